This is an optimization exercise on Yosys and OpenROAD, whose aim is small area, a short achievable clock period and few clock cycles per item, not a production implementation.
At most, simulation tests tie the RTL to the original design; equivalence was not proved.
Runs are listed by start time; runs that overlapped did not see each other's results, and the first one shown may already differ from the original design.
The series may have gaps, and a smaller design here may also do less where the tests do not look.
The RTL of run 2 was laid out without a check of its function.

**flow/config.mk**
```make
export PLATFORM = sky130hd
export DESIGN_NAME = aes256_cbc_dec
export DESIGN_NICKNAME = aes256_cbc_dec
export VERILOG_FILES = /design/flow/design.v
export SDC_FILE = /design/flow/constraint.sdc
export NUM_CORES = 8
export LEC_CHECK = 0
export CAP_MARGIN = 20
export CORE_MARGIN = 2
export CORE_UTILIZATION = 40
export SLEW_MARGIN = 20
```
**flow/constraint.sdc**
```tcl
create_clock -name core_clock -period 12.0 [get_ports {clk}]
set_input_delay 2.4000 -clock core_clock [delete_from_list [all_inputs] [get_ports {clk}]]
set_output_delay 2.4000 -clock core_clock [all_outputs]
set_load 0.01 [all_outputs]
```
**flow/design.v**
```verilog
module aes_sbox (
    input  wire [7:0] a,
    output reg  [7:0] y
);
    always @(*) begin
        case (a)
            8'h00: y = 8'h63;
            8'h01: y = 8'h7c;
            8'h02: y = 8'h77;
            8'h03: y = 8'h7b;
            8'h04: y = 8'hf2;
            8'h05: y = 8'h6b;
            8'h06: y = 8'h6f;
            8'h07: y = 8'hc5;
            8'h08: y = 8'h30;
            8'h09: y = 8'h01;
            8'h0a: y = 8'h67;
            8'h0b: y = 8'h2b;
            8'h0c: y = 8'hfe;
            8'h0d: y = 8'hd7;
            8'h0e: y = 8'hab;
            8'h0f: y = 8'h76;
            8'h10: y = 8'hca;
            8'h11: y = 8'h82;
            8'h12: y = 8'hc9;
            8'h13: y = 8'h7d;
            8'h14: y = 8'hfa;
            8'h15: y = 8'h59;
            8'h16: y = 8'h47;
            8'h17: y = 8'hf0;
            8'h18: y = 8'had;
            8'h19: y = 8'hd4;
            8'h1a: y = 8'ha2;
            8'h1b: y = 8'haf;
            8'h1c: y = 8'h9c;
            8'h1d: y = 8'ha4;
            8'h1e: y = 8'h72;
            8'h1f: y = 8'hc0;
            8'h20: y = 8'hb7;
            8'h21: y = 8'hfd;
            8'h22: y = 8'h93;
            8'h23: y = 8'h26;
            8'h24: y = 8'h36;
            8'h25: y = 8'h3f;
            8'h26: y = 8'hf7;
            8'h27: y = 8'hcc;
            8'h28: y = 8'h34;
            8'h29: y = 8'ha5;
            8'h2a: y = 8'he5;
            8'h2b: y = 8'hf1;
            8'h2c: y = 8'h71;
            8'h2d: y = 8'hd8;
            8'h2e: y = 8'h31;
            8'h2f: y = 8'h15;
            8'h30: y = 8'h04;
            8'h31: y = 8'hc7;
            8'h32: y = 8'h23;
            8'h33: y = 8'hc3;
            8'h34: y = 8'h18;
            8'h35: y = 8'h96;
            8'h36: y = 8'h05;
            8'h37: y = 8'h9a;
            8'h38: y = 8'h07;
            8'h39: y = 8'h12;
            8'h3a: y = 8'h80;
            8'h3b: y = 8'he2;
            8'h3c: y = 8'heb;
            8'h3d: y = 8'h27;
            8'h3e: y = 8'hb2;
            8'h3f: y = 8'h75;
            8'h40: y = 8'h09;
            8'h41: y = 8'h83;
            8'h42: y = 8'h2c;
            8'h43: y = 8'h1a;
            8'h44: y = 8'h1b;
            8'h45: y = 8'h6e;
            8'h46: y = 8'h5a;
            8'h47: y = 8'ha0;
            8'h48: y = 8'h52;
            8'h49: y = 8'h3b;
            8'h4a: y = 8'hd6;
            8'h4b: y = 8'hb3;
            8'h4c: y = 8'h29;
            8'h4d: y = 8'he3;
            8'h4e: y = 8'h2f;
            8'h4f: y = 8'h84;
            8'h50: y = 8'h53;
            8'h51: y = 8'hd1;
            8'h52: y = 8'h00;
            8'h53: y = 8'hed;
            8'h54: y = 8'h20;
            8'h55: y = 8'hfc;
            8'h56: y = 8'hb1;
            8'h57: y = 8'h5b;
            8'h58: y = 8'h6a;
            8'h59: y = 8'hcb;
            8'h5a: y = 8'hbe;
            8'h5b: y = 8'h39;
            8'h5c: y = 8'h4a;
            8'h5d: y = 8'h4c;
            8'h5e: y = 8'h58;
            8'h5f: y = 8'hcf;
            8'h60: y = 8'hd0;
            8'h61: y = 8'hef;
            8'h62: y = 8'haa;
            8'h63: y = 8'hfb;
            8'h64: y = 8'h43;
            8'h65: y = 8'h4d;
            8'h66: y = 8'h33;
            8'h67: y = 8'h85;
            8'h68: y = 8'h45;
            8'h69: y = 8'hf9;
            8'h6a: y = 8'h02;
            8'h6b: y = 8'h7f;
            8'h6c: y = 8'h50;
            8'h6d: y = 8'h3c;
            8'h6e: y = 8'h9f;
            8'h6f: y = 8'ha8;
            8'h70: y = 8'h51;
            8'h71: y = 8'ha3;
            8'h72: y = 8'h40;
            8'h73: y = 8'h8f;
            8'h74: y = 8'h92;
            8'h75: y = 8'h9d;
            8'h76: y = 8'h38;
            8'h77: y = 8'hf5;
            8'h78: y = 8'hbc;
            8'h79: y = 8'hb6;
            8'h7a: y = 8'hda;
            8'h7b: y = 8'h21;
            8'h7c: y = 8'h10;
            8'h7d: y = 8'hff;
            8'h7e: y = 8'hf3;
            8'h7f: y = 8'hd2;
            8'h80: y = 8'hcd;
            8'h81: y = 8'h0c;
            8'h82: y = 8'h13;
            8'h83: y = 8'hec;
            8'h84: y = 8'h5f;
            8'h85: y = 8'h97;
            8'h86: y = 8'h44;
            8'h87: y = 8'h17;
            8'h88: y = 8'hc4;
            8'h89: y = 8'ha7;
            8'h8a: y = 8'h7e;
            8'h8b: y = 8'h3d;
            8'h8c: y = 8'h64;
            8'h8d: y = 8'h5d;
            8'h8e: y = 8'h19;
            8'h8f: y = 8'h73;
            8'h90: y = 8'h60;
            8'h91: y = 8'h81;
            8'h92: y = 8'h4f;
            8'h93: y = 8'hdc;
            8'h94: y = 8'h22;
            8'h95: y = 8'h2a;
            8'h96: y = 8'h90;
            8'h97: y = 8'h88;
            8'h98: y = 8'h46;
            8'h99: y = 8'hee;
            8'h9a: y = 8'hb8;
            8'h9b: y = 8'h14;
            8'h9c: y = 8'hde;
            8'h9d: y = 8'h5e;
            8'h9e: y = 8'h0b;
            8'h9f: y = 8'hdb;
            8'ha0: y = 8'he0;
            8'ha1: y = 8'h32;
            8'ha2: y = 8'h3a;
            8'ha3: y = 8'h0a;
            8'ha4: y = 8'h49;
            8'ha5: y = 8'h06;
            8'ha6: y = 8'h24;
            8'ha7: y = 8'h5c;
            8'ha8: y = 8'hc2;
            8'ha9: y = 8'hd3;
            8'haa: y = 8'hac;
            8'hab: y = 8'h62;
            8'hac: y = 8'h91;
            8'had: y = 8'h95;
            8'hae: y = 8'he4;
            8'haf: y = 8'h79;
            8'hb0: y = 8'he7;
            8'hb1: y = 8'hc8;
            8'hb2: y = 8'h37;
            8'hb3: y = 8'h6d;
            8'hb4: y = 8'h8d;
            8'hb5: y = 8'hd5;
            8'hb6: y = 8'h4e;
            8'hb7: y = 8'ha9;
            8'hb8: y = 8'h6c;
            8'hb9: y = 8'h56;
            8'hba: y = 8'hf4;
            8'hbb: y = 8'hea;
            8'hbc: y = 8'h65;
            8'hbd: y = 8'h7a;
            8'hbe: y = 8'hae;
            8'hbf: y = 8'h08;
            8'hc0: y = 8'hba;
            8'hc1: y = 8'h78;
            8'hc2: y = 8'h25;
            8'hc3: y = 8'h2e;
            8'hc4: y = 8'h1c;
            8'hc5: y = 8'ha6;
            8'hc6: y = 8'hb4;
            8'hc7: y = 8'hc6;
            8'hc8: y = 8'he8;
            8'hc9: y = 8'hdd;
            8'hca: y = 8'h74;
            8'hcb: y = 8'h1f;
            8'hcc: y = 8'h4b;
            8'hcd: y = 8'hbd;
            8'hce: y = 8'h8b;
            8'hcf: y = 8'h8a;
            8'hd0: y = 8'h70;
            8'hd1: y = 8'h3e;
            8'hd2: y = 8'hb5;
            8'hd3: y = 8'h66;
            8'hd4: y = 8'h48;
            8'hd5: y = 8'h03;
            8'hd6: y = 8'hf6;
            8'hd7: y = 8'h0e;
            8'hd8: y = 8'h61;
            8'hd9: y = 8'h35;
            8'hda: y = 8'h57;
            8'hdb: y = 8'hb9;
            8'hdc: y = 8'h86;
            8'hdd: y = 8'hc1;
            8'hde: y = 8'h1d;
            8'hdf: y = 8'h9e;
            8'he0: y = 8'he1;
            8'he1: y = 8'hf8;
            8'he2: y = 8'h98;
            8'he3: y = 8'h11;
            8'he4: y = 8'h69;
            8'he5: y = 8'hd9;
            8'he6: y = 8'h8e;
            8'he7: y = 8'h94;
            8'he8: y = 8'h9b;
            8'he9: y = 8'h1e;
            8'hea: y = 8'h87;
            8'heb: y = 8'he9;
            8'hec: y = 8'hce;
            8'hed: y = 8'h55;
            8'hee: y = 8'h28;
            8'hef: y = 8'hdf;
            8'hf0: y = 8'h8c;
            8'hf1: y = 8'ha1;
            8'hf2: y = 8'h89;
            8'hf3: y = 8'h0d;
            8'hf4: y = 8'hbf;
            8'hf5: y = 8'he6;
            8'hf6: y = 8'h42;
            8'hf7: y = 8'h68;
            8'hf8: y = 8'h41;
            8'hf9: y = 8'h99;
            8'hfa: y = 8'h2d;
            8'hfb: y = 8'h0f;
            8'hfc: y = 8'hb0;
            8'hfd: y = 8'h54;
            8'hfe: y = 8'hbb;
            8'hff: y = 8'h16;
            default: y = 8'h00;
        endcase
    end
endmodule
module aes_inv_sbox (
    input  wire [7:0] a,
    output reg  [7:0] y
);
    always @(*) begin
        case (a)
            8'h00: y = 8'h52;
            8'h01: y = 8'h09;
            8'h02: y = 8'h6a;
            8'h03: y = 8'hd5;
            8'h04: y = 8'h30;
            8'h05: y = 8'h36;
            8'h06: y = 8'ha5;
            8'h07: y = 8'h38;
            8'h08: y = 8'hbf;
            8'h09: y = 8'h40;
            8'h0a: y = 8'ha3;
            8'h0b: y = 8'h9e;
            8'h0c: y = 8'h81;
            8'h0d: y = 8'hf3;
            8'h0e: y = 8'hd7;
            8'h0f: y = 8'hfb;
            8'h10: y = 8'h7c;
            8'h11: y = 8'he3;
            8'h12: y = 8'h39;
            8'h13: y = 8'h82;
            8'h14: y = 8'h9b;
            8'h15: y = 8'h2f;
            8'h16: y = 8'hff;
            8'h17: y = 8'h87;
            8'h18: y = 8'h34;
            8'h19: y = 8'h8e;
            8'h1a: y = 8'h43;
            8'h1b: y = 8'h44;
            8'h1c: y = 8'hc4;
            8'h1d: y = 8'hde;
            8'h1e: y = 8'he9;
            8'h1f: y = 8'hcb;
            8'h20: y = 8'h54;
            8'h21: y = 8'h7b;
            8'h22: y = 8'h94;
            8'h23: y = 8'h32;
            8'h24: y = 8'ha6;
            8'h25: y = 8'hc2;
            8'h26: y = 8'h23;
            8'h27: y = 8'h3d;
            8'h28: y = 8'hee;
            8'h29: y = 8'h4c;
            8'h2a: y = 8'h95;
            8'h2b: y = 8'h0b;
            8'h2c: y = 8'h42;
            8'h2d: y = 8'hfa;
            8'h2e: y = 8'hc3;
            8'h2f: y = 8'h4e;
            8'h30: y = 8'h08;
            8'h31: y = 8'h2e;
            8'h32: y = 8'ha1;
            8'h33: y = 8'h66;
            8'h34: y = 8'h28;
            8'h35: y = 8'hd9;
            8'h36: y = 8'h24;
            8'h37: y = 8'hb2;
            8'h38: y = 8'h76;
            8'h39: y = 8'h5b;
            8'h3a: y = 8'ha2;
            8'h3b: y = 8'h49;
            8'h3c: y = 8'h6d;
            8'h3d: y = 8'h8b;
            8'h3e: y = 8'hd1;
            8'h3f: y = 8'h25;
            8'h40: y = 8'h72;
            8'h41: y = 8'hf8;
            8'h42: y = 8'hf6;
            8'h43: y = 8'h64;
            8'h44: y = 8'h86;
            8'h45: y = 8'h68;
            8'h46: y = 8'h98;
            8'h47: y = 8'h16;
            8'h48: y = 8'hd4;
            8'h49: y = 8'ha4;
            8'h4a: y = 8'h5c;
            8'h4b: y = 8'hcc;
            8'h4c: y = 8'h5d;
            8'h4d: y = 8'h65;
            8'h4e: y = 8'hb6;
            8'h4f: y = 8'h92;
            8'h50: y = 8'h6c;
            8'h51: y = 8'h70;
            8'h52: y = 8'h48;
            8'h53: y = 8'h50;
            8'h54: y = 8'hfd;
            8'h55: y = 8'hed;
            8'h56: y = 8'hb9;
            8'h57: y = 8'hda;
            8'h58: y = 8'h5e;
            8'h59: y = 8'h15;
            8'h5a: y = 8'h46;
            8'h5b: y = 8'h57;
            8'h5c: y = 8'ha7;
            8'h5d: y = 8'h8d;
            8'h5e: y = 8'h9d;
            8'h5f: y = 8'h84;
            8'h60: y = 8'h90;
            8'h61: y = 8'hd8;
            8'h62: y = 8'hab;
            8'h63: y = 8'h00;
            8'h64: y = 8'h8c;
            8'h65: y = 8'hbc;
            8'h66: y = 8'hd3;
            8'h67: y = 8'h0a;
            8'h68: y = 8'hf7;
            8'h69: y = 8'he4;
            8'h6a: y = 8'h58;
            8'h6b: y = 8'h05;
            8'h6c: y = 8'hb8;
            8'h6d: y = 8'hb3;
            8'h6e: y = 8'h45;
            8'h6f: y = 8'h06;
            8'h70: y = 8'hd0;
            8'h71: y = 8'h2c;
            8'h72: y = 8'h1e;
            8'h73: y = 8'h8f;
            8'h74: y = 8'hca;
            8'h75: y = 8'h3f;
            8'h76: y = 8'h0f;
            8'h77: y = 8'h02;
            8'h78: y = 8'hc1;
            8'h79: y = 8'haf;
            8'h7a: y = 8'hbd;
            8'h7b: y = 8'h03;
            8'h7c: y = 8'h01;
            8'h7d: y = 8'h13;
            8'h7e: y = 8'h8a;
            8'h7f: y = 8'h6b;
            8'h80: y = 8'h3a;
            8'h81: y = 8'h91;
            8'h82: y = 8'h11;
            8'h83: y = 8'h41;
            8'h84: y = 8'h4f;
            8'h85: y = 8'h67;
            8'h86: y = 8'hdc;
            8'h87: y = 8'hea;
            8'h88: y = 8'h97;
            8'h89: y = 8'hf2;
            8'h8a: y = 8'hcf;
            8'h8b: y = 8'hce;
            8'h8c: y = 8'hf0;
            8'h8d: y = 8'hb4;
            8'h8e: y = 8'he6;
            8'h8f: y = 8'h73;
            8'h90: y = 8'h96;
            8'h91: y = 8'hac;
            8'h92: y = 8'h74;
            8'h93: y = 8'h22;
            8'h94: y = 8'he7;
            8'h95: y = 8'had;
            8'h96: y = 8'h35;
            8'h97: y = 8'h85;
            8'h98: y = 8'he2;
            8'h99: y = 8'hf9;
            8'h9a: y = 8'h37;
            8'h9b: y = 8'he8;
            8'h9c: y = 8'h1c;
            8'h9d: y = 8'h75;
            8'h9e: y = 8'hdf;
            8'h9f: y = 8'h6e;
            8'ha0: y = 8'h47;
            8'ha1: y = 8'hf1;
            8'ha2: y = 8'h1a;
            8'ha3: y = 8'h71;
            8'ha4: y = 8'h1d;
            8'ha5: y = 8'h29;
            8'ha6: y = 8'hc5;
            8'ha7: y = 8'h89;
            8'ha8: y = 8'h6f;
            8'ha9: y = 8'hb7;
            8'haa: y = 8'h62;
            8'hab: y = 8'h0e;
            8'hac: y = 8'haa;
            8'had: y = 8'h18;
            8'hae: y = 8'hbe;
            8'haf: y = 8'h1b;
            8'hb0: y = 8'hfc;
            8'hb1: y = 8'h56;
            8'hb2: y = 8'h3e;
            8'hb3: y = 8'h4b;
            8'hb4: y = 8'hc6;
            8'hb5: y = 8'hd2;
            8'hb6: y = 8'h79;
            8'hb7: y = 8'h20;
            8'hb8: y = 8'h9a;
            8'hb9: y = 8'hdb;
            8'hba: y = 8'hc0;
            8'hbb: y = 8'hfe;
            8'hbc: y = 8'h78;
            8'hbd: y = 8'hcd;
            8'hbe: y = 8'h5a;
            8'hbf: y = 8'hf4;
            8'hc0: y = 8'h1f;
            8'hc1: y = 8'hdd;
            8'hc2: y = 8'ha8;
            8'hc3: y = 8'h33;
            8'hc4: y = 8'h88;
            8'hc5: y = 8'h07;
            8'hc6: y = 8'hc7;
            8'hc7: y = 8'h31;
            8'hc8: y = 8'hb1;
            8'hc9: y = 8'h12;
            8'hca: y = 8'h10;
            8'hcb: y = 8'h59;
            8'hcc: y = 8'h27;
            8'hcd: y = 8'h80;
            8'hce: y = 8'hec;
            8'hcf: y = 8'h5f;
            8'hd0: y = 8'h60;
            8'hd1: y = 8'h51;
            8'hd2: y = 8'h7f;
            8'hd3: y = 8'ha9;
            8'hd4: y = 8'h19;
            8'hd5: y = 8'hb5;
            8'hd6: y = 8'h4a;
            8'hd7: y = 8'h0d;
            8'hd8: y = 8'h2d;
            8'hd9: y = 8'he5;
            8'hda: y = 8'h7a;
            8'hdb: y = 8'h9f;
            8'hdc: y = 8'h93;
            8'hdd: y = 8'hc9;
            8'hde: y = 8'h9c;
            8'hdf: y = 8'hef;
            8'he0: y = 8'ha0;
            8'he1: y = 8'he0;
            8'he2: y = 8'h3b;
            8'he3: y = 8'h4d;
            8'he4: y = 8'hae;
            8'he5: y = 8'h2a;
            8'he6: y = 8'hf5;
            8'he7: y = 8'hb0;
            8'he8: y = 8'hc8;
            8'he9: y = 8'heb;
            8'hea: y = 8'hbb;
            8'heb: y = 8'h3c;
            8'hec: y = 8'h83;
            8'hed: y = 8'h53;
            8'hee: y = 8'h99;
            8'hef: y = 8'h61;
            8'hf0: y = 8'h17;
            8'hf1: y = 8'h2b;
            8'hf2: y = 8'h04;
            8'hf3: y = 8'h7e;
            8'hf4: y = 8'hba;
            8'hf5: y = 8'h77;
            8'hf6: y = 8'hd6;
            8'hf7: y = 8'h26;
            8'hf8: y = 8'he1;
            8'hf9: y = 8'h69;
            8'hfa: y = 8'h14;
            8'hfb: y = 8'h63;
            8'hfc: y = 8'h55;
            8'hfd: y = 8'h21;
            8'hfe: y = 8'h0c;
            8'hff: y = 8'h7d;
            default: y = 8'h00;
        endcase
    end
endmodule
module aes256_cbc_dec (
    input  wire         clk,
    input  wire         rst,           
    input  wire         key_valid,
    output wire         key_ready,
    input  wire [255:0] key,
    input  wire [127:0] iv,
    input  wire         in_valid,
    output wire         in_ready,
    input  wire [127:0] in_block,
    input  wire         in_last,
    output wire         out_valid,
    input  wire         out_ready,
    output reg  [127:0] out_block,
    output reg          out_last,
    output reg          out_pad_ok,
    output reg  [4:0]   out_pad_len
);
    localparam [2:0] S_IDLE = 3'd0,    
                     S_KEXP = 3'd1,    
                     S_WAIT = 3'd2,    
                     S_RUN  = 3'd3,    
                     S_OUT  = 3'd4;    
    reg [2:0] state;
    reg [127:0] rk [0:14];
    reg [255:0] kwin;         
    reg [5:0]   kidx;         
    reg [7:0]   rcon;
    wire [31:0] kprev = kwin[31:0];       
    wire [31:0] kold  = kwin[255:224];    
    wire [31:0] krot  = (kidx[2:0] == 3'd0) ? {kprev[23:0], kprev[31:24]} : kprev;
    wire [31:0] ksub;
    aes_sbox u_ks0 (.a(krot[31:24]), .y(ksub[31:24]));
    aes_sbox u_ks1 (.a(krot[23:16]), .y(ksub[23:16]));
    aes_sbox u_ks2 (.a(krot[15:8]),  .y(ksub[15:8]));
    aes_sbox u_ks3 (.a(krot[7:0]),   .y(ksub[7:0]));
    wire [31:0] ktemp = (kidx[2:0] == 3'd0) ? (ksub ^ {rcon, 24'h0}) :
                        (kidx[2:0] == 3'd4) ? ksub : kprev;
    wire [31:0] knew  = kold ^ ktemp;
    function [7:0] xtime;
        input [7:0] b;
        xtime = {b[6:0], 1'b0} ^ (b[7] ? 8'h1b : 8'h00);
    endfunction
    reg [127:0] st;           
    reg [127:0] ct;           
    reg [127:0] prev;         
    reg         last;         
    reg [3:0]   round;        
    wire [127:0] rk_cur = rk[round];
    wire [127:0] sr;
    genvar gr, gc;
    generate
        for (gc = 0; gc < 4; gc = gc + 1) begin : g_sr_c
            for (gr = 0; gr < 4; gr = gr + 1) begin : g_sr_r
                assign sr[127 - 8*(gr + 4*gc) -: 8] =
                       st[127 - 8*(gr + 4*((gc - gr + 4) % 4)) -: 8];
            end
        end
    endgenerate
    wire [127:0] sb;
    genvar gb;
    generate
        for (gb = 0; gb < 16; gb = gb + 1) begin : g_sb
            aes_inv_sbox u_isb (.a(sr[8*gb +: 8]), .y(sb[8*gb +: 8]));
        end
    endgenerate
    wire [127:0] ark = sb ^ rk_cur;
    wire [127:0] mc;
    generate
        for (gc = 0; gc < 4; gc = gc + 1) begin : g_mc
            wire [7:0] a0 = ark[127 - 32*gc -: 8];
            wire [7:0] a1 = ark[119 - 32*gc -: 8];
            wire [7:0] a2 = ark[111 - 32*gc -: 8];
            wire [7:0] a3 = ark[103 - 32*gc -: 8];
            inv_mix_column u_imc (.a0(a0), .a1(a1), .a2(a2), .a3(a3),
                                  .y(mc[127 - 32*gc -: 32]));
        end
    endgenerate
    wire [127:0] pt = ark ^ prev;
    wire [7:0]   pad = pt[7:0];
    reg          pad_ok;
    integer      k;
    always @(*) begin
        pad_ok = (pad != 8'd0) && (pad <= 8'd16);
        for (k = 1; k <= 16; k = k + 1)
            if (k <= pad && pt[8*(k-1) +: 8] != pad)
                pad_ok = 1'b0;
    end
    assign key_ready = (state == S_IDLE);
    assign in_ready  = (state == S_WAIT);
    assign out_valid = (state == S_OUT);
    integer j;
    always @(posedge clk) begin
        if (rst) begin
            state <= S_IDLE;
        end else begin
            case (state)
                S_IDLE: begin
                    if (key_valid) begin
                        rk[0] <= key[255:128];
                        rk[1] <= key[127:0];
                        kwin  <= key;
                        kidx  <= 6'd8;
                        rcon  <= 8'h01;
                        prev  <= iv;
                        state <= S_KEXP;
                    end
                end
                S_KEXP: begin
                    case (kidx[1:0])
                        2'd0: rk[kidx[5:2]][127:96] <= knew;
                        2'd1: rk[kidx[5:2]][95:64]  <= knew;
                        2'd2: rk[kidx[5:2]][63:32]  <= knew;
                        2'd3: rk[kidx[5:2]][31:0]   <= knew;
                    endcase
                    kwin <= {kwin[223:0], knew};
                    if (kidx[2:0] == 3'd0)
                        rcon <= xtime(rcon);
                    kidx <= kidx + 6'd1;
                    if (kidx == 6'd59)
                        state <= S_WAIT;
                end
                S_WAIT: begin
                    if (in_valid) begin
                        st    <= in_block ^ rk[14];
                        ct    <= in_block;
                        last  <= in_last;
                        round <= 4'd13;
                        state <= S_RUN;
                    end
                end
                S_RUN: begin
                    if (round == 4'd0) begin
                        out_block   <= pt;
                        out_last    <= last;
                        out_pad_ok  <= last & pad_ok;
                        out_pad_len <= (last & pad_ok) ? pad[4:0] : 5'd0;
                        prev        <= ct;
                        state       <= S_OUT;
                    end else begin
                        st    <= mc;
                        round <= round - 4'd1;
                    end
                end
                S_OUT: begin
                    if (out_ready)
                        state <= out_last ? S_IDLE : S_WAIT;
                end
                default: state <= S_IDLE;
            endcase
        end
    end
endmodule
module inv_mix_column (
    input  wire [7:0]  a0,
    input  wire [7:0]  a1,
    input  wire [7:0]  a2,
    input  wire [7:0]  a3,
    output wire [31:0] y
);
    function [7:0] xtime;
        input [7:0] b;
        xtime = {b[6:0], 1'b0} ^ (b[7] ? 8'h1b : 8'h00);
    endfunction
    wire [7:0] a0x2 = xtime(a0), a0x4 = xtime(a0x2), a0x8 = xtime(a0x4);
    wire [7:0] a1x2 = xtime(a1), a1x4 = xtime(a1x2), a1x8 = xtime(a1x4);
    wire [7:0] a2x2 = xtime(a2), a2x4 = xtime(a2x2), a2x8 = xtime(a2x4);
    wire [7:0] a3x2 = xtime(a3), a3x4 = xtime(a3x2), a3x8 = xtime(a3x4);
    wire [7:0] a0e = a0x8 ^ a0x4 ^ a0x2, a0b = a0x8 ^ a0x2 ^ a0, a0d = a0x8 ^ a0x4 ^ a0, a09 = a0x8 ^ a0;
    wire [7:0] a1e = a1x8 ^ a1x4 ^ a1x2, a1b = a1x8 ^ a1x2 ^ a1, a1d = a1x8 ^ a1x4 ^ a1, a19 = a1x8 ^ a1;
    wire [7:0] a2e = a2x8 ^ a2x4 ^ a2x2, a2b = a2x8 ^ a2x2 ^ a2, a2d = a2x8 ^ a2x4 ^ a2, a29 = a2x8 ^ a2;
    wire [7:0] a3e = a3x8 ^ a3x4 ^ a3x2, a3b = a3x8 ^ a3x2 ^ a3, a3d = a3x8 ^ a3x4 ^ a3, a39 = a3x8 ^ a3;
    assign y[31:24] = a0e ^ a1b ^ a2d ^ a39;
    assign y[23:16] = a09 ^ a1e ^ a2b ^ a3d;
    assign y[15:8]  = a0d ^ a19 ^ a2e ^ a3b;
    assign y[7:0]   = a0b ^ a1d ^ a29 ^ a3e;
endmodule
```
**flow/run.sh**
```bash
#!/bin/bash
# synth_recipe.tcl (not shown) runs the flow's synth.tcl, then flattens the netlist and writes it again
# the make line also repeats each setting of config.mk as NAME=value (left out here)
make -C /OpenROAD-flow-scripts/flow DESIGN_CONFIG=/design/flow/config.mk WORK_HOME=/design/flow/orfs CLKGATE_MAP_FILE= SYNTH_SCRIPT=/design/flow/synth_recipe.tcl finish
```
==> results of run 1 <==
==> cell usage in the layout (no fill, tap or decap), types with 200 or more instances in the layout <==
cell and count:
nor3_1 505, a21oi_1 1306, nor2_1 1308, xor2_1 379
clkbuf_16 339, o22ai_1 200, a31oi_1 311, buf_4 631
nand2_1 2941, o211ai_1 352, edfxtp_1 2842, a211oi_1 328
nand3_1 505, clkdlybuf4s50_1 655, mux2_2 303, ha_1 391
mux2i_1 846, o21ai_0 1225, xnor2_1 552, a22oi_1 295
==> per-stage QoR <==
stage / hold WS, ns / cell area [um^2] / setup slack (ns)
after floorplan: 0.420 / 198000 / 1.13
after global placement: 0.466 / 212000 / 2.50
after detailed placement: 0.452 / 212000 / 2.99
after CTS: 0.444 / 223000 / 2.94
after global routing: 0.482 / 223000 / 2.51
final: 0.463 / 223000 / 2.53
==> metal layers <==
metal / global-route usage, % / up-vias / wire length [um]
met3: 12.5 / 2789 / 143000
met4: 21.0 / 56 / 69400
met1: 51.2 / 90500 / 381000
li1: - / 75100 / -
met2: 54.7 / 15000 / 414000
met5: 0 / - / 385
==> sequential cells by signal (all words and copies together), names as in the netlist, 5 cells and up, named ones only <==
signal and count:
rk 2048, kwin 256, ct 128, g_sb.u_isb.y 128
out_block 128, prev 128, st 128, rcon 8
kidx 6, out_pad_len 5
==> final timing paths <==
kind	from	to	slack (ns)	depth (start not counted)
max	flip-flop	g_sb[3].u_isb.y[4]	2.53	20
min	ct[121]	prev[121]	0.46	2
max reg2reg	flip-flop	g_sb[3].u_isb.y[4]	2.53	20
min reg2reg	ct[121]	prev[121]	0.46	2
==> worst max-delay path: stages (launching register included) <==
cell and delay [ns]:
dfxtp_4 0.77, and2_4 0.79, buf_4 0.44, a22oi_1 0.13, and3_1 0.21, a31oi_1 0.82, xnor2_2 0.39, xor2_2 0.64
xor2_1 0.33, xnor2_1 0.18, xnor2_1 0.25, o211ai_1 0.24, o21a_1 0.75, clkinv_1 0.80, ha_1 0.75, nand2_1 0.31
a21oi_1 0.22, o21bai_1 0.24, a221oi_1 0.38, o32ai_1 0.18, a211oi_1 0.42
==> kinds of logic (layout without fill, tap and decap cells) <==
logic type / count (synthesis) / in the layout / synth area share [%]
buffers and inverters: 1860 / 2063 / 4.63
adder cells (fa/ha/maj): 395 / 395 / 2.49
other: 0 / 68 / 0
flip-flops: 2977 / 2977 / 44.4
XOR/XNOR: 1258 / 1258 / 7.24
AND/OR/NAND/NOR: 6267 / 6267 / 13.8
AO/OA/AOI/OAI: 5707 / 5707 / 19.1
multiplexers: 1376 / 1376 / 8.29
==> final cells by class <==
type | count | share of cell area, %
Antenna cell | 68 | 0.0764
Clock buffer | 402 | 3.94
Timing Repair Buffer | 1316 | 5.31
Clock inverter | 206 | 0.950
Sequential cell | 2977 | 39.5
Multi-Input combinational cell | 15000 | 46.3
Inverter | 139 | 0.240
Tap cell | 6500 | 3.65
==> results.cfg, run 1 <==
[grt]
antenna_found_initial = 122
grt.total_usage_pct = 38.3
grt_max_degree = 162
gr-total-overflow = 0
first_global_vias = 166000
grt_pass1_wl_um = 1380000

[logic_synthesis]
synth_most_common_cell = nand2_1
synthDistinctLibCells = 132
seq_area_frac_synth_pct = 44.4
avgSynthCellArea_um2 = 10.0
yosys-top-cells-area = edfxtp_1 43%, nand2_1 5.6%, mux2i_1 4.4%
synth-warning-count = 4
syn_area_um2 = 198000
synth.top_cells.by_count = 2949 x nand2_1, 2842 x edfxtp_1, 1375 x nor2_1, 1313 x a21oi_1, 1230 x o21ai_0
ys_seq_elements = 2977
netlist.area_leader.share_pct = 43.0
synth_top_area_cell = edfxtp_1
synth_nets = 20800
synth_edf_count = 2842
ys.flop_type = edfxtp_1
synth_cells = 19800
async_flop_share_pct = 0

[die]
dieWidth_um = 708
initial_utilization_pct = 40.2
die_area_um2 = 502000
rows = 258
chipHeight_um = 708
fp.coreArea_um2 = 494000
pin_count = 656

[sta]
clock.fmax_ghz = 0.106
slew_violations = 0
worst_pin_slew_ns = 1.26
setup_viol = 0
final-hold-violation-count = 0
fin_tns_setup_ns = 0
slew_headroom_pct = 13.9
timing.final.crit_share_pct = 78.9
period_minus_slack_ns = 9.47
rsz0062_at_grt = false
fin_worst_skew_ns = 0.112

[route]
first_pass_iters = 11
vias = 184000
vias_per_cell = 6.90
drcViolationCount = 0
routed_wirelength_um = 1010000
wl_per_cell_um = 37.9
drtIter0Drc = 33900
ant_nets = 0

[clock_tree]
clk_path_buf_depth = 4
cts_root_buffer = clkbuf_16
h-tree-depth = 5
clock_sinks = 2977
cts_hold_buf = 0
cts_inserted_buffers = 334
cts.clk_slew.worst_paths_ns = 0.06
clk_latency_ns = 1.06
post_cts_resized = 0
cts_tree = built
post-cts-setup-buffer-count = 0

[placed_design]
dp_hpwl_um = 709000
io_buffer_count = 655
place_congestion = 1.09
dpl.cell_count = 25900

[setup_path]
startpoint_type = flip-flop
worstSetupEndpointType = flip-flop
arrival_ns = 10.36
crit_type = flip-flop to flip-flop
path_max_fanout = 33
critPathRequiredTime_ns = 12.90

[job]
drv_cap = 0

[layout]
nNetsFinal = 20700
drive_gt1_share_pct = 11.0
finalCoreUtilization_pct = 45.1
register_area_um2 = 88100
multi_input_area_um2 = 103000
area_growth_syn_to_layout_pct = 12.3
fill_cells = 46800
fin_cells = 26600

[outcome]
status = no timing/DRC/antenna violations

[min_path]
hold_class = flip-flop to flip-flop
Testbench counts, summed over its fixed seeds: cycles 41,472, blocks 2,062.
Power of run 1 is not shown: the default activity estimate is doubtful for this run.
==> run 2, diff against run 1 <==
==> flow/design.v (replaced) <==
module aes_sbox (
    input  wire [7:0] a,
    output wire [7:0] y
);
    function [1:0] m4;
        input [1:0] p, q;
        reg t;
        begin
            t = p[0] & q[0];
            m4 = {((p[1] ^ p[0]) & (q[1] ^ q[0])) ^ t, (p[1] & q[1]) ^ t};
        end
    endfunction
    function [3:0] m16;
        input [3:0] p, q;
        reg [1:0] h, l, s;
        begin
            h = m4(p[3:2], q[3:2]);
            l = m4(p[1:0], q[1:0]);
            s = m4(p[3:2] ^ p[1:0], q[3:2] ^ q[1:0]);
            m16 = {s ^ l, l ^ {h[1] ^ h[0], h[1]}};
        end
    endfunction
    function [3:0] i16;
        input [3:0] p;
        reg [1:0] d, di, ph2;
        begin
            ph2 = {p[3], p[3] ^ p[2]};
            d = {ph2[1] ^ ph2[0], ph2[1]} ^ m4(p[3:2], p[1:0]) ^ {p[1], p[1] ^ p[0]};
            di = {d[1], d[1] ^ d[0]};
            i16 = {m4(p[3:2], di), m4(p[3:2] ^ p[1:0], di)};
        end
    endfunction
    wire [7:0] t;
    assign t[0] = a[0] ^ a[2];
    assign t[1] = a[1] ^ a[6] ^ a[7];
    assign t[2] = a[2] ^ a[5];
    assign t[3] = a[1] ^ a[3] ^ a[6] ^ a[7];
    assign t[4] = a[1] ^ a[5] ^ a[7];
    assign t[5] = a[1] ^ a[4] ^ a[5] ^ a[6];
    assign t[6] = a[1] ^ a[2] ^ a[3] ^ a[4] ^ a[5] ^ a[6];
    assign t[7] = a[5] ^ a[7];
    wire [3:0] ah = t[7:4], al = t[3:0];
    wire [3:0] sh;
    assign sh[0] = ah[2];    
    assign sh[1] = ah[2] ^ ah[3];    
    assign sh[2] = ah[1] ^ ah[2] ^ ah[3];    
    assign sh[3] = ah[0] ^ ah[3];    
    wire [3:0] d  = sh ^ m16(ah, al) ^ m16(al, al);
    wire [3:0] di = i16(d);
    wire [7:0] v  = {m16(ah, di), m16(ah ^ al, di)};
    assign y[0] = ~(v[0] ^ v[2] ^ v[4] ^ v[5]);
    assign y[1] = ~(v[0] ^ v[1] ^ v[2]);
    assign y[2] = v[0] ^ v[1];
    assign y[3] = v[0] ^ v[2] ^ v[4] ^ v[5] ^ v[6];
    assign y[4] = v[0] ^ v[3] ^ v[4] ^ v[5];
    assign y[5] = ~(v[2] ^ v[3] ^ v[4] ^ v[5]);
    assign y[6] = ~(v[4] ^ v[6] ^ v[7]);
    assign y[7] = v[2] ^ v[4] ^ v[6];
endmodule
module aes_inv_sbox (
    input  wire [7:0] a,
    output wire [7:0] y
);
    function [1:0] m4;
        input [1:0] p, q;
        reg t;
        begin
            t = p[0] & q[0];
            m4 = {((p[1] ^ p[0]) & (q[1] ^ q[0])) ^ t, (p[1] & q[1]) ^ t};
        end
    endfunction
    function [3:0] m16;
        input [3:0] p, q;
        reg [1:0] h, l, s;
        begin
            h = m4(p[3:2], q[3:2]);
            l = m4(p[1:0], q[1:0]);
            s = m4(p[3:2] ^ p[1:0], q[3:2] ^ q[1:0]);
            m16 = {s ^ l, l ^ {h[1] ^ h[0], h[1]}};
        end
    endfunction
    function [3:0] i16;
        input [3:0] p;
        reg [1:0] d, di, ph2;
        begin
            ph2 = {p[3], p[3] ^ p[2]};
            d = {ph2[1] ^ ph2[0], ph2[1]} ^ m4(p[3:2], p[1:0]) ^ {p[1], p[1] ^ p[0]};
            di = {d[1], d[1] ^ d[0]};
            i16 = {m4(p[3:2], di), m4(p[3:2] ^ p[1:0], di)};
        end
    endfunction
    wire [7:0] t;
    assign t[0] = a[3];
    assign t[1] = a[2] ^ a[3] ^ a[5] ^ a[6];
    assign t[2] = a[1] ^ a[2] ^ a[6];
    assign t[3] = ~(a[5] ^ a[7]);
    assign t[4] = ~(a[1] ^ a[2] ^ a[7]);
    assign t[5] = a[3] ^ a[4] ^ a[5] ^ a[6];
    assign t[6] = ~(a[0] ^ a[3]);
    assign t[7] = a[1] ^ a[2] ^ a[6] ^ a[7];
    wire [3:0] ah = t[7:4], al = t[3:0];
    wire [3:0] sh;
    assign sh[0] = ah[0] ^ ah[1] ^ ah[2] ^ ah[3];    
    assign sh[1] = ah[1] ^ ah[3];    
    assign sh[2] = ah[1];    
    assign sh[3] = ah[0];    
    wire [3:0] d  = sh ^ m16(ah, al) ^ m16(al, al);
    wire [3:0] di = i16(d);
    wire [7:0] v  = {m16(ah, di), m16(ah ^ al, di)};
    assign y[0] = v[0] ^ v[1] ^ v[2] ^ v[4];
    assign y[1] = v[4] ^ v[6] ^ v[7];
    assign y[2] = v[1] ^ v[4] ^ v[5];
    assign y[3] = v[1] ^ v[4] ^ v[6] ^ v[7];
    assign y[4] = v[1] ^ v[3] ^ v[4];
    assign y[5] = v[1] ^ v[2] ^ v[5] ^ v[7];
    assign y[6] = v[2] ^ v[3] ^ v[6] ^ v[7];
    assign y[7] = v[1] ^ v[2] ^ v[5];
endmodule
module aes256_cbc_dec (
    input  wire         clk,
    input  wire         rst,           
    input  wire         key_valid,
    output wire         key_ready,
    input  wire [255:0] key,
    input  wire [127:0] iv,
    input  wire         in_valid,
    output wire         in_ready,
    input  wire [127:0] in_block,
    input  wire         in_last,
    output wire         out_valid,
    input  wire         out_ready,
    output wire [127:0] out_block,
    output wire         out_last,
    output wire         out_pad_ok,
    output wire [4:0]   out_pad_len
);
    reg        open;       
    reg        kgot;       
    reg        kexp;       
    reg        kvalid;     
    reg [3:0]  kcnt;       
    reg        busy;       
    reg [3:0]  rnd;        
    reg        outv;       
    reg        cur_last;   
    reg [127:0] st;        
    reg [127:0] prev;      
    reg [255:0] kf;        
    reg [255:0] kw;        
    function [7:0] xtime;
        input [7:0] b;
        xtime = {b[6:0], 1'b0} ^ (b[7] ? 8'h1b : 8'h00);
    endfunction
    wire [31:0] f7   = kf[31:0];
    wire [31:0] frot = kcnt[0] ? f7 : {f7[23:0], f7[31:24]};
    wire [31:0] fsub;
    aes_sbox u_fs0 (.a(frot[31:24]), .y(fsub[31:24]));
    aes_sbox u_fs1 (.a(frot[23:16]), .y(fsub[23:16]));
    aes_sbox u_fs2 (.a(frot[15:8]),  .y(fsub[15:8]));
    aes_sbox u_fs3 (.a(frot[7:0]),   .y(fsub[7:0]));
    wire [7:0]  frcon = kcnt[0] ? 8'h00 : (8'h01 << kcnt[3:1]);
    wire [31:0] fn0 = kf[255:224] ^ fsub ^ {frcon, 24'h0};
    wire [31:0] fn1 = kf[223:192] ^ fn0;
    wire [31:0] fn2 = kf[191:160] ^ fn1;
    wire [31:0] fn3 = kf[159:128] ^ fn2;
    wire [255:0] kf_next = {kf[127:0], fn0, fn1, fn2, fn3};
    wire [31:0] b3   = kw[159:128];
    wire [31:0] brot = rnd[0] ? {b3[23:0], b3[31:24]} : b3;
    wire [31:0] bsub;
    aes_sbox u_bs0 (.a(brot[31:24]), .y(bsub[31:24]));
    aes_sbox u_bs1 (.a(brot[23:16]), .y(bsub[23:16]));
    aes_sbox u_bs2 (.a(brot[15:8]),  .y(bsub[15:8]));
    aes_sbox u_bs3 (.a(brot[7:0]),   .y(bsub[7:0]));
    wire [7:0]  brcon = rnd[0] ? (8'h01 << rnd[3:1]) : 8'h00;
    wire [31:0] bp0 = kw[127:96] ^ bsub ^ {brcon, 24'h0};
    wire [31:0] bp1 = kw[127:96] ^ kw[95:64];
    wire [31:0] bp2 = kw[95:64]  ^ kw[63:32];
    wire [31:0] bp3 = kw[63:32]  ^ kw[31:0];
    wire [255:0] kw_next = {bp0, bp1, bp2, bp3, kw[255:128]};
    wire [127:0] sr;
    genvar gr, gc;
    generate
        for (gc = 0; gc < 4; gc = gc + 1) begin : g_sr_c
            for (gr = 0; gr < 4; gr = gr + 1) begin : g_sr_r
                assign sr[127 - 8*(gr + 4*gc) -: 8] =
                       st[127 - 8*(gr + 4*((gc - gr + 4) % 4)) -: 8];
            end
        end
    endgenerate
    wire [127:0] sb;
    genvar gb;
    generate
        for (gb = 0; gb < 16; gb = gb + 1) begin : g_sb
            aes_inv_sbox u_isb (.a(sr[8*gb +: 8]), .y(sb[8*gb +: 8]));
        end
    endgenerate
    wire [127:0] ark = sb ^ kw[255:128];
    wire [127:0] mc;
    generate
        for (gc = 0; gc < 4; gc = gc + 1) begin : g_mc
            inv_mix_column u_imc (.a0(ark[127 - 32*gc -: 8]), .a1(ark[119 - 32*gc -: 8]),
                                  .a2(ark[111 - 32*gc -: 8]), .a3(ark[103 - 32*gc -: 8]),
                                  .y(mc[127 - 32*gc -: 32]));
        end
    endgenerate
    assign key_ready = kgot && (!busy || rnd == 4'd0);
    assign in_ready  = busy && (cur_last ? (rnd == 4'd13) : (rnd == 4'd0));
    assign out_valid = outv;
    wire key_acc = key_valid && key_ready;
    wire kload   = key_valid && !open && !kgot;
    wire st_free = !busy && (!outv || out_ready);
    wire start   = in_valid && open && kvalid && st_free;
    always @(posedge clk) begin
        if (rst) begin
            open   <= 1'b0;
            kgot   <= 1'b0;
            kexp   <= 1'b0;
            kvalid <= 1'b0;
            busy   <= 1'b0;
            outv   <= 1'b0;
        end else begin
            if (kload) begin
                kgot   <= 1'b1;
                kexp   <= 1'b1;
                kvalid <= 1'b0;
                kcnt   <= 4'd0;
            end else if (kexp) begin
                kcnt <= kcnt + 4'd1;
                if (kcnt == 4'd12) begin
                    kexp   <= 1'b0;
                    kvalid <= 1'b1;
                end
            end
            if (key_acc) begin
                kgot <= 1'b0;
                open <= 1'b1;
            end
            if (busy && cur_last && rnd == 4'd13)
                open <= 1'b0;
            if (start) begin
                busy     <= 1'b1;
                rnd      <= 4'd13;
                cur_last <= in_last;
                outv     <= 1'b0;
            end else begin
                if (busy) begin
                    rnd <= rnd - 4'd1;
                    if (rnd == 4'd0) begin
                        busy <= 1'b0;
                        outv <= 1'b1;
                    end
                end
                if (outv && out_ready)
                    outv <= 1'b0;
            end
        end
    end
    always @(posedge clk) begin
        if (kload)
            kf <= key;
        else if (kexp)
            kf <= kf_next;
        if (start)
            kw <= kf;
        else if (busy && rnd != 4'd0)
            kw <= kw_next;
        if (start)
            st <= in_block ^ kf[127:0];
        else if (busy)
            st <= (rnd == 4'd0) ? (ark ^ prev) : mc;
        if (key_acc)
            prev <= iv;
        else if (busy && rnd == 4'd0 && !cur_last)
            prev <= in_block;
    end
    wire [7:0] pad = st[7:0];
    reg        pad_ok;
    integer    k;
    always @(*) begin
        pad_ok = (pad != 8'd0) && (pad <= 8'd16);
        for (k = 2; k <= 16; k = k + 1)
            if (k <= pad && st[8*(k-1) +: 8] != pad)
                pad_ok = 1'b0;
    end
    assign out_block   = st;
    assign out_last    = cur_last;
    assign out_pad_ok  = cur_last & pad_ok;
    assign out_pad_len = (cur_last & pad_ok) ? pad[4:0] : 5'd0;
endmodule
module inv_mix_column (
    input  wire [7:0]  a0,
    input  wire [7:0]  a1,
    input  wire [7:0]  a2,
    input  wire [7:0]  a3,
    output wire [31:0] y
);
    function [7:0] xtime;
        input [7:0] b;
        xtime = {b[6:0], 1'b0} ^ (b[7] ? 8'h1b : 8'h00);
    endfunction
    wire [7:0] a0x2 = xtime(a0), a0x4 = xtime(a0x2), a0x8 = xtime(a0x4);
    wire [7:0] a1x2 = xtime(a1), a1x4 = xtime(a1x2), a1x8 = xtime(a1x4);
    wire [7:0] a2x2 = xtime(a2), a2x4 = xtime(a2x2), a2x8 = xtime(a2x4);
    wire [7:0] a3x2 = xtime(a3), a3x4 = xtime(a3x2), a3x8 = xtime(a3x4);
    wire [7:0] a0e = a0x8 ^ a0x4 ^ a0x2, a0b = a0x8 ^ a0x2 ^ a0, a0d = a0x8 ^ a0x4 ^ a0, a09 = a0x8 ^ a0;
    wire [7:0] a1e = a1x8 ^ a1x4 ^ a1x2, a1b = a1x8 ^ a1x2 ^ a1, a1d = a1x8 ^ a1x4 ^ a1, a19 = a1x8 ^ a1;
    wire [7:0] a2e = a2x8 ^ a2x4 ^ a2x2, a2b = a2x8 ^ a2x2 ^ a2, a2d = a2x8 ^ a2x4 ^ a2, a29 = a2x8 ^ a2;
    wire [7:0] a3e = a3x8 ^ a3x4 ^ a3x2, a3b = a3x8 ^ a3x2 ^ a3, a3d = a3x8 ^ a3x4 ^ a3, a39 = a3x8 ^ a3;
    assign y[31:24] = a0e ^ a1b ^ a2d ^ a39;
    assign y[23:16] = a09 ^ a1e ^ a2b ^ a3d;
    assign y[15:8]  = a0d ^ a19 ^ a2e ^ a3b;
    assign y[7:0]   = a0b ^ a1d ^ a29 ^ a3e;
endmodule
==> run 2 against run 1 <==
Compared with the run above: routed wire length down 55%; critical path depth rose by 5; clock-buffer cell count decreased by 281; critical path type unchanged; global-route usage is 3.7 points lower; via count decreased by 51%; still clean on timing, DRC and antenna; worst hold slack better by 0.064 ns; highest routed layer unchanged.
==> results.cfg, run 2 <==
[sta]
clock.fmax_ghz = 0.0897
setup_viol = 0
holdWs_ns = 0.527
fin_tns_setup_ns = 0
rsz0062_at_grt = false
period_minus_slack_ns = 11.14
slew_headroom_pct = 14.6
fin_worst_skew_ns = 0.0547
final-hold-violation-count = 0
slew_violations = 0
timing.final.crit_share_pct = 92.9
worst_pin_slew_ns = 1.28

[placed_design]
place_congestion = 1.03
dpl.cell_count = 14700
dp_hpwl_um = 365000
io_buffer_count = 655

[grt]
first_global_vias = 83000
grt_max_degree = 200
grt.total_usage_pct = 34.6
antenna_found_initial = 37
gr-total-overflow = 0
grt_pass1_wl_um = 628000

[logic_synthesis]
synth-warning-count = 4
synth-xor-area-share_pct = 36.9
synthDistinctLibCells = 148
ys_seq_elements = 783
synth_most_common_cell = xnor2_1
yosys-top-cells-area = edfxtp_1 23%, xnor2_1 18%, xnor3_1 7.8%
synth_top_area_cell = edfxtp_1
seq_area_frac_synth_pct = 23.6
synth-compound-area-share_pct = 13.6
avgSynthCellArea_um2 = 8.93
synth_fa_ha_area_share_pct = 2.04
synth_cells = 11100
synth_edf_count = 777
ys.flop_type = edfxtp_1
syn_area_um2 = 99500
yosys.area_share.simple_pct = 15.6
netlist.area_leader.share_pct = 23.4
async_flop_share_pct = 0
synth_comb_area_leader = XOR/XNOR gates
synth_nets = 11800
synth.mux.area_fraction_pct = 4.38
synth.top_cells.by_count = 2017 x xnor2_1, 1867 x nand2_1, 818 x xor2_1, 777 x edfxtp_1, 586 x nor2_1

[outcome]
status = no timing/DRC/antenna violations

[die]
die_area_um2 = 253000
chipHeight_um = 503
initial_utilization_pct = 40.1
fp.coreArea_um2 = 248000
dieWidth_um = 503
pin_count = 656
rows = 183

[route]
first_pass_iters = 9
routed_wirelength_um = 455000
drtIter0Drc = 12900
ant_nets = 0
vias = 89800
vias_per_cell = 6.03
wl_per_cell_um = 30.6
drcViolationCount = 0

[layout]
multi_input_area_um2 = 72400
largestRegisters = kf (256), kw (256)
final_common_cell = xnor2_1
final_cell_mix = 2014 x xnor2_1, 1862 x nand2_1, 816 x xor2_1, 777 x edfxtp_1, 655 x clkdlybuf4s50_1
register_area_um2 = 23500
fill_cells = 23800
area_growth_syn_to_layout_pct = 13.0
drive_gt1_share_pct = 6.70
fin_cells = 14900
nNetsFinal = 12100

[clock_tree]
cts_inserted_buffers = 97
clk_latency_ns = 0.79
h-tree-depth = 3
post_cts_resized = 0
cts_hold_buf = 0
cts.clk_slew.worst_paths_ns = 0.06
clk_path_buf_depth = 3
clock_sinks = 783
cts_tree = built
post-cts-setup-buffer-count = 0
cts_root_buffer = clkbuf_16

[setup_path]
path_max_fanout = 13
cpMaxStageDelayCell = a222oi_1
worst_path_dominant_cell_family = XOR/XNOR gates
arrival_ns = 11.55
path_buf_inv = 1
startpoint_type = flip-flop
crit_type = flip-flop to flip-flop
critPathRequiredTime_ns = 12.40
worstSetupEndpointType = flip-flop
cpMostUsedCell = xnor3_1
cpPeakStageDelay_ns = 1.05

[min_path]
hold_class = flip-flop to flip-flop

[job]
drv_cap = 0
==> run 2: final timing paths <==
check                             from      to  slack, ns  cells after the start
worst max-delay path            st[98]  st[18]       0.86                     25
worst min-delay path              kexp  kvalid       0.53                      2
worst max register to register  st[98]  st[18]       0.86                     25
worst min register to register    kexp  kvalid       0.53                      2
==> run 2: worst min-delay path: stages, from the launching register on <==
cell     delay (ns)
dfxtp_1        0.32
a21oi_1        0.12
nor3_1         0.05
==> run 2: cell type report <==
cell class | instances | area share (%)
Multi-Input combinational cell | 9462 | 64.4
Clock inverter | 60 | 0.591
Antenna cell | 11 | 0.0245
Timing Repair Buffer | 854 | 7.22
Inverter | 264 | 0.897
Sequential cell | 783 | 20.9
Tap cell | 3330 | 3.71
Clock buffer | 121 | 2.30
==> run 2: cells by family (layout without fill, tap and decap cells) <==
logic type	Yosys count	in the layout
and+or+nand+nor	3479	3479
AOI/OAI and AO/OA	2029	2029
adders and majority gates	166	166
buffers and inverters	901	1299
xor gates and xnor gates	3381	3381
DFF	783	783
muxes	407	407
other	0	11
==> run 2: layer usage <==
metal	vias to the layer above	global-route usage, %	wire length [um]	part of all wire (%)
met2	5097	51.5	194000	43
met4	26	19.6	29900	6.6
met3	834	6.91	47300	10
met1	44100	46.6	184000	40
met5	-	0	165	0.036
li1	39800	-	-	-
==> run 2: per-stage QoR <==
step	cell area, um^2	worst slack, ns	utilization [%]
after global placement	109000	1.32	44.0
after detailed placement	109000	1.18	44.0
final	112000	0.858	45.3
after floorplan	99500	0.384	-
after global routing	112000	0.560	45.3
after CTS	112000	1.09	45.3
Power of run 2 is left out: the tool's default activity adds up to more than one toggle a clock period on the data nets, which glitch-free logic cannot reach.
==> run 3, diff against run 2 <==
==> flow/design.v (replaced) <==
module aes_sbox (
    input  wire [7:0] a,
    output wire [7:0] y
);
    wire n1 = a[0] ^ a[4];
    wire n2 = a[1] ^ a[4];
    wire n3 = n2 ^ a[6];
    wire n4 = a[3] ^ a[4];
    wire n5 = n4 ^ a[6];
    wire n6 = a[1] ^ a[2];
    wire n7 = n6 ^ a[6];
    wire n8 = n7 ^ a[7];
    wire n9 = a[2] ^ a[3];
    wire n10 = n9 ^ a[5];
    wire n11 = n10 ^ a[7];
    wire n12 = n6 ^ a[3];
    wire n13 = n12 ^ a[4];
    wire n14 = n13 ^ a[5];
    wire n15 = n14 ^ a[6];
    wire n16 = a[5] ^ a[7];
    wire n17 = n8 ^ n4;
    wire n18 = n3 ^ a[7];
    wire n19 = a[2] ^ a[5];
    wire n20 = n5 ^ n19;
    wire n21 = a[2] ^ a[7];
    wire n22 = n5 ^ n21;
    wire n23 = a[1] & n1;
    wire n24 = n11 & n3;
    wire n25 = n23 ^ n24;
    wire n26 = n11 ^ a[1];
    wire n27 = a[1] ^ a[6];
    wire n28 = a[0] ^ n27;
    wire n29 = n26 & n28;
    wire n30 = n23 ^ n29;
    wire n31 = a[3] ^ a[6];
    wire n32 = a[0] ^ n31;
    wire n33 = n21 ^ a[4];
    wire n34 = n20 & n32;
    wire n35 = n33 & n9;
    wire n36 = n34 ^ n35;
    wire n37 = a[5] ^ a[6];
    wire n38 = a[4] ^ n37;
    wire n39 = n22 ^ a[0];
    wire n40 = n38 & n39;
    wire n41 = n34 ^ n40;
    wire n42 = n25 ^ n36;
    wire n43 = n30 ^ n41;
    wire n44 = n15 & n5;
    wire n45 = n16 & n8;
    wire n46 = n44 ^ n45;
    wire n47 = n13 ^ a[7];
    wire n48 = n17 & n47;
    wire n49 = n44 ^ n48;
    wire n50 = n45 ^ n48;
    wire n51 = n25 ^ n50;
    wire n52 = n30 ^ n46;
    wire n53 = n17 ^ n51;
    wire n54 = n52 ^ n16;
    wire n55 = n18 ^ n42;
    wire n56 = n22 ^ n43;
    wire n57 = a[1] ^ a[3];
    wire n58 = n1 ^ n57;
    wire n59 = a[6] ^ a[7];
    wire n60 = n9 ^ n59;
    wire n61 = a[0] ^ a[6];
    wire n62 = n21 ^ n61;
    wire n63 = n51 ^ n62;
    wire n64 = n10 ^ a[6];
    wire n65 = n52 ^ n64;
    wire n66 = n9 ^ a[6];
    wire n67 = n42 ^ n66;
    wire n68 = n2 ^ a[3];
    wire n69 = n43 ^ n68;
    wire n70 = n24 ^ n29;
    wire n71 = n40 ^ a[2];
    wire n72 = n35 ^ n71;
    wire n73 = n70 ^ n72;
    wire n74 = n3 ^ n73;
    wire n75 = n63 & n67;
    wire n76 = n65 & n69;
    wire n77 = n75 ^ n76;
    wire n78 = a[0] ^ a[3];
    wire n79 = n70 ^ n78;
    wire n80 = n49 ^ n79;
    wire n81 = n16 ^ n80;
    wire n82 = n74 & n81;
    wire n83 = n75 ^ n82;
    wire n84 = n67 ^ n77;
    wire n85 = n74 ^ n83;
    wire n86 = n77 ^ a[5];
    wire n87 = n49 ^ n86;
    wire n88 = n36 ^ n87;
    wire n89 = n30 ^ n88;
    wire n90 = n62 ^ n89;
    wire n91 = n40 ^ a[5];
    wire n92 = n35 ^ n91;
    wire n93 = n83 ^ n92;
    wire n94 = n46 ^ n93;
    wire n95 = n25 ^ n94;
    wire n96 = n68 ^ n95;
    wire n97 = n82 ^ a[0];
    wire n98 = n76 ^ n97;
    wire n99 = n70 ^ n98;
    wire n100 = n50 ^ n99;
    wire n101 = n41 ^ n100;
    wire n102 = n17 ^ n101;
    wire n103 = n78 ^ a[7];
    wire n104 = n50 ^ n103;
    wire n105 = n36 ^ n104;
    wire n106 = n41 ^ n46;
    wire n107 = n19 ^ n106;
    wire n108 = n3 ^ n107;
    wire n109 = n102 & n105;
    wire n110 = n108 & n96;
    wire n111 = n109 ^ n110;
    wire n112 = n35 ^ n40;
    wire n113 = a[0] ^ a[7];
    wire n114 = n112 ^ n113;
    wire n115 = n49 ^ n114;
    wire n116 = n15 ^ n115;
    wire n117 = n116 & n90;
    wire n118 = n109 ^ n117;
    wire n119 = n102 & n67;
    wire n120 = n69 & n96;
    wire n121 = n119 ^ n120;
    wire n122 = n74 & n90;
    wire n123 = n119 ^ n122;
    wire n124 = n1 ^ a[1];
    wire n125 = n15 ^ a[7];
    wire n126 = n6 ^ a[5];
    wire n127 = n7 ^ a[5];
    wire n128 = n111 & n124;
    wire n129 = n118 & n125;
    wire n130 = n128 ^ n129;
    wire n131 = n11 ^ n61;
    wire n132 = n110 ^ n117;
    wire n133 = n131 & n132;
    wire n134 = n128 ^ n133;
    wire n135 = n1 ^ n19;
    wire n136 = n4 ^ a[7];
    wire n137 = n111 ^ n121;
    wire n138 = n118 ^ n123;
    wire n139 = n135 & n137;
    wire n140 = n136 & n138;
    wire n141 = n139 ^ n140;
    wire n142 = n11 ^ a[0];
    wire n143 = n120 ^ n122;
    wire n144 = n132 ^ n143;
    wire n145 = n142 & n144;
    wire n146 = n139 ^ n145;
    wire n147 = n130 ^ n141;
    wire n148 = n134 ^ n146;
    wire n149 = n121 & n126;
    wire n150 = n123 & n127;
    wire n151 = n149 ^ n150;
    wire n152 = a[6] & n143;
    wire n153 = n149 ^ n152;
    wire n154 = n150 ^ n152;
    wire n155 = n130 ^ n154;
    wire n156 = n134 ^ n151;
    wire n157 = a[1] & n111;
    wire n158 = n11 & n118;
    wire n159 = n157 ^ n158;
    wire n160 = n132 & n26;
    wire n161 = n157 ^ n160;
    wire n162 = n137 & n20;
    wire n163 = n138 & n9;
    wire n164 = n162 ^ n163;
    wire n165 = n144 & n38;
    wire n166 = n162 ^ n165;
    wire n167 = n159 ^ n164;
    wire n168 = n161 ^ n166;
    wire n169 = n121 & n15;
    wire n170 = n123 & n16;
    wire n171 = n169 ^ n170;
    wire n172 = n143 & n17;
    wire n173 = n169 ^ n172;
    wire n174 = n170 ^ n172;
    wire n175 = n159 ^ n174;
    wire n176 = n161 ^ n171;
    assign y[0] = ~(n155 ^ n147 ^ n148 ^ n167);
    assign y[1] = ~(n155 ^ n156 ^ n168);
    assign y[2] = n155 ^ n156 ^ n147 ^ n175 ^ n167 ^ n168;
    assign y[3] = n155 ^ n147 ^ n148;
    assign y[4] = n155 ^ n175 ^ n176 ^ n168;
    assign y[5] = ~(n147 ^ n148 ^ n168);
    assign y[6] = ~(n175 ^ n167);
    assign y[7] = n147 ^ n168;
endmodule
module inv_in_map (
    input  wire [7:0] a,
    output wire [7:0] y
);
    assign y[0] = ~(a[1] ^ a[2] ^ a[3] ^ a[7]);
    assign y[1] = a[2] ^ a[4];
    assign y[2] = ~(a[0] ^ a[1] ^ a[2] ^ a[3] ^ a[6]);
    assign y[3] = ~(a[1] ^ a[2] ^ a[5] ^ a[6]);
    assign y[4] = ~(a[1] ^ a[2] ^ a[7]);
    assign y[5] = a[3] ^ a[4] ^ a[5] ^ a[6];
    assign y[6] = ~(a[0] ^ a[3]);
    assign y[7] = a[1] ^ a[2] ^ a[6] ^ a[7];
endmodule
module inv_core (
    input  wire [7:0] a,
    output wire [7:0] y
);
    wire n1 = a[4] ^ a[5];
    wire n2 = n1 ^ a[6];
    wire n3 = n2 ^ a[7];
    wire n4 = a[5] ^ a[7];
    wire n5 = a[0] & a[4];
    wire n6 = a[1] & a[5];
    wire n7 = n5 ^ n6;
    wire n8 = a[0] ^ a[1];
    wire n9 = n1 & n8;
    wire n10 = n5 ^ n9;
    wire n11 = a[4] ^ a[6];
    wire n12 = a[0] ^ a[2];
    wire n13 = a[1] ^ a[3];
    wire n14 = n11 & n12;
    wire n15 = n13 & n4;
    wire n16 = n14 ^ n15;
    wire n17 = a[2] ^ a[3];
    wire n18 = n8 ^ n17;
    wire n19 = n18 & n3;
    wire n20 = n14 ^ n19;
    wire n21 = n7 ^ n16;
    wire n22 = n10 ^ n20;
    wire n23 = a[2] & a[6];
    wire n24 = a[3] & a[7];
    wire n25 = n23 ^ n24;
    wire n26 = a[6] ^ a[7];
    wire n27 = n17 & n26;
    wire n28 = n23 ^ n27;
    wire n29 = n24 ^ n27;
    wire n30 = n7 ^ n28;
    wire n31 = n10 ^ n29;
    wire n32 = n3 ^ n30;
    wire n33 = n31 ^ n4;
    wire n34 = n21 ^ a[5];
    wire n35 = n22 ^ a[4];
    wire n36 = n8 ^ a[3];
    wire n37 = a[1] ^ a[2];
    wire n38 = n32 ^ n36;
    wire n39 = n33 ^ n37;
    wire n40 = n34 ^ n17;
    wire n41 = n35 ^ a[3];
    wire n42 = n6 ^ n9;
    wire n43 = n19 ^ a[2];
    wire n44 = n15 ^ n43;
    wire n45 = n42 ^ n44;
    wire n46 = n1 ^ n45;
    wire n47 = n38 & n40;
    wire n48 = n39 & n41;
    wire n49 = n47 ^ n48;
    wire n50 = n42 ^ a[3];
    wire n51 = n25 ^ n50;
    wire n52 = n12 ^ n51;
    wire n53 = n11 ^ n52;
    wire n54 = n46 & n53;
    wire n55 = n47 ^ n54;
    wire n56 = n41 ^ n49;
    wire n57 = n40 ^ n55;
    wire n58 = n49 ^ a[6];
    wire n59 = n25 ^ n58;
    wire n60 = n20 ^ n59;
    wire n61 = n12 ^ n60;
    wire n62 = n7 ^ n61;
    wire n63 = a[1] ^ a[7];
    wire n64 = n55 ^ n63;
    wire n65 = n29 ^ n64;
    wire n66 = n16 ^ n65;
    wire n67 = n50 ^ n66;
    wire n68 = n15 ^ n19;
    wire n69 = n48 ^ n54;
    wire n70 = n68 ^ n69;
    wire n71 = n28 ^ n70;
    wire n72 = n26 ^ n71;
    wire n73 = n10 ^ n72;
    wire n74 = n18 ^ n73;
    wire n75 = a[2] ^ a[7];
    wire n76 = n28 ^ n75;
    wire n77 = n16 ^ n76;
    wire n78 = n11 ^ n77;
    wire n79 = n8 ^ n78;
    wire n80 = n29 ^ n75;
    wire n81 = n20 ^ n80;
    wire n82 = n13 ^ n81;
    wire n83 = n1 ^ n82;
    wire n84 = n74 & n79;
    wire n85 = n67 & n83;
    wire n86 = n84 ^ n85;
    wire n87 = a[0] ^ a[3];
    wire n88 = a[5] ^ a[6];
    wire n89 = n87 ^ n88;
    wire n90 = n68 ^ n89;
    wire n91 = n25 ^ n90;
    wire n92 = n62 & n91;
    wire n93 = n84 ^ n92;
    wire n94 = n40 & n74;
    wire n95 = n41 & n67;
    wire n96 = n94 ^ n95;
    wire n97 = n46 & n62;
    wire n98 = n94 ^ n97;
    wire n99 = a[0] ^ a[4];
    wire n100 = a[1] ^ a[5];
    wire n101 = a[2] ^ a[6];
    wire n102 = a[3] ^ a[7];
    wire n103 = n86 & n99;
    wire n104 = n100 & n93;
    wire n105 = n103 ^ n104;
    wire n106 = n1 ^ n8;
    wire n107 = n85 ^ n92;
    wire n108 = n106 & n107;
    wire n109 = n103 ^ n108;
    wire n110 = n11 ^ n12;
    wire n111 = n4 ^ n13;
    wire n112 = n86 ^ n96;
    wire n113 = n93 ^ n98;
    wire n114 = n110 & n112;
    wire n115 = n111 & n113;
    wire n116 = n114 ^ n115;
    wire n117 = n3 ^ n18;
    wire n118 = n95 ^ n97;
    wire n119 = n107 ^ n118;
    wire n120 = n117 & n119;
    wire n121 = n114 ^ n120;
    wire n122 = n105 ^ n116;
    wire n123 = n109 ^ n121;
    wire n124 = n101 & n96;
    wire n125 = n102 & n98;
    wire n126 = n124 ^ n125;
    wire n127 = n17 ^ n26;
    wire n128 = n118 & n127;
    wire n129 = n124 ^ n128;
    wire n130 = n125 ^ n128;
    wire n131 = n105 ^ n129;
    wire n132 = n109 ^ n130;
    wire n133 = a[4] & n86;
    wire n134 = a[5] & n93;
    wire n135 = n133 ^ n134;
    wire n136 = n1 & n107;
    wire n137 = n133 ^ n136;
    wire n138 = n11 & n112;
    wire n139 = n113 & n4;
    wire n140 = n138 ^ n139;
    wire n141 = n119 & n3;
    wire n142 = n138 ^ n141;
    wire n143 = n135 ^ n140;
    wire n144 = n137 ^ n142;
    wire n145 = a[6] & n96;
    wire n146 = a[7] & n98;
    wire n147 = n145 ^ n146;
    wire n148 = n118 & n26;
    wire n149 = n145 ^ n148;
    wire n150 = n146 ^ n148;
    wire n151 = n135 ^ n149;
    wire n152 = n137 ^ n150;
    assign y[0] = n131;
    assign y[1] = n132;
    assign y[2] = n122;
    assign y[3] = n123;
    assign y[4] = n151;
    assign y[5] = n152;
    assign y[6] = n143;
    assign y[7] = n144;
endmodule
module inv_out_map (
    input  wire [7:0] a,
    output wire [7:0] y
);
    assign y[0] = a[0] ^ a[1] ^ a[2] ^ a[5] ^ a[6];
    assign y[1] = a[4] ^ a[6] ^ a[7];
    assign y[2] = a[1] ^ a[4];
    assign y[3] = a[1] ^ a[4] ^ a[5] ^ a[6] ^ a[7];
    assign y[4] = a[1] ^ a[3] ^ a[4] ^ a[5] ^ a[7];
    assign y[5] = a[1] ^ a[2] ^ a[6] ^ a[7];
    assign y[6] = a[2] ^ a[3];
    assign y[7] = a[1] ^ a[2] ^ a[6];
endmodule
module inv_key_map (
    input  wire [7:0] a,
    output wire [7:0] y
);
    assign y[0] = a[0] ^ a[1] ^ a[4] ^ a[6];
    assign y[1] = a[3] ^ a[4] ^ a[6] ^ a[7];
    assign y[2] = a[1] ^ a[2] ^ a[5];
    assign y[3] = a[1] ^ a[2] ^ a[5] ^ a[6];
    assign y[4] = a[2] ^ a[3] ^ a[4] ^ a[6] ^ a[7];
    assign y[5] = a[1] ^ a[4] ^ a[6] ^ a[7];
    assign y[6] = a[1] ^ a[2] ^ a[3] ^ a[4] ^ a[5] ^ a[6];
    assign y[7] = a[5] ^ a[7];
endmodule
module inv_col_map (
    input  wire [31:0] a,
    output wire [31:0] y
);
    assign y[0] = ~(a[0] ^ a[2] ^ a[9] ^ a[17] ^ a[19] ^ a[20] ^ a[22] ^ a[23] ^ a[24] ^ a[25] ^ a[27] ^ a[29] ^ a[31]);
    assign y[1] = a[0] ^ a[2] ^ a[3] ^ a[6] ^ a[10] ^ a[11] ^ a[12] ^ a[15] ^ a[16] ^ a[23] ^ a[27] ^ a[28] ^ a[29] ^ a[30] ^ a[31];
    assign y[2] = ~(a[0] ^ a[4] ^ a[5] ^ a[8] ^ a[9] ^ a[11] ^ a[13] ^ a[14] ^ a[16] ^ a[17] ^ a[18] ^ a[19] ^ a[22] ^ a[25] ^ a[26] ^ a[27] ^ a[30]);
    assign y[3] = ~(a[2] ^ a[7] ^ a[8] ^ a[11] ^ a[13] ^ a[14] ^ a[15] ^ a[16] ^ a[26] ^ a[29] ^ a[30]);
    assign y[4] = ~(a[1] ^ a[3] ^ a[5] ^ a[6] ^ a[8] ^ a[9] ^ a[14] ^ a[16] ^ a[17] ^ a[20] ^ a[25] ^ a[26] ^ a[27] ^ a[28] ^ a[29] ^ a[31]);
    assign y[5] = a[0] ^ a[1] ^ a[2] ^ a[8] ^ a[9] ^ a[10] ^ a[11] ^ a[16] ^ a[19] ^ a[20] ^ a[24] ^ a[25] ^ a[28] ^ a[31];
    assign y[6] = ~(a[0] ^ a[1] ^ a[5] ^ a[6] ^ a[7] ^ a[9] ^ a[10] ^ a[13] ^ a[15] ^ a[18] ^ a[21] ^ a[22] ^ a[26] ^ a[28] ^ a[29] ^ a[31]);
    assign y[7] = a[1] ^ a[5] ^ a[7] ^ a[8] ^ a[10] ^ a[11] ^ a[12] ^ a[13] ^ a[16] ^ a[20] ^ a[25] ^ a[26];
    assign y[8] = ~(a[0] ^ a[1] ^ a[3] ^ a[5] ^ a[7] ^ a[8] ^ a[10] ^ a[17] ^ a[25] ^ a[27] ^ a[28] ^ a[30] ^ a[31]);
    assign y[9] = a[3] ^ a[4] ^ a[5] ^ a[6] ^ a[7] ^ a[8] ^ a[10] ^ a[11] ^ a[14] ^ a[18] ^ a[19] ^ a[20] ^ a[23] ^ a[24] ^ a[31];
    assign y[10] = ~(a[1] ^ a[2] ^ a[3] ^ a[6] ^ a[8] ^ a[12] ^ a[13] ^ a[16] ^ a[17] ^ a[19] ^ a[21] ^ a[22] ^ a[24] ^ a[25] ^ a[26] ^ a[27] ^ a[30]);
    assign y[11] = ~(a[2] ^ a[5] ^ a[6] ^ a[10] ^ a[15] ^ a[16] ^ a[19] ^ a[21] ^ a[22] ^ a[23] ^ a[24]);
    assign y[12] = ~(a[1] ^ a[2] ^ a[3] ^ a[4] ^ a[5] ^ a[7] ^ a[9] ^ a[11] ^ a[13] ^ a[14] ^ a[16] ^ a[17] ^ a[22] ^ a[24] ^ a[25] ^ a[28]);
    assign y[13] = a[0] ^ a[1] ^ a[4] ^ a[7] ^ a[8] ^ a[9] ^ a[10] ^ a[16] ^ a[17] ^ a[18] ^ a[19] ^ a[24] ^ a[27] ^ a[28];
    assign y[14] = ~(a[2] ^ a[4] ^ a[5] ^ a[7] ^ a[8] ^ a[9] ^ a[13] ^ a[14] ^ a[15] ^ a[17] ^ a[18] ^ a[21] ^ a[23] ^ a[26] ^ a[29] ^ a[30]);
    assign y[15] = a[1] ^ a[2] ^ a[9] ^ a[13] ^ a[15] ^ a[16] ^ a[18] ^ a[19] ^ a[20] ^ a[21] ^ a[24] ^ a[28];
    assign y[16] = ~(a[1] ^ a[3] ^ a[4] ^ a[6] ^ a[7] ^ a[8] ^ a[9] ^ a[11] ^ a[13] ^ a[15] ^ a[16] ^ a[18] ^ a[25]);
    assign y[17] = a[0] ^ a[7] ^ a[11] ^ a[12] ^ a[13] ^ a[14] ^ a[15] ^ a[16] ^ a[18] ^ a[19] ^ a[22] ^ a[26] ^ a[27] ^ a[28] ^ a[31];
    assign y[18] = ~(a[0] ^ a[1] ^ a[2] ^ a[3] ^ a[6] ^ a[9] ^ a[10] ^ a[11] ^ a[14] ^ a[16] ^ a[20] ^ a[21] ^ a[24] ^ a[25] ^ a[27] ^ a[29] ^ a[30]);
    assign y[19] = ~(a[0] ^ a[10] ^ a[13] ^ a[14] ^ a[18] ^ a[23] ^ a[24] ^ a[27] ^ a[29] ^ a[30] ^ a[31]);
    assign y[20] = ~(a[0] ^ a[1] ^ a[4] ^ a[9] ^ a[10] ^ a[11] ^ a[12] ^ a[13] ^ a[15] ^ a[17] ^ a[19] ^ a[21] ^ a[22] ^ a[24] ^ a[25] ^ a[30]);
    assign y[21] = a[0] ^ a[3] ^ a[4] ^ a[8] ^ a[9] ^ a[12] ^ a[15] ^ a[16] ^ a[17] ^ a[18] ^ a[24] ^ a[25] ^ a[26] ^ a[27];
    assign y[22] = ~(a[2] ^ a[5] ^ a[6] ^ a[10] ^ a[12] ^ a[13] ^ a[15] ^ a[16] ^ a[17] ^ a[21] ^ a[22] ^ a[23] ^ a[25] ^ a[26] ^ a[29] ^ a[31]);
    assign y[23] = a[0] ^ a[4] ^ a[9] ^ a[10] ^ a[17] ^ a[21] ^ a[23] ^ a[24] ^ a[26] ^ a[27] ^ a[28] ^ a[29];
    assign y[24] = ~(a[1] ^ a[9] ^ a[11] ^ a[12] ^ a[14] ^ a[15] ^ a[16] ^ a[17] ^ a[19] ^ a[21] ^ a[23] ^ a[24] ^ a[26]);
    assign y[25] = a[2] ^ a[3] ^ a[4] ^ a[7] ^ a[8] ^ a[15] ^ a[19] ^ a[20] ^ a[21] ^ a[22] ^ a[23] ^ a[24] ^ a[26] ^ a[27] ^ a[30];
    assign y[26] = ~(a[0] ^ a[1] ^ a[3] ^ a[5] ^ a[6] ^ a[8] ^ a[9] ^ a[10] ^ a[11] ^ a[14] ^ a[17] ^ a[18] ^ a[19] ^ a[22] ^ a[24] ^ a[28] ^ a[29]);
    assign y[27] = ~(a[0] ^ a[3] ^ a[5] ^ a[6] ^ a[7] ^ a[8] ^ a[18] ^ a[21] ^ a[22] ^ a[26] ^ a[31]);
    assign y[28] = ~(a[0] ^ a[1] ^ a[6] ^ a[8] ^ a[9] ^ a[12] ^ a[17] ^ a[18] ^ a[19] ^ a[20] ^ a[21] ^ a[23] ^ a[25] ^ a[27] ^ a[29] ^ a[30]);
    assign y[29] = a[0] ^ a[1] ^ a[2] ^ a[3] ^ a[8] ^ a[11] ^ a[12] ^ a[16] ^ a[17] ^ a[20] ^ a[23] ^ a[24] ^ a[25] ^ a[26];
    assign y[30] = ~(a[1] ^ a[2] ^ a[5] ^ a[7] ^ a[10] ^ a[13] ^ a[14] ^ a[18] ^ a[20] ^ a[21] ^ a[23] ^ a[24] ^ a[25] ^ a[29] ^ a[30] ^ a[31]);
    assign y[31] = a[0] ^ a[2] ^ a[3] ^ a[4] ^ a[5] ^ a[8] ^ a[12] ^ a[17] ^ a[18] ^ a[25] ^ a[29] ^ a[31];
endmodule
module aes_inv_sbox (
    input  wire [7:0] a,
    output wire [7:0] y
);
    wire n1 = a[1] ^ a[2];
    wire n2 = n1 ^ a[3];
    wire n3 = n2 ^ a[7];
    wire n4 = ~n3;
    wire n5 = a[2] ^ a[4];
    wire n6 = a[0] ^ a[1];
    wire n7 = n1 ^ a[0];
    wire n8 = n2 ^ a[0];
    wire n9 = n8 ^ a[6];
    wire n10 = ~n9;
    wire n11 = n1 ^ a[5];
    wire n12 = n11 ^ a[6];
    wire n13 = ~n12;
    wire n14 = n1 ^ a[7];
    wire n15 = ~n14;
    wire n16 = a[3] ^ a[4];
    wire n17 = n16 ^ a[5];
    wire n18 = n17 ^ a[6];
    wire n19 = a[0] ^ a[3];
    wire n20 = ~n19;
    wire n21 = n1 ^ a[6];
    wire n22 = n14 ^ a[6];
    wire n23 = n18 ^ n15;
    wire n24 = n23 ^ n20;
    wire n25 = n15 ^ n20;
    wire n26 = a[4] ^ a[5];
    wire n27 = n25 ^ n26;
    wire n28 = n3 ^ n27;
    wire n29 = n3 ^ n26;
    wire n30 = n15 & n4;
    wire n31 = n18 & n5;
    wire n32 = n30 ^ n31;
    wire n33 = n5 ^ n4;
    wire n34 = n23 & n33;
    wire n35 = n30 ^ n34;
    wire n36 = n4 ^ n10;
    wire n37 = n5 ^ n13;
    wire n38 = n25 & n36;
    wire n39 = n29 & n37;
    wire n40 = n38 ^ n39;
    wire n41 = n10 ^ n13;
    wire n42 = n33 ^ n41;
    wire n43 = n28 & n42;
    wire n44 = n38 ^ n43;
    wire n45 = n32 ^ n40;
    wire n46 = n35 ^ n44;
    wire n47 = n10 & n20;
    wire n48 = n13 & n22;
    wire n49 = n47 ^ n48;
    wire n50 = n22 ^ n20;
    wire n51 = n41 & n50;
    wire n52 = n47 ^ n51;
    wire n53 = n48 ^ n51;
    wire n54 = n32 ^ n52;
    wire n55 = n35 ^ n53;
    wire n56 = n28 ^ n54;
    wire n57 = n29 ^ n55;
    wire n58 = n18 ^ n45;
    wire n59 = n46 ^ n15;
    wire n60 = n33 ^ n13;
    wire n61 = n5 ^ n10;
    wire n62 = n13 ^ a[1];
    wire n63 = n4 ^ n62;
    wire n64 = a[5] ^ a[7];
    wire n65 = a[3] ^ n64;
    wire n66 = n63 ^ n65;
    wire n67 = n25 ^ n66;
    wire n68 = n54 ^ n67;
    wire n69 = n10 ^ a[1];
    wire n70 = n65 ^ n69;
    wire n71 = n55 ^ n70;
    wire n72 = n58 ^ n41;
    wire n73 = n59 ^ n13;
    wire n74 = n10 ^ n31;
    wire n75 = n39 ^ n43;
    wire n76 = n34 ^ n75;
    wire n77 = n74 ^ n76;
    wire n78 = n23 ^ n77;
    wire n79 = n68 & n72;
    wire n80 = n71 & n73;
    wire n81 = n79 ^ n80;
    wire n82 = n31 ^ n34;
    wire n83 = n13 ^ n82;
    wire n84 = n49 ^ n83;
    wire n85 = n36 ^ n84;
    wire n86 = n25 ^ n85;
    wire n87 = n78 & n86;
    wire n88 = n79 ^ n87;
    wire n89 = n73 ^ n81;
    wire n90 = n72 ^ n88;
    wire n91 = n81 ^ n20;
    wire n92 = n49 ^ n91;
    wire n93 = n44 ^ n92;
    wire n94 = n36 ^ n93;
    wire n95 = n32 ^ n94;
    wire n96 = a[1] ^ a[4];
    wire n97 = a[6] ^ a[7];
    wire n98 = n96 ^ n97;
    wire n99 = n88 ^ n98;
    wire n100 = n53 ^ n99;
    wire n101 = n40 ^ n100;
    wire n102 = n83 ^ n101;
    wire n103 = n13 ^ n20;
    wire n104 = n80 ^ n87;
    wire n105 = n30 ^ n104;
    wire n106 = n103 ^ n105;
    wire n107 = n52 ^ n106;
    wire n108 = n36 ^ n107;
    wire n109 = n76 ^ n108;
    wire n110 = n98 ^ n109;
    wire n111 = n40 ^ n52;
    wire n112 = n36 ^ n111;
    wire n113 = n25 ^ n112;
    wire n114 = n98 ^ n113;
    wire n115 = n13 ^ n15;
    wire n116 = n53 ^ n115;
    wire n117 = n44 ^ n116;
    wire n118 = n70 ^ n117;
    wire n119 = n110 & n114;
    wire n120 = n102 & n118;
    wire n121 = n119 ^ n120;
    wire n122 = n103 ^ n4;
    wire n123 = n75 ^ n122;
    wire n124 = n49 ^ n123;
    wire n125 = n18 ^ n124;
    wire n126 = n125 & n95;
    wire n127 = n119 ^ n126;
    wire n128 = n110 & n72;
    wire n129 = n102 & n73;
    wire n130 = n128 ^ n129;
    wire n131 = n78 & n95;
    wire n132 = n128 ^ n131;
    wire n133 = n4 ^ n15;
    wire n134 = a[2] ^ a[3];
    wire n135 = a[5] ^ a[6];
    wire n136 = n134 ^ n135;
    wire n137 = n10 ^ n20;
    wire n138 = n22 ^ n13;
    wire n139 = n121 & n133;
    wire n140 = n127 & n136;
    wire n141 = n139 ^ n140;
    wire n142 = n136 ^ n133;
    wire n143 = n120 ^ n126;
    wire n144 = n142 & n143;
    wire n145 = n139 ^ n144;
    wire n146 = n25 ^ n36;
    wire n147 = n65 ^ n62;
    wire n148 = n121 ^ n130;
    wire n149 = n127 ^ n132;
    wire n150 = n146 & n148;
    wire n151 = n147 & n149;
    wire n152 = n150 ^ n151;
    wire n153 = n67 ^ n10;
    wire n154 = n129 ^ n131;
    wire n155 = n143 ^ n154;
    wire n156 = n153 & n155;
    wire n157 = n150 ^ n156;
    wire n158 = n141 ^ n152;
    wire n159 = n145 ^ n157;
    wire n160 = n130 & n137;
    wire n161 = n132 & n138;
    wire n162 = n160 ^ n161;
    wire n163 = n50 ^ n41;
    wire n164 = n154 & n163;
    wire n165 = n160 ^ n164;
    wire n166 = n161 ^ n164;
    wire n167 = n141 ^ n165;
    wire n168 = n145 ^ n166;
    wire n169 = n121 & n15;
    wire n170 = n127 & n18;
    wire n171 = n169 ^ n170;
    wire n172 = n143 & n23;
    wire n173 = n169 ^ n172;
    wire n174 = n148 & n25;
    wire n175 = n149 & n29;
    wire n176 = n174 ^ n175;
    wire n177 = n155 & n28;
    wire n178 = n174 ^ n177;
    wire n179 = n171 ^ n176;
    wire n180 = n173 ^ n178;
    wire n181 = n130 & n20;
    wire n182 = n132 & n22;
    wire n183 = n181 ^ n182;
    wire n184 = n154 & n50;
    wire n185 = n181 ^ n184;
    wire n186 = n182 ^ n184;
    wire n187 = n171 ^ n185;
    wire n188 = n173 ^ n186;
    assign y[0] = n167 ^ n168 ^ n158 ^ n188 ^ n179;
    assign y[1] = n187 ^ n179 ^ n180;
    assign y[2] = n168 ^ n187;
    assign y[3] = n168 ^ n187 ^ n188 ^ n179 ^ n180;
    assign y[4] = n168 ^ n159 ^ n187 ^ n188 ^ n180;
    assign y[5] = n168 ^ n158 ^ n179 ^ n180;
    assign y[6] = n158 ^ n159;
    assign y[7] = n168 ^ n158 ^ n179;
endmodule
module aes256_cbc_dec (
    input  wire         clk,
    input  wire         rst,           
    input  wire         key_valid,
    output wire         key_ready,
    input  wire [255:0] key,
    input  wire [127:0] iv,
    input  wire         in_valid,
    output wire         in_ready,
    input  wire [127:0] in_block,
    input  wire         in_last,
    output wire         out_valid,
    input  wire         out_ready,
    output wire [127:0] out_block,
    output wire         out_last,
    output wire         out_pad_ok,
    output wire [4:0]   out_pad_len
);
    reg        open;       
    reg        kgot;       
    reg        kexp;       
    reg        kvalid;     
    reg [3:0]  kcnt;       
    reg        busy;       
    reg [3:0]  rnd;        
    reg        outv;       
    reg        cur_last;   
    reg [127:0] st;        
    reg [127:0] prev;      
    reg [255:0] kf;        
    reg [255:0] kw;        
    wire [31:0] f7   = kf[31:0];
    wire [31:0] frot = kcnt[0] ? f7 : {f7[23:0], f7[31:24]};
    wire [31:0] fsub;
    aes_sbox u_fs0 (.a(frot[31:24]), .y(fsub[31:24]));
    aes_sbox u_fs1 (.a(frot[23:16]), .y(fsub[23:16]));
    aes_sbox u_fs2 (.a(frot[15:8]),  .y(fsub[15:8]));
    aes_sbox u_fs3 (.a(frot[7:0]),   .y(fsub[7:0]));
    wire [7:0]  frcon = kcnt[0] ? 8'h00 : (8'h01 << kcnt[3:1]);
    wire [31:0] fn0 = kf[255:224] ^ fsub ^ {frcon, 24'h0};
    wire [31:0] fn1 = kf[223:192] ^ fn0;
    wire [31:0] fn2 = kf[191:160] ^ fn1;
    wire [31:0] fn3 = kf[159:128] ^ fn2;
    wire [255:0] kf_next = {kf[127:0], fn0, fn1, fn2, fn3};
    wire [31:0] b3   = kw[159:128];
    wire [31:0] brot = rnd[0] ? {b3[23:0], b3[31:24]} : b3;
    wire [31:0] bsub;
    aes_sbox u_bs0 (.a(brot[31:24]), .y(bsub[31:24]));
    aes_sbox u_bs1 (.a(brot[23:16]), .y(bsub[23:16]));
    aes_sbox u_bs2 (.a(brot[15:8]),  .y(bsub[15:8]));
    aes_sbox u_bs3 (.a(brot[7:0]),   .y(bsub[7:0]));
    wire [7:0]  brcon = rnd[0] ? (8'h01 << rnd[3:1]) : 8'h00;
    wire [31:0] bp0 = kw[127:96] ^ bsub ^ {brcon, 24'h0};
    wire [31:0] bp1 = kw[127:96] ^ kw[95:64];
    wire [31:0] bp2 = kw[95:64]  ^ kw[63:32];
    wire [31:0] bp3 = kw[63:32]  ^ kw[31:0];
    wire [255:0] kw_next = {bp0, bp1, bp2, bp3, kw[255:128]};
    wire [127:0] sr;
    genvar gr, gc;
    generate
        for (gc = 0; gc < 4; gc = gc + 1) begin : g_sr_c
            for (gr = 0; gr < 4; gr = gr + 1) begin : g_sr_r
                assign sr[127 - 8*(gr + 4*gc) -: 8] =
                       st[127 - 8*(gr + 4*((gc - gr + 4) % 4)) -: 8];
            end
        end
    endgenerate
    wire [127:0] inv, rkt, ark_t, pt_r, st_in;
    genvar gb;
    generate
        for (gb = 0; gb < 16; gb = gb + 1) begin : g_sb
            inv_core    u_inv (.a(sr[8*gb +: 8]),      .y(inv[8*gb +: 8]));
            inv_key_map u_key (.a(kw[128 + 8*gb +: 8]), .y(rkt[8*gb +: 8]));
            inv_out_map u_out (.a(ark_t[8*gb +: 8]),   .y(pt_r[8*gb +: 8]));
            inv_in_map  u_in  (.a(in_block[8*gb +: 8] ^ kf[8*gb +: 8]), .y(st_in[8*gb +: 8]));
        end
    endgenerate
    assign ark_t = inv ^ rkt;
    wire [127:0] mc;
    generate
        for (gc = 0; gc < 4; gc = gc + 1) begin : g_mc
            inv_col_map u_col (.a({ark_t[103 - 32*gc -: 8], ark_t[111 - 32*gc -: 8],
                                   ark_t[119 - 32*gc -: 8], ark_t[127 - 32*gc -: 8]}),
                               .y({mc[103 - 32*gc -: 8], mc[111 - 32*gc -: 8],
                                   mc[119 - 32*gc -: 8], mc[127 - 32*gc -: 8]}));
        end
    endgenerate
    assign key_ready = kgot && (!busy || rnd == 4'd0);
    assign in_ready  = busy && (cur_last ? (rnd == 4'd13) : (rnd == 4'd0));
    assign out_valid = outv;
    wire key_acc = key_valid && key_ready;
    wire kload   = key_valid && !open && !kgot;
    wire st_free = !busy && (!outv || out_ready);
    wire start   = in_valid && open && kvalid && st_free;
    always @(posedge clk) begin
        if (rst) begin
            open   <= 1'b0;
            kgot   <= 1'b0;
            kexp   <= 1'b0;
            kvalid <= 1'b0;
            busy   <= 1'b0;
            outv   <= 1'b0;
        end else begin
            if (kload) begin
                kgot   <= 1'b1;
                kexp   <= 1'b1;
                kvalid <= 1'b0;
                kcnt   <= 4'd0;
            end else if (kexp) begin
                kcnt <= kcnt + 4'd1;
                if (kcnt == 4'd12) begin
                    kexp   <= 1'b0;
                    kvalid <= 1'b1;
                end
            end
            if (key_acc) begin
                kgot <= 1'b0;
                open <= 1'b1;
            end
            if (busy && cur_last && rnd == 4'd13)
                open <= 1'b0;
            if (start) begin
                busy     <= 1'b1;
                rnd      <= 4'd13;
                cur_last <= in_last;
                outv     <= 1'b0;
            end else begin
                if (busy) begin
                    rnd <= rnd - 4'd1;
                    if (rnd == 4'd0) begin
                        busy <= 1'b0;
                        outv <= 1'b1;
                    end
                end
                if (outv && out_ready)
                    outv <= 1'b0;
            end
        end
    end
    always @(posedge clk) begin
        if (kload)
            kf <= key;
        else if (kexp)
            kf <= kf_next;
        kw <= start ? kf : kw_next;
        if (start)
            st <= st_in;
        else if (busy)
            st <= (rnd == 4'd0) ? (pt_r ^ prev) : mc;
        if (key_acc)
            prev <= iv;
        else if (busy && rnd == 4'd0 && !cur_last)
            prev <= in_block;
    end
    wire [7:0] pad = st[7:0];
    reg        pad_ok;
    integer    k;
    always @(*) begin
        pad_ok = (pad != 8'd0) && (pad <= 8'd16);
        for (k = 2; k <= 16; k = k + 1)
            if (k <= pad && st[8*(k-1) +: 8] != pad)
                pad_ok = 1'b0;
    end
    assign out_block   = st;
    assign out_last    = cur_last;
    assign out_pad_ok  = cur_last & pad_ok;
    assign out_pad_len = (cur_last & pad_ok) ? pad[4:0] : 5'd0;
endmodule
--- a/flow/config.mk
+++ b/flow/config.mk
@@ -8,4 +8,5 @@
 export CAP_MARGIN = 20
 export CORE_MARGIN = 2
 export CORE_UTILIZATION = 40
+export SETUP_SLACK_MARGIN = 5
 export SLEW_MARGIN = 20
==> run 3 against run 2 <==
Compared with the run above: synthesized cell count decreased by 7.2%; global-route usage increased by 2.1 points; via count fell by 9.9%; critical path depth down 14; clock skew grew 0.043 ns; cell count decreased by 4.1%; synthesized area down 6.8%; register-to-register slack improved by 4.2 ns; first-iteration DRC count is 23% lower; still clean; fmax rose by 59%.
==> results.cfg, run 3 <==
[logic_synthesis]
synthDistinctLibCells = 121
avgSynthCellArea_um2 = 8.97
synth_most_common_cell = xnor2_1
async_flop_share_pct = 0
synth_cells = 10300
synth-warning-count = 1
yosys-top-cells-area = xnor2_1 27%, edfxtp_1 17%, xor2_1 10%
syn_area_um2 = 92800
synth_top_area_cell = xnor2_1
yosys.area_share.simple_pct = 13.1
ys_seq_elements = 783
synth_fa_ha_area_share_pct = 2.39
synth-compound-area-share_pct = 7.95
synth.top_cells.by_count = 2889 x xnor2_1, 1872 x nand2_1, 1104 x xor2_1, 521 x edfxtp_1, 469 x nor2_1
synth_edf_count = 521
ys.flop_type = edfxtp_1
netlist.area_leader.share_pct = 27.3
synth_comb_area_leader = XOR/XNOR gates
synth_nets = 11000
synth-xor-area-share_pct = 46.8
seq_area_frac_synth_pct = 22.5
synth.mux.area_fraction_pct = 4.49

[clock_tree]
cts_root_buffer = clkbuf_16
cts.clk_slew.worst_paths_ns = 0.06
clk_path_buf_depth = 3
cts_hold_buf = 0
cts_tree = built
cts_inserted_buffers = 99
h-tree-depth = 3
clk_latency_ns = 0.76
clock_sinks = 783

[route]
vias = 80900
ant_nets = 0
vias_per_cell = 5.67
drtIter0Drc = 9941
routed_wirelength_um = 452000
drcViolationCount = 0
first_pass_iters = 6
wl_per_cell_um = 31.6

[sta]
final-hold-violation-count = 0
slew_headroom_pct = 15.2
fin_worst_skew_ns = 0.0976
timing.final.crit_share_pct = 58.3
fin_tns_setup_ns = 0
clock.fmax_ghz = 0.143
rsz0062_at_grt = true
period_minus_slack_ns = 7.00
setup_viol = 0
worst_pin_slew_ns = 1.27
slew_violations = 0

[setup_path]
crit_type = flip-flop to output port
worstSetupEndpointType = output port
critPathRequiredTime_ns = 9.60
startpoint_type = flip-flop
arrival_ns = 4.60
path_max_fanout = 19

[grt]
first_global_vias = 77100
gr-total-overflow = 0
grt_pass1_wl_um = 611000
grt_max_degree = 192
antenna_found_initial = 33
grt.total_usage_pct = 36.8

[die]
chipHeight_um = 486
dieWidth_um = 486
die_area_um2 = 236000
rows = 176
initial_utilization_pct = 40.3
pin_count = 656
fp.coreArea_um2 = 230000

[min_path]
hold_class = flip-flop to flip-flop

[layout]
area_growth_syn_to_layout_pct = 21.8
drive_gt1_share_pct = 13.1
nNetsFinal = 11800
final_cell_mix = 2683 x xnor2_1, 1869 x nand2_1, 1015 x xor2_1, 655 x clkdlybuf4s50_1, 521 x edfxtp_1
fin_cells = 14300
final_common_cell = xnor2_1
largestRegisters = kf (256), kw (256)

[placed_design]
dpl.cell_count = 13800
place_congestion = 1.09
io_buffer_count = 655
dp_hpwl_um = 365000

[outcome]
status = no timing/DRC/antenna violations

[job]
drv_cap = 0
[run 3: worst max-delay path, cell delays in order, from the launching register on]
cell,delay (ns)
edfxtp_1,0.47
buf_8,0.37
inv_1,0.12
ha_1,0.28
a221oi_2,0.51
a21oi_1,0.15
nor4_2,0.51
o2111ai_1,0.27
nor4_4,0.25
buf_4,0.22
and2_1,0.14
clkdlybuf4s50_1,0.53
[run 3: path summary, 6_finish.rpt]
| kind | depth (start not counted) | to | slack (ns) | start |
|---|---|---|---|---|
| setup / recovery | 11 | out_pad_len[2] | 5.00 | st[0] |
| hold / removal | 2 | kw[36] | 0.46 | kw[164] |
| setup reg to reg | 22 | st[14] | 5.01 | st[76] |
| hold reg to reg | 2 | kw[36] | 0.46 | kw[164] |
[run 3: cell families (layout without fill, tap and decap cells)]
family	Yosys count	count (layout)
DFF	783	783
AOI/OAI and AO/OA	1145	1145
adders and majority gates	179	179
and+or+nand+nor	2884	2884
xor gates and xnor gates	4384	4384
buffers and inverters	599	1500
other	0	9
muxes	367	367
[run 3: per-layer routing]
layer  wire (um)  global-route usage, %
met3       44200                   6.22
met5         180                      0
met1      179000                   48.7
met4       38400                   25.3
met2      190000                   54.5
[run 3: metrics by stage]
| step | hold slack, ns | setup slack [ns] | area (um^2) | util (%) |
|---|---|---|---|---|
| 6_report | 0.458 | 5.00 | 113000 | 49.1 |
| 5_1_grt | 0.485 | 4.90 | 113000 | 49.1 |
| 4_1_cts | 0.459 | 4.92 | 109000 | 47.5 |
| 3_5_place_dp | 0.442 | 3.35 | 103000 | 44.7 |
| 3_3_place_gp | 0.446 | 3.19 | 103000 | 44.6 |
| 2_1_floorplan | 0.434 | 4.93 | 92800 | - |
[run 3: what timing repair did]
item,in CTS,in global routing
cloned,0,3
setup buffers,130,171
endpoints found under the setup margin,240,195
gates resized for setup,286,313
pin swaps,25,40
[run 3: layout make-up]
class / count / area, um^2
diodes: 9 / 22.5
clock buffers: 132 / 2800
clock inverters: 55 / 627
fillers: 21600 / 117000
inverters: 131 / 524
multi-input cells: 8959 / 73400
flip-flops and latches: 783 / 20900
well taps: 3026 / 3790
repair buffers: 1181 / 11000
repair inverters: 1 / 11.3
Testbench counts for the RTL of run 3, summed over its fixed seeds: cycles 31,202, blocks 2,062.
Power of run 3 is left out for the same reason.
==> run 4, diff against run 3 <==
--- a/flow/design.v
+++ b/flow/design.v
@@ -187,6 +187,218 @@
     assign y[6] = ~(n175 ^ n167);
     assign y[7] = n147 ^ n168;
 endmodule
+module aes_sbox_a (
+    input  wire [7:0] a,
+    output wire [11:0] y
+);
+    wire n1 = a[0] ^ a[4];
+    wire n2 = a[1] ^ a[4];
+    wire n3 = n2 ^ a[6];
+    wire n4 = a[3] ^ a[4];
+    wire n5 = n4 ^ a[6];
+    wire n6 = a[1] ^ a[2];
+    wire n7 = n6 ^ a[6];
+    wire n8 = n7 ^ a[7];
+    wire n9 = a[2] ^ a[3];
+    wire n10 = n9 ^ a[5];
+    wire n11 = n10 ^ a[7];
+    wire n12 = n6 ^ a[3];
+    wire n13 = n12 ^ a[4];
+    wire n14 = n13 ^ a[5];
+    wire n15 = n14 ^ a[6];
+    wire n16 = a[5] ^ a[7];
+    wire n17 = n8 ^ n4;
+    wire n18 = n3 ^ a[7];
+    wire n19 = a[2] ^ a[5];
+    wire n20 = n5 ^ n19;
+    wire n21 = a[2] ^ a[7];
+    wire n22 = n5 ^ n21;
+    wire n23 = a[1] & n1;
+    wire n24 = n11 & n3;
+    wire n25 = n23 ^ n24;
+    wire n26 = n11 ^ a[1];
+    wire n27 = a[1] ^ a[6];
+    wire n28 = a[0] ^ n27;
+    wire n29 = n26 & n28;
+    wire n30 = n23 ^ n29;
+    wire n31 = a[3] ^ a[6];
+    wire n32 = a[0] ^ n31;
+    wire n33 = n21 ^ a[4];
+    wire n34 = n20 & n32;
+    wire n35 = n33 & n9;
+    wire n36 = n34 ^ n35;
+    wire n37 = a[5] ^ a[6];
+    wire n38 = a[4] ^ n37;
+    wire n39 = n22 ^ a[0];
+    wire n40 = n38 & n39;
+    wire n41 = n34 ^ n40;
+    wire n42 = n25 ^ n36;
+    wire n43 = n30 ^ n41;
+    wire n44 = n15 & n5;
+    wire n45 = n16 & n8;
+    wire n46 = n44 ^ n45;
+    wire n47 = n13 ^ a[7];
+    wire n48 = n17 & n47;
+    wire n49 = n44 ^ n48;
+    wire n50 = n45 ^ n48;
+    wire n51 = n25 ^ n50;
+    wire n52 = n30 ^ n46;
+    wire n53 = n17 ^ n51;
+    wire n54 = n52 ^ n16;
+    wire n55 = n18 ^ n42;
+    wire n56 = n22 ^ n43;
+    wire n57 = a[1] ^ a[3];
+    wire n58 = n1 ^ n57;
+    wire n59 = a[6] ^ a[7];
+    wire n60 = n9 ^ n59;
+    wire n61 = a[0] ^ a[6];
+    wire n62 = n21 ^ n61;
+    wire n63 = n51 ^ n62;
+    wire n64 = n10 ^ a[6];
+    wire n65 = n52 ^ n64;
+    wire n66 = n9 ^ a[6];
+    wire n67 = n42 ^ n66;
+    wire n68 = n2 ^ a[3];
+    wire n69 = n43 ^ n68;
+    wire n70 = n24 ^ n29;
+    wire n71 = n40 ^ a[2];
+    wire n72 = n35 ^ n71;
+    wire n73 = n70 ^ n72;
+    wire n74 = n3 ^ n73;
+    wire n75 = n63 & n67;
+    wire n76 = n65 & n69;
+    wire n77 = n75 ^ n76;
+    wire n78 = a[0] ^ a[3];
+    wire n79 = n70 ^ n78;
+    wire n80 = n49 ^ n79;
+    wire n81 = n16 ^ n80;
+    wire n82 = n74 & n81;
+    wire n83 = n75 ^ n82;
+    wire n84 = n67 ^ n77;
+    wire n85 = n74 ^ n83;
+    wire n86 = n77 ^ a[5];
+    wire n87 = n49 ^ n86;
+    wire n88 = n36 ^ n87;
+    wire n89 = n30 ^ n88;
+    wire n90 = n62 ^ n89;
+    wire n91 = n40 ^ a[5];
+    wire n92 = n35 ^ n91;
+    wire n93 = n83 ^ n92;
+    wire n94 = n46 ^ n93;
+    wire n95 = n25 ^ n94;
+    wire n96 = n68 ^ n95;
+    wire n97 = n82 ^ a[0];
+    wire n98 = n76 ^ n97;
+    wire n99 = n70 ^ n98;
+    wire n100 = n50 ^ n99;
+    wire n101 = n41 ^ n100;
+    wire n102 = n17 ^ n101;
+    wire n103 = n78 ^ a[7];
+    wire n104 = n50 ^ n103;
+    wire n105 = n36 ^ n104;
+    wire n106 = n41 ^ n46;
+    wire n107 = n19 ^ n106;
+    wire n108 = n3 ^ n107;
+    wire n109 = n102 & n105;
+    wire n110 = n108 & n96;
+    wire n111 = n109 ^ n110;
+    wire n112 = n35 ^ n40;
+    wire n113 = a[0] ^ a[7];
+    wire n114 = n112 ^ n113;
+    wire n115 = n49 ^ n114;
+    wire n116 = n15 ^ n115;
+    wire n117 = n116 & n90;
+    wire n118 = n109 ^ n117;
+    wire n119 = n102 & n67;
+    wire n120 = n69 & n96;
+    wire n121 = n119 ^ n120;
+    wire n122 = n74 & n90;
+    wire n123 = n119 ^ n122;
+    assign y[0] = n1;
+    assign y[1] = n3;
+    assign y[2] = n5;
+    assign y[3] = n8;
+    assign y[4] = a[1];
+    assign y[5] = n11;
+    assign y[6] = n15;
+    assign y[7] = n16;
+    assign y[8] = n111;
+    assign y[9] = n118;
+    assign y[10] = n121;
+    assign y[11] = n123;
+endmodule
+module aes_sbox_b (
+    input  wire [11:0] a,
+    output wire [7:0] y
+);
+    wire n1 = a[0] ^ a[4];
+    wire n2 = a[1] ^ a[5];
+    wire n3 = a[2] ^ a[6];
+    wire n4 = a[3] ^ a[7];
+    wire n5 = a[8] & n1;
+    wire n6 = a[9] & n2;
+    wire n7 = n5 ^ n6;
+    wire n8 = n1 ^ n2;
+    wire n9 = a[8] ^ a[9];
+    wire n10 = n8 & n9;
+    wire n11 = n5 ^ n10;
+    wire n12 = n1 ^ n3;
+    wire n13 = n2 ^ n4;
+    wire n14 = a[8] ^ a[10];
+    wire n15 = a[9] ^ a[11];
+    wire n16 = n12 & n14;
+    wire n17 = n13 & n15;
+    wire n18 = n16 ^ n17;
+    wire n19 = n3 ^ n4;
+    wire n20 = n8 ^ n19;
+    wire n21 = a[10] ^ a[11];
+    wire n22 = n9 ^ n21;
+    wire n23 = n20 & n22;
+    wire n24 = n16 ^ n23;
+    wire n25 = n7 ^ n18;
+    wire n26 = n11 ^ n24;
+    wire n27 = a[10] & n3;
+    wire n28 = a[11] & n4;
+    wire n29 = n27 ^ n28;
+    wire n30 = n19 & n21;
+    wire n31 = n27 ^ n30;
+    wire n32 = n28 ^ n30;
+    wire n33 = n7 ^ n32;
+    wire n34 = n11 ^ n29;
+    wire n35 = a[4] & a[8];
+    wire n36 = a[5] & a[9];
+    wire n37 = n35 ^ n36;
+    wire n38 = a[4] ^ a[5];
+    wire n39 = n38 & n9;
+    wire n40 = n35 ^ n39;
+    wire n41 = a[4] ^ a[6];
+    wire n42 = a[5] ^ a[7];
+    wire n43 = n14 & n41;
+    wire n44 = n15 & n42;
+    wire n45 = n43 ^ n44;
+    wire n46 = a[6] ^ a[7];
+    wire n47 = n38 ^ n46;
+    wire n48 = n22 & n47;
+    wire n49 = n43 ^ n48;
+    wire n50 = n37 ^ n45;
+    wire n51 = n40 ^ n49;
+    wire n52 = a[10] & a[6];
+    wire n53 = a[11] & a[7];
+    wire n54 = n52 ^ n53;
+    wire n55 = n21 & n46;
+    wire n56 = n52 ^ n55;
+    wire n57 = n53 ^ n55;
+    wire n58 = n37 ^ n57;
+    wire n59 = n40 ^ n54;
+    assign y[0] = ~(n33 ^ n25 ^ n26 ^ n50);
+    assign y[1] = ~(n33 ^ n34 ^ n51);
+    assign y[2] = n33 ^ n34 ^ n25 ^ n58 ^ n50 ^ n51;
+    assign y[3] = n33 ^ n25 ^ n26;
+    assign y[4] = n33 ^ n58 ^ n59 ^ n51;
+    assign y[5] = ~(n25 ^ n26 ^ n51);
+    assign y[6] = ~(n58 ^ n50);
+    assign y[7] = n25 ^ n51;
+endmodule
 module inv_in_map (
     input  wire [7:0] a,
     output wire [7:0] y
@@ -428,6 +640,193 @@
     assign y[30] = ~(a[1] ^ a[2] ^ a[5] ^ a[7] ^ a[10] ^ a[13] ^ a[14] ^ a[18] ^ a[20] ^ a[21] ^ a[23] ^ a[24] ^ a[25] ^ a[29] ^ a[30] ^ a[31]);
     assign y[31] = a[0] ^ a[2] ^ a[3] ^ a[4] ^ a[5] ^ a[8] ^ a[12] ^ a[17] ^ a[18] ^ a[25] ^ a[29] ^ a[31];
 endmodule
+module inv_core_a (
+    input  wire [7:0] a,
+    output wire [11:0] y
+);
+    wire n1 = a[4] ^ a[5];
+    wire n2 = n1 ^ a[6];
+    wire n3 = n2 ^ a[7];
+    wire n4 = a[5] ^ a[7];
+    wire n5 = a[0] & a[4];
+    wire n6 = a[1] & a[5];
+    wire n7 = n5 ^ n6;
+    wire n8 = a[0] ^ a[1];
+    wire n9 = n1 & n8;
+    wire n10 = n5 ^ n9;
+    wire n11 = a[4] ^ a[6];
+    wire n12 = a[0] ^ a[2];
+    wire n13 = a[1] ^ a[3];
+    wire n14 = n11 & n12;
+    wire n15 = n13 & n4;
+    wire n16 = n14 ^ n15;
+    wire n17 = a[2] ^ a[3];
+    wire n18 = n8 ^ n17;
+    wire n19 = n18 & n3;
+    wire n20 = n14 ^ n19;
+    wire n21 = n7 ^ n16;
+    wire n22 = n10 ^ n20;
+    wire n23 = a[2] & a[6];
+    wire n24 = a[3] & a[7];
+    wire n25 = n23 ^ n24;
+    wire n26 = a[6] ^ a[7];
+    wire n27 = n17 & n26;
+    wire n28 = n23 ^ n27;
+    wire n29 = n24 ^ n27;
+    wire n30 = n7 ^ n28;
+    wire n31 = n10 ^ n29;
+    wire n32 = n3 ^ n30;
+    wire n33 = n31 ^ n4;
+    wire n34 = n21 ^ a[5];
+    wire n35 = n22 ^ a[4];
+    wire n36 = n8 ^ a[3];
+    wire n37 = a[1] ^ a[2];
+    wire n38 = n32 ^ n36;
+    wire n39 = n33 ^ n37;
+    wire n40 = n34 ^ n17;
+    wire n41 = n35 ^ a[3];
+    wire n42 = n6 ^ n9;
+    wire n43 = n19 ^ a[2];
+    wire n44 = n15 ^ n43;
+    wire n45 = n42 ^ n44;
+    wire n46 = n1 ^ n45;
+    wire n47 = n38 & n40;
+    wire n48 = n39 & n41;
+    wire n49 = n47 ^ n48;
+    wire n50 = n42 ^ a[3];
+    wire n51 = n25 ^ n50;
+    wire n52 = n12 ^ n51;
+    wire n53 = n11 ^ n52;
+    wire n54 = n46 & n53;
+    wire n55 = n47 ^ n54;
+    wire n56 = n41 ^ n49;
+    wire n57 = n40 ^ n55;
+    wire n58 = n49 ^ a[6];
+    wire n59 = n25 ^ n58;
+    wire n60 = n20 ^ n59;
+    wire n61 = n12 ^ n60;
+    wire n62 = n7 ^ n61;
+    wire n63 = a[1] ^ a[7];
+    wire n64 = n55 ^ n63;
+    wire n65 = n29 ^ n64;
+    wire n66 = n16 ^ n65;
+    wire n67 = n50 ^ n66;
+    wire n68 = n15 ^ n19;
+    wire n69 = n48 ^ n54;
+    wire n70 = n68 ^ n69;
+    wire n71 = n28 ^ n70;
+    wire n72 = n26 ^ n71;
+    wire n73 = n10 ^ n72;
+    wire n74 = n18 ^ n73;
+    wire n75 = a[2] ^ a[7];
+    wire n76 = n28 ^ n75;
+    wire n77 = n16 ^ n76;
+    wire n78 = n11 ^ n77;
+    wire n79 = n8 ^ n78;
+    wire n80 = n29 ^ n75;
+    wire n81 = n20 ^ n80;
+    wire n82 = n13 ^ n81;
+    wire n83 = n1 ^ n82;
+    wire n84 = n74 & n79;
+    wire n85 = n67 & n83;
+    wire n86 = n84 ^ n85;
+    wire n87 = a[0] ^ a[3];
+    wire n88 = a[5] ^ a[6];
+    wire n89 = n87 ^ n88;
+    wire n90 = n68 ^ n89;
+    wire n91 = n25 ^ n90;
+    wire n92 = n62 & n91;
+    wire n93 = n84 ^ n92;
+    wire n94 = n40 & n74;
+    wire n95 = n41 & n67;
+    wire n96 = n94 ^ n95;
+    wire n97 = n46 & n62;
+    wire n98 = n94 ^ n97;
+    assign y[0] = a[0];
+    assign y[1] = a[1];
+    assign y[2] = a[2];
+    assign y[3] = a[3];
+    assign y[4] = a[4];
+    assign y[5] = a[5];
+    assign y[6] = a[6];
+    assign y[7] = a[7];
+    assign y[8] = n86;
+    assign y[9] = n93;
+    assign y[10] = n96;
+    assign y[11] = n98;
+endmodule
+module inv_core_b (
+    input  wire [11:0] a,
+    output wire [7:0] y
+);
+    wire n1 = a[0] ^ a[4];
+    wire n2 = a[1] ^ a[5];
+    wire n3 = a[2] ^ a[6];
+    wire n4 = a[3] ^ a[7];
+    wire n5 = a[8] & n1;
+    wire n6 = a[9] & n2;
+    wire n7 = n5 ^ n6;
+    wire n8 = n1 ^ n2;
+    wire n9 = a[8] ^ a[9];
+    wire n10 = n8 & n9;
+    wire n11 = n5 ^ n10;
+    wire n12 = n1 ^ n3;
+    wire n13 = n2 ^ n4;
+    wire n14 = a[8] ^ a[10];
+    wire n15 = a[9] ^ a[11];
+    wire n16 = n12 & n14;
+    wire n17 = n13 & n15;
+    wire n18 = n16 ^ n17;
+    wire n19 = n3 ^ n4;
+    wire n20 = n8 ^ n19;
+    wire n21 = a[10] ^ a[11];
+    wire n22 = n9 ^ n21;
+    wire n23 = n20 & n22;
+    wire n24 = n16 ^ n23;
+    wire n25 = n7 ^ n18;
+    wire n26 = n11 ^ n24;
+    wire n27 = a[10] & n3;
+    wire n28 = a[11] & n4;
+    wire n29 = n27 ^ n28;
+    wire n30 = n19 & n21;
+    wire n31 = n27 ^ n30;
+    wire n32 = n28 ^ n30;
+    wire n33 = n7 ^ n31;
+    wire n34 = n11 ^ n32;
+    wire n35 = a[4] & a[8];
+    wire n36 = a[5] & a[9];
+    wire n37 = n35 ^ n36;
+    wire n38 = a[4] ^ a[5];
+    wire n39 = n38 & n9;
+    wire n40 = n35 ^ n39;
+    wire n41 = a[4] ^ a[6];
+    wire n42 = a[5] ^ a[7];
+    wire n43 = n14 & n41;
+    wire n44 = n15 & n42;
+    wire n45 = n43 ^ n44;
+    wire n46 = a[6] ^ a[7];
+    wire n47 = n38 ^ n46;
+    wire n48 = n22 & n47;
+    wire n49 = n43 ^ n48;
+    wire n50 = n37 ^ n45;
+    wire n51 = n40 ^ n49;
+    wire n52 = a[10] & a[6];
+    wire n53 = a[11] & a[7];
+    wire n54 = n52 ^ n53;
+    wire n55 = n21 & n46;
+    wire n56 = n52 ^ n55;
+    wire n57 = n53 ^ n55;
+    wire n58 = n37 ^ n56;
+    wire n59 = n40 ^ n57;
+    assign y[0] = n33;
+    assign y[1] = n34;
+    assign y[2] = n25;
+    assign y[3] = n26;
+    assign y[4] = n58;
+    assign y[5] = n59;
+    assign y[6] = n50;
+    assign y[7] = n51;
+endmodule
 module aes_inv_sbox (
     input  wire [7:0] a,
     output wire [7:0] y
@@ -651,64 +1050,92 @@
     reg        kgot;       
     reg        kexp;       
     reg        kvalid;     
-    reg [3:0]  kcnt;       
-    reg        busy;       
+    reg [4:0]  kcnt;       
+    reg        act;        
+    reg [4:0]  cnt;
+    reg        d0, d1, d27, d28, d29;   
+    reg        dks;        
     reg [3:0]  rnd;        
-    reg        outv;       
-    reg        cur_last;   
-    reg [127:0] st;        
-    reg [127:0] prev;      
+    reg        has_y;      
+    reg        x_last;     
+    reg        y_last;     
+    reg        pend;       
+    reg        pend_last;
+    reg        nfirst;     
+    reg        s1pt;       
+    reg        s1last;     
+    reg        s1pad;      
+    reg        pad_ok_r;
+    reg [4:0]  pad_len_r;
+    reg        rdy_x;      
+    reg        rdy_yl;     
+    reg        rdy_y;      
+    reg        in_rdy_r, key_rdy_r, outv;
+    reg [127:0] s1;        
+    reg [191:0] r2;        
+    reg [127:0] ca;        
+    reg [127:0] cb;        
     reg [255:0] kf;        
     reg [255:0] kw;        
     wire [31:0] f7   = kf[31:0];
-    wire [31:0] frot = kcnt[0] ? f7 : {f7[23:0], f7[31:24]};
+    wire [31:0] frot = kcnt[1] ? f7 : {f7[23:0], f7[31:24]};
+    wire [47:0] fha;
+    reg  [47:0] fha_r;
     wire [31:0] fsub;
-    aes_sbox u_fs0 (.a(frot[31:24]), .y(fsub[31:24]));
-    aes_sbox u_fs1 (.a(frot[23:16]), .y(fsub[23:16]));
-    aes_sbox u_fs2 (.a(frot[15:8]),  .y(fsub[15:8]));
-    aes_sbox u_fs3 (.a(frot[7:0]),   .y(fsub[7:0]));
-    wire [7:0]  frcon = kcnt[0] ? 8'h00 : (8'h01 << kcnt[3:1]);
-    wire [31:0] fn0 = kf[255:224] ^ fsub ^ {frcon, 24'h0};
-    wire [31:0] fn1 = kf[223:192] ^ fn0;
-    wire [31:0] fn2 = kf[191:160] ^ fn1;
-    wire [31:0] fn3 = kf[159:128] ^ fn2;
-    wire [255:0] kf_next = {kf[127:0], fn0, fn1, fn2, fn3};
+    genvar gk;
+    generate
+        for (gk = 0; gk < 4; gk = gk + 1) begin : g_fs
+            aes_sbox_a u_a (.a(frot[8*gk +: 8]),   .y(fha[12*gk +: 12]));
+            aes_sbox_b u_b (.a(fha_r[12*gk +: 12]), .y(fsub[8*gk +: 8]));
+        end
+    endgenerate
+    wire [7:0]  frcon = kcnt[1] ? 8'h00 : (8'h01 << kcnt[4:2]);
+    wire [31:0] ft  = fsub ^ {frcon, 24'h0};
+    wire [31:0] fp1 = kf[255:224] ^ kf[223:192];
+    wire [31:0] fp2 = fp1 ^ kf[191:160];
+    wire [31:0] fp3 = fp2 ^ kf[159:128];
+    wire [255:0] kf_next = {kf[127:0], kf[255:224] ^ ft, fp1 ^ ft, fp2 ^ ft, fp3 ^ ft};
     wire [31:0] b3   = kw[159:128];
     wire [31:0] brot = rnd[0] ? {b3[23:0], b3[31:24]} : b3;
+    wire [47:0] bha;
+    reg  [47:0] bha_r;
     wire [31:0] bsub;
-    aes_sbox u_bs0 (.a(brot[31:24]), .y(bsub[31:24]));
-    aes_sbox u_bs1 (.a(brot[23:16]), .y(bsub[23:16]));
-    aes_sbox u_bs2 (.a(brot[15:8]),  .y(bsub[15:8]));
-    aes_sbox u_bs3 (.a(brot[7:0]),   .y(bsub[7:0]));
+    generate
+        for (gk = 0; gk < 4; gk = gk + 1) begin : g_bs
+            aes_sbox_a u_a (.a(brot[8*gk +: 8]),   .y(bha[12*gk +: 12]));
+            aes_sbox_b u_b (.a(bha_r[12*gk +: 12]), .y(bsub[8*gk +: 8]));
+        end
+    endgenerate
     wire [7:0]  brcon = rnd[0] ? (8'h01 << rnd[3:1]) : 8'h00;
     wire [31:0] bp0 = kw[127:96] ^ bsub ^ {brcon, 24'h0};
     wire [31:0] bp1 = kw[127:96] ^ kw[95:64];
     wire [31:0] bp2 = kw[95:64]  ^ kw[63:32];
     wire [31:0] bp3 = kw[63:32]  ^ kw[31:0];
     wire [255:0] kw_next = {bp0, bp1, bp2, bp3, kw[255:128]};
-    wire [127:0] sr;
-    genvar gr, gc;
+    wire [127:0] sr, inv;
+    wire [191:0] inv_a;
+    genvar gr, gc, gb;
     generate
         for (gc = 0; gc < 4; gc = gc + 1) begin : g_sr_c
             for (gr = 0; gr < 4; gr = gr + 1) begin : g_sr_r
                 assign sr[127 - 8*(gr + 4*gc) -: 8] =
-                       st[127 - 8*(gr + 4*((gc - gr + 4) % 4)) -: 8];
+                       s1[127 - 8*(gr + 4*((gc - gr + 4) % 4)) -: 8];
             end
         end
+        for (gb = 0; gb < 16; gb = gb + 1) begin : g_inv
+            inv_core_a u_inv (.a(sr[8*gb +: 8]), .y(inv_a[12*gb +: 12]));
+        end
     endgenerate
-    wire [127:0] inv, rkt, ark_t, pt_r, st_in;
-    genvar gb;
+    wire [127:0] chain = d27 ? ca : cb;
+    wire [127:0] blk   = pend ? cb : in_block;
+    wire [127:0] rkt, ark_t, pt, s1_in, mc;
     generate
-        for (gb = 0; gb < 16; gb = gb + 1) begin : g_sb
-            inv_core    u_inv (.a(sr[8*gb +: 8]),      .y(inv[8*gb +: 8]));
+        for (gb = 0; gb < 16; gb = gb + 1) begin : g_byte
+            inv_core_b  u_invb (.a(r2[12*gb +: 12]), .y(inv[8*gb +: 8]));
             inv_key_map u_key (.a(kw[128 + 8*gb +: 8]), .y(rkt[8*gb +: 8]));
-            inv_out_map u_out (.a(ark_t[8*gb +: 8]),   .y(pt_r[8*gb +: 8]));
-            inv_in_map  u_in  (.a(in_block[8*gb +: 8] ^ kf[8*gb +: 8]), .y(st_in[8*gb +: 8]));
+            inv_out_map u_out (.a(ark_t[8*gb +: 8]),   .y(pt[8*gb +: 8]));
+            inv_in_map  u_in  (.a(blk[8*gb +: 8] ^ kf[8*gb +: 8]), .y(s1_in[8*gb +: 8]));
         end
-    endgenerate
-    assign ark_t = inv ^ rkt;
-    wire [127:0] mc;
-    generate
         for (gc = 0; gc < 4; gc = gc + 1) begin : g_mc
             inv_col_map u_col (.a({ark_t[103 - 32*gc -: 8], ark_t[111 - 32*gc -: 8],
                                    ark_t[119 - 32*gc -: 8], ark_t[127 - 32*gc -: 8]}),
@@ -716,84 +1143,144 @@
                                    mc[119 - 32*gc -: 8], mc[127 - 32*gc -: 8]}));
         end
     endgenerate
-    assign key_ready = kgot && (!busy || rnd == 4'd0);
-    assign in_ready  = busy && (cur_last ? (rnd == 4'd13) : (rnd == 4'd0));
+    assign ark_t = inv ^ rkt;
+    wire [127:0] pt_c = pt ^ chain;
+    assign key_ready = key_rdy_r;
+    assign in_ready  = in_rdy_r;
     assign out_valid = outv;
-    wire key_acc = key_valid && key_ready;
-    wire kload   = key_valid && !open && !kgot;
-    wire st_free = !busy && (!outv || out_ready);
-    wire start   = in_valid && open && kvalid && st_free;
-    always @(posedge clk) begin
+    wire take    = outv && out_ready;
+    wire s1_free = !s1pt || take;
+    wire slot    = !act || d29;                         
+    wire key_acc = key_valid && key_rdy_r;
+    wire kload   = key_valid && !open && !kgot && !pend;
+    wire x_acc   = in_valid && rdy_x;
+    wire ld_x    = slot && s1_free && (pend || x_acc);
+    wire ld_y    = d0 && !x_last && in_valid;
+    wire fin_x   = d27;
+    wire fin_y   = d28 && has_y;
+    wire wr_y    = fin_y && s1_free;
+    wire hold_y  = fin_y && !s1_free;
+    reg        open_n, kgot_n, kexp_n, kvalid_n, act_n, has_y_n, x_last_n, y_last_n;
+    reg        pend_n, pend_last_n, nfirst_n, s1pt_n, s1last_n, s1pad_n;
+    reg [4:0]  kcnt_n, cnt_n;
+    reg [3:0]  rnd_n;
+    reg        d0_n, d1_n, d27_n, d28_n, d29_n, rdy_x_n, rdy_yl_n, rdy_y_n;
+    always @(*) begin
+        open_n = open;   kgot_n = kgot;   kexp_n = kexp;   kvalid_n = kvalid;
+        kcnt_n = kcnt;   act_n = act;     cnt_n = cnt;     rnd_n = rnd;
+        has_y_n = has_y; x_last_n = x_last; y_last_n = y_last;
+        pend_n = pend;   pend_last_n = pend_last; nfirst_n = nfirst;
+        s1pt_n = s1pt;   s1last_n = s1last; s1pad_n = s1pad;
         if (rst) begin
-            open   <= 1'b0;
-            kgot   <= 1'b0;
-            kexp   <= 1'b0;
-            kvalid <= 1'b0;
-            busy   <= 1'b0;
-            outv   <= 1'b0;
+            open_n = 1'b0; kgot_n = 1'b0; kexp_n = 1'b0; kvalid_n = 1'b0;
+            act_n = 1'b0;  pend_n = 1'b0; s1pt_n = 1'b0;
         end else begin
             if (kload) begin
-                kgot   <= 1'b1;
-                kexp   <= 1'b1;
-                kvalid <= 1'b0;
-                kcnt   <= 4'd0;
+                kgot_n = 1'b1; kexp_n = 1'b1; kvalid_n = 1'b0; kcnt_n = 5'd0;
             end else if (kexp) begin
-                kcnt <= kcnt + 4'd1;
-                if (kcnt == 4'd12) begin
-                    kexp   <= 1'b0;
-                    kvalid <= 1'b1;
+                kcnt_n = kcnt + 5'd1;
+                if (kcnt == 5'd25) begin
+                    kexp_n = 1'b0; kvalid_n = 1'b1;
                 end
             end
             if (key_acc) begin
-                kgot <= 1'b0;
-                open <= 1'b1;
+                kgot_n = 1'b0; open_n = 1'b1; nfirst_n = 1'b1;
             end
-            if (busy && cur_last && rnd == 4'd13)
-                open <= 1'b0;
-            if (start) begin
-                busy     <= 1'b1;
-                rnd      <= 4'd13;
-                cur_last <= in_last;
-                outv     <= 1'b0;
-            end else begin
-                if (busy) begin
-                    rnd <= rnd - 4'd1;
-                    if (rnd == 4'd0) begin
-                        busy <= 1'b0;
-                        outv <= 1'b1;
-                    end
+            if (x_acc) begin
+                open_n = !in_last;
+                nfirst_n = 1'b0;
+                if (!s1_free) begin
+                    pend_n = 1'b1; pend_last_n = in_last;
                 end
-                if (outv && out_ready)
-                    outv <= 1'b0;
+            end
+            if (in_valid && rdy_yl)
+                open_n = 1'b0;
+            if (ld_x) begin
+                act_n = 1'b1; cnt_n = 5'd0; rnd_n = 4'd13; pend_n = 1'b0;
+                x_last_n = pend ? pend_last : in_last;
+                has_y_n = 1'b0;
+            end else if (act) begin
+                if (!hold_y)
+                    cnt_n = cnt + 5'd1;
+                if (d29)
+                    act_n = 1'b0;
+                if (ld_y) begin
+                    has_y_n = 1'b1; y_last_n = in_last;
+                end
+                if (dks)
+                    rnd_n = rnd - 4'd1;
+            end
+            if (fin_x || wr_y) begin
+                s1pt_n = 1'b1;
+                s1last_n = fin_x ? x_last : y_last;
+                s1pad_n = 1'b0;
+            end else begin
+                if (take)
+                    s1pt_n = 1'b0;
+                if (s1pt && s1last && !s1pad)
+                    s1pad_n = 1'b1;
             end
         end
+        d0_n  = act_n && (cnt_n == 5'd0);
+        d1_n  = act_n && (cnt_n == 5'd1);
+        d27_n = act_n && (cnt_n == 5'd27);
+        d28_n = act_n && (cnt_n == 5'd28);
+        d29_n = act_n && (cnt_n == 5'd29);
+        rdy_x_n  = (!act_n || d29_n) && open_n && kvalid_n && !pend_n &&
+                   !(nfirst_n && (act_n || s1pt_n));
+        rdy_yl_n = d1_n  && has_y_n && y_last_n;
+        rdy_y_n  = d27_n && has_y_n && !y_last_n;
     end
     always @(posedge clk) begin
-        if (kload)
-            kf <= key;
-        else if (kexp)
-            kf <= kf_next;
-        kw <= start ? kf : kw_next;
-        if (start)
-            st <= st_in;
-        else if (busy)
-            st <= (rnd == 4'd0) ? (pt_r ^ prev) : mc;
-        if (key_acc)
-            prev <= iv;
-        else if (busy && rnd == 4'd0 && !cur_last)
-            prev <= in_block;
+        open <= open_n;   kgot <= kgot_n;   kexp <= kexp_n;   kvalid <= kvalid_n;
+        kcnt <= kcnt_n;   act <= act_n;     cnt <= cnt_n;     rnd <= rnd_n;
+        has_y <= has_y_n; x_last <= x_last_n; y_last <= y_last_n;
+        pend <= pend_n;   pend_last <= pend_last_n; nfirst <= nfirst_n;
+        s1pt <= s1pt_n;   s1last <= s1last_n; s1pad <= s1pad_n;
+        d0 <= d0_n; d1 <= d1_n; d27 <= d27_n; d28 <= d28_n; d29 <= d29_n;
+        dks <= act_n && !cnt_n[0] && (cnt_n >= 5'd2) && (cnt_n <= 5'd26);
+        rdy_x <= rdy_x_n; rdy_yl <= rdy_yl_n; rdy_y <= rdy_y_n;
+        in_rdy_r  <= rdy_x_n || rdy_yl_n || rdy_y_n;
+        key_rdy_r <= kgot_n && !pend_n && (!act_n || d27_n || d28_n || d29_n);
+        outv      <= s1pt_n && (!s1last_n || s1pad_n);
     end
-    wire [7:0] pad = st[7:0];
+    wire [7:0] pad = s1[7:0];
     reg        pad_ok;
     integer    k;
     always @(*) begin
         pad_ok = (pad != 8'd0) && (pad <= 8'd16);
         for (k = 2; k <= 16; k = k + 1)
-            if (k <= pad && st[8*(k-1) +: 8] != pad)
+            if (k <= pad && s1[8*(k-1) +: 8] != pad)
                 pad_ok = 1'b0;
     end
-    assign out_block   = st;
-    assign out_last    = cur_last;
-    assign out_pad_ok  = cur_last & pad_ok;
-    assign out_pad_len = (cur_last & pad_ok) ? pad[4:0] : 5'd0;
+    always @(posedge clk) begin
+        if (kload)
+            kf <= key;
+        else if (kexp && kcnt[0])
+            kf <= kf_next;
+        fha_r <= fha;
+        bha_r <= bha;
+        if (slot)
+            kw <= kf;
+        else if (dks)
+            kw <= kw_next;
+        if (s1_free)
+            s1 <= (slot || d0) ? s1_in : ((d27 || d28) ? pt_c : mc);
+        if (!hold_y)
+            r2 <= inv_a;
+        if (key_rdy_r)
+            ca <= iv;
+        else if (rdy_y)
+            ca <= in_block;
+        else if (fin_x && !has_y)
+            ca <= cb;              
+        if (rdy_x)
+            cb <= in_block;
+        pad_ok_r  <= pad_ok;
+        pad_len_r <= pad_ok ? pad[4:0] : 5'd0;
+    end
+    assign out_block   = s1;
+    assign out_last    = s1last;
+    assign out_pad_ok  = pad_ok_r;
+    assign out_pad_len = pad_len_r;
 endmodule
==> flow/flow/run.sh (new file) <==
#!/bin/bash
set -euo pipefail
margin=$(tr -d ' \n' < flow/setup_margin.txt)
sed "s|CLKGATE_MAP_FILE= |CLKGATE_MAP_FILE= SETUP_SLACK_MARGIN=${margin} |" standard.sh > standard_margin.sh
grep -q "SETUP_SLACK_MARGIN=${margin} " standard_margin.sh
# ORFS writes each step's full log under orfs/logs; make's own output goes here
bash standard_margin.sh > make_orfs.log 2>&1
==> flow/flow/setup_margin.txt (new file) <==
8
==> flow/standard.sh (new file) <==
#!/bin/bash
# synth_recipe.tcl (not shown) runs the flow's synth.tcl, then flattens the netlist and writes it again
# the make line also repeats each setting of config.mk as NAME=value (left out here)
make -C /OpenROAD-flow-scripts/flow DESIGN_CONFIG=/design/flow/config.mk WORK_HOME=/design/flow/orfs CLKGATE_MAP_FILE= SYNTH_SCRIPT=/design/flow/synth_recipe.tcl "${@:-finish}"
--- a/flow/config.mk
+++ b/flow/config.mk
@@ -7,6 +7,5 @@
 export LEC_CHECK = 0
 export CAP_MARGIN = 20
 export CORE_MARGIN = 2
-export CORE_UTILIZATION = 40
-export SETUP_SLACK_MARGIN = 5
+export CORE_UTILIZATION = 55
 export SLEW_MARGIN = 20
removed: flow/run.sh
==> run 4 against run 3 <==
Compared with the run above: largest cell class unchanged; via count rose by 17%; clock-buffer cell count rose by 54; cell count rose by 7.5%; synthesized area rose by 21%; critical path depth rose by 1; first-iteration DRC count rose by 33%; fmax rose by 65%; flip-flop and latch count rose by 446; register-to-register slack improved by 2.8 ns; critical path type is now flip-flop to flip-flop; synthesized cell count rose by 12%; routed wire length rose by 10%.
==> results.cfg, run 4 <==
[outcome]
status = no timing/DRC/antenna violations

[die]
rows = 165
die_area_um2 = 207000
fp.coreArea_um2 = 202000
initial_utilization_pct = 55.4
chipHeight_um = 455
dieWidth_um = 455
pin_count = 656

[setup_path]
crit_type = flip-flop to flip-flop
cp-endpoint = fha_r[9]
worstPathCellList = buf_4 -> xor2_1 -> nor2_1 -> a21oi_1 -> o21ai_0 -> a31oi_1 -> xnor3_1 -> a21oi_2 -> xnor2_1 -> xnor2_1 -> nand2_2 -> xnor2_4
crit_path_start = kf[28]
worst-path-stages = 12
cpPeakStageDelay_ns = 0.81
worst_r2r_path_depth = 12
path_buf_inv = 1
worst_path_dominant_cell_family = compound AO/OA/AOI/OAI gates
path_max_fanout = 14
arrival_ns = 4.92
cpMaxStageDelayCell = a21oi_1
reg2reg_slack_ns = 7.77
cpMostUsedCell = xnor2_1
r2r-end = fha_r[9]
worstSetupEndpointType = flip-flop
critPathRequiredTime_ns = 12.69
reg2reg_from = kf[28]
startpoint_type = flip-flop

[clock_tree]
cts_hold_buf = 0
cts.clk_slew.worst_paths_ns = 0.06
clk_latency_ns = 0.86
clk_path_buf_depth = 3
cts_inserted_buffers = 149
cts_root_buffer = clkbuf_16
h-tree-depth = 4
clock_sinks = 1229
cts_tree = built

[sta]
rsz0062_at_grt = true
final-hold-violation-count = 0
fin_tns_setup_ns = 0
clock.fmax_ghz = 0.236
period_minus_slack_ns = 4.23
fin_worst_skew_ns = 0.0820
timing.final.crit_share_pct = 35.3
setup_viol = 0
slew_violations = 0
slew_headroom_pct = 19.0
worst_pin_slew_ns = 1.21

[logic_synthesis]
synth_fa_ha_area_share_pct = 0.277
yosys-top-cells-area = edfxtp_1 29%, xnor2_1 23%, xor2_1 8.2%
synth_top_area_cell = edfxtp_1
synth_cells = 11600
synth-xor-area-share_pct = 38.7
netlist.area_leader.share_pct = 29.5
synth_edf_count = 1099
synthDistinctLibCells = 106
yosys.area_share.simple_pct = 11.0
ys_seq_elements = 1229
synth_most_common_cell = xnor2_1
syn_area_um2 = 112000
ys.flop_type = edfxtp_1
synth.mux.area_fraction_pct = 7.40
seq_area_frac_synth_pct = 31.8
synth_nets = 12100
synth-compound-area-share_pct = 7.80
async_flop_share_pct = 0
avgSynthCellArea_um2 = 9.64
synth.top_cells.by_count = 2932 x xnor2_1, 1600 x nand2_1, 1099 x edfxtp_1, 1050 x xor2_1, 717 x nor2_1
synth-warning-count = 1
synth_comb_area_leader = XOR/XNOR gates

[layout]
nNetsFinal = 13100
final_common_cell = xnor2_1
final_cell_mix = 2710 x xnor2_1, 1595 x nand2_1, 1099 x edfxtp_1, 938 x xor2_1, 705 x nor2_1
fill_cells = 15700
drive_gt1_share_pct = 15.8
final_cell_area_um2 = 137000
largestRegisters = kf (256), kw (256), r2 (192)
area_growth_syn_to_layout_pct = 22.2

[route]
wl_per_cell_um = 32.4
vias_per_cell = 6.15
routed_wirelength_um = 497000
drtIter0Drc = 13200
vias = 94500
first_pass_iters = 6
drcViolationCount = 0
ant_nets = 0

[placed_design]
place_area_um2 = 121000
place_congestion = 1.04
io_buffer_count = 655
dp_hpwl_um = 360000

[grt]
first_global_vias = 88500
gr-total-overflow = 0
grt_max_degree = 178
grt_pass1_wl_um = 671000
grt.total_usage_pct = 46.3
antenna_found_initial = 54

[min_path]
hold_path.startpoint = nfirst
hold_class = flip-flop to flip-flop

[job]
drv_cap = 0
## run 4: cell types whose count changed in the layout (fill, tap and decap cells not counted), sizes merged, moves of 69 or more
cell / change
dfxtp: -132
clkdlybuf4s50: -141
mux2i: +349
buf: +325
ha: -148
nor2: +242
xnor2: +81
nor2b: +69
nand2: -271
a21oi: +153
edfxtp: +578
o21ai: +258
## run 4: tightest hold or removal path, stage by stage (launching register included)
cell and delay, ns:
dfxtp_1 0.31, o22ai_1 0.08, inv_1 0.08
## run 4: worst min path at each step
stage	to	cells after the start
after floorplan	nfirst	2
after global placement	nfirst	2
after detailed placement	nfirst	2
after CTS	nfirst	2
after global routing	nfirst	2
final	nfirst	2
## run 4: cell families (layout without fill, tap and decap cells)
group | count (synthesis) | after routing
xor+xnor | 4382 | 4382
simple gates | 2905 | 2909
compound gates | 1496 | 1496
flops | 1229 | 1229
buf+inv | 792 | 1825
mux | 771 | 771
fa+ha+maj | 26 | 26
other cells | 0 | 41
## run 4: repair_timing
item                                    4_1_cts  5_1_grt
cloned                                       32        2
setup buffers                               301      222
resized for setup                          1086      380
endpoints found under the setup margin      892      281
pin swaps                                    24       76
## run 4: area by class of cell
class	count	area [um^2]	area share, %
clock buffers	186	3930	2.87
diodes	41	103	0.0750
inverters	128	518	0.379
clock inverters	87	995	0.727
repair inverters	2	13.8	0.0101
well taps	2672	3340	2.44
flip-flops and latches	1229	35600	26.1
multi-input cells	9584	77700	56.8
repair buffers	1422	14500	10.6
## run 4: metal layers
metal	wire, um	up-vias	GRT usage, %
met4	48800	18	37.2
met2	205000	6338	65.9
met5	120	-	0
met1	175000	45900	57.0
met3	67600	1474	15.7
li1	-	40800	-
## run 4: metrics by stage
| stage | worst slack, ns | hold slack [ns] | instances | util (%) |
|---|---|---|---|---|
| 2_1_floorplan | 6.62 | 0.442 | 11600 | - |
| 3_3_place_gp | 5.89 | 0.484 | 14500 | 59.8 |
| 3_5_place_dp | 5.77 | 0.483 | 14500 | 59.8 |
| 4_1_cts | 7.80 | 0.499 | 15100 | 65.3 |
| 5_1_grt | 7.84 | 0.561 | 15300 | 67.6 |
| 6_report | 7.77 | 0.501 | 15400 | 67.7 |
Testbench counts for the RTL of run 4, summed over its fixed seeds: cycles 32,558, blocks 2,062.
Power of run 4 is left out for the same reason.
==> run 5, diff against run 4 <==
--- a/flow/design.v
+++ b/flow/design.v
@@ -1079,16 +1079,7 @@
     reg [255:0] kw;        
     wire [31:0] f7   = kf[31:0];
     wire [31:0] frot = kcnt[1] ? f7 : {f7[23:0], f7[31:24]};
-    wire [47:0] fha;
-    reg  [47:0] fha_r;
-    wire [31:0] fsub;
-    genvar gk;
-    generate
-        for (gk = 0; gk < 4; gk = gk + 1) begin : g_fs
-            aes_sbox_a u_a (.a(frot[8*gk +: 8]),   .y(fha[12*gk +: 12]));
-            aes_sbox_b u_b (.a(fha_r[12*gk +: 12]), .y(fsub[8*gk +: 8]));
-        end
-    endgenerate
+    wire [31:0] fsub = ssub;
     wire [7:0]  frcon = kcnt[1] ? 8'h00 : (8'h01 << kcnt[4:2]);
     wire [31:0] ft  = fsub ^ {frcon, 24'h0};
     wire [31:0] fp1 = kf[255:224] ^ kf[223:192];
@@ -1097,13 +1088,17 @@
     wire [255:0] kf_next = {kf[127:0], kf[255:224] ^ ft, fp1 ^ ft, fp2 ^ ft, fp3 ^ ft};
     wire [31:0] b3   = kw[159:128];
     wire [31:0] brot = rnd[0] ? {b3[23:0], b3[31:24]} : b3;
-    wire [47:0] bha;
-    reg  [47:0] bha_r;
-    wire [31:0] bsub;
+    wire [31:0] bsub = ssub;
+    wire        sel_f = kexp && !kcnt[0];
+    wire [31:0] srot  = sel_f ? frot : brot;
+    wire [47:0] sha;
+    reg  [47:0] sha_r;
+    wire [31:0] ssub;
+    genvar gk;
     generate
-        for (gk = 0; gk < 4; gk = gk + 1) begin : g_bs
-            aes_sbox_a u_a (.a(brot[8*gk +: 8]),   .y(bha[12*gk +: 12]));
-            aes_sbox_b u_b (.a(bha_r[12*gk +: 12]), .y(bsub[8*gk +: 8]));
+        for (gk = 0; gk < 4; gk = gk + 1) begin : g_ks
+            aes_sbox_a u_a (.a(srot[8*gk +: 8]),   .y(sha[12*gk +: 12]));
+            aes_sbox_b u_b (.a(sha_r[12*gk +: 12]), .y(ssub[8*gk +: 8]));
         end
     endgenerate
     wire [7:0]  brcon = rnd[0] ? (8'h01 << rnd[3:1]) : 8'h00;
@@ -1126,7 +1121,6 @@
             inv_core_a u_inv (.a(sr[8*gb +: 8]), .y(inv_a[12*gb +: 12]));
         end
     endgenerate
-    wire [127:0] chain = d27 ? ca : cb;
     wire [127:0] blk   = pend ? cb : in_block;
     wire [127:0] rkt, ark_t, pt, s1_in, mc;
     generate
@@ -1144,7 +1138,7 @@
         end
     endgenerate
     assign ark_t = inv ^ rkt;
-    wire [127:0] pt_c = pt ^ chain;
+    wire [127:0] pt_c = pt ^ ca;
     assign key_ready = key_rdy_r;
     assign in_ready  = in_rdy_r;
     assign out_valid = outv;
@@ -1152,7 +1146,7 @@
     wire s1_free = !s1pt || take;
     wire slot    = !act || d29;                         
     wire key_acc = key_valid && key_rdy_r;
-    wire kload   = key_valid && !open && !kgot && !pend;
+    wire kload   = key_valid && !open && !kgot && !pend && (!act || cnt[0] || d28);
     wire x_acc   = in_valid && rdy_x;
     wire ld_x    = slot && s1_free && (pend || x_acc);
     wire ld_y    = d0 && !x_last && in_valid;
@@ -1241,7 +1235,8 @@
         dks <= act_n && !cnt_n[0] && (cnt_n >= 5'd2) && (cnt_n <= 5'd26);
         rdy_x <= rdy_x_n; rdy_yl <= rdy_yl_n; rdy_y <= rdy_y_n;
         in_rdy_r  <= rdy_x_n || rdy_yl_n || rdy_y_n;
-        key_rdy_r <= kgot_n && !pend_n && (!act_n || d27_n || d28_n || d29_n);
+        key_rdy_r <= kgot_n && !pend_n &&
+                     (!act_n || d29_n || ((d27_n || d28_n) && !has_y_n));
         outv      <= s1pt_n && (!s1last_n || s1pad_n);
     end
     wire [7:0] pad = s1[7:0];
@@ -1258,8 +1253,7 @@
             kf <= key;
         else if (kexp && kcnt[0])
             kf <= kf_next;
-        fha_r <= fha;
-        bha_r <= bha;
+        sha_r <= sha;
         if (slot)
             kw <= kf;
         else if (dks)
@@ -1270,11 +1264,9 @@
             r2 <= inv_a;
         if (key_rdy_r)
             ca <= iv;
-        else if (rdy_y)
-            ca <= in_block;
-        else if (fin_x && !has_y)
-            ca <= cb;              
-        if (rdy_x)
+        else if (d27 || (d28 && s1_free))
+            ca <= cb;
+        if (rdy_x || rdy_y)
             cb <= in_block;
         pad_ok_r  <= pad_ok;
         pad_len_r <= pad_ok ? pad[4:0] : 5'd0;
==> run 5 against run 4 <==
Compared with the run above: still clean on timing, DRC and antenna; synthesized area fell by 9.3%; fmax rose by 1.5%; register-to-register slack improved by 0.06 ns; worst setup slack better by 0.063 ns; core utilization rose by 0.51 points; via count fell by 9.0%; worst hold slack improved by 0.018 ns; design area down 8.6%; synthesized cell count fell by 9.7%; non-clock buffer count is 95 lower; sequential share of layout area up 1.7 points; critical path type unchanged; highest routed layer unchanged.
==> results.cfg, run 5 <==
[setup_path]
critPathRequiredTime_ns = 12.72
crit_type = flip-flop to flip-flop
reg2reg_slack_ns = 7.83
startpoint_type = flip-flop
worstPathCellList = buf_4 -> buf_4 -> xor2_1 -> nor4_1 -> a21oi_1 -> nor3_1 -> nand2_1 -> nor4_2 -> and2_1
worst_r2r_path_depth = 9
path_buf_inv = 2
reg2reg_from = s1[3]
cpPeakStageDelay_ns = 1.12
cpMaxStageDelayCell = nor4_1
worstSetupEndpointType = flip-flop
path_max_fanout = 6
r2r-end = pad_len_r[1]
arrival_ns = 4.89
worst_path_dominant_cell_family = simple AND/OR/NAND/NOR gates
cpMostUsedCell = buf_4

[logic_synthesis]
synth_most_common_cell = xnor2_1
syn_area_um2 = 101000
synth_nets = 11000
synth.top_cells.by_count = 2716 x xnor2_1, 1440 x nand2_1, 1112 x xor2_1, 1099 x edfxtp_1, 612 x nor2_1
synth-warning-count = 1
seq_area_frac_synth_pct = 34.1
synth_cells = 10500
ys.flop_type = edfxtp_1
yosys-top-cells-area = edfxtp_1 33%, xnor2_1 23%, xor2_1 9.6%
avgSynthCellArea_um2 = 9.69
synth_edf_count = 1099
async_flop_share_pct = 0
synth_top_area_cell = edfxtp_1
ys_seq_elements = 1181
synthDistinctLibCells = 99
netlist.area_leader.share_pct = 32.5

[sta]
worst_pin_slew_ns = 1.37
fin_tns_setup_ns = 0
setup_viol = 0
fin_worst_skew_ns = 0.0778
rsz0062_at_grt = true
slew_violations = 0
final-hold-violation-count = 0
slew_headroom_pct = 8.12
period_minus_slack_ns = 4.17
clock.fmax_ghz = 0.240
timing.final.crit_share_pct = 34.8
holdWs_ns = 0.519

[route]
vias_per_cell = 6.16
wl_per_cell_um = 32.2
routed_wirelength_um = 448000
vias = 85900
drtIter0Drc = 13400
ant_nets = 0
first_pass_iters = 6
drcViolationCount = 0

[layout]
multi_input_area_um2 = 69100
area_growth_syn_to_layout_pct = 23.1
largestRegisters = kf (256), kw (256), r2 (192)
fill_cells = 14100
final_common_cell = xnor2_1
nNetsFinal = 11900
final_cell_mix = 2471 x xnor2_1, 1433 x nand2_1, 1099 x edfxtp_1, 1000 x xor2_1, 601 x nor2_1
drive_gt1_share_pct = 16.7
register_area_um2 = 34700

[clock_tree]
clk_path_buf_depth = 3
clk_latency_ns = 0.86
h-tree-depth = 4
cts_tree = built
cts_root_buffer = clkbuf_16
cts.clk_slew.worst_paths_ns = 0.06
cts_inserted_buffers = 135
clock_sinks = 1181

[outcome]
status = no timing/DRC/antenna violations

[placed_design]
io_buffer_count = 655
dp_hpwl_um = 320000
place_congestion = 1.09

[die]
die_area_um2 = 188000
fp.coreArea_um2 = 183000
rows = 157
chipHeight_um = 434
dieWidth_um = 434
initial_utilization_pct = 55.4
pin_count = 656

[min_path]
hold_class = flip-flop to flip-flop
holdPathStages = 2
min_to = s1pad
hold_path.startpoint = s1pad

[grt]
grtUsageMet3_pct = 11.9
gr-total-overflow = 0
met1_usage_pct = 58.9
grt_max_degree = 211
grt_pass1_wl_um = 604000
antenna_found_initial = 42
first_global_vias = 80200
grt.total_usage_pct = 46.0
grt.busiest_layer = met2
grt_use_met2_pct = 65.5

[job]
drv_cap = 0
-- run 5: cell families (layout without fill, tap and decap cells) --
group                    after synthesis  in the layout  share of synthesized area, %
adder cells (fa/ha/maj)               26             26                         0.308
flip-flops                          1181           1181                          34.1
AND/OR/NAND/NOR                     2646           2651                          11.2
other                                  0              9                             0
multiplexers                         617            617                          6.65
XOR/XNOR                            4048           4048                          37.4
buffers and inverters                665           1649                          2.68
AO/OA/AOI/OAI                       1296           1298                          7.66
-- run 5: per-layer routing --
| layer | routed length [um] | up-vias |
|---|---|---|
| met2 | 187000 | 5919 |
| met1 | 161000 | 41900 |
| li1 | - | 36900 |
| met4 | 42900 | 30 |
| met3 | 57500 | 1292 |
| met5 | 201 | - |
-- run 5: timing repair --
action	in CTS	in global routing
gates resized for setup	1009	354
pin swaps	43	58
setup buffers	303	149
hold buffers	0	0
cloned	25	9
endpoints found under the setup margin	930	548
-- run 5: worst max-delay path by stage --
| stage | startpoint | slack, ns | depth (start not counted) | endpoint |
|---|---|---|---|---|
| 2_1_floorplan | out_ready | 5.86 | 4 | ca[0] |
| 3_3_place_gp | key_valid | 6.27 | 5 | kf[157] |
| 3_5_place_dp | key_valid | 6.15 | 5 | kf[157] |
| 4_1_cts | s1[3] | 7.74 | 2 | out_block[3] |
| 5_1_grt | sha_r[42] | 7.76 | 11 | kf[24] |
| 6_report | s1[3] | 7.83 | 9 | pad_len_r[1] |
-- run 5: area by class of cell --
class,instances,area share (%)
Inverter,76,0.238
Tap cell,2464,2.47
Timing Repair Buffer,1327,10.6
Clock buffer,171,2.85
Timing Repair inverter,2,0.0100
Multi-Input combinational cell,8640,55.3
Clock inverter,73,0.765
Antenna cell,9,0.0180
Sequential cell,1181,27.8
-- run 5: worst reg2reg max path, cell delays in order (launching register included) --
cell and delay, ns:
edfxtp_1 0.53, buf_4 0.25, buf_4 0.19, xor2_1 0.18, nor4_1 1.12, a21oi_1 0.47
nor3_1 0.33, nand2_1 0.12, nor4_2 0.65, and2_1 0.23
-- run 5: through the flow --
| step | setup slack [ns] | std cells | instance area, um^2 | utilization (%) |
|---|---|---|---|---|
| 2_1_floorplan | 5.86 | 10500 | 102000 | - |
| 3_3_place_gp | 6.27 | 13200 | 110000 | 60.3 |
| 3_5_place_dp | 6.15 | 13200 | 111000 | 60.3 |
| 4_1_cts | 7.74 | 13800 | 121000 | 66.0 |
| 5_1_grt | 7.76 | 13900 | 125000 | 68.2 |
| 6_report | 7.83 | 13900 | 125000 | 68.2 |
Testbench counts for the RTL of run 5, summed over its fixed seeds: cycles 32,558, blocks 2,062.
Power of run 5 is left out for the same reason.
==> run 6, diff against run 5 <==
==> flow/flow/run.sh (replaced) <==
#!/bin/bash
set -euo pipefail
margin=$(tr -d ' \n' < flow/setup_margin.txt)
portbuf=$(tr -d ' \n' < flow/port_buffer.txt)
extra="SETUP_SLACK_MARGIN=${margin} 'BUFFER_PORTS_ARGS=-buffer_cell ${portbuf}'"
sed "s|CLKGATE_MAP_FILE= |CLKGATE_MAP_FILE= ${extra} |" standard.sh > standard_margin.sh
grep -q "SETUP_SLACK_MARGIN=${margin} " standard_margin.sh
# ORFS writes each step's full log under orfs/logs; make's own output goes here
bash standard_margin.sh > make_orfs.log 2>&1
==> flow/flow/port_buffer.txt (new file) <==
sky130_fd_sc_hd__buf_1
==> run 6 against run 5 <==
Compared with the run above: still clean on timing, DRC and antenna; synthesized cell count unchanged; design area decreased by 3.8%; flip-flop and latch count unchanged; clock-buffer cell count decreased by 4; clock skew increased by 0.0045 ns; register-to-register slack improved by 0.07 ns; non-clock buffer count decreased by 56; die area unchanged; fmax increased by 0.45%; worst setup slack improved by 0.019 ns; largest cell class unchanged; highest routed layer unchanged.
==> results.cfg, run 6 <==
[clock_tree]
cts_tree = built
cts.clk_slew.worst_paths_ns = 0.06
clk_latency_ns = 0.87
h-tree-depth = 4
cts_root_buffer = clkbuf_16
clock_sinks = 1181
clk_path_buf_depth = 3
cts_inserted_buffers = 137
cts_hold_buf = 0

[logic_synthesis]
async_flop_share_pct = 0
synth.top_cells.by_count = 2716 x xnor2_1, 1440 x nand2_1, 1112 x xor2_1, 1099 x edfxtp_1, 612 x nor2_1
synth_top_area_cell = edfxtp_1
yosys-top-cells-area = edfxtp_1 33%, xnor2_1 23%, xor2_1 9.6%
synth_most_common_cell = xnor2_1
seq_area_frac_synth_pct = 34.1
synth-warning-count = 1
avgSynthCellArea_um2 = 9.69
synthDistinctLibCells = 99
syn_area_um2 = 101000
netlist.area_leader.share_pct = 32.5
ys.flop_type = edfxtp_1
synth_edf_count = 1099
synth_cells = 10500
ys_seq_elements = 1181
synth_nets = 11000

[grt]
grt_pass1_wl_um = 585000
grt_max_degree = 143
gr-total-overflow = 0
first_global_vias = 78000
grt.total_usage_pct = 44.4
antenna_found_initial = 37

[sta]
rsz0062_at_grt = true
worst_pin_slew_ns = 1.15
slew_violations = 0
slew_headroom_pct = 23.3
setup_viol = 0
timing.final.crit_share_pct = 34.6
fin_tns_setup_ns = 0
clock.fmax_ghz = 0.241
fin_worst_skew_ns = 0.0823
final.setup.worst_slack_ns = 7.85
holdWs_ns = 0.488
final-hold-violation-count = 0
period_minus_slack_ns = 4.15

[setup_path]
arrival_ns = 1.75
worstSetupEndpointType = output port
startpoint_type = flip-flop
r2r-end = s1[121]
worst_r2r_path_depth = 11
path_max_fanout = 2
critPathRequiredTime_ns = 9.60
crit_type = flip-flop to output port
reg2reg_from = kw[246]
reg2reg_slack_ns = 7.90

[route]
routed_wirelength_um = 431000
vias = 84500
drtIter0Drc = 12300
drcViolationCount = 0
vias_per_cell = 6.09
wl_per_cell_um = 31.0
first_pass_iters = 6
ant_nets = 0

[placed_design]
dp_hpwl_um = 313000
place_congestion = 1.08
io_buffer_count = 655
place_ws_ns = 5.93

[layout]
largestRegisters = kf (256), kw (256), r2 (192)
finalCoreUtilization_pct = 65.6
final_common_cell = xnor2_1
drive_gt1_share_pct = 15.2
area_growth_syn_to_layout_pct = 18.4
nNetsFinal = 11800
final_cell_mix = 2503 x xnor2_1, 1435 x nand2_1, 1099 x edfxtp_1, 1012 x xor2_1, 615 x buf_1

[outcome]
status = no timing/DRC/antenna violations

[die]
dieWidth_um = 434
initial_utilization_pct = 55.4
rows = 157
chipHeight_um = 434
fp.coreArea_um2 = 183000
die_area_um2 = 188000
pin_count = 656

[job]
drv_cap = 0

[min_path]
hold_class = flip-flop to flip-flop
holdPathStages = 2
min_to = s1pad
hold_path.startpoint = s1pad
run 6: cells by family (layout without fill, tap and decap cells):
group | count (synthesis) | count (layout) | synth area share, %
other cells | 0 | 14 | 0
xor+xnor | 4048 | 4048 | 37.4
compound gates | 1296 | 1296 | 7.66
fa+ha+maj | 26 | 26 | 0.308
flops | 1181 | 1181 | 34.1
simple gates | 2646 | 2651 | 11.2
buf+inv | 665 | 1589 | 2.68
mux | 617 | 617 | 6.65
run 6: timing repair:
action | CTS | global route
setup buffers | 259 | 143
cloned | 20 | 6
pin swaps | 27 | 53
endpoints found under the setup margin | 846 | 485
resized for setup | 503 | 338
run 6: worst max-delay path by stage:
stage / from / to / slack, ns / cells after the start
after detailed placement: out_ready / r2[107] / 5.93 / 7
final: s1[3] / out_block[3] / 7.85 / 4
after CTS: s1[3] / out_block[3] / 7.84 / 4
after global placement: out_ready / r2[103] / 6.01 / 7
after floorplan: out_ready / ca[0] / 5.86 / 4
after global routing: s1[3] / out_block[3] / 7.83 / 4
run 6: final cells by class:
type	count	area (um^2)
Fill cell	14800	63100
Inverter	76	295
Clock inverter	73	1010
Timing Repair inverter	2	12.5
Sequential cell	1181	34700
Timing Repair Buffer	1271	9140
Tap cell	2464	3080
Multi-Input combinational cell	8638	68300
Antenna cell	14	35.0
Clock buffer	167	3600
run 6: through the flow:
step                cells  area, um^2
detailed placement  13200      106000
global route        13900      120000
finish              13900      120000
floorplan           10500      102000
global placement    13200      106000
CTS                 13700      117000
run 6: layer usage:
metal / global-route usage (%) / vias to the layer above / routed length (um)
li1: - / 36800 / -
met1: 58.3 / 41200 / 159000
met2: 63.5 / 5397 / 180000
met3: 10.1 / 1140 / 52400
met4: 33.5 / 16 / 39600
met5: 0 / - / 98
run 6: critical path: stages (launching register included):
cell and delay (ns):
edfxtp_1 0.38, buf_6 0.16, buf_12 0.13, buf_16 0.13
buf_6 0.11
Power of run 6 is left out for the same reason.
==> run 7, diff against run 6 <==
--- a/flow/design.v
+++ b/flow/design.v
@@ -314,10 +314,14 @@
     wire n121 = n119 ^ n120;
     wire n122 = n74 & n90;
     wire n123 = n119 ^ n122;
-    assign y[0] = n1;
-    assign y[1] = n3;
-    assign y[2] = n5;
-    assign y[3] = n8;
+    wire n124 = n1 ^ a[1];
+    wire n125 = n15 ^ a[7];
+    wire n126 = n6 ^ a[5];
+    wire n127 = n7 ^ a[5];
+    assign y[0] = n124;
+    assign y[1] = n125;
+    assign y[2] = n126;
+    assign y[3] = n127;
     assign y[4] = a[1];
     assign y[5] = n11;
     assign y[6] = n15;
@@ -331,73 +335,69 @@
     input  wire [11:0] a,
     output wire [7:0] y
 );
-    wire n1 = a[0] ^ a[4];
-    wire n2 = a[1] ^ a[5];
-    wire n3 = a[2] ^ a[6];
-    wire n4 = a[3] ^ a[7];
-    wire n5 = a[8] & n1;
-    wire n6 = a[9] & n2;
-    wire n7 = n5 ^ n6;
-    wire n8 = n1 ^ n2;
-    wire n9 = a[8] ^ a[9];
-    wire n10 = n8 & n9;
-    wire n11 = n5 ^ n10;
-    wire n12 = n1 ^ n3;
-    wire n13 = n2 ^ n4;
-    wire n14 = a[8] ^ a[10];
-    wire n15 = a[9] ^ a[11];
-    wire n16 = n12 & n14;
-    wire n17 = n13 & n15;
-    wire n18 = n16 ^ n17;
-    wire n19 = n3 ^ n4;
-    wire n20 = n8 ^ n19;
-    wire n21 = a[10] ^ a[11];
-    wire n22 = n9 ^ n21;
-    wire n23 = n20 & n22;
-    wire n24 = n16 ^ n23;
-    wire n25 = n7 ^ n18;
-    wire n26 = n11 ^ n24;
-    wire n27 = a[10] & n3;
-    wire n28 = a[11] & n4;
-    wire n29 = n27 ^ n28;
-    wire n30 = n19 & n21;
-    wire n31 = n27 ^ n30;
-    wire n32 = n28 ^ n30;
-    wire n33 = n7 ^ n32;
-    wire n34 = n11 ^ n29;
-    wire n35 = a[4] & a[8];
-    wire n36 = a[5] & a[9];
-    wire n37 = n35 ^ n36;
-    wire n38 = a[4] ^ a[5];
-    wire n39 = n38 & n9;
-    wire n40 = n35 ^ n39;
-    wire n41 = a[4] ^ a[6];
-    wire n42 = a[5] ^ a[7];
-    wire n43 = n14 & n41;
-    wire n44 = n15 & n42;
-    wire n45 = n43 ^ n44;
-    wire n46 = a[6] ^ a[7];
-    wire n47 = n38 ^ n46;
-    wire n48 = n22 & n47;
-    wire n49 = n43 ^ n48;
-    wire n50 = n37 ^ n45;
-    wire n51 = n40 ^ n49;
-    wire n52 = a[10] & a[6];
-    wire n53 = a[11] & a[7];
-    wire n54 = n52 ^ n53;
-    wire n55 = n21 & n46;
-    wire n56 = n52 ^ n55;
-    wire n57 = n53 ^ n55;
-    wire n58 = n37 ^ n57;
-    wire n59 = n40 ^ n54;
-    assign y[0] = ~(n33 ^ n25 ^ n26 ^ n50);
-    assign y[1] = ~(n33 ^ n34 ^ n51);
-    assign y[2] = n33 ^ n34 ^ n25 ^ n58 ^ n50 ^ n51;
-    assign y[3] = n33 ^ n25 ^ n26;
-    assign y[4] = n33 ^ n58 ^ n59 ^ n51;
-    assign y[5] = ~(n25 ^ n26 ^ n51);
-    assign y[6] = ~(n58 ^ n50);
-    assign y[7] = n25 ^ n51;
+    wire n1 = a[0] & a[8];
+    wire n2 = a[1] & a[9];
+    wire n3 = n1 ^ n2;
+    wire n4 = a[0] ^ a[1];
+    wire n5 = a[8] ^ a[9];
+    wire n6 = n4 & n5;
+    wire n7 = n1 ^ n6;
+    wire n8 = a[0] ^ a[2];
+    wire n9 = a[1] ^ a[3];
+    wire n10 = a[8] ^ a[10];
+    wire n11 = a[9] ^ a[11];
+    wire n12 = n10 & n8;
+    wire n13 = n11 & n9;
+    wire n14 = n12 ^ n13;
+    wire n15 = a[2] ^ a[3];
+    wire n16 = n4 ^ n15;
+    wire n17 = a[10] ^ a[11];
+    wire n18 = n5 ^ n17;
+    wire n19 = n16 & n18;
+    wire n20 = n12 ^ n19;
+    wire n21 = n3 ^ n14;
+    wire n22 = n7 ^ n20;
+    wire n23 = a[10] & a[2];
+    wire n24 = a[11] & a[3];
+    wire n25 = n23 ^ n24;
+    wire n26 = n15 & n17;
+    wire n27 = n23 ^ n26;
+    wire n28 = n24 ^ n26;
+    wire n29 = n3 ^ n28;
+    wire n30 = n7 ^ n25;
+    wire n31 = a[4] & a[8];
+    wire n32 = a[5] & a[9];
+    wire n33 = n31 ^ n32;
+    wire n34 = a[4] ^ a[5];
+    wire n35 = n34 & n5;
+    wire n36 = n31 ^ n35;
+    wire n37 = a[4] ^ a[6];
+    wire n38 = a[5] ^ a[7];
+    wire n39 = n10 & n37;
+    wire n40 = n11 & n38;
+    wire n41 = n39 ^ n40;
+    wire n42 = a[6] ^ a[7];
+    wire n43 = n34 ^ n42;
+    wire n44 = n18 & n43;
+    wire n45 = n39 ^ n44;
+    wire n46 = n33 ^ n41;
+    wire n47 = n36 ^ n45;
+    wire n48 = a[10] & a[6];
+    wire n49 = a[11] & a[7];
+    wire n50 = n48 ^ n49;
+    wire n51 = n17 & n42;
+    wire n52 = n48 ^ n51;
+    wire n53 = n49 ^ n51;
+    wire n54 = n33 ^ n53;
+    wire n55 = n36 ^ n50;
+    assign y[0] = ~(n29 ^ n21 ^ n22 ^ n46);
+    assign y[1] = ~(n29 ^ n30 ^ n47);
+    assign y[2] = n29 ^ n30 ^ n21 ^ n54 ^ n46 ^ n47;
+    assign y[3] = n29 ^ n21 ^ n22;
+    assign y[4] = n29 ^ n54 ^ n55 ^ n47;
+    assign y[5] = ~(n21 ^ n22 ^ n47);
+    assign y[6] = ~(n54 ^ n46);
+    assign y[7] = n21 ^ n47;
 endmodule
 module inv_in_map (
     input  wire [7:0] a,
@@ -742,10 +742,14 @@
     wire n96 = n94 ^ n95;
     wire n97 = n46 & n62;
     wire n98 = n94 ^ n97;
-    assign y[0] = a[0];
-    assign y[1] = a[1];
-    assign y[2] = a[2];
-    assign y[3] = a[3];
+    wire n99 = a[0] ^ a[4];
+    wire n100 = a[1] ^ a[5];
+    wire n101 = a[2] ^ a[6];
+    wire n102 = a[3] ^ a[7];
+    assign y[0] = n99;
+    assign y[1] = n100;
+    assign y[2] = n101;
+    assign y[3] = n102;
     assign y[4] = a[4];
     assign y[5] = a[5];
     assign y[6] = a[6];
@@ -759,73 +763,69 @@
     input  wire [11:0] a,
     output wire [7:0] y
 );
-    wire n1 = a[0] ^ a[4];
-    wire n2 = a[1] ^ a[5];
-    wire n3 = a[2] ^ a[6];
-    wire n4 = a[3] ^ a[7];
-    wire n5 = a[8] & n1;
-    wire n6 = a[9] & n2;
-    wire n7 = n5 ^ n6;
-    wire n8 = n1 ^ n2;
-    wire n9 = a[8] ^ a[9];
-    wire n10 = n8 & n9;
-    wire n11 = n5 ^ n10;
-    wire n12 = n1 ^ n3;
-    wire n13 = n2 ^ n4;
-    wire n14 = a[8] ^ a[10];
-    wire n15 = a[9] ^ a[11];
-    wire n16 = n12 & n14;
-    wire n17 = n13 & n15;
-    wire n18 = n16 ^ n17;
-    wire n19 = n3 ^ n4;
-    wire n20 = n8 ^ n19;
-    wire n21 = a[10] ^ a[11];
-    wire n22 = n9 ^ n21;
-    wire n23 = n20 & n22;
-    wire n24 = n16 ^ n23;
-    wire n25 = n7 ^ n18;
-    wire n26 = n11 ^ n24;
-    wire n27 = a[10] & n3;
-    wire n28 = a[11] & n4;
-    wire n29 = n27 ^ n28;
-    wire n30 = n19 & n21;
-    wire n31 = n27 ^ n30;
-    wire n32 = n28 ^ n30;
-    wire n33 = n7 ^ n31;
-    wire n34 = n11 ^ n32;
-    wire n35 = a[4] & a[8];
-    wire n36 = a[5] & a[9];
-    wire n37 = n35 ^ n36;
-    wire n38 = a[4] ^ a[5];
-    wire n39 = n38 & n9;
-    wire n40 = n35 ^ n39;
-    wire n41 = a[4] ^ a[6];
-    wire n42 = a[5] ^ a[7];
-    wire n43 = n14 & n41;
-    wire n44 = n15 & n42;
-    wire n45 = n43 ^ n44;
-    wire n46 = a[6] ^ a[7];
-    wire n47 = n38 ^ n46;
-    wire n48 = n22 & n47;
-    wire n49 = n43 ^ n48;
-    wire n50 = n37 ^ n45;
-    wire n51 = n40 ^ n49;
-    wire n52 = a[10] & a[6];
-    wire n53 = a[11] & a[7];
-    wire n54 = n52 ^ n53;
-    wire n55 = n21 & n46;
-    wire n56 = n52 ^ n55;
-    wire n57 = n53 ^ n55;
-    wire n58 = n37 ^ n56;
-    wire n59 = n40 ^ n57;
-    assign y[0] = n33;
-    assign y[1] = n34;
-    assign y[2] = n25;
-    assign y[3] = n26;
-    assign y[4] = n58;
-    assign y[5] = n59;
-    assign y[6] = n50;
-    assign y[7] = n51;
+    wire n1 = a[0] & a[8];
+    wire n2 = a[1] & a[9];
+    wire n3 = n1 ^ n2;
+    wire n4 = a[0] ^ a[1];
+    wire n5 = a[8] ^ a[9];
+    wire n6 = n4 & n5;
+    wire n7 = n1 ^ n6;
+    wire n8 = a[0] ^ a[2];
+    wire n9 = a[1] ^ a[3];
+    wire n10 = a[8] ^ a[10];
+    wire n11 = a[9] ^ a[11];
+    wire n12 = n10 & n8;
+    wire n13 = n11 & n9;
+    wire n14 = n12 ^ n13;
+    wire n15 = a[2] ^ a[3];
+    wire n16 = n4 ^ n15;
+    wire n17 = a[10] ^ a[11];
+    wire n18 = n5 ^ n17;
+    wire n19 = n16 & n18;
+    wire n20 = n12 ^ n19;
+    wire n21 = n3 ^ n14;
+    wire n22 = n7 ^ n20;
+    wire n23 = a[10] & a[2];
+    wire n24 = a[11] & a[3];
+    wire n25 = n23 ^ n24;
+    wire n26 = n15 & n17;
+    wire n27 = n23 ^ n26;
+    wire n28 = n24 ^ n26;
+    wire n29 = n3 ^ n27;
+    wire n30 = n7 ^ n28;
+    wire n31 = a[4] & a[8];
+    wire n32 = a[5] & a[9];
+    wire n33 = n31 ^ n32;
+    wire n34 = a[4] ^ a[5];
+    wire n35 = n34 & n5;
+    wire n36 = n31 ^ n35;
+    wire n37 = a[4] ^ a[6];
+    wire n38 = a[5] ^ a[7];
+    wire n39 = n10 & n37;
+    wire n40 = n11 & n38;
+    wire n41 = n39 ^ n40;
+    wire n42 = a[6] ^ a[7];
+    wire n43 = n34 ^ n42;
+    wire n44 = n18 & n43;
+    wire n45 = n39 ^ n44;
+    wire n46 = n33 ^ n41;
+    wire n47 = n36 ^ n45;
+    wire n48 = a[10] & a[6];
+    wire n49 = a[11] & a[7];
+    wire n50 = n48 ^ n49;
+    wire n51 = n17 & n42;
+    wire n52 = n48 ^ n51;
+    wire n53 = n49 ^ n51;
+    wire n54 = n33 ^ n52;
+    wire n55 = n36 ^ n53;
+    assign y[0] = n29;
+    assign y[1] = n30;
+    assign y[2] = n21;
+    assign y[3] = n22;
+    assign y[4] = n54;
+    assign y[5] = n55;
+    assign y[6] = n46;
+    assign y[7] = n47;
 endmodule
 module aes_inv_sbox (
     input  wire [7:0] a,
==> run 7 against run 6 <==
Compared with the run above: worst setup slack improved by 0.023 ns; critical path depth fell by 2; synthesized cell count fell by 3.1%; via count fell by 4.1%; fmax rose by 0.56%; routed wire length fell by 2.7%; non-clock buffer count fell by 43; core utilization fell by 0.78 points; sequential share of layout area rose by 0.69 points; flip-flop and latch count did not move; die area fell by 1.0%; critical path type unchanged; critical endpoint is now out_block[7]; largest cell class unchanged; highest routed layer unchanged.
==> results.cfg, run 7 <==
[clock_tree]
h-tree-depth = 4
cts_inserted_buffers = 137
cts_hold_buf = 0
cts_root_buffer = clkbuf_16
cts_tree = built
clk_path_buf_depth = 3
clock_sinks = 1181
cts.clk_slew.worst_paths_ns = 0.06
clk_latency_ns = 0.87

[logic_synthesis]
ys.flop_type = edfxtp_1
synth_comb_area_leader = XOR/XNOR gates
avgSynthCellArea_um2 = 9.90
synth_cells = 10200
synth_fa_ha_area_share_pct = 1.16
yosys-top-cells-area = edfxtp_1 33%, xnor2_1 24%, xor2_1 9.8%
yosys.area_share.simple_pct = 10.0
synth_nets = 10800
syn_area_um2 = 100000
seq_area_frac_synth_pct = 34.5
synth.mux.area_fraction_pct = 7.69
synth_top_area_cell = edfxtp_1
synth-xor-area-share_pct = 37.7
synthDistinctLibCells = 106
ys_seq_elements = 1181
synth-compound-area-share_pct = 6.23
synth-warning-count = 1
netlist.area_leader.share_pct = 32.8
async_flop_share_pct = 0
synth_edf_count = 1099
synth.top_cells.by_count = 2805 x xnor2_1, 1469 x nand2_1, 1121 x xor2_1, 1099 x edfxtp_1, 565 x nor2_1
synth_most_common_cell = xnor2_1

[setup_path]
crit_type = flip-flop to output port
cpMaxStageDelayCell = edfxtp_1
arrival_ns = 1.73
worstSetupEndpointType = output port
path_max_fanout = 2
startpoint_type = flip-flop
critPathRequiredTime_ns = 9.60
cpPeakStageDelay_ns = 0.55
worstPathCellList = buf_12 -> buf_6

[layout]
largestRegisters = kf (256), kw (256), r2 (192)
final_cell_mix = 2653 x xnor2_1, 1463 x nand2_1, 1099 x edfxtp_1, 1018 x xor2_1, 630 x buf_1
final_cell_area_um2 = 117000
nNetsFinal = 11600
area_growth_syn_to_layout_pct = 16.8
fill_cells = 14700
final_common_cell = xnor2_1
drive_gt1_share_pct = 15.0

[sta]
rsz0062_at_grt = true
clock.fmax_ghz = 0.242
fin_worst_skew_ns = 0.0685
slew_violations = 0
fin_tns_setup_ns = 0
period_minus_slack_ns = 4.13
holdWs_ns = 0.505
final.setup.worst_slack_ns = 7.87
setup_viol = 0
slew_headroom_pct = 25.1
final-hold-violation-count = 0
timing.final.crit_share_pct = 34.4
worst_pin_slew_ns = 1.12

[placed_design]
io_buffer_count = 655
place_ws_ns = 5.54
dp_hpwl_um = 312000
place_congestion = 1.07
place_area_um2 = 105000

[route]
vias = 81100
ant_nets = 0
first_pass_iters = 6
routed_wirelength_um = 419000
drtIter0Drc = 11400
wl_per_cell_um = 31.1
drcViolationCount = 0
vias_per_cell = 6.02

[outcome]
status = no timing/DRC/antenna violations

[grt]
first_global_vias = 76200
grt.total_usage_pct = 43.6
grt_pass1_wl_um = 571000
gr-total-overflow = 0
grt_max_degree = 170
antenna_found_initial = 39

[die]
chipHeight_um = 431
pin_count = 656
dieWidth_um = 431
initial_utilization_pct = 55.5
fp.coreArea_um2 = 181000
die_area_um2 = 186000
rows = 156

[min_path]
hold_class = flip-flop to flip-flop

[job]
drv_cap = 0
-- run 7: cell count changes in the layout (fill, tap and decap cells not counted), moves of 36 or more --
| cell | previous run | this run |
|---|---|---|
| xnor2_1 | 2503 | 2653 |
| buf_12 | 98 | 58 |
| a21oi_1 | 332 | 233 |
| o22ai_1 | 85 | 11 |
| o211ai_1 | 28 | 95 |
| nor2b_1 | 115 | 57 |
| ha_1 | 20 | 85 |
| o21ai_0 | 467 | 392 |
| nor3_1 | 77 | 41 |
| nor2_1 | 604 | 558 |
| mux2_2 | 249 | 298 |
| xnor2_2 | 217 | 159 |
-- run 7: worst max-delay path: cells and delay by family, from the launching register on --
family / cells / cell delay [ns]
flip-flops: 1 / 0.55
buffers and inverters: 2 / 0.35
-- run 7: metrics by stage --
step | instances | util, %
detailed placement | 12800 | 57.9
floorplan | 10200 | -
CTS | 13300 | 63.1
finish | 13500 | 64.8
global route | 13500 | 64.8
global placement | 12800 | 57.9
-- run 7: cell families after synthesis --
kind of cell	count (synthesis)
and+or+nand+nor	2424
DFF	1181
adders and majority gates	94
buffers and inverters	612
AOI/OAI and AO/OA	1035
muxes	699
xor gates and xnor gates	4105
-- run 7: final cells by class --
type	count	area, um^2	area share, %
multi-input combinational	8364	66700	56.8
inverter	68	294	0.251
clock inverter	74	812	0.692
timing repair buffer	1228	8220	7.01
antenna	18	45.0	0.0384
sequential	1181	34700	29.5
clock buffer	175	3640	3.10
tap	2370	2970	2.53
-- run 7: path summary, 6_finish.rpt --
path	from	to	slack (ns)	cells past startpoint
setup / recovery	s1[7]	out_block[7]	7.87	2
setup reg to reg	kw[174]	s1[59]	7.92	11
hold reg to reg	s1pad	s1pad	0.51	2
hold / removal	s1pad	s1pad	0.51	2
-- run 7: metal layers --
layer	vias up	global-route usage, %	wire, um
li1	35400	-	-
met4	26	29.2	34100
met2	4850	63.8	178000
met5	-	0	182
met1	39800	57.4	158000
met3	1023	10.0	48300
-- run 7: repair_timing --
action                                  4_1_cts  5_1_grt
endpoints found under the setup margin      771      573
cloned                                       12        7
setup buffers                               271      143
gates resized for setup                     392      270
endpoints found under the hold margin         0        0
pin swaps                                    20       42
Testbench counts for the RTL of run 7, summed over its fixed seeds: cycles 32,558, blocks 2,062.
Power of run 7 is left out for the same reason.
==> run 8, diff against run 7 <==
--- a/flow/design.v
+++ b/flow/design.v
@@ -1055,6 +1055,7 @@
     reg [4:0]  cnt;
     reg        d0, d1, d27, d28, d29;   
     reg        dks;        
+    reg        dmc;        
     reg [3:0]  rnd;        
     reg        has_y;      
     reg        x_last;     
@@ -1233,6 +1234,7 @@
         s1pt <= s1pt_n;   s1last <= s1last_n; s1pad <= s1pad_n;
         d0 <= d0_n; d1 <= d1_n; d27 <= d27_n; d28 <= d28_n; d29 <= d29_n;
         dks <= act_n && !cnt_n[0] && (cnt_n >= 5'd2) && (cnt_n <= 5'd26);
+        dmc <= act_n && (cnt_n >= 5'd1) && (cnt_n <= 5'd26);
         rdy_x <= rdy_x_n; rdy_yl <= rdy_yl_n; rdy_y <= rdy_y_n;
         in_rdy_r  <= rdy_x_n || rdy_yl_n || rdy_y_n;
         key_rdy_r <= kgot_n && !pend_n &&
@@ -1259,7 +1261,7 @@
         else if (dks)
             kw <= kw_next;
         if (s1_free)
-            s1 <= (slot || d0) ? s1_in : ((d27 || d28) ? pt_c : mc);
+            s1 <= dmc ? mc : ((slot || d0) ? s1_in : pt_c);
         if (!hold_y)
             r2 <= inv_a;
         if (key_rdy_r)
--- a/flow/config.mk
+++ b/flow/config.mk
@@ -8,4 +8,6 @@
 export CAP_MARGIN = 20
 export CORE_MARGIN = 2
 export CORE_UTILIZATION = 55
+export CTS_CLUSTER_DIAMETER = 100
+export CTS_CLUSTER_SIZE = 20
 export SLEW_MARGIN = 20
==> run 8 against run 7 <==
Compared with the run above: still clean; worst hold slack worse by 0.042 ns; clock skew is 0.020 ns lower; critical endpoint is now s1[102]; global-route usage is 1.0 points lower; design area is 4.8% lower; core utilization is 2.2 points lower; sequential share of layout area is 1.5 points higher.
==> results.cfg, run 8 <==
[setup_path]
arrival_ns = 4.57
r2r-end = s1[102]
cpPeakStageDelay_ns = 0.77
cpMostUsedCell = xnor2_1
path_max_fanout = 7
crit_type = flip-flop to flip-flop
cpMaxStageDelayCell = xnor2_1
critPathRequiredTime_ns = 12.46
crit_path_start = kw[225]
worstSetupEndpointType = flip-flop
worstPathCellList = buf_4 -> xor2_1 -> xnor2_1 -> xnor2_1 -> xnor2_1 -> xnor2_1 -> buf_4 -> xnor2_1 -> xor2_1 -> a21oi_1 -> o21ai_0
startpoint_type = flip-flop
reg2reg_slack_ns = 7.90
worst_r2r_path_depth = 11
reg2reg_from = kw[225]

[sta]
fin_tns_setup_ns = 0
holdWs_ns = 0.463
period_minus_slack_ns = 4.10
slew_headroom_pct = 16.8
rsz0062_at_grt = true
worst_pin_slew_ns = 1.24
slew_violations = 0
final-hold-violation-count = 0
clock.fmax_ghz = 0.244
timing.final.crit_share_pct = 34.2
fin_worst_skew_ns = 0.0484
setup_viol = 0

[logic_synthesis]
netlist.area_leader.share_pct = 33.4
synth-warning-count = 1
syn_area_um2 = 98900
async_flop_share_pct = 0
seq_area_frac_synth_pct = 35.0
synth_top_area_cell = edfxtp_1
synth_cells = 10300
ys.flop_type = edfxtp_1
synth_edf_count = 1099
synthDistinctLibCells = 89
synth_most_common_cell = xnor2_1
synth.top_cells.by_count = 2967 x xnor2_1, 1390 x nand2_1, 1188 x xor2_1, 1099 x edfxtp_1, 671 x nor2_1
synth_nets = 10900
yosys-top-cells-area = edfxtp_1 33%, xnor2_1 26%, xor2_1 11%
avgSynthCellArea_um2 = 9.63
ys_seq_elements = 1182

[placed_design]
place_area_um2 = 104000
io_buffer_count = 655
place_congestion = 1.07
dp_hpwl_um = 308000

[grt]
grt_max_degree = 191
antenna_found_initial = 36
gr-total-overflow = 0
grt.total_usage_pct = 42.6
grt_pass1_wl_um = 559000
first_global_vias = 75700

[layout]
register_area_um2 = 34700
nNetsFinal = 11600
largestRegisters = kf (256), kw (256), r2 (192)
final_cell_mix = 2830 x xnor2_1, 1386 x nand2_1, 1129 x xor2_1, 1099 x edfxtp_1, 660 x nor2_1
final_common_cell = xnor2_1
final_cell_area_um2 = 112000
area_growth_syn_to_layout_pct = 12.9
drive_gt1_share_pct = 11.2
multi_input_area_um2 = 64300
fill_cells = 15200
finalCoreUtilization_pct = 62.6

[route]
vias = 80900
vias_per_cell = 6.03
ant_nets = 0
routed_wirelength_um = 407000
drtIter0Drc = 10900
drcViolationCount = 0
wl_per_cell_um = 30.4
first_pass_iters = 6

[clock_tree]
cts_tree = built
cts_hold_buf = 0
clock_sinks = 1182
cts_root_buffer = clkbuf_16
clk_path_buf_depth = 3
clk_latency_ns = 0.77
cts.clk_slew.worst_paths_ns = 0.09
h-tree-depth = 3
cts_inserted_buffers = 75

[die]
initial_utilization_pct = 55.4
dieWidth_um = 428
rows = 155
chipHeight_um = 428
die_area_um2 = 183000
pin_count = 656
fp.coreArea_um2 = 179000

[min_path]
hold_class = flip-flop to flip-flop
holdPathStages = 1
min_to = nfirst
hold_path.startpoint = nfirst

[job]
drv_cap = 0

[outcome]
status = no timing/DRC/antenna violations
[run 8: cell types whose count changed after synthesis, moves of 29 or more]
cell / previous run / this run
xnor2_1: 2805 / 2967
a21oi_1: 239 / 354
nor2_1: 565 / 671
a211oi_1: 40 / 126
nand2_1: 1469 / 1390
o211ai_1: 95 / 20
xor2_1: 1121 / 1188
xnor2_2: 77 / 21
xnor3_1: 65 / 15
nand2b_1: 97 / 137
mux2_2: 298 / 261
mux2i_2: 31 / 2
o21ai_0: 401 / 372
[run 8: repair_timing]
item | CTS | global route
gates resized for setup | 222 | 202
endpoints found under the setup margin | 500 | 343
gates cloned | 10 | 9
setup buffers | 171 | 118
pin swaps | 11 | 21
[run 8: layout make-up]
cell class,count,share of cell area [%]
inverters,70,0.249
clock buffers,100,1.78
repair buffers,1153,6.41
well taps,2355,2.64
diodes,29,0.0649
flip-flops and latches,1182,31.1
clock inverters,20,0.273
multi-input cells,8495,57.5
[run 8: metrics by stage]
stage / std cells / setup WS, ns
after floorplan: 10300 / 5.86
after global placement: 12900 / 6.58
after detailed placement: 12900 / 6.55
after CTS: 13200 / 7.80
after global routing: 13400 / 7.89
final: 13400 / 7.90
[run 8: critical path: cells and delay by family (launching register included)]
family                 cells  cell delay [ns]
flip-flops                 1             0.48
buffers and inverters      2             0.45
AO/OA/AOI/OAI              2             0.66
XOR/XNOR                   7             2.18
[run 8: layer usage]
layer | part of all wire, % | vias up | track usage, %
met5 | 0.018 | - | 0
met4 | 7.9 | 10 | 27.2
met3 | 12 | 971 | 8.98
met2 | 42 | 4910 | 62.7
met1 | 38 | 39500 | 56.8
li1 | - | 35500 | -
[run 8: kinds of logic (layout without fill, tap and decap cells)]
logic type	Yosys count	count (layout)	share of synthesized area, %
buffers and inverters	606	1343	2.51
muxes	606	606	6.48
AOI/OAI and AO/OA	1124	1124	6.82
and+or+nand+nor	2467	2473	10.4
xor gates and xnor gates	4202	4202	37.6
other	0	29	0
DFF	1182	1182	35.0
adders and majority gates	90	90	1.13
[run 8: how the worst max path moves through the flow]
| stage | endpoint | cells after the start |
|---|---|---|
| floorplan | ca[0] | 4 |
| global placement | in_rdy_r | 13 |
| detailed placement | in_rdy_r | 13 |
| CTS | sha_r[9] | 17 |
| global route | s1[102] | 11 |
| finish | s1[102] | 11 |
Testbench counts for the RTL of run 8, summed over its fixed seeds: cycles 32,558, blocks 2,062.
Power of run 8 is left out for the same reason.
==> run 9, diff against run 8 <==
--- a/flow/design.v
+++ b/flow/design.v
@@ -1079,7 +1079,6 @@
     reg [255:0] kf;        
     reg [255:0] kw;        
     wire [31:0] f7   = kf[31:0];
-    wire [31:0] frot = kcnt[1] ? f7 : {f7[23:0], f7[31:24]};
     wire [31:0] fsub = ssub;
     wire [7:0]  frcon = kcnt[1] ? 8'h00 : (8'h01 << kcnt[4:2]);
     wire [31:0] ft  = fsub ^ {frcon, 24'h0};
@@ -1088,10 +1087,10 @@
     wire [31:0] fp3 = fp2 ^ kf[159:128];
     wire [255:0] kf_next = {kf[127:0], kf[255:224] ^ ft, fp1 ^ ft, fp2 ^ ft, fp3 ^ ft};
     wire [31:0] b3   = kw[159:128];
-    wire [31:0] brot = rnd[0] ? {b3[23:0], b3[31:24]} : b3;
     wire [31:0] bsub = ssub;
-    wire        sel_f = kexp && !kcnt[0];
-    wire [31:0] srot  = sel_f ? frot : brot;
+    reg         s_f, s_fr, s_b, s_br;
+    wire [31:0] srot  = ({32{s_f}}  & f7) | ({32{s_fr}} & {f7[23:0], f7[31:24]}) |
+                        ({32{s_b}}  & b3) | ({32{s_br}} & {b3[23:0], b3[31:24]});
     wire [47:0] sha;
     reg  [47:0] sha_r;
     wire [31:0] ssub;
@@ -1235,6 +1234,10 @@
         d0 <= d0_n; d1 <= d1_n; d27 <= d27_n; d28 <= d28_n; d29 <= d29_n;
         dks <= act_n && !cnt_n[0] && (cnt_n >= 5'd2) && (cnt_n <= 5'd26);
         dmc <= act_n && (cnt_n >= 5'd1) && (cnt_n <= 5'd26);
+        s_f  <=  kexp_n && !kcnt_n[0] &&  kcnt_n[1];
+        s_fr <=  kexp_n && !kcnt_n[0] && !kcnt_n[1];
+        s_b  <= !(kexp_n && !kcnt_n[0]) && !rnd_n[0];
+        s_br <= !(kexp_n && !kcnt_n[0]) &&  rnd_n[0];
         rdy_x <= rdy_x_n; rdy_yl <= rdy_yl_n; rdy_y <= rdy_y_n;
         in_rdy_r  <= rdy_x_n || rdy_yl_n || rdy_y_n;
         key_rdy_r <= kgot_n && !pend_n &&
--- a/flow/config.mk
+++ b/flow/config.mk
@@ -7,7 +7,7 @@
 export LEC_CHECK = 0
 export CAP_MARGIN = 20
 export CORE_MARGIN = 2
-export CORE_UTILIZATION = 55
+export CORE_UTILIZATION = 50
 export CTS_CLUSTER_DIAMETER = 100
 export CTS_CLUSTER_SIZE = 20
 export SLEW_MARGIN = 20
==> run 9 against run 8 <==
Compared with the run above: critical endpoint is now s1[78]; fmax shrank 0.35%; clock-buffer cell count increased by 4; via count decreased by 3.2%; still clean on timing, DRC and antenna; global-route usage is 2.6 points lower; largest cell class unchanged; critical path depth fell by 2; flip-flop and latch count grew 4; non-clock buffer count fell by 51; first-iteration DRC count down 10%.
==> results.cfg, run 9 <==
[route]
wl_per_cell_um = 30.7
drcViolationCount = 0
vias = 78300
vias_per_cell = 5.82
routed_wirelength_um = 413000
ant_nets = 0
drtIter0Drc = 9798
first_pass_iters = 6

[clock_tree]
clock_sinks = 1186
cts_root_buffer = clkbuf_16
h-tree-depth = 3
cts_inserted_buffers = 79
cts.clk_slew.worst_paths_ns = 0.09
cts_tree = built
clk_path_buf_depth = 3
clk_latency_ns = 0.80

[logic_synthesis]
synth_nets = 10700
synth_top_area_cell = edfxtp_1
synth_cells = 10100
ys.flop_type = edfxtp_1
async_flop_share_pct = 0
ys_seq_elements = 1186
synth-warning-count = 1
synthDistinctLibCells = 102
synth_most_common_cell = xnor2_1
syn_area_um2 = 98400
avgSynthCellArea_um2 = 9.78
netlist.area_leader.share_pct = 33.5
yosys-top-cells-area = edfxtp_1 33%, xnor2_1 25%, xor2_1 10%
synth_edf_count = 1096
synth.top_cells.by_count = 2808 x xnor2_1, 1397 x nand2_1, 1135 x xor2_1, 1096 x edfxtp_1, 620 x nor2_1
seq_area_frac_synth_pct = 35.3

[setup_path]
worstSetupEndpointType = flip-flop
cpMostUsedCell = xnor2_1
startpoint_type = flip-flop
cpPeakStageDelay_ns = 0.65
cpMaxStageDelayCell = edfxtp_1
path_buf_inv = 0
reg2reg_slack_ns = 7.88
r2r-end = s1[78]
worstPathCellList = xnor2_2 -> xnor2_1 -> xnor2_1 -> xnor2_4 -> xor2_1 -> xor2_1 -> xnor2_1 -> xnor2_1 -> mux2i_1
worst_path_dominant_cell_family = XOR/XNOR gates
reg2reg_from = kw[205]
arrival_ns = 4.59
path_max_fanout = 5
worst_r2r_path_depth = 9
critPathRequiredTime_ns = 12.47
crit_type = flip-flop to flip-flop

[min_path]
holdPathStages = 2
hold_path.startpoint = s1pad
min_to = s1pad
hold_class = flip-flop to flip-flop

[layout]
largestRegisters = kf (256), kw (256), r2 (192)
nNetsFinal = 11400
drive_gt1_share_pct = 12.0
final_cell_mix = 2697 x xnor2_1, 1385 x nand2_1, 1096 x edfxtp_1, 1071 x xor2_1, 644 x buf_1
area_growth_syn_to_layout_pct = 13.2
final_common_cell = xnor2_1

[die]
die_area_um2 = 200000
rows = 162
chipHeight_um = 448
dieWidth_um = 448
fp.coreArea_um2 = 195000
pin_count = 656
initial_utilization_pct = 50.4

[grt]
grt_max_degree = 247
antenna_found_initial = 39
first_global_vias = 73300
grt.total_usage_pct = 40.0
grt_pass1_wl_um = 561000
gr-total-overflow = 0

[sta]
setup_viol = 0
fin_tns_setup_ns = 0
period_minus_slack_ns = 4.12
fin_worst_skew_ns = 0.0820
final-hold-violation-count = 0
clock.fmax_ghz = 0.243
rsz0062_at_grt = true
slew_violations = 0
timing.final.crit_share_pct = 34.3
worst_pin_slew_ns = 1.15
slew_headroom_pct = 23.4

[placed_design]
dp_hpwl_um = 317000
place_congestion = 1.06
io_buffer_count = 655

[outcome]
status = no timing/DRC/antenna violations

[job]
drv_cap = 0
-- run 9: through the flow --
step	cells	hold WS (ns)	cell area (um^2)	util (%)	worst slack, ns
after global routing	13400	0.524	111000	57.1	7.92
after CTS	13300	0.483	109000	56.0	7.91
after detailed placement	13000	0.463	103000	53.0	5.77
after floorplan	10100	0.436	98500	-	5.78
after global placement	13000	0.445	103000	53.0	5.85
final	13500	0.483	111000	57.1	7.88
-- run 9: routing by layer --
metal,global-route usage (%),vias to the layer above,wire length [um]
met5,0,-,42
met4,24.2,6,29800
met3,5.32,758,35100
met1,53.2,38600,164000
li1,-,35000,-
met2,61.9,3918,184000
-- run 9: cell families (layout without fill, tap and decap cells) --
kind of cell	after synthesis	in the layout	synth area share (%)
muxes	482	482	5.26
adders and majority gates	104	104	1.29
other	0	25	0
xor gates and xnor gates	4068	4068	37.4
DFF	1186	1186	35.3
AOI/OAI and AO/OA	1205	1205	7.82
buffers and inverters	561	1296	2.39
and+or+nand+nor	2454	2460	10.5
-- run 9: worst max-delay path by stage --
| stage | startpoint | to | cells past startpoint |
|---|---|---|---|
| finish | kw[205] | s1[78] | 9 |
| global route | sha_r[34] | kf[17] | 11 |
| CTS | sha_r[34] | kf[20] | 11 |
| detailed placement | key_valid | kf[105] | 6 |
| global placement | key_valid | kf[106] | 6 |
| floorplan | out_ready | ca[0] | 3 |
-- run 9: area by class of cell --
class / count / area [um^2]
Tap cell: 2624 / 3280
Clock inverter: 33 / 524
Inverter: 57 / 221
Timing Repair Buffer: 1102 / 6710
Sequential cell: 1186 / 34700
Clock buffer: 104 / 2070
Fill cell: 17400 / 83800
Antenna cell: 25 / 62.6
Multi-Input combinational cell: 8319 / 63800
-- run 9: repair_timing --
action / 4_1_cts / 5_1_grt
hold buffers: 0 / 0
setup endpoints to repair: 645 / 432
setup buffers: 179 / 107
pin swaps: 8 / 30
gates resized for setup: 249 / 165
gates cloned: 8 / 3
-- run 9: tightest hold or removal path, cell delays in order, from the launching register on --
cell,delay [ns]
dfxtp_1,0.32
a31oi_1,0.05
nor2_1,0.09
Testbench counts for the RTL of run 9, summed over its fixed seeds: cycles 32,558, blocks 2,062.
Power of run 9 is left out for the same reason.
==> run 10, diff against run 9 <==
--- a/flow/config.mk
+++ b/flow/config.mk
@@ -7,7 +7,7 @@
 export LEC_CHECK = 0
 export CAP_MARGIN = 20
 export CORE_MARGIN = 2
-export CORE_UTILIZATION = 50
+export CORE_UTILIZATION = 65
 export CTS_CLUSTER_DIAMETER = 100
 export CTS_CLUSTER_SIZE = 20
 export SLEW_MARGIN = 20
==> run 10 against run 9 <==
Compared with the run above: first-iteration DRC count increased by 24%; non-clock buffer count shrank 114; synthesized cell count is the same; worst setup slack better by 0.011 ns; cell count decreased by 5.5%; register-to-register slack hardly changed; routed wire length fell by 8.2%; critical path depth is 1 higher; sequential share of layout area grew 0.78 points; still clean; largest cell class unchanged; critical endpoint is now s1[42]; clock skew shrank 0.020 ns; synthesized area did not move.
==> results.cfg, run 10 <==
[setup_path]
arrival_ns = 4.62
worst_path_dominant_cell_family = XOR/XNOR gates
cpPeakStageDelay_ns = 0.61
startpoint_type = flip-flop
path_buf_inv = 0
crit_type = flip-flop to flip-flop
worstSetupEndpointType = flip-flop
cpMaxStageDelayCell = xnor2_2
critPathRequiredTime_ns = 12.51
path_max_fanout = 10
worstPathCellList = or3b_1 -> o21ai_0 -> a22oi_1 -> xor2_1 -> xnor2_2 -> xor2_2 -> xor2_1 -> xnor2_1 -> xnor2_1 -> a21oi_1

[placed_design]
place_ws_ns = 5.73
place_area_um2 = 102000
io_buffer_count = 655
place_congestion = 1.09
dp_hpwl_um = 288000

[logic_synthesis]
synth.top_cells.by_count = 2808 x xnor2_1, 1397 x nand2_1, 1135 x xor2_1, 1096 x edfxtp_1, 620 x nor2_1
synth_edf_count = 1096
async_flop_share_pct = 0
ys.flop_type = edfxtp_1
synth_top_area_cell = edfxtp_1
netlist.area_leader.share_pct = 33.5
ys_seq_elements = 1186
synth_cells = 10100
synthDistinctLibCells = 102
syn_area_um2 = 98400
synth_nets = 10700
avgSynthCellArea_um2 = 9.78
seq_area_frac_synth_pct = 35.3
synth_most_common_cell = xnor2_1
synth-warning-count = 1
yosys-top-cells-area = edfxtp_1 33%, xnor2_1 25%, xor2_1 10%

[layout]
area_growth_syn_to_layout_pct = 10.5
final_common_cell = xnor2_1
fill_cells = 11000
nNetsFinal = 11200
drive_gt1_share_pct = 10.4
final_cell_mix = 2726 x xnor2_1, 1385 x nand2_1, 1096 x edfxtp_1, 1083 x xor2_1, 647 x buf_1
largestRegisters = kf (256), kw (256), r2 (192)
final_cell_area_um2 = 109000

[clock_tree]
cts_tree = built
cts.clk_slew.worst_paths_ns = 0.09
h-tree-depth = 3
cts_root_buffer = clkbuf_16
clk_latency_ns = 0.79
cts_inserted_buffers = 75
clock_sinks = 1186
cts_hold_buf = 0
clk_path_buf_depth = 3

[sta]
fin_worst_skew_ns = 0.0624
clock.fmax_ghz = 0.244
period_minus_slack_ns = 4.11
slew_violations = 0
final-hold-violation-count = 0
rsz0062_at_grt = true
final.setup.worst_slack_ns = 7.89
setup_viol = 0
timing.final.crit_share_pct = 34.2
slew_headroom_pct = 20.5
worst_pin_slew_ns = 1.18
fin_tns_setup_ns = 0

[die]
die_area_um2 = 154000
rows = 142
pin_count = 656
fp.coreArea_um2 = 150000
dieWidth_um = 393
chipHeight_um = 393
initial_utilization_pct = 65.5

[route]
drcViolationCount = 0
vias_per_cell = 6.30
wl_per_cell_um = 29.8
drtIter0Drc = 12100
vias = 80100
first_pass_iters = 7
ant_nets = 0
routed_wirelength_um = 379000

[job]
drv_cap = 0

[min_path]
hold_class = flip-flop to flip-flop

[outcome]
status = no timing/DRC/antenna violations

[grt]
grt_pass1_wl_um = 526000
grt_max_degree = 155
gr-total-overflow = 0
first_global_vias = 75000
antenna_found_initial = 26
grt.total_usage_pct = 47.7
==> run 10: path summary, 6_finish.rpt <==
check / start / endpoint / slack [ns] / cells after the start
setup reg to reg: r2[93] / s1[42] / 7.89 / 10
setup / recovery: r2[93] / s1[42] / 7.89 / 10
hold / removal: s1pad / s1pad / 0.48 / 2
hold reg to reg: s1pad / s1pad / 0.48 / 2
==> run 10: cell type report <==
class / instances / area, um^2 / share of cell area, %
inverter: 57 / 221 / 0.204
antenna: 19 / 47.5 / 0.0438
timing repair buffer: 988 / 5560 / 5.11
clock inverter: 24 / 374 / 0.344
clock buffer: 100 / 2000 / 1.84
tap: 2016 / 2520 / 2.32
multi-input combinational: 8319 / 63200 / 58.2
sequential: 1186 / 34700 / 32.0
==> run 10: timing repair <==
item / 4_1_cts / 5_1_grt
setup buffers: 136 / 60
resized for setup: 157 / 179
pin swaps: 7 / 19
cloned: 6 / 3
setup endpoints to repair: 624 / 254
==> run 10: stage by stage <==
step | cells | hold WS (ns) | util (%)
global placement | 12400 | 0.454 | 68.2
detailed placement | 12400 | 0.466 | 68.2
finish | 12700 | 0.483 | 72.4
CTS | 12600 | 0.481 | 71.2
global route | 12700 | 0.491 | 72.4
floorplan | 10100 | 0.436 | -
==> run 10: worst min-delay path: cells and delay by family, from the launching register on <==
kind / cells / cell delay (ns)
and+or+nand+nor: 1 / 0.09
DFF: 1 / 0.31
AOI/OAI and AO/OA: 1 / 0.05
==> run 10: cells by family (layout without fill, tap and decap cells) <==
| group | after synthesis | in the layout | synth area share [%] |
|---|---|---|---|
| buffers and inverters | 561 | 1169 | 2.39 |
| xor gates and xnor gates | 4068 | 4068 | 37.4 |
| muxes | 482 | 482 | 5.26 |
| DFF | 1186 | 1186 | 35.3 |
| and+or+nand+nor | 2454 | 2459 | 10.5 |
| AOI/OAI and AO/OA | 1205 | 1206 | 7.82 |
| adders and majority gates | 104 | 104 | 1.29 |
| other | 0 | 19 | 0 |
==> run 10: layer usage <==
layer / part of all wire [%] / GRT usage [%] / vias up
li1: - / - / 34800
met4: 8.4 / 32.6 / 22
met2: 41 / 67.4 / 5679
met3: 15 / 15.2 / 1108
met1: 36 / 62.2 / 38500
met5: 0.040 / 0 / -
Power of run 10 is left out for the same reason.

## re-timing with driven ports
How much do the figures lean on ideal ports? The routed layouts below were timed once more, with nothing changed but the port constraints. Step 1 (the two cells are an assumption about what drives the block):
set clk [get_ports {clk}]
set_driving_cell -lib_cell sky130_fd_sc_hd__clkbuf_16 $clk
set_driving_cell -lib_cell sky130_fd_sc_hd__buf_2 [delete_from_list [all_inputs] $clk]
Step 2 also shifts input and output timing later by t, the mid clock arrival at the registers, as if the neighbouring blocks saw the same clock. a / b / c = ideal ports / drivers / drivers and shift; a / b = the first two.
| run | t, ns | setup WS [ns] | worst setup path at the end | worst slew at a driven data input, ns |
|---|---|---|---|---|
| run 1 | 1.131 | 2.533 / 2.533 / 2.533 | register to register | 0.35 |
| run 2 | 0.842 | 0.858 / 0.858 / 0.858 | register to register | 0.30 |
| run 3 | 0.815 | 5.001 / 4.899 / 5.011 | register to register | 0.12 |
| run 4 | 0.917 | 7.767 / 7.767 / 7.145 | input to register | 0.25 |
| run 5 | 0.922 | 7.830 / 7.802 / 7.048 | input to register | 0.08 |
| run 6 | 0.925 | 7.848 / 7.750 / 7.185 | input to register | 0.23 |
| run 7 | 0.930 | 7.871 / 7.776 / 7.042 | input to register | 0.20 |
| run 8 | 0.850 | 7.898 / 7.898 / 7.172 | input to register | 0.22 |
| run 9 | 0.863 | 7.884 / 7.867 / 7.219 | input to register | 0.20 |
| run 10 | 0.858 | 7.895 / 7.888 / 7.196 | input to register | 0.28 |
After both steps setup and hold are still met in every run listed. For run 7, which loses most, drivers alone change the setup slack by -0.095 ns; drivers and shift together by -0.829 ns.
